Background: an optimization exercise with open tools, aiming at small area, a short achievable clock period and few clock cycles. Do not read the settings as production practice. Where RTL was checked, it was by simulation tests only, not by an equivalence proof against the original. Runs are listed by start time; runs that overlapped did not see each other's results, and the first one shown may already differ from the original design. The series may have gaps, and a smaller design here may also do less where the tests do not look. No functional check of the RTL was part of runs 3, 4 and 7 to 11. Power figures rest on the tool's default switching activity, not on a simulated workload.

File: design.v
module gfrs_enc (
    input  wire        clk,
    input  wire        rst,           
    input  wire        cmd_valid,
    output wire        cmd_ready,
    input  wire [1:0]  cmd_op,        
    input  wire [3:0]  cmd_k,
    input  wire [15:0] cmd_poly,
    input  wire [15:0] cmd_base,
    input  wire [15:0] cmd_n,
    input  wire [7:0]  cmd_t,
    input  wire        in_valid,
    output wire        in_ready,
    input  wire [15:0] in_data,
    output wire        out_valid,
    input  wire        out_ready,
    output wire [11:0] out_data,
    output reg         done,
    output reg  [3:0]  status,
    output reg  [3:0]  einfo,
    output reg         field_valid
);
    localparam TMAX = 8;
    localparam OP_INIT = 2'd0;
    localparam OP_ENC  = 2'd1;
    localparam C_OK      = 4'd0;
    localparam C_ILLEGAL = 4'd1;
    localparam C_ARG     = 4'd2;
    localparam C_NOFIELD = 4'd3;
    localparam I_WORDSIZE  = 4'd1;
    localparam I_POLYDEG   = 4'd2;
    localparam I_NOTPRIM   = 4'd3;
    localparam I_GENBASE   = 4'd4;
    localparam I_ECCOUNT   = 4'd6;
    localparam I_DATACOUNT = 4'd7;
    localparam I_LENGTH    = 4'd8;
    localparam I_CWRANGE   = 4'd9;
    localparam I_TCAP      = 4'd12;
    localparam S_IDLE = 3'd0;
    localparam S_INIT = 3'd1;
    localparam S_GEN  = 3'd2;
    localparam S_DATA = 3'd3;
    localparam S_PAR  = 3'd4;
    reg [2:0]  state;
    reg [12:0] poly;         
    reg [12:0] kbit;         
    reg [11:0] pal;          
    reg [3:0]  shamt;        
    reg [11:0] fmask;        
    reg [11:0] alpha_b;      
    reg [15:0] base;
    reg [11:0] x;
    reg [11:0] icnt;
    reg [4:0]  tcnt;         
    reg [11:0] kcnt;         
    reg [4:0]  step;
    reg [11:0] root;
    reg        cw_err;
    reg [11:0] g [0:TMAX-1];
    reg [11:0] r [0:TMAX-1];
    function [11:0] xtime;
        input [11:0] v;
        input [12:0] p;
        input [12:0] kb;
        reg   [12:0] t;
        begin
            t = {v, 1'b0};
            if (|(t & kb)) t = t ^ p;
            xtime = t[11:0];
        end
    endfunction
    function [11:0] gf_mul;
        input [11:0] a;
        input [11:0] b;
        input [11:0] pa;
        reg   [11:0] acc;
        integer i;
        begin
            acc = 12'd0;
            for (i = 11; i >= 0; i = i - 1) begin
                acc = {acc[10:0], 1'b0} ^ (acc[11] ? pa : 12'd0);
                if (b[i]) acc = acc ^ a;
            end
            gf_mul = acc;
        end
    endfunction
    wire k_legal = (cmd_k == 4'd4) || (cmd_k == 4'd6) || (cmd_k == 4'd8) ||
                   (cmd_k == 4'd10) || (cmd_k == 4'd12);
    wire [15:0] cmd_kbit = 16'd1 << cmd_k;
    wire        deg_ok   = (cmd_poly >> cmd_k) == 16'd1;
    wire [3:0]  cmd_sh   = 4'd12 - cmd_k;
    wire [15:0] cmd_pal  = cmd_poly << cmd_sh;
    wire [11:0] x_next  = xtime(x, poly, kbit);
    wire [11:0] icnt_n  = icnt + 12'd1;
    wire [4:0]  tm1     = tcnt - 5'd1;
    wire [11:0] r_top   = r[tm1[2:0]] >> shamt;
    wire [11:0] fb      = in_data[11:0] ^ r_top;
    wire        cw_bad  = (in_data & ~{4'd0, fmask}) != 16'd0;
    assign cmd_ready = (state == S_IDLE);
    assign in_ready  = (state == S_DATA);
    assign out_valid = (state == S_PAR);
    assign out_data  = r_top;
    integer j;
    always @(posedge clk) begin
        done <= 1'b0;
        if (rst) begin
            state       <= S_IDLE;
            status      <= C_OK;
            einfo       <= 4'd0;
            field_valid <= 1'b0;
        end else begin
            case (state)
            S_IDLE: if (cmd_valid) begin
                if (cmd_op == OP_INIT) begin
                    poly  <= cmd_poly[12:0];
                    kbit  <= cmd_kbit[12:0];
                    pal   <= cmd_pal[11:0];
                    shamt <= cmd_sh;
                    fmask <= cmd_kbit[11:0] - 12'd1;
                    base  <= cmd_base;
                    alpha_b <= 12'd1;
                    x     <= 12'd1;
                    icnt  <= 12'd0;
                    if (!k_legal) begin
                        field_valid <= 1'b0;
                        status <= C_ARG; einfo <= I_WORDSIZE;
                        done <= 1'b1; state <= S_IDLE;
                    end else if (!deg_ok) begin
                        field_valid <= 1'b0;
                        status <= C_ARG; einfo <= I_POLYDEG;
                        done <= 1'b1; state <= S_IDLE;
                    end else begin
                        state <= S_INIT;
                    end
                end else if (cmd_op == OP_ENC) begin
                    tcnt   <= cmd_t[4:0];
                    kcnt   <= cmd_n[11:0] - {7'd0, cmd_t[4:0]};
                    step   <= 5'd0;
                    root   <= alpha_b;
                    cw_err <= 1'b0;
                    for (j = 0; j < TMAX; j = j + 1) begin
                        g[j] <= (j == 0) ? (12'd1 << shamt) : 12'd0;
                        r[j] <= 12'd0;
                    end
                    if (!field_valid) begin
                        status <= C_NOFIELD; einfo <= 4'd0;
                        done <= 1'b1; state <= S_IDLE;
                    end else if (cmd_t == 8'd0) begin
                        status <= C_ARG; einfo <= I_ECCOUNT;
                        done <= 1'b1; state <= S_IDLE;
                    end else if (cmd_n <= {8'd0, cmd_t}) begin
                        status <= C_ARG; einfo <= I_DATACOUNT;
                        done <= 1'b1; state <= S_IDLE;
                    end else if (cmd_n > {4'd0, fmask}) begin
                        status <= C_ARG; einfo <= I_LENGTH;
                        done <= 1'b1; state <= S_IDLE;
                    end else if (cmd_t > TMAX) begin
                        status <= C_ARG; einfo <= I_TCAP;
                        done <= 1'b1; state <= S_IDLE;
                    end else begin
                        state <= S_GEN;
                    end
                end else begin
                    status <= C_ILLEGAL; einfo <= 4'd0;
                    done <= 1'b1; state <= S_IDLE;
                end
            end
            S_INIT: begin
                x    <= x_next;
                icnt <= icnt_n;
                if ({4'd0, icnt_n} == base) alpha_b <= x_next;
                if (icnt_n == fmask) begin
                    if (x_next != 12'd1) begin
                        field_valid <= 1'b0;
                        status <= C_ARG; einfo <= I_NOTPRIM;
                    end else if (base > {4'd0, fmask} - 16'd1) begin
                        field_valid <= 1'b0;
                        status <= C_ARG; einfo <= I_GENBASE;
                    end else begin
                        field_valid <= 1'b1;
                        status <= C_OK; einfo <= 4'd0;
                    end
                    done <= 1'b1; state <= S_IDLE;
                end else if (x_next == 12'd1) begin
                    field_valid <= 1'b0;
                    status <= C_ARG; einfo <= I_NOTPRIM;
                    done <= 1'b1; state <= S_IDLE;
                end
            end
            S_GEN: begin
                g[0] <= gf_mul(g[0], root, pal);
                for (j = 1; j < TMAX; j = j + 1)
                    g[j] <= g[j-1] ^ gf_mul(g[j], root, pal);
                root <= xtime(root, poly, kbit);
                step <= step + 5'd1;
                if (step + 5'd1 == tcnt) state <= S_DATA;
            end
            S_DATA: if (in_valid) begin
                if (cw_bad) cw_err <= 1'b1;
                r[0] <= gf_mul(g[0], fb, pal);
                for (j = 1; j < TMAX; j = j + 1)
                    r[j] <= r[j-1] ^ gf_mul(g[j], fb, pal);
                kcnt <= kcnt - 12'd1;
                if (kcnt == 12'd1) begin
                    step <= 5'd0;
                    if (cw_err || cw_bad) begin
                        status <= C_ARG; einfo <= I_CWRANGE;
                        done <= 1'b1; state <= S_IDLE;
                    end else begin
                        state <= S_PAR;
                    end
                end
            end
            S_PAR: if (out_ready) begin
                for (j = 1; j < TMAX; j = j + 1)
                    r[j] <= r[j-1];
                step <= step + 5'd1;
                if (step + 5'd1 == tcnt) begin
                    status <= C_OK; einfo <= 4'd0;
                    done <= 1'b1; state <= S_IDLE;
                end
            end
            default: state <= S_IDLE;
            endcase
        end
    end
endmodule
File: run.sh
#!/bin/bash
# synth_recipe.tcl (not shown) runs the flow's synth.tcl, then flattens the netlist and writes it again
# the make line also repeats each setting of config.mk as NAME=value (left out here)
make -C /OpenROAD-flow-scripts/flow DESIGN_CONFIG=/design/flow/config.mk WORK_HOME=/design/flow/orfs CLKGATE_MAP_FILE= SYNTH_SCRIPT=/design/flow/synth_recipe.tcl finish
File: config.mk
export PLATFORM = sky130hd
export DESIGN_NAME = gfrs_enc
export DESIGN_NICKNAME = gfrs_enc
export VERILOG_FILES = /design/flow/design.v
export SDC_FILE = /design/flow/constraint.sdc
export NUM_CORES = 4
export LEC_CHECK = 0
export CAP_MARGIN = 20
export CORE_MARGIN = 2
export CORE_UTILIZATION = 35
export SLEW_MARGIN = 20
File: constraint.sdc
create_clock -name core_clock -period 15.0 [get_ports {clk}]
set_input_delay 3.0000 -clock core_clock [delete_from_list [all_inputs] [get_ports {clk}]]
set_output_delay 3.0000 -clock core_clock [all_outputs]
set_load 0.01 [all_outputs]
==> run summary, run 1 <==
- Pin count of the biggest net entering global routing: 129
- Slew Viols, Final: 0
- First-pass GRT wire length: ~470 mm
- Footprint of the multi-input gates: 66,610 sq um
- Startpoint Class: input pin
- Yosys top cell by area: xnor2_1
- Worst path bufs/invs: 2
- Sequential share of the synthesized area: around an eighth
- Resize count post-CTS: 0
- Final Hold Vio Count: 0
- Drt total wl: 314.6 mm
- Fraction of layout cells with a size suffix above 1: under 10%
- Die width: 485.5 um
- Root Driver: clkbuf_16
- Hold buffers post-CTS: 0
- Worst path top cell family by delay: compound AO/OA/AOI/OAI gates
- Post-CTS setup buffer count: 0
- Antenna-violating nets left: 0
- Synth area leaders: xnor2_1 (35%), nand2_1 (18%), edfxtp_1 (12%)
- Clock Path Buffers: 3
- Distinct cells, synth: 116
- Total clock buffers created by CTS: 45
- Worst path arrival time: 11,500 ps
- HP Class: flop to flop
- Worst Hold Launch: status[0]
- CP Class: input pin to flop
- Max Cap Violations: 0
- Highest-delay cell along the critical path: o41ai_1
- Critical-path cell list: clkdlybuf4s50_1 -> o41ai_1 -> a211o_4 -> buf_4 -> and3_1 -> nor3_2 -> xnor2_1 -> nor2_1 -> mux2_4 -> o31ai_1 -> a32oi_1 -> o21ai_2 -> xor2_1 -> nor3_1 -> nor4_1 -> a211oi_1 -> nand3b_1 -> xnor3_1 -> nand2_1 -> xor2_1 -> o21ai_0 -> a22o_1
- # H-tree levels: 2
- Die Ht: 485.5 um
- Crit path from: in_data[9]
- Clk sinks: 342
- Synth Warn #: 3
- Most common cell in the netlist: nand2_1
- Finish-stage setup viols: 0
- Worst reg2reg endpoint: r[2][0]
- Tot Pwr: 10,470 uW
- CTS tree: done
- Worst-case vdd ir drop: roughly 0.00014 V
- Top FF cell, synth: edfxtp_1
- # fillers: ~25,000
- Crit path capture type: flop
- CTS clk-pin slew, worst paths: 60 ps
- Hpwl dp: 207.8 mm
- Vias per inst: around 5.5
- Per-cell routed wire length: roughly 22 um
- Synth Cell Area: 81,150 sq um
- Core area: 230,300 sq um
- Worst Tran Pin Value: about 1100 ps
- Yosys top cell area share: 34.90%
- Pre-antenna DRT Iters: 8
- Nets@finish: 11,480
- Ports: about 110
- Via count: 78,740
- Drt initial violations: 9,225
- Outcome: timing/DRC/antenna clean
- Port Buffers: ~110
- Vias in the first global route: between 70,000 and 80,000
- Register bit total from synthesis: 342
- Syn Inst Count: ~12,000
- Gpl congestion: roughly 0.96
- Reg2reg start: tcnt[1]
- Grt ovf: 0
- Clock skew: 28.05 ps
- Leakage dissipation: 0.03068 uW
- Critical Path Sink: r[4][0]
- Initial Util: between 30% and 40%
- EDFF count, synth: roughly 330
- Period utilization: 73.92%
- Total die area: 235,700 sq um
- Pwr Density: about 120 nW/um^2
- Crit-path max cell delay: 1030 ps
- R2r worst-path depth: 25
- Worst skew pair latency: 690 ps
- DRC errors left: 0
- Crit path depth: 22
- Slew headroom: 25.01%
- Row Count: 176
- GRT Total Usage: roughly a quarter
- FF+latch area: 10,160 sq um
- Setup_tns: 0 ps
- Worst Path Required: 15,420 ps
- Antenna violations before repair: 15
- Synth Area per Inst: 6.795 sq um
- RSZ-0062 raised after global routing: no
- Synth top cells by count: nand2_1 (3,999), xnor2_1 (3,234), clkbuf_1 (712)
- CP max FO: 33
- CP dominant cell by count: xor2_1
- Fin crit period: 11,090 ps
- Fmax: 90.19 MHz
- Worst R2R Setup Slack: 5030 ps
- Area growth syn-to-layout: 5.962%
- Ys async rst share: 0%
==> cell families after synthesis <==
group	Yosys count	synth area share [%]
AO/OA/AOI/OAI	1206	9.615
XOR/XNOR	3910	43.73
adder cells (fa/ha/maj)	49	0.7648
buffers and inverters	1162	5.734
flip-flops	342	12.52
multiplexers	105	1.465
other	1	0.004621
AND/OR/NAND/NOR	5167	26.17
==> routing by layer <==
layer  global-route usage, %  part of all wire (%)  vias up
met1                   34.62                    41    37200
met2                   40.79                    44     4047
li1                        -                     -    36730
met3                   4.361                    11      759
met5                       0                 0.015        -
met4                   10.06                   4.3        8
==> flip-flops by register name, indices dropped and copies added (netlist names), 2 cells and up <==
| name | cells |
|---|---|
| g | 96 |
| r | 96 |
| base | 16 |
| alpha_b | 12 |
| fmask | 12 |
| icnt | 12 |
| kbit | 12 |
| kcnt | 12 |
| pal | 12 |
| poly | 12 |
| root | 12 |
| x | 12 |
| step | 5 |
| tcnt | 5 |
| einfo | 4 |
| shamt | 4 |
| state | 3 |
| status | 2 |
==> stage by stage <==
stage | setup WS, ps | cells | cell area, sq um | util (%) | hold WS (ps)
after floorplan | 3082 | 11940 | 81150 | - | 476.2
after global placement | 3757 | 14320 | 84510 | 36.69 | 453.8
after detailed placement | 3467 | 14320 | 84530 | 36.70 | 450.6
after CTS | 4124 | 14400 | 85960 | 37.32 | 468.4
after global routing | 3427 | 14400 | 85980 | 37.33 | 503.3
final | 3912 | 14410 | 85990 | 37.33 | 468.7
==> report_power, final <==
| group | total, uW | switching [uW] | internal [uW] |
|---|---|---|---|
| Combinational | 8250 | 4620 | 3630 |
| Sequential | 1070 | 15.9 | 1060 |
| Clock | 1150 | 526 | 624 |
==> area by class of cell <==
class                      count  area share [%]
clock buffer                  53           1.345
timing repair buffer         412           4.194
multi-input combinational  10440           77.46
clock inverter                27          0.3216
tap                         3026           4.403
antenna                        2        0.005820
sequential                   342           11.82
inverter                     104          0.4569
==> tightest hold or removal path, cell delays in order (launching register included) <==
cell and delay (ps):
dfxtp_1 310, nand2_1 50, a21oi_1 50
==> layout by cell type, fill, tap and decap left out, drive strengths merged, types with 35 or more instances in the layout <==
cell              n
nand2          4004
a211oi           35
or3              39
and2             55
clkdlybuf4s50   105
o22ai            47
o21ai           375
nand2b           50
xor2            586
xnor2          3243
o211ai           59
or2              50
a22o             36
and3            149
inv             102
clkbuf           53
a21oi           291
edfxtp          331
nand4            35
ha               48
nor3            156
buf             307
mux2i            79
nor2            361
nand3           130
xnor3            69
==> how the worst min path moves through the flow <==
stage / cells after the start / slack [ps] / end
3_3_place_gp: 2 / 450 / status[0]
6_report: 2 / 470 / status[0]
5_1_grt: 2 / 500 / status[0]
4_1_cts: 2 / 470 / status[0]
2_1_floorplan: 2 / 480 / status[0]
3_5_place_dp: 2 / 450 / status[0]
Testbench counts, summed over its fixed seeds: cycles 18,997.
==> inputs of run 2 (changes only) <==
==> design.v (replaced) <==
module gfrs_enc (
    input  wire        clk,
    input  wire        rst,           
    input  wire        cmd_valid,
    output wire        cmd_ready,
    input  wire [1:0]  cmd_op,        
    input  wire [3:0]  cmd_k,
    input  wire [15:0] cmd_poly,
    input  wire [15:0] cmd_base,
    input  wire [15:0] cmd_n,
    input  wire [7:0]  cmd_t,
    input  wire        in_valid,
    output wire        in_ready,
    input  wire [15:0] in_data,
    output wire        out_valid,
    input  wire        out_ready,
    output wire [11:0] out_data,
    output reg         done,
    output reg  [3:0]  status,
    output reg  [3:0]  einfo,
    output reg         field_valid
);
    localparam OP_INIT = 2'd0;
    localparam OP_ENC  = 2'd1;
    localparam C_OK      = 4'd0;
    localparam C_ILLEGAL = 4'd1;
    localparam C_ARG     = 4'd2;
    localparam C_NOFIELD = 4'd3;
    localparam I_WORDSIZE  = 4'd1;
    localparam I_POLYDEG   = 4'd2;
    localparam I_NOTPRIM   = 4'd3;
    localparam I_GENBASE   = 4'd4;
    localparam I_ECCOUNT   = 4'd6;
    localparam I_DATACOUNT = 4'd7;
    localparam I_LENGTH    = 4'd8;
    localparam I_CWRANGE   = 4'd9;
    localparam I_TCAP      = 4'd12;
    localparam S_IDLE = 3'd0;
    localparam S_IEXP = 3'd1;
    localparam S_ICHK = 3'd2;
    localparam S_GEN  = 3'd3;
    localparam S_DATA = 3'd4;
    localparam S_PAR  = 3'd5;
    reg [2:0]  state;
    reg [11:0] poly;         
    reg [4:0]  ksel;         
    reg [11:0] alpha_b;      
    reg [11:0] xreg;         
    reg        vld;          
    reg [3:0]  cnt;
    reg [3:0]  tcnt;         
    reg [11:0] kcnt;         
    reg        cw_err;
    reg        gb_bad;       
    reg [11:0] g [0:7];
    reg [11:0] r [0:7];
    integer i, j, q;
    wire [11:0] kmsb = {ksel[4], 1'b0, ksel[3], 1'b0, ksel[2], 1'b0,
                        ksel[1], 1'b0, ksel[0], 3'b000};
    wire [11:0] fmask = {{2{ksel[4]}}, {2{ksel[3] | ksel[4]}},
                         {2{ksel[2] | ksel[3] | ksel[4]}}, {2{~ksel[0]}}, 4'b1111};
    wire        dmode = (state == S_DATA);
    wire [11:0] xop   = xreg ^ (dmode ? r[7] : 12'd0);
    reg  [11:0] v [0:11];
    reg  [11:0] m [0:7];
    always @* begin
        v[0] = xop;
        for (i = 1; i < 12; i = i + 1)
            v[i] = {v[i-1][10:0], 1'b0} ^ ((|(v[i-1] & kmsb)) ? poly : 12'd0);
        for (q = 0; q < 8; q = q + 1) begin
            m[q] = 12'd0;
            for (i = 0; i < 12; i = i + 1)
                m[q] = m[q] ^ (g[q][i] ? v[i] : 12'd0);
        end
    end
    wire k_legal = (cmd_k == 4'd4) || (cmd_k == 4'd6) || (cmd_k == 4'd8) ||
                   (cmd_k == 4'd10) || (cmd_k == 4'd12);
    wire [4:0]  cmd_ksel = {cmd_k == 4'd12, cmd_k == 4'd10, cmd_k == 4'd8,
                            cmd_k == 4'd6, cmd_k == 4'd4};
    wire [15:0] cmd_kbit = 16'd1 << cmd_k;
    wire        deg_ok   = (cmd_poly >> cmd_k) == 16'd1;
    wire        base_bad = cmd_base > cmd_kbit - 16'd2;
    localparam [59:0] E4  = {12'd1, 12'd1, 12'd3, 12'd5, 12'd15};
    localparam [59:0] E6  = {12'd1, 12'd1, 12'd9, 12'd21, 12'd63};
    localparam [59:0] E8  = {12'd1, 12'd15, 12'd51, 12'd85, 12'd255};
    localparam [59:0] E10 = {12'd1, 12'd33, 12'd93, 12'd341, 12'd1023};
    localparam [59:0] E12 = {12'd315, 12'd585, 12'd819, 12'd1365, 12'd4095};
    wire [59:0] etab = ksel[0] ? E4 : ksel[1] ? E6 : ksel[2] ? E8 :
                       ksel[3] ? E10 : E12;
    wire [4:0]  ebit = {etab[48 + cnt], etab[36 + cnt], etab[24 + cnt],
                        etab[12 + cnt], etab[cnt]};
    wire [3:0] klast = ksel[0] ? 4'd3 : ksel[1] ? 4'd5 : ksel[2] ? 4'd7 :
                       ksel[3] ? 4'd9 : 4'd11;
    wire in_xfer = in_valid & in_ready;
    wire cw_bad  = (in_data & ~{4'd0, fmask}) != 16'd0;
    assign cmd_ready = (state == S_IDLE);
    assign in_ready  = ((state == S_DATA) && (kcnt != 12'd0)) ||
                       ((state == S_GEN) && (cnt == 4'd1));
    assign out_valid = (state == S_PAR);
    assign out_data  = r[7];
    wire [11:0] ab_x = {alpha_b[10:0], 1'b0} ^ ((|(alpha_b & kmsb)) ? poly : 12'd0);
    always @(posedge clk) begin
        done <= 1'b0;
        if (rst) begin
            state       <= S_IDLE;
            field_valid <= 1'b0;
        end else begin
            case (state)
            S_IDLE: if (cmd_valid) begin
                if (cmd_op == OP_INIT) begin
                    poly   <= cmd_poly[11:0];
                    ksel   <= cmd_ksel;
                    gb_bad <= base_bad;
                    kcnt   <= cmd_base[12:1];
                    cnt    <= 4'd1;
                    xreg   <= 12'd4;
                    g[0]   <= 12'd4;
                    for (j = 1; j < 6; j = j + 1) g[j] <= 12'd2;
                    g[6]   <= cmd_base[0] ? 12'd2 : 12'd1;
                    if (!k_legal) begin
                        field_valid <= 1'b0;
                        status <= C_ARG; einfo <= I_WORDSIZE;
                        done <= 1'b1;
                    end else if (!deg_ok) begin
                        field_valid <= 1'b0;
                        status <= C_ARG; einfo <= I_POLYDEG;
                        done <= 1'b1;
                    end else begin
                        state <= S_IEXP;
                    end
                end else if (cmd_op == OP_ENC) begin
                    tcnt   <= cmd_t[3:0];
                    cnt    <= cmd_t[3:0] - 4'd1;
                    kcnt   <= cmd_n[11:0] - {4'd0, cmd_t};
                    cw_err <= 1'b0;
                    vld    <= 1'b0;
                    xreg   <= ab_x;
                    for (j = 0; j < 8; j = j + 1) begin
                        g[j] <= (j == 7) ? alpha_b : 12'd0;
                        r[j] <= 12'd0;
                    end
                    if (!field_valid) begin
                        status <= C_NOFIELD; einfo <= 4'd0;
                        done <= 1'b1;
                    end else if (cmd_t == 8'd0) begin
                        status <= C_ARG; einfo <= I_ECCOUNT;
                        done <= 1'b1;
                    end else if (cmd_n <= {8'd0, cmd_t}) begin
                        status <= C_ARG; einfo <= I_DATACOUNT;
                        done <= 1'b1;
                    end else if (cmd_n > {4'd0, fmask}) begin
                        status <= C_ARG; einfo <= I_LENGTH;
                        done <= 1'b1;
                    end else if (cmd_t > 8'd8) begin
                        status <= C_ARG; einfo <= I_TCAP;
                        done <= 1'b1;
                    end else begin
                        state <= (cmd_t == 8'd1) ? S_DATA : S_GEN;
                    end
                end else begin
                    status <= C_ILLEGAL; einfo <= 4'd0;
                    done <= 1'b1;
                end
            end
            S_IEXP: begin
                g[0] <= m[0];
                xreg <= m[0];
                for (j = 1; j < 6; j = j + 1)
                    if (ebit[j-1]) g[j] <= m[j];
                if (kcnt[0]) g[6] <= m[6];
                kcnt <= kcnt >> 1;
                cnt  <= cnt + 4'd1;
                if (cnt == klast) state <= S_ICHK;
            end
            S_ICHK: begin
                if (g[1] != 12'd1 || g[2] == 12'd1 || g[3] == 12'd1 ||
                    g[4] == 12'd1 || g[5] == 12'd1) begin
                    field_valid <= 1'b0;
                    status <= C_ARG; einfo <= I_NOTPRIM;
                end else if (gb_bad) begin
                    field_valid <= 1'b0;
                    status <= C_ARG; einfo <= I_GENBASE;
                end else begin
                    field_valid <= 1'b1;
                    alpha_b <= g[6];
                    status <= C_OK; einfo <= 4'd0;
                end
                done <= 1'b1; state <= S_IDLE;
            end
            S_GEN: begin
                for (j = 0; j < 7; j = j + 1)
                    g[j] <= g[j] ^ m[j+1];
                g[7] <= g[7] ^ xreg;
                xreg <= v[1];
                cnt  <= cnt - 4'd1;
                if (in_xfer) begin
                    xreg <= in_data[11:0];
                    vld  <= 1'b1;
                    kcnt <= kcnt - 12'd1;
                    if (cw_bad) cw_err <= 1'b1;
                end
                if (cnt == 4'd1) state <= S_DATA;
            end
            S_DATA: begin
                if (vld)
                    for (j = 0; j < 8; j = j + 1)
                        r[j] <= ((j == 0) ? 12'd0 : r[j-1]) ^ m[j];
                if (in_xfer) begin
                    xreg <= in_data[11:0];
                    vld  <= 1'b1;
                    kcnt <= kcnt - 12'd1;
                    if (cw_bad) cw_err <= 1'b1;
                end else begin
                    xreg <= 12'd0;
                    vld  <= 1'b0;
                end
                if (vld && kcnt == 12'd0) begin
                    cnt <= tcnt;
                    if (cw_err) begin
                        status <= C_ARG; einfo <= I_CWRANGE;
                        done <= 1'b1; state <= S_IDLE;
                    end else begin
                        state <= S_PAR;
                    end
                end
            end
            S_PAR: if (out_ready) begin
                for (j = 0; j < 8; j = j + 1)
                    r[j] <= ((j == 0) ? 12'd0 : r[j-1]) ^ m[j];
                cnt <= cnt - 4'd1;
                if (cnt == 4'd1) begin
                    status <= C_OK; einfo <= 4'd0;
                    done <= 1'b1; state <= S_IDLE;
                end
            end
            default: state <= S_IDLE;
            endcase
        end
    end
endmodule
==> run 2 against run 1 <==
Effect of this change: still clean; clock skew rose by 2.4 ps; via count shrank 55%; area after synthesis fell by 54%; critical path type is now flop to flop; largest power group unchanged; highest routed layer unchanged.
==> run summary, run 2 <==
- Vias per inst: 5.880 (+7.6%)
- Synth Cell Area: 37,480 sq um (-54%)
- Antenna violations before repair: 4 (-11)
- Startpoint Class: flop
- Worst path top cell family by delay: compound AO/OA/AOI/OAI gates
- Worst skew pair latency: 610 ps (-80 ps)
- FF+latch area: 7968 sq um (-22%)
- Fin crit period: 14,270 ps (+3181 ps)
- Register bit total from synthesis: 267 (-22%)
- Final Hold Vio Count: 0 (unchanged)
- CTS tree: done
- First-pass GRT wire length: 246.2 mm (-48%)
- Most common cell in the netlist: nand2_1
- Sequential share of the synthesized area: 21.26% (+8.7 points)
- # fillers: 10,810 (-56%)
- Ports: 108 (unchanged)
- Worst Path Required: 15,310 ps (-110 ps)
- Nets@finish: 4,736 (-59%)
- Top FF cell, synth: edfxtp_1
- Outcome: timing/DRC/antenna clean
- Initial Util: 35.16% (-0.072 points)
- Worst path arrival time: 14,580 ps (+3080 ps)
- Setup_tns: 0 ps (unchanged)
- Hold buffers post-CTS: 0 (unchanged)
- RSZ-0062 raised after global routing: no
- WHS: 587.3 ps (+118.6 ps)
- Slew headroom: 16.95% (-8.1 points)
- Finish-stage setup viols: 0 (unchanged)
- Syn Inst Count: 4,604 (-61%)
- Worst path bufs/invs: 5 (+3)
- Port Buffers: 105 (unchanged)
- Synth Warn #: 5 (+2)
- Crit path capture type: flop
- Fraction of layout cells with a size suffix above 1: 7.691% (+3.0 points)
- DP Area: 40,550 sq um (-52%)
- Most frequent cells in the layout: nand2_1 (1,258), xnor2_1 (1,099), edfxtp_1 (262)
- CTS clk-pin slew, worst paths: 70 ps (about the same)
- Pwr Density: 130.7 nW/um^2 (+7.3%)
- Post-CTS setup buffer count: 0 (unchanged)
- Total die area: 109,700 sq um (-53%)
- Synth Area per Inst: 8.141 sq um (+20%)
- Die Ht: 331.2 um (-32%)
- Gpl congestion: 1.067 (+11%)
- Design area: 41,460 sq um (-52%)
- Fmax: 70.08 MHz (-22%)
- Distinct cells, synth: 119 (+2.6%)
- Layout Utilization: 38.89% (+1.6 points)
- Antenna-violating nets left: 0 (unchanged)
- Yosys top cell by area: xnor2_1
- Final worst setup slack: 731.0 ps (-3181 ps)
- DRC errors left: 0 (unchanged)
- Most common cell after layout, fill and taps aside: nand2_1
- Drt total wl: 174.3 mm (-45%)
- CP dominant cell by count: buf_4
- Worst-case vdd ir drop: 0.00009306 V (-32%)
- Clock skew: 30.48 ps (+2.436 ps)
- Pre-antenna DRT Iters: 8 (unchanged)
- Pin count of the biggest net entering global routing: 66 (-49%)
- Root Driver: clkbuf_16
- EDFF count, synth: 262 (-21%)
- HP Class: flop to flop
- Vias in the first global route: 33,610 (-54%)
- Slew Viols, Final: 0 (unchanged)
- Die width: 331.2 um (-32%)
- Clk sinks: 267 (-22%)
- Period utilization: 95.13% (+21 points)
- GRT Total Usage: 30.72% (+5.0 points)
- Footprint of the multi-input gates: 28,190 sq um (-58%)
- CP max FO: 28 (-15%)
- Leakage dissipation: 0.01563 uW (-49%)
- # H-tree levels: 1 (-1)
- Core area: 106,600 sq um (-54%)
- Via count: 35,480 (-55%)
- Total clock buffers created by CTS: 29 (-36%)
- Yosys top cell area share: 25.80% (-9.1 points)
- Synth top cells by count: nand2_1 (1,260), xnor2_1 (1,104), edfxtp_1 (262)
- Worst Tran Pin Value: 1237 ps (+112.0 ps)
- CP Class: flop to flop
- Row Count: 120 (-32%)
- Synth area leaders: xnor2_1 (26%), edfxtp_1 (21%), nand2_1 (13%)
- Hpwl dp: 125.7 mm (-39%)
- Ys async rst share: 0% (unchanged)
- Clock Path Buffers: 3 (unchanged)
- Resize count post-CTS: 0 (unchanged)
- Grt ovf: 0 (unchanged)
- Max Cap Violations: 0 (unchanged)
- Per-cell routed wire length: 28.88 um (+32%)
- Top Registers: g x96, r x96
- Crit-path max cell delay: 1000 ps (-30 ps)
- Area growth syn-to-layout: 10.62%
- Place WS: 1095 ps (-2372 ps)
- Highest-delay cell along the critical path: dfxtp_1
- Drt initial violations: 5,030 (-45%)
## run 2: cell types whose count changed in the layout (fill, tap and decap cells not counted), sizes merged, moves of 59 or more
cell and delta:
inv -59, buf -116, xnor2 -2123, edfxtp -69
o21ai -240, a21oi -162, nor2 -197, nand3 -71
nor3 -100, nand2 -2743, xnor3 +78, and3 -112
xor2 -514, and2 +82
## run 2: power breakdown
group | switching, uW | leakage [uW] | total (uW) | internal (uW)
logic | 1990 | 0.0127 | 3830 | 1840
registers | 35.5 | 0.00250 | 865 | 830
clock network | 334 | 0.000425 | 721 | 387
total | 2360 | 0.0156 | 5420 | 3060
## run 2: through the flow
step                cells  total power (uW)
floorplan            4605              3717
global placement     5980              4582
detailed placement   5980              4583
CTS                  6032              5337
global route         6032              5646
finish               6033              5421
## run 2: final timing paths
kind / end / slack, ps / from / cells past startpoint
max reg2reg: xreg[9] / 730 / state[0] / 36
min reg2reg: g[7][10] / 590 / alpha_b[10] / 2
max: xreg[9] / 730 / state[0] / 36
min: g[7][10] / 590 / alpha_b[10] / 2
## run 2: final cells by class
cell class,instances,share of cell area (%)
timing repair buffer,296,5.993
multi-input combinational,3966,67.99
sequential,267,19.22
clock buffer,35,1.805
antenna,1,0.006036
tap,1403,4.234
clock inverter,17,0.3229
inverter,48,0.4346
## run 2: routing by layer
layer | GRT usage (%) | vias up | share of wire [%]
met2 | 45.77 | 2404 | 42
li1 | - | 15520 | -
met3 | 7.852 | 507 | 13
met1 | 40.10 | 17040 | 39
met4 | 18.06 | 4 | 6.9
met5 | 0 | - | 0.0092
## run 2: worst reg2reg max path, delay by kind of cell (launching register included)
kind,cells,cell delay (ps)
AOI/OAI and AO/OA,15,5040
xor gates and xnor gates,4,1960
buffers and inverters,5,1260
DFF,1,1000
muxes,3,800
and+or+nand+nor,9,3930
## run 2: cell families after synthesis
| logic type | Yosys count | share of synthesized area, % |
|---|---|---|
| simple gates | 1873 | 21.92 |
| xor+xnor | 1343 | 37.32 |
| compound gates | 655 | 12.50 |
| buf+inv | 372 | 3.973 |
| flops | 267 | 21.26 |
| mux | 48 | 1.496 |
| fa+ha+maj | 45 | 1.522 |
| other cells | 1 | 0.01001 |
Testbench counts for the RTL of run 2, summed over its fixed seeds: cycles 15,498.
==> inputs of run 3 (changes only) <==
--- a/design.v
+++ b/design.v
@@ -43,2 +43,3 @@
     localparam S_PAR  = 3'd5;
+    localparam S_IH   = 3'd6;
     reg [2:0]  state;
@@ -47,2 +48,4 @@
     reg [11:0] alpha_b;      
+    reg [21:0] hh;           
+    reg        dmode;        
     reg [11:0] xreg;         
@@ -61,4 +64,4 @@
                          {2{ksel[2] | ksel[3] | ksel[4]}}, {2{~ksel[0]}}, 4'b1111};
-    wire        dmode = (state == S_DATA);
     wire [11:0] xop   = xreg ^ (dmode ? r[7] : 12'd0);
+    reg  [10:0] c;
     reg  [11:0] v [0:11];
@@ -66,5 +69,7 @@
     always @* begin
+        for (i = 0; i < 11; i = i + 1)
+            c[i] = ^(xop & hh[i +: 12]);
         v[0] = xop;
         for (i = 1; i < 12; i = i + 1)
-            v[i] = {v[i-1][10:0], 1'b0} ^ ((|(v[i-1] & kmsb)) ? poly : 12'd0);
+            v[i] = {v[i-1][10:0], 1'b0} ^ (c[i-1] ? poly : 12'd0);
         for (q = 0; q < 8; q = q + 1) begin
@@ -81,3 +86,12 @@
     wire        deg_ok   = (cmd_poly >> cmd_k) == 16'd1;
-    wire        base_bad = cmd_base > cmd_kbit - 16'd2;
+    reg         base_bad;
+    always @* begin
+        case (cmd_k)
+        4'd4:    base_bad = (|cmd_base[15:4])  || (&cmd_base[3:0]);
+        4'd6:    base_bad = (|cmd_base[15:6])  || (&cmd_base[5:0]);
+        4'd8:    base_bad = (|cmd_base[15:8])  || (&cmd_base[7:0]);
+        4'd10:   base_bad = (|cmd_base[15:10]) || (&cmd_base[9:0]);
+        default: base_bad = (|cmd_base[15:12]) || (&cmd_base[11:0]);
+        endcase
+    end
     localparam [59:0] E4  = {12'd1, 12'd1, 12'd3, 12'd5, 12'd15};
@@ -100,3 +114,22 @@
     assign out_data  = r[7];
+    wire [11:0] pal = ksel[0] ? {poly[3:0], 8'd0} : ksel[1] ? {poly[5:0], 6'd0} :
+                      ksel[2] ? {poly[7:0], 4'd0} : ksel[3] ? {poly[9:0], 2'd0} : poly;
+    reg  [11:0] la;
+    reg  [9:0]  hk;
+    reg  [21:0] hh_n;
+    always @* begin
+        la = pal;
+        for (i = 0; i < 10; i = i + 1) begin
+            hk[i] = la[11];
+            la = {la[10:0], 1'b0} ^ (la[11] ? pal : 12'd0);
+        end
+        for (i = 0; i < 22; i = i + 1)
+            hh_n[i] = ksel[0] ? (i == 3 ? 1'b1 : (i > 3 && i < 14) ? hk[(i - 4) % 10] : 1'b0) :
+                      ksel[1] ? (i == 5 ? 1'b1 : (i > 5 && i < 16) ? hk[(i - 6) % 10] : 1'b0) :
+                      ksel[2] ? (i == 7 ? 1'b1 : (i > 7 && i < 18) ? hk[(i - 8) % 10] : 1'b0) :
+                      ksel[3] ? (i == 9 ? 1'b1 : (i > 9 && i < 20) ? hk[(i - 10) % 10] : 1'b0) :
+                                (i == 11 ? 1'b1 : (i > 11) ? hk[(i - 12) % 10] : 1'b0);
+    end
     wire [11:0] ab_x = {alpha_b[10:0], 1'b0} ^ ((|(alpha_b & kmsb)) ? poly : 12'd0);
+    wire [11:0] a4   = ksel[0] ? {8'd0, poly[3:0]} : 12'd16;
     always @(posedge clk) begin
@@ -105,2 +138,3 @@
             state       <= S_IDLE;
+            dmode       <= 1'b0;
             field_valid <= 1'b0;
@@ -108,3 +142,14 @@
             case (state)
-            S_IDLE: if (cmd_valid) begin
+            S_IDLE: begin
+                tcnt   <= cmd_t[3:0];
+                cnt    <= cmd_t[3:0] - 4'd1;
+                cw_err <= 1'b0;
+                vld    <= 1'b0;
+                xreg   <= ab_x;
+                for (j = 0; j < 8; j = j + 1) begin
+                    g[j] <= (j == 7) ? alpha_b : 12'd0;
+                    r[j] <= 12'd0;
+                end
+                kcnt   <= (cmd_op == OP_INIT) ? cmd_base[11:0] : cmd_n[11:0] - {4'd0, cmd_t};
+              if (cmd_valid) begin
                 if (cmd_op == OP_INIT) begin
@@ -113,8 +158,2 @@
                     gb_bad <= base_bad;
-                    kcnt   <= cmd_base[12:1];
-                    cnt    <= 4'd1;
-                    xreg   <= 12'd4;
-                    g[0]   <= 12'd4;
-                    for (j = 1; j < 6; j = j + 1) g[j] <= 12'd2;
-                    g[6]   <= cmd_base[0] ? 12'd2 : 12'd1;
                     if (!k_legal) begin
@@ -128,15 +167,5 @@
                     end else begin
-                        state <= S_IEXP;
+                        state <= S_IH;
                     end
                 end else if (cmd_op == OP_ENC) begin
-                    tcnt   <= cmd_t[3:0];
-                    cnt    <= cmd_t[3:0] - 4'd1;
-                    kcnt   <= cmd_n[11:0] - {4'd0, cmd_t};
-                    cw_err <= 1'b0;
-                    vld    <= 1'b0;
-                    xreg   <= ab_x;
-                    for (j = 0; j < 8; j = j + 1) begin
-                        g[j] <= (j == 7) ? alpha_b : 12'd0;
-                        r[j] <= 12'd0;
-                    end
                     if (!field_valid) begin
@@ -158,2 +187,3 @@
                         state <= (cmd_t == 8'd1) ? S_DATA : S_GEN;
+                        dmode <= (cmd_t == 8'd1);
                     end
@@ -163,2 +193,17 @@
                 end
+              end
+            end
+            S_IH: begin
+                hh    <= hh_n;
+                kcnt  <= kcnt >> 2;
+                cnt   <= 4'd2;
+                xreg  <= a4;
+                g[0]  <= a4;
+                g[1]  <= 12'd8;                              
+                g[2]  <= 12'd2;                              
+                g[3]  <= (ksel[0] || ksel[2] || ksel[4]) ? 12'd8 : 12'd2;
+                g[4]  <= ksel[2] ? 12'd8 : 12'd2;
+                g[5]  <= ksel[4] ? 12'd8 : 12'd2;
+                g[6]  <= 12'd1 << kcnt[1:0];
+                state <= S_IEXP;
             end
@@ -201,3 +246,6 @@
                 end
-                if (cnt == 4'd1) state <= S_DATA;
+                if (cnt == 4'd1) begin
+                    state <= S_DATA;
+                    dmode <= 1'b1;
+                end
             end
@@ -218,2 +266,3 @@
                     cnt <= tcnt;
+                    dmode <= 1'b0;
                     if (cw_err) begin
--- a/config.mk
+++ b/config.mk
@@ -7,5 +7,8 @@
 export LEC_CHECK = 0
+export ABC_CLOCK_PERIOD_IN_PS = 5000
 export CAP_MARGIN = 20
 export CORE_MARGIN = 2
-export CORE_UTILIZATION = 35
+export CORE_UTILIZATION = 60
+export PLACE_DENSITY = 0.7
+export SETUP_SLACK_MARGIN = 5
 export SLEW_MARGIN = 20
==> run 3 against run 2 <==
Effect of this change: count of clock-buffer cells in the layout increased by 4; register-to-register slack gained 5600 ps; critical endpoint is now r[7][10]; power up 47%; die area is 41% lower; core utilization increased by 28 points; worst hold slack worse by 31 ps; largest power group unchanged; highest routed layer unchanged.
==> run summary, run 3 <==
- Synth Warn #: 5 (unchanged)
- Ports: 108 (unchanged)
- GRT Total Usage: 49.14% (+18 points)
- Hold buffers post-CTS: 0 (unchanged)
- DP Area: 39,760 sq um (-2.0%)
- Register bit total from synthesis: 287 (+7.5%)
- Clk sinks: 287 (+7.5%)
- Layout Utilization: 66.48% (+28 points)
- Gpl congestion: 1.050 (-1.5%)
- Sequential share of the synthesized area: 22.78% (+1.5 points)
- R2r worst-path depth: 16 (-56%)
- CTS clk-pin slew, worst paths: 60 ps (about the same)
- Fin crit period: 8647 ps (-5622 ps)
- Die width: 254.2 um (-23%)
- Post-CTS setup buffer count: 0 (unchanged)
- Resize count post-CTS: 0 (unchanged)
- First-pass GRT wire length: 226.0 mm (-8.2%)
- Pre-antenna DRT Iters: 8 (unchanged)
- Drt total wl: 159.9 mm (-8.2%)
- Final Hold Vio Count: 0 (unchanged)
- Startpoint Class: flop
- Worst reg2reg endpoint: r[7][10]
- Grt ovf: 0 (unchanged)
- Period utilization: 57.65% (-37 points)
- Total die area: 64,630 sq um (-41%)
- Hpwl dp: 109.8 mm (-13%)
- Fraction of layout cells with a size suffix above 1: 6.545% (-1.1 points)
- Top Registers: g x96, r x96, hh x19
- Clock skew: 34.48 ps (+4.000 ps)
- Pwr Density: 193.8 nW/um^2 (+48%)
- Tot Pwr: 7967 uW (+47%)
- Synth Area per Inst: 8.541 sq um (+4.9%)
- Yosys top cell by area: edfxtp_1
- Yosys top cell area share: 22.46% (-3.3 points)
- Root Driver: clkbuf_16
- Clock Path Buffers: 3 (unchanged)
- Leakage dissipation: 0.01720 uW (+10%)
- Crit-path max cell delay: 970 ps (-30 ps)
- Area growth syn-to-layout: 9.413%
- Critical-path cell list: and3b_1 -> or2_0 -> nand2_1 -> xor2_1 -> xnor3_1 -> buf_4 -> nand2_1 -> xnor3_1 -> xor3_1 -> xnor3_2 -> xnor2_1 -> nand2_1 -> xnor2_1 -> xnor2_1 -> xnor3_1 -> nor2_1
- Initial Util: 60.76% (+26 points)
- CP Class: flop to flop
- Setup_tns: 0 ps (unchanged)
- Max Cap Violations: 0 (unchanged)
- Vias in the first global route: 32,310 (-3.8%)
- Die Ht: 254.2 um (-23%)
- Critical Path Sink: r[7][10]
- Synth top cells by count: nand2_1 (1,364), xnor2_1 (733), xor2_1 (287)
- Worst Tran Pin Value: 1404 ps (+166.9 ps)
- Nets@finish: 4,519 (-4.6%)
- Design area: 41,100 sq um (-0.87%)
- Hold Crit Depth: 2 (unchanged)
- Row Count: 91 (-24%)
- Worst Hold Launch: field_valid
- Drt initial violations: 5,414 (+7.6%)
- EDFF count, synth: 281 (+7.3%)
- Most common cell in the netlist: nand2_1
- Crit path capture type: flop
- DRC errors left: 0 (unchanged)
- Worst R2R Setup Slack: 6350 ps (+5620 ps)
- Via count: 34,870 (-1.7%)
- Port Buffers: 105 (unchanged)
- # H-tree levels: 2 (+1)
- Highest-delay cell along the critical path: xor3_1
- Worst skew pair latency: 600 ps (about the same)
- Most frequent cells in the layout: nand2_1 (1,363), xnor2_1 (732), xor2_1 (286)
- Outcome: timing/DRC/antenna clean
- Reg2reg start: dmode
- Slew Viols, Final: 0 (unchanged)
- Slew headroom: 6.420% (-11 points)
- FF+latch area: 8558 sq um (+7.4%)
- Most common cell after layout, fill and taps aside: nand2_1
- Worst-case vdd ir drop: 0.0001764 V (+90%)
- Pin count of the biggest net entering global routing: 52 (-21%)
- Fmax: 115.6 MHz (+65%)
- Worst Path Required: 15,210 ps (-100 ps)
- Antenna-violating nets left: 0 (unchanged)
- Crit path from: dmode
- Synth Cell Area: 37,560 sq um (+0.23%)
- Per-cell routed wire length: 30.29 um (+4.9%)
- # fillers: 5,177 (-52%)
- Finish-stage setup viols: 0 (unchanged)
- HP Class: flop to flop
- Antenna violations before repair: 8 (+4)
- Core area: 61,830 sq um (-42%)
- Worst path arrival time: 8860 ps (-5720 ps)
- Syn Inst Count: 4,398 (-4.5%)
- Top FF cell, synth: edfxtp_1
- Distinct cells, synth: 86 (-28%)
- Vias per inst: 6.607 (+12%)
- CP max FO: 25 (-11%)
- RSZ-0062 raised after global routing: no
- Footprint of the multi-input gates: 27,870 sq um (-1.1%)
- Synth area leaders: edfxtp_1 (22%), xnor2_1 (17%), xnor3_1 (15%)
- Total clock buffers created by CTS: 36 (+24%)
- Ys async rst share: 0% (unchanged)
- CTS tree: done
run 3: cell count changes after synthesis, moves of 60 or more:
cell	previous run	this run
nand2_1	1260	1364
xor2_1	69	287
o21ai_0	112	177
and2_1	136	40
nor2_1	164	224
xnor2_1	1104	733
xnor3_1	147	258
run 3: worst min-delay path by stage:
stage                              to
after CTS                 field_valid
after global placement    field_valid
after floorplan            alpha_b[9]
final                     field_valid
after global routing      field_valid
after detailed placement  field_valid
run 3: layout make-up:
cell class | instances | share of cell area, %
Multi-Input combinational cell | 3790 | 67.80
Sequential cell | 287 | 20.82
Timing Repair Buffer | 254 | 5.327
Tap cell | 837 | 2.548
Clock buffer | 39 | 2.219
Clock inverter | 26 | 0.9011
Inverter | 35 | 0.3196
Antenna cell | 10 | 0.06088
run 3: cell families (layout without fill, tap and decap cells):
| kind of cell | after synthesis | in the layout | share of synthesized area [%] |
|---|---|---|---|
| and+or+nand+nor | 1877 | 1877 | 20.56 |
| other | 1 | 12 | 0.009983 |
| DFF | 287 | 287 | 22.78 |
| muxes | 31 | 31 | 0.9393 |
| AOI/OAI and AO/OA | 511 | 511 | 8.657 |
| buffers and inverters | 322 | 354 | 3.337 |
| xor gates and xnor gates | 1337 | 1337 | 42.62 |
| adders and majority gates | 32 | 32 | 1.086 |
run 3: report_power, final:
part / switching, uW / total, uW / internal, uW
registers: 40.2 / 950 / 910
logic: 3160 / 6040 / 2870
clock network: 394 / 977 / 584
run 3: critical path: cells and delay by family, from the launching register on:
family        cells  cell delay [ps]
buf+inv           1              270
flops             1              930
simple gates      6             2660
xor+xnor          9             4350
run 3: per-layer routing:
| layer | vias up | track usage (%) | routed length, um |
|---|---|---|---|
| li1 | 14580 | - | - |
| met1 | 16490 | 63.91 | 57390 |
| met2 | 2996 | 66.69 | 61630 |
| met3 | 792 | 20.83 | 27980 |
| met4 | 10 | 31.53 | 12780 |
| met5 | - | 0 | 104 |
run 3: stage by stage:
stage	std cells	hold slack [ps]	setup WS (ps)
finish	5278	556.5	6353
global route	5269	578.4	6324
CTS	5267	550.3	6939
detailed placement	5202	537.2	7009
global placement	5202	541.5	7006
floorplan	4399	485.4	7386
==> inputs of run 4 (changes only) <==
--- a/design.v
+++ b/design.v
@@ -114,4 +114,4 @@
     assign out_data  = r[7];
-    wire [11:0] pal = ksel[0] ? {poly[3:0], 8'd0} : ksel[1] ? {poly[5:0], 6'd0} :
-                      ksel[2] ? {poly[7:0], 4'd0} : ksel[3] ? {poly[9:0], 2'd0} : poly;
+    wire [15:0] cmd_pal = cmd_poly << (4'd12 - cmd_k);
+    wire [11:0] pal = alpha_b;
     reg  [11:0] la;
@@ -156,2 +156,3 @@
                     poly   <= cmd_poly[11:0];
+                    alpha_b <= cmd_pal[11:0];
                     ksel   <= cmd_ksel;
--- a/config.mk
+++ b/config.mk
@@ -7,8 +7,5 @@
 export LEC_CHECK = 0
-export ABC_CLOCK_PERIOD_IN_PS = 5000
 export CAP_MARGIN = 20
 export CORE_MARGIN = 2
-export CORE_UTILIZATION = 60
-export PLACE_DENSITY = 0.7
-export SETUP_SLACK_MARGIN = 5
+export CORE_UTILIZATION = 35
 export SLEW_MARGIN = 20
==> run 4 against run 3 <==
Effect of this change: wire length grew 3.3%; largest cell class unchanged; maximum frequency grew 14%; still clean; cell area rose by 0.90%; largest power group unchanged; core utilization down 28 points.
==> run summary, run 4 <==
- Outcome: timing/DRC/antenna clean
- Startpoint Class: flop
- Power Internal: 4920 uW (+13%)
- Worst skew pair latency: 610 ps (about the same)
- Top Registers: g x96, r x96, hh x19
- Layout Utilization: 38.85% (-28 points)
- Period utilization: 50.72% (-6.9 points)
- CTS clk-pin slew, worst paths: 60 ps (about the same)
- Highest-delay cell along the critical path: dfxtp_1
- DRC errors left: 0 (unchanged)
- Yosys top cell by area: edfxtp_1
- Fraction of layout cells with a size suffix above 1: 6.297% (-0.25 points)
- Synth top cells by count: nand2_1 (1,473), xnor2_1 (870), edfxtp_1 (281)
- Hold Crit Depth: 2 (unchanged)
- Fmax: 131.4 MHz (+14%)
- Nets@finish: 4,613 (+2.1%)
- Die Ht: 331.7 um (+30%)
- Leakage dissipation: 0.01670 uW (-2.9%)
- Most common cell after layout, fill and taps aside: nand2_1
- Worst path top cell family by delay: XOR/XNOR gates
- GRT busiest layer: met2
- Final Hold Vio Count: 0 (unchanged)
- First-pass GRT wire length: 235.6 mm (+4.3%)
- Yosys top cell area share: 22.46% (about the same)
- Drt total wl: 165.1 mm (+3.3%)
- Hold buffers post-CTS: 0 (unchanged)
- Drt initial violations: 4,506 (-17%)
- Root Driver: clkbuf_16
- GRT Total Usage: 29.27% (-20 points)
- Met1 Use GR: 37.04% (-27 points)
- Distinct cells, synth: 85 (-1.2%)
- Vias per inst: 5.742 (-13%)
- Core area: 106,800 sq um (+73%)
- Clock Path Buffers: 3 (unchanged)
- Worst reg2reg endpoint: xreg[7]
- Worst Path Required: 15,330 ps (+120 ps)
- Critical-path cell list: and3b_1 -> or2_1 -> nand2_1 -> xnor3_1 -> xnor3_2 -> nand2_1 -> xor3_2 -> xnor2_1 -> xor2_1 -> nand2_1 -> xnor3_1 -> xnor3_1 -> xnor2_1 -> o21a_1 -> a21oi_1
- RSZ-0062 raised after global routing: no
- EDFF count, synth: 281 (unchanged)
- Clk sinks: 287 (unchanged)
- Synth area leaders: edfxtp_1 (22%), xnor2_1 (20%), nand2_1 (15%)
- Post-CTS setup buffer count: 0 (unchanged)
- # fillers: 10,700 (+110%)
- Switching Share: 47.73% (+2.6 points)
- Hpwl dp: 114.3 mm (+4.1%)
- Final worst setup slack: 7391 ps (+1038 ps)
- Hold worst-path end: r[3][9]
- Worst Tran Pin Value: 1280 ps (-124.1 ps)
- GRT met3 Usage: 7.228% (-14 points)
- CTS tree: done
- Crit-path max cell delay: 910 ps (-60 ps)
- Place WS: 7687 ps (+677.6 ps)
- Setup_tns: 0 ps (unchanged)
- Pwr Density: 227.0 nW/um^2 (+17%)
- Sequential share of the synthesized area: 22.77% (about the same)
- Total die area: 110,000 sq um (+70%)
- R2r worst-path depth: 15 (-1)
- Clock share of power: 9.5% (-2.8 points)
- Most common cell in the netlist: nand2_1
- Worst Hold Launch: r[2][9]
- Max Cap Violations: 0 (unchanged)
- # H-tree levels: 2 (unchanged)
- Worst-case vdd ir drop: 0.0001505 V (-15%)
- WHS: 575.5 ps (+19.05 ps)
- Die width: 331.7 um (+30%)
- Most frequent cells in the layout: nand2_1 (1,473), xnor2_1 (868), edfxtp_1 (281)
- Synth Cell Area: 37,580 sq um (about the same)
- Initial Util: 35.20% (-26 points)
- Vias in the first global route: 32,330 (+0.037%)
- Slew Viols, Final: 0 (unchanged)
- Combinational Power Share: 80.3% (+4.5 points)
- Per-cell routed wire length: 27.83 um (-8.1%)
- Row Count: 120 (+32%)
- Finish-stage setup viols: 0 (unchanged)
- Grt ovf: 0 (unchanged)
- Pre-antenna DRT Iters: 8 (unchanged)
- Area growth syn-to-layout: 10.37%
- M2 GR Usage: 44.04% (-23 points)
- Crit path capture type: flop
- Worst path arrival time: 7940 ps (-920 ps)
- Pin count of the biggest net entering global routing: 57 (+9.6%)
- Antenna violations before repair: 1 (-7)
- Register bit total from synthesis: 287 (unchanged)
- Synth Warn #: 5 (unchanged)
- Gpl congestion: 1.001 (-4.7%)
- Resize count post-CTS: 0 (unchanged)
- Reg2reg start: dmode
- Fin crit period: 7609 ps (-1038 ps)
- CP Class: flop to flop
- Syn Inst Count: 4,507 (+2.5%)
- Top FF cell, synth: edfxtp_1
- Total clock buffers created by CTS: 38 (+5.6%)
- Ports: 108 (unchanged)
- Clock skew: 21.17 ps (-13.31 ps)
- Antenna-violating nets left: 0 (unchanged)
- Worst path bufs/invs: 0 (-1)
- Psw: 4492 uW (+25%)
- HP Class: flop to flop
- Ys async rst share: 0% (unchanged)
- CP max FO: 25 (unchanged)
- Port Buffers: 105 (unchanged)
- Synth Area per Inst: 8.338 sq um (-2.4%)
- Worst R2R Setup Slack: 7390 ps (+1040 ps)
- Via count: 34,070 (-2.3%)
- Reg power frac: 10.3% (-1.6 points)
- Slew headroom: 14.08% (+7.7 points)
## run 4: cells by family after synthesis
kind of cell | Yosys count | share of synthesized area, %
AO/OA/AOI/OAI | 505 | 8.467
XOR/XNOR | 1385 | 42.06
adder cells (fa/ha/maj) | 34 | 1.152
buffers and inverters | 323 | 3.476
flip-flops | 287 | 22.77
multiplexers | 45 | 1.279
other | 1 | 0.009979
AND/OR/NAND/NOR | 1927 | 20.78
## run 4: power by group through the flow
stage                     clock network [uW]  logic (uW)  registers (uW)
after CTS                                898        7380             962
after global routing                     923        7910             966
final                                    890        7560             966
after global placement                     0        7300             978
after detailed placement                   0        7330             979
after floorplan                            0        5750             952
## run 4: area by class of cell
cell class | count | area, sq um | area share, %
Inverter | 34 | 127.6 | 0.3077
Sequential cell | 287 | 8558 | 20.64
Clock inverter | 21 | 140.1 | 0.3379
Timing Repair Buffer | 237 | 2042 | 4.924
Antenna cell | 4 | 10.01 | 0.02414
Tap cell | 1403 | 1755 | 4.233
Clock buffer | 49 | 1002 | 2.417
Multi-Input combinational cell | 3898 | 27840 | 67.12
## run 4: routing by layer
metal / vias up / part of all wire, %
met4: 2 / 8.0
met5: - / 0.0067
met1: 16360 / 37
met3: 633 / 13
met2: 2312 / 42
li1: 14760 / -
## run 4: worst max-delay path by stage
stage / start / endpoint / slack (ps) / cells after the start
finish: dmode / xreg[7] / 7390 / 15
global route: dmode / xreg[7] / 7230 / 15
CTS: dmode / xreg[7] / 7680 / 15
detailed placement: dmode / xreg[7] / 7690 / 15
global placement: r[7][6] / g[0][10] / 7770 / 16
floorplan: rst / r[0][0] / 3890 / 3
## run 4: metrics by stage
stage          cells  power (uW)  instance area, sq um
3_5_place_dp    5859        8304                 40320
2_1_floorplan   4508        6698                 37580
3_3_place_gp    5859        8278                 40310
5_1_grt         5929        9804                 41460
6_report        5933        9412                 41470
4_1_cts         5929        9241                 41460
## run 4: worst register-to-register path: stages, from the launching register on
cell     delay (ps)
dfxtp_1         910
and3b_1         440
or2_1           520
nand2_1         160
xnor3_1         350
xnor3_2         810
nand2_1         220
xor3_2          570
xnor2_1         790
xor2_1          700
nand2_1         110
xnor3_1         410
xnor3_1         400
xnor2_1         730
o21a_1          190
a21oi_1          40
==> inputs of run 5 (changes only) <==
==> design.v (replaced) <==
module gfrs_enc (
    input  wire        clk,
    input  wire        rst,           
    input  wire        cmd_valid,
    output wire        cmd_ready,
    input  wire [1:0]  cmd_op,        
    input  wire [3:0]  cmd_k,
    input  wire [15:0] cmd_poly,
    input  wire [15:0] cmd_base,
    input  wire [15:0] cmd_n,
    input  wire [7:0]  cmd_t,
    input  wire        in_valid,
    output wire        in_ready,
    input  wire [15:0] in_data,
    output wire        out_valid,
    input  wire        out_ready,
    output wire [11:0] out_data,
    output reg         done,
    output reg  [3:0]  status,
    output reg  [3:0]  einfo,
    output reg         field_valid
);
    localparam OP_INIT = 2'd0;
    localparam OP_ENC  = 2'd1;
    localparam C_OK      = 4'd0;
    localparam C_ILLEGAL = 4'd1;
    localparam C_ARG     = 4'd2;
    localparam C_NOFIELD = 4'd3;
    localparam I_WORDSIZE  = 4'd1;
    localparam I_POLYDEG   = 4'd2;
    localparam I_NOTPRIM   = 4'd3;
    localparam I_GENBASE   = 4'd4;
    localparam I_ECCOUNT   = 4'd6;
    localparam I_DATACOUNT = 4'd7;
    localparam I_LENGTH    = 4'd8;
    localparam I_CWRANGE   = 4'd9;
    localparam I_TCAP      = 4'd12;
    localparam S_IDLE = 4'd0;
    localparam S_IA   = 4'd1;    
    localparam S_IH   = 4'd2;    
    localparam S_IEXP = 4'd3;
    localparam S_ICHK = 4'd4;
    localparam S_GEN  = 4'd5;
    localparam S_DATA = 4'd6;
    localparam S_PAR  = 4'd7;
    localparam S_WALK = 4'd8;    
    reg [3:0]  state;
    reg        dmode;        
    reg        p2;           
    reg        chk;          
    reg [2:0]  pcur;         
    reg        w2;           
    reg [11:0] root2;        
    reg [12:0] poly;         
    reg [4:0]  ksel;         
    reg [11:0] alpha_b;      
    reg [18:0] hh;           
    reg [11:0] xreg;         
    reg        vld;          
    reg [3:0]  cnt;
    reg [3:0]  tcnt;         
    reg [11:0] kcnt;         
    reg        cw_err;
    reg        gb_bad;       
    reg        phi, bhi;     
    reg [4:0]  ef;           
    reg [11:0] g [0:7];
    reg [11:0] r [0:7];
    integer i, j, q;
    wire [11:0] kmsb = {ksel[4], 1'b0, ksel[3], 1'b0, ksel[2], 1'b0,
                        ksel[1], 1'b0, ksel[0], 3'b000};
    wire [11:0] fmask = {{2{ksel[4]}}, {2{ksel[3] | ksel[4]}},
                         {2{ksel[2] | ksel[3] | ksel[4]}}, {2{~ksel[0]}}, 4'b1111};
    wire        big   = ksel[3] | ksel[4];
    wire [11:0] xop = xreg ^ (dmode ? r[7] : 12'd0);
    reg  [7:0]  c;
    reg  [11:0] v [0:8];
    reg  [7:0]  sel;
    reg  [11:0] m [0:7];
    always @* begin
        for (i = 0; i < 8; i = i + 1)
            c[i] = ^(xop & hh[i +: 12]);
        v[0] = xop;
        for (i = 1; i < 9; i = i + 1) begin
            if (i == 4) begin
                v[i] = xop << i;
                for (j = 0; j < i; j = j + 1)
                    v[i] = v[i] ^ (c[j] ? (poly[11:0] << (i - 1 - j)) : 12'd0);
            end else
                v[i] = {v[i-1][10:0], 1'b0} ^ (c[i-1] ? poly[11:0] : 12'd0);
        end
        for (q = 0; q < 8; q = q + 1) begin
            sel  = p2 ? {4'd0, g[q][11:8]} : g[q][7:0];
            m[q] = 12'd0;
            for (i = 0; i < 8; i = i + 1)
                m[q] = m[q] ^ (sel[i] ? v[i] : 12'd0);
        end
    end
    wire [11:0] pal_n = ksel[0] ? {poly[3:0], 8'd0} : ksel[1] ? {poly[5:0], 6'd0} :
                        ksel[2] ? {poly[7:0], 4'd0} : ksel[3] ? {poly[9:0], 2'd0} :
                        poly[11:0];
    wire        deg_ok = !phi && (ksel[0] ? (poly[12:4] == 9'd1) :
                                  ksel[1] ? (poly[12:6] == 7'd1) :
                                  ksel[2] ? (poly[12:8] == 5'd1) :
                                  ksel[3] ? (poly[12:10] == 3'd1) : poly[12]);
    wire        gb_n   = bhi || ((kcnt & ~fmask) != 12'd0) || ((kcnt & fmask) == fmask);
    reg  [11:0] la;
    reg  [7:0]  hk;
    reg  [18:0] hh_n;
    always @* begin
        la = alpha_b;
        for (i = 0; i < 8; i = i + 1) begin
            hk[i] = la[11];
            la = {la[10:0], 1'b0} ^ (la[11] ? alpha_b : 12'd0);
        end
        for (i = 0; i < 19; i = i + 1)
            hh_n[i] = ksel[0] ? (i == 3 ? 1'b1 : (i > 3 && i < 12) ? hk[(i - 4) % 8] : 1'b0) :
                      ksel[1] ? (i == 5 ? 1'b1 : (i > 5 && i < 14) ? hk[(i - 6) % 8] : 1'b0) :
                      ksel[2] ? (i == 7 ? 1'b1 : (i > 7 && i < 16) ? hk[(i - 8) % 8] : 1'b0) :
                      ksel[3] ? (i == 9 ? 1'b1 : (i > 9 && i < 18) ? hk[(i - 10) % 8] : 1'b0) :
                                (i == 11 ? 1'b1 : (i > 11) ? hk[(i - 12) % 8] : 1'b0);
    end
    localparam [59:0] E4  = {12'd1, 12'd1, 12'd3, 12'd5, 12'd15};
    localparam [59:0] E6  = {12'd1, 12'd1, 12'd9, 12'd21, 12'd63};
    localparam [59:0] E8  = {12'd1, 12'd15, 12'd51, 12'd85, 12'd255};
    localparam [59:0] E10 = {12'd1, 12'd33, 12'd93, 12'd341, 12'd1023};
    localparam [59:0] E12 = {12'd315, 12'd585, 12'd819, 12'd1365, 12'd4095};
    wire [59:0] etab = ksel[0] ? E4 : ksel[1] ? E6 : ksel[2] ? E8 :
                       ksel[3] ? E10 : E12;
    wire [4:0]  ebit = {etab[48 + cnt], etab[36 + cnt], etab[24 + cnt],
                        etab[12 + cnt], etab[cnt]};
    wire [3:0]  klast = ksel[0] ? 4'd3 : ksel[1] ? 4'd5 : ksel[2] ? 4'd7 :
                        ksel[3] ? 4'd9 : 4'd11;
    wire [11:0] a4 = ksel[0] ? {8'd0, poly[3:0]} : 12'd16;    
    wire in_xfer = in_valid & in_ready;
    wire cw_bad  = (in_data & ~{4'd0, fmask}) != 16'd0;
    assign cmd_ready = (state == S_IDLE);
    wire   owed      = (kcnt != {8'd0, tcnt});
    assign in_ready  = ((state == S_DATA) && owed && (p2 || !vld || !big)) ||
                       ((state == S_GEN) && (cnt == 4'd1) && (!big || (pcur == 3'd7)));
    assign out_valid = (state == S_PAR);
    assign out_data  = r[7];
    wire [11:0] ab_x = {alpha_b[10:0], 1'b0} ^ ((|(alpha_b & kmsb)) ? poly[11:0] : 12'd0);
    wire cmd_ksel_4  = (cmd_k == 4'd4);
    wire [4:0] cmd_ksel = {cmd_k == 4'd12, cmd_k == 4'd10, cmd_k == 4'd8,
                           cmd_k == 4'd6, cmd_k == 4'd4};
    always @(posedge clk) begin
        done <= 1'b0;
        chk  <= 1'b0;
        if (rst) begin
            state       <= S_IDLE;
            dmode       <= 1'b0;
            field_valid <= 1'b0;
        end else begin
            case (state)
            S_IDLE: begin
                tcnt   <= cmd_t[3:0];
                cnt    <= cmd_t[3:0] - 4'd1;
                cw_err <= 1'b0;
                vld    <= 1'b0;
                xreg   <= ab_x;
                root2  <= ab_x;
                pcur   <= 3'd0;
                p2     <= 1'b0;
                w2     <= 1'b0;
                for (j = 0; j < 8; j = j + 1) begin
                    g[j] <= (j == 7) ? alpha_b : 12'd0;
                    r[j] <= 12'd0;
                end
                kcnt   <= cmd_op[0] ? cmd_n[11:0] : cmd_base[11:0];
                ef     <= {!field_valid, cmd_t == 8'd0, cmd_n <= {8'd0, cmd_t},
                           (cmd_n & ~{4'd0, fmask}) != 16'd0, cmd_t > 8'd8};
                if (cmd_valid) begin
                    case (cmd_op)
                    OP_INIT: begin
                        poly  <= cmd_poly[12:0];
                        phi   <= |cmd_poly[15:13];
                        bhi   <= |cmd_base[15:12];
                        ksel  <= cmd_ksel;
                        state <= S_IA;
                    end
                    OP_ENC: begin
                        chk   <= 1'b1;
                        state <= (cmd_t == 8'd1) ? S_DATA : S_GEN;
                        dmode <= (cmd_t == 8'd1);
                    end
                    default: begin
                        status <= C_ILLEGAL; einfo <= 4'd0;
                        done <= 1'b1;
                    end
                    endcase
                end
            end
            S_IA: begin
                alpha_b <= pal_n;
                gb_bad  <= gb_n;
                state   <= S_IH;
                if (ksel == 5'd0) begin
                    field_valid <= 1'b0;
                    status <= C_ARG; einfo <= I_WORDSIZE;
                    done <= 1'b1; state <= S_IDLE;
                end else if (!deg_ok) begin
                    field_valid <= 1'b0;
                    status <= C_ARG; einfo <= I_POLYDEG;
                    done <= 1'b1; state <= S_IDLE;
                end
            end
            S_IH: if (big) begin
                hh      <= hh_n;
                alpha_b <= kcnt;                             
                kcnt    <= fmask - 12'd1;
                xreg    <= 12'd2;
                state   <= S_WALK;
            end else begin
                hh    <= hh_n;
                kcnt  <= kcnt >> 2;
                cnt   <= 4'd2;
                xreg  <= a4;
                g[0]  <= a4;
                g[1]  <= 12'd8;                              
                g[2]  <= 12'd2;                              
                g[3]  <= (ksel[0] || ksel[2] || ksel[4]) ? 12'd8 : 12'd2;
                g[4]  <= ksel[2] ? 12'd8 : 12'd2;
                g[5]  <= ksel[4] ? 12'd8 : 12'd2;
                g[6]  <= 12'd1 << kcnt[1:0];
                state <= S_IEXP;
            end
            S_IEXP: begin
                g[0] <= m[0];
                xreg <= m[0];
                for (j = 1; j < 6; j = j + 1)
                    if (ebit[j-1]) g[j] <= m[j];
                if (kcnt[0]) g[6] <= m[6];
                kcnt <= kcnt >> 1;
                cnt  <= cnt + 4'd1;
                if (cnt == klast) state <= S_ICHK;
            end
            S_ICHK: begin
                if (g[1] != 12'd1 || g[2] == 12'd1 || g[3] == 12'd1 ||
                    g[4] == 12'd1 || g[5] == 12'd1) begin
                    field_valid <= 1'b0;
                    status <= C_ARG; einfo <= I_NOTPRIM;
                end else if (gb_bad) begin
                    field_valid <= 1'b0;
                    status <= C_ARG; einfo <= I_GENBASE;
                end else begin
                    field_valid <= 1'b1;
                    alpha_b <= g[6];
                    status <= C_OK; einfo <= 4'd0;
                end
                done <= 1'b1; state <= S_IDLE;
            end
            S_WALK: if (!w2) begin
                if (kcnt == 12'd0) begin
                    if (xreg != 12'd1) begin
                        field_valid <= 1'b0;
                        status <= C_ARG; einfo <= I_NOTPRIM;
                        done <= 1'b1; state <= S_IDLE;
                    end else if (gb_bad) begin
                        field_valid <= 1'b0;
                        status <= C_ARG; einfo <= I_GENBASE;
                        done <= 1'b1; state <= S_IDLE;
                    end else begin
                        w2   <= 1'b1;
                        kcnt <= alpha_b;
                    end
                end else if (xreg == 12'd1) begin
                    field_valid <= 1'b0;
                    status <= C_ARG; einfo <= I_NOTPRIM;
                    done <= 1'b1; state <= S_IDLE;
                end else begin
                    xreg <= v[1];
                    kcnt <= kcnt - 12'd1;
                end
            end else begin
                if (kcnt == 12'd0) begin
                    field_valid <= 1'b1;
                    alpha_b <= xreg;
                    status <= C_OK; einfo <= 4'd0;
                    done <= 1'b1; state <= S_IDLE;
                end else begin
                    xreg <= v[1];
                    kcnt <= kcnt - 12'd1;
                end
            end
            S_GEN: if (big && pcur != 3'd7) begin
                for (j = 0; j < 7; j = j + 1)
                    if (pcur == j) g[j] <= g[j] ^ m[j+1];
                if (!p2) begin
                    xreg <= v[8];
                    p2   <= 1'b1;
                end else begin
                    xreg <= root2;
                    p2   <= 1'b0;
                    pcur <= pcur + 3'd1;
                end
            end else begin
                for (j = 0; j < 7; j = j + 1)
                    if (!big) g[j] <= g[j] ^ m[j+1];
                g[7]  <= g[7] ^ xreg;
                xreg  <= v[1];
                root2 <= v[1];
                pcur  <= 3'd0;
                cnt   <= cnt - 4'd1;
                if (in_xfer) begin
                    xreg <= in_data[11:0];
                    vld  <= 1'b1;
                    kcnt <= kcnt - 12'd1;
                    if (cw_bad) cw_err <= 1'b1;
                end
                if (cnt == 4'd1) begin
                    state <= S_DATA;
                    dmode <= 1'b1;
                end
            end
            S_DATA: if (big && vld && !p2) begin
                for (j = 0; j < 8; j = j + 1)
                    r[j] <= ((j == 0) ? 12'd0 : r[j-1]) ^ m[j];
                xreg  <= v[8];
                p2    <= 1'b1;
                dmode <= 1'b0;
            end else begin
                if (p2)
                    for (j = 0; j < 8; j = j + 1)
                        r[j] <= r[j] ^ m[j];
                else if (vld)
                    for (j = 0; j < 8; j = j + 1)
                        r[j] <= ((j == 0) ? 12'd0 : r[j-1]) ^ m[j];
                p2    <= 1'b0;
                dmode <= 1'b1;
                if (in_xfer) begin
                    xreg <= in_data[11:0];
                    vld  <= 1'b1;
                    kcnt <= kcnt - 12'd1;
                    if (cw_bad) cw_err <= 1'b1;
                end else begin
                    xreg <= 12'd0;
                    vld  <= 1'b0;
                end
                if ((p2 || (vld && !big)) && !owed) begin
                    cnt   <= tcnt;
                    dmode <= 1'b0;
                    if (cw_err) begin
                        status <= C_ARG; einfo <= I_CWRANGE;
                        done <= 1'b1; state <= S_IDLE;
                    end else begin
                        state <= S_PAR;
                    end
                end
            end
            S_PAR: if (out_ready) begin
                for (j = 0; j < 8; j = j + 1)
                    r[j] <= ((j == 0) ? 12'd0 : r[j-1]) ^ m[j];
                cnt <= cnt - 4'd1;
                if (cnt == 4'd1) begin
                    status <= C_OK; einfo <= 4'd0;
                    done <= 1'b1; state <= S_IDLE;
                end
            end
            default: state <= S_IDLE;
            endcase
            if (chk && ef != 5'd0) begin
                status <= ef[4] ? C_NOFIELD : C_ARG;
                einfo  <= ef[4] ? 4'd0 : ef[3] ? I_ECCOUNT : ef[2] ? I_DATACOUNT :
                          ef[1] ? I_LENGTH : I_TCAP;
                done   <= 1'b1;
                state  <= S_IDLE;
                dmode  <= 1'b0;
            end
        end
    end
endmodule
==> run 5 against run 4 <==
Effect of this change: still clean on timing, DRC and antenna; wire length shrank 12%; flip-flop and latch count grew 24; area after synthesis shrank 12%; first-iteration DRC count shrank 12%; critical path depth shrank 1; non-clock buffer count shrank 29; maximum frequency grew 11%; die area shrank 12%; global-route usage shrank 0.19 points; synthesized cell count shrank 15%; worst hold slack lost 59 ps; critical path type unchanged.
==> run summary, run 5 <==
- Outcome: timing/DRC/antenna clean
- Synth Cell Area: 33,050 sq um (-12%)
- CP max FO: 25 (unchanged)
- Clk sinks: 311 (+8.4%)
- Fraction of layout cells with a size suffix above 1: 7.613% (+1.3 points)
- Worst skew pair latency: 630 ps (+20 ps)
- Hpwl dp: 105.3 mm (-7.8%)
- Post-synthesis compound-gate area fraction: 9.498% (+1.0 points)
- Synth top cells by count: nor2_1 (716), xnor2_1 (609), nand2_1 (537)
- Drt total wl: 145.3 mm (-12%)
- Final Hold Vio Count: 0 (unchanged)
- RSZ-0062 raised after global routing: no
- Startpoint Class: flop
- Place WS: 8282 ps (+595.8 ps)
- Pre-antenna DRT Iters: 10 (+2)
- Ys async rst share: 0% (unchanged)
- DRC errors left: 0 (unchanged)
- Top FF cell, synth: edfxtp_1
- Nets@finish: 3,969 (-14%)
- Grt ovf: 0 (unchanged)
- Antenna-violating nets left: 0 (unchanged)
- Worst Path Required: 15,320 ps (about the same)
- Synth Warn #: 5 (unchanged)
- Yosys top cell area share: 27.53% (+5.1 points)
- Clock skew: 54.38 ps (+33.21 ps)
- # fillers: 9,403 (-12%)
- Synth area leaders: edfxtp_1 (28%), xnor2_1 (16%), nor2_1 (8.1%)
- Antenna violations before repair: 6 (+5)
- Worst path arrival time: 7200 ps (-740 ps)
- Die Ht: 311.3 um (-6.1%)
- Distinct cells, synth: 81 (-4.7%)
- Finish-stage setup viols: 0 (unchanged)
- Area growth syn-to-layout: 12.18%
- Design area: 37,080 sq um (-11%)
- Via count: 29,730 (-13%)
- First-pass GRT wire length: 206.4 mm (-12%)
- Syn Inst Count: 3,851 (-15%)
- Vias per inst: 5.777 (+0.61%)
- HP Class: flop to flop
- Port Buffers: 105 (unchanged)
- Slew headroom: 21.92% (+7.8 points)
- Drt initial violations: 3,966 (-12%)
- Sequential share of the synthesized area: 28.01% (+5.2 points)
- CTS clk-pin slew, worst paths: 70 ps (about the same)
- FF+latch area: 9260 sq um (+8.2%)
- Clock Path Buffers: 3 (unchanged)
- Gpl congestion: 1.032 (+3.2%)
- Final worst setup slack: 8115 ps (+723.9 ps)
- Initial Util: 35.36% (+0.16 points)
- Vias in the first global route: 28,320 (-12%)
- Post-synthesis mux area share: 5.239% (+4.0 points)
- Post-CTS setup buffer count: 0 (unchanged)
- Post-synthesis adder-cell area fraction: 1.060% (-0.092 points)
- Fmax: 145.2 MHz (+11%)
- Largest family of logic cells by synthesized area: XOR/XNOR gates
- Die width: 311.3 um (-6.1%)
- Worst Tran Pin Value: 1167 ps (-112.6 ps)
- Root Driver: clkbuf_16
- Slew Viols, Final: 0 (unchanged)
- Total die area: 96,900 sq um (-12%)
- Hold buffers post-CTS: 0 (unchanged)
- WHS: 516.8 ps (-58.78 ps)
- Per-cell routed wire length: 28.23 um (+1.5%)
- Most common cell in the netlist: nor2_1
- Synth Area per Inst: 8.582 sq um (+2.9%)
- Crit path capture type: flop
- Resize count post-CTS: 0 (unchanged)
- Row Count: 112 (-6.7%)
- CTS tree: done
- Pin count of the biggest net entering global routing: 120 (+110%)
- Post-synthesis xor/xnor area fraction: 33.06% (-9.0 points)
- Ports: 108 (unchanged)
- Fin crit period: 6885 ps (-723.9 ps)
- # H-tree levels: 2 (unchanged)
- Most common cell after layout, fill and taps aside: nor2_1
- Period utilization: 45.90% (-4.8 points)
- DP Area: 35,690 sq um (-11%)
- Top Registers: g x96, r x96, hh x16
- Most frequent cells in the layout: nor2_1 (715), xnor2_1 (607), nand2_1 (534)
- Total clock buffers created by CTS: 41 (+7.9%)
- EDFF count, synth: 303 (+7.8%)
- Yosys top cell by area: edfxtp_1
- Core area: 93,470 sq um (-12%)
- Max Cap Violations: 0 (unchanged)
- CP Class: flop to flop
- Setup_tns: 0 ps (unchanged)
- Footprint of the multi-input gates: 22,870 sq um (-18%)
- Simple-gate area share of the yosys netlist: 19.68% (-1.1 points)
- GRT Total Usage: 29.08% (-0.19 points)
- Register bit total from synthesis: 311 (+8.4%)
-- run 5: metrics by stage --
stage	util [%]	cells
2_1_floorplan	-	3852
4_1_cts	39.66	5142
3_3_place_gp	38.17	5068
5_1_grt	39.66	5142
6_report	39.67	5146
3_5_place_dp	38.18	5069
-- run 5: routing by layer --
| metal | share of wire [%] | GRT usage (%) | up-vias |
|---|---|---|---|
| met3 | 13 | 8.385 | 489 |
| met1 | 39 | 38.38 | 14220 |
| met2 | 41 | 42.12 | 2060 |
| li1 | - | - | 12950 |
| met4 | 6.8 | 17.03 | 10 |
| met5 | 0.054 | 0 | - |
-- run 5: final cells by class --
cell class / instances / area share, %
multi-input combinational: 3257 / 61.68
inverter: 39 / 0.3948
timing repair buffer: 208 / 4.964
antenna: 4 / 0.02700
clock inverter: 29 / 0.9280
clock buffer: 44 / 2.798
sequential: 311 / 24.98
tap: 1254 / 4.232
-- run 5: final timing paths --
check,slack [ps],from,cells past startpoint,endpoint
setup / recovery,8120,dmode,14,g[0][4]
hold / removal,520,field_valid,1,ef[4]
setup reg to reg,8120,dmode,14,g[0][4]
hold reg to reg,520,field_valid,1,ef[4]
-- run 5: logic make-up after synthesis --
kind of cell / after synthesis
buf+inv: 284
fa+ha+maj: 28
mux: 172
simple gates: 1541
flops: 311
compound gates: 499
other cells: 1
xor+xnor: 1015
-- run 5: critical path: stages, from the launching register on --
cell and delay (ps):
dfxtp_1 820, a21boi_0 340, o21ai_1 250, xor2_1 200, xnor3_2 530, xor2_1 760, nand2_2 530, xnor2_2 770
xor2_2 550, xor2_2 590, nor2_1 150, xnor3_1 380, xnor2_1 390, xor2_1 190, o221ai_1 140
Testbench counts for the RTL of run 5, summed over its fixed seeds: cycles 15,522.
Power of run 5 is left out: the tool's default activity adds up to more than one toggle a clock period on the data nets, which glitch-free logic cannot reach.
==> inputs of run 6 (changes only) <==
==> flow/run.sh (new file) <==
#!/bin/bash
set -euo pipefail
bash standard.sh SETUP_SLACK_MARGIN=9 finish > make.log 2>&1
==> standard.sh (new file) <==
#!/bin/bash
# synth_recipe.tcl (not shown) runs the flow's synth.tcl, then flattens the netlist and writes it again
# the make line also repeats each setting of config.mk as NAME=value (left out here)
make -C /OpenROAD-flow-scripts/flow DESIGN_CONFIG=/design/flow/config.mk WORK_HOME=/design/flow/orfs CLKGATE_MAP_FILE= SYNTH_SCRIPT=/design/flow/synth_recipe.tcl "${@:-finish}"
removed: run.sh
==> run 6 against run 5 <==
Effect of this change: final cell count shrank 0.14%; cell area is essentially flat; critical path depth shrank 9; first-iteration DRC count grew 5.6%; flip-flop and latch count is the same; area after synthesis is the same; global-route usage shrank 0.43 points; count of clock-buffer cells in the layout grew 4.
==> run summary, run 6 <==
- Outcome: timing/DRC/antenna clean
- Most common cell after layout, fill and taps aside: nor2_1
- Drt initial violations: 4,188 (+5.6%)
- Final Hold Vio Count: 0 (unchanged)
- Hold buffers post-CTS: 0 (unchanged)
- Placed insts: 5,059 (-0.20%)
- Worst Tran Pin Value: 1185 ps (+17.61 ps)
- Fin crit period: 6099 ps (-786.3 ps)
- Reg2reg start: r[7][5]
- Ys async rst share: 0% (unchanged)
- Pre-antenna DRT Iters: 10 (unchanged)
- Slew Viols, Final: 0 (unchanged)
- Drt total wl: 143.6 mm (-1.2%)
- Vias per inst: 5.776 (about the same)
- Top FF cell, synth: edfxtp_1
- HP Class: flop to flop
- Worst Hold Launch: field_valid
- Total die area: 96,900 sq um (unchanged)
- Design area: 37,060 sq um (about the same)
- Synth Warn #: 5 (unchanged)
- Worst path arrival time: 3100 ps (-4100 ps)
- Register bit total from synthesis: 311 (unchanged)
- Pin count of the biggest net entering global routing: 120 (unchanged)
- Synth area leaders: edfxtp_1 (28%), xnor2_1 (16%), nor2_1 (8.1%)
- Crit path capture type: output port
- Nets@finish: 3,964 (-0.13%)
- Synth top cells by count: nor2_1 (716), xnor2_1 (609), nand2_1 (537)
- Antenna-violating nets left: 0 (unchanged)
- Core area: 93,470 sq um (unchanged)
- CP Class: flop to output port
- Distinct cells, synth: 81 (unchanged)
- DRC errors left: 0 (unchanged)
- Fmax: 164.0 MHz (+13%)
- Max Cap Violations: 0 (unchanged)
- Crit-path max cell delay: 630 ps (-190 ps)
- Grt ovf: 0 (unchanged)
- Yosys top cell area share: 27.53% (unchanged)
- Area growth syn-to-layout: 12.12% (about the same)
- Synth Cell Area: 33,050 sq um (unchanged)
- Syn Inst Count: 3,851 (unchanged)
- Crit path from: kcnt[8]
- RSZ-0062 raised after global routing: yes
- Worst reg2reg endpoint: g[3][3]
- Worst path top cell family by delay: simple AND/OR/NAND/NOR gates
- CTS clk-pin slew, worst paths: 60 ps (about the same)
- GRT Total Usage: 28.66% (-0.43 points)
- Critical-path cell list: or4_1 -> nor4_2 -> nand4_1 -> a32o_1 -> clkdlybuf4s50_1
- Slew headroom: 20.46% (-1.5 points)
- R2r worst-path depth: 15 (+1)
- DP Area: 35,620 sq um (-0.18%)
- Root Driver: clkbuf_16
- Most common cell in the netlist: nor2_1
- Top Registers: g x96, r x96, hh x16
- Die width: 311.3 um (unchanged)
- Most frequent cells in the layout: nor2_1 (714), xnor2_1 (604), nand2_1 (534)
- Yosys top cell by area: edfxtp_1
- Clock skew: 49.02 ps (-5.363 ps)
- Highest-delay cell along the critical path: or4_1
- Synth Area per Inst: 8.582 sq um (unchanged)
- Die Ht: 311.3 um (unchanged)
- Row Count: 112 (unchanged)
- Worst R2R Setup Slack: 9100 ps (+980 ps)
- Worst path bufs/invs: 1 (+1)
- Sequential share of the synthesized area: 28.01% (unchanged)
- Worst Path Required: 12,000 ps (-3320 ps)
- Gpl congestion: 1.045 (+1.2%)
- Final std cells w/o fill: 5,139 (-0.14%)
- Finish-stage setup viols: 0 (unchanged)
- Period utilization: 40.66% (-5.2 points)
- Worst skew pair latency: 620 ps (about the same)
- CTS tree: done
- Hpwl dp: 104.2 mm (-1.1%)
- Initial Util: 35.36% (unchanged)
- Critical Path Sink: in_ready
- Ports: 108 (unchanged)
- Hold Crit Depth: 1 (unchanged)
- Setup_tns: 0 ps (unchanged)
- Clk sinks: 311 (unchanged)
- Antenna violations before repair: 5 (-1)
- Per-cell routed wire length: 27.95 um (-1.0%)
- # H-tree levels: 2 (unchanged)
- EDFF count, synth: 303 (unchanged)
- Clock Path Buffers: 3 (unchanged)
- Port Buffers: 105 (unchanged)
- Startpoint Class: flop
- First-pass GRT wire length: 203.6 mm (-1.4%)
- Total clock buffers created by CTS: 40 (-2.4%)
- Crit path depth: 5 (-9)
- Fraction of layout cells with a size suffix above 1: 7.775% (+0.16 points)
- CP max FO: 3 (-88%)
- Via count: 29,680 (-0.16%)
- Vias in the first global route: 28,060 (-0.91%)
==> run 6: cell count changes in the layout (fill, tap and decap cells not counted), moves of 3 or more <==
cell       delta
buf_4         -4
bufinv_16     -4
clkbuf_1      +5
clkinv_1      +3
diode_2       -3
mux2i_2       -3
xnor2_1       -3
xnor2_4       +3
xnor3_1       -3
xnor3_2       +3
==> run 6: kinds of logic after synthesis <==
group | synth area share [%]
simple gates | 19.68
fa+ha+maj | 1.060
xor+xnor | 33.06
compound gates | 9.498
other cells | 0.01135
buf+inv | 3.441
flops | 28.01
mux | 5.239
==> run 6: how the worst min path moves through the flow <==
stage,to
final,ef[4]
after global routing,ef[4]
after CTS,ef[4]
after detailed placement,ef[4]
after global placement,ef[4]
after floorplan,hh[3]
==> run 6: cell type report <==
class	count	area (sq um)
Inverter	39	146.4
Antenna cell	1	2.502
Tap cell	1254	1569
Multi-Input combinational cell	3257	23020
Clock inverter	25	211.5
Sequential cell	311	9265
Fill cell	9348	56410
Timing Repair Buffer	204	1810
Clock buffer	48	1031
==> run 6: timing repair <==
item	in CTS	in global routing
setup buffers	4	0
gates resized for setup	13	11
endpoints found under the setup margin	102	36
pin swaps	0	1
==> run 6: routing by layer <==
metal	routed length (um)	part of all wire, %	GRT usage [%]	vias up
met5	0	0	0	-
met4	8738	6.1	15.17	0
met3	18250	13	8.066	443
met2	60170	42	42.41	2063
met1	56460	39	37.82	14230
li1	-	-	-	12950
==> run 6: through the flow <==
step	hold WS, ps	util, %	setup slack, ps
2_1_floorplan	472.6	-	8942
3_3_place_gp	492.3	38.09	8564
3_5_place_dp	488.7	38.11	8413
4_1_cts	505.3	39.54	8818
5_1_grt	531.3	39.64	8806
6_report	518.5	39.65	8901
Power of run 6 is left out for the same reason.
==> inputs of run 7 (changes only) <==
--- a/design.v
+++ b/design.v
@@ -53,2 +53,4 @@
     reg [11:0] root2;        
+    reg        owed;         
+    reg        glast;        
     reg [12:0] poly;         
@@ -137,5 +139,3 @@
     assign cmd_ready = (state == S_IDLE);
-    wire   owed      = (kcnt != {8'd0, tcnt});
-    assign in_ready  = ((state == S_DATA) && owed && (p2 || !vld || !big)) ||
-                       ((state == S_GEN) && (cnt == 4'd1) && (!big || (pcur == 3'd7)));
+    assign in_ready  = ((state == S_DATA) && owed && (p2 || !vld || !big)) || glast;
     assign out_valid = (state == S_PAR);
@@ -147,4 +147,6 @@
     always @(posedge clk) begin
-        done <= 1'b0;
-        chk  <= 1'b0;
+        done  <= 1'b0;
+        chk   <= 1'b0;
+        glast <= 1'b0;
+        if (in_xfer) owed <= (kcnt != {8'd0, tcnt} + 12'd1);
         if (rst) begin
@@ -170,2 +172,3 @@
                 kcnt   <= cmd_op[0] ? cmd_n[11:0] : cmd_base[11:0];
+                owed   <= (cmd_n[11:0] != {8'd0, cmd_t[3:0]});
                 ef     <= {!field_valid, cmd_t == 8'd0, cmd_n <= {8'd0, cmd_t},
@@ -183,2 +186,3 @@
                         chk   <= 1'b1;
+                        glast <= (cmd_t == 8'd2) && !big;
                         state <= (cmd_t == 8'd1) ? S_DATA : S_GEN;
@@ -292,2 +296,3 @@
                 end else begin
+                    glast <= (cnt == 4'd1) && (pcur == 3'd6);
                     xreg <= root2;
@@ -304,2 +309,3 @@
                 cnt   <= cnt - 4'd1;
+                glast <= (cnt == 4'd2) && !big;
                 if (in_xfer) begin
==> run 7 against run 6 <==
Effect of this change: synthesized cell count increased by 2.0%; area after synthesis increased by 0.12%; core utilization increased by 0.57 points; cell area increased by 1.4%; worst hold slack got worse by 68 ps.
==> run summary, run 7 <==
- Outcome: timing/DRC/antenna clean
- CTS tree: done
- Place WS: 8351 ps (-62.11 ps)
- Worst skew pair latency: 630 ps (about the same)
- WHS: 450.3 ps (-68.21 ps)
- Die Ht: 311.5 um (about the same)
- Slew headroom: 21.45% (+0.99 points)
- CP dominant cell by count: xnor2_1
- Worst Hold Launch: field_valid
- Pre-antenna DRT Iters: 8 (-2)
- Gpl congestion: 1.067 (+2.1%)
- Vias per inst: 5.867 (+1.6%)
- R2r worst-path depth: 15 (unchanged)
- Ys async rst share: 0% (unchanged)
- Area growth syn-to-layout: 13.61%
- Max Cap Violations: 0 (unchanged)
- Most common cell after layout, fill and taps aside: nor2_1
- Yosys top cell by area: edfxtp_1
- Syn Inst Count: 3,927 (+2.0%)
- Pin count of the biggest net entering global routing: 73 (-39%)
- Synth Warn #: 5 (unchanged)
- Final worst setup slack: 8929 ps (+27.49 ps)
- Setup_tns: 0 ps (unchanged)
- CP max FO: 20 (+17)
- # H-tree levels: 2 (unchanged)
- Synth area leaders: edfxtp_1 (27%), xnor2_1 (17%), nor2_1 (7.6%)
- Port Buffers: 105 (unchanged)
- Vias in the first global route: 28,760 (+2.5%)
- Initial Util: 35.40% (+0.043 points)
- Clock skew: 50.57 ps (+1.544 ps)
- Core area: 93,470 sq um (unchanged)
- Ports: 108 (unchanged)
- DP Area: 35,880 sq um (+0.72%)
- Reg2reg start: r[7][6]
- HP Class: flop to flop
- GRT Total Usage: 30.47% (+1.8 points)
- Fmax: 164.7 MHz (+0.45%)
- Clock Path Buffers: 3 (unchanged)
- Synth top cells by count: nor2_1 (671), xnor2_1 (657), nand2_1 (600)
- Synth Area per Inst: 8.426 sq um (-1.8%)
- Total die area: 97,020 sq um (+0.12%)
- Root Driver: clkbuf_16
- Sequential share of the synthesized area: 28.10% (+0.087 points)
- Total clock buffers created by CTS: 40 (unchanged)
- Per-cell routed wire length: 29.04 um (+3.9%)
- Fin crit period: 6071 ps (-27.49 ps)
- Period utilization: 40.47% (-0.18 points)
- Fraction of layout cells with a size suffix above 1: 8.010% (+0.23 points)
- Finish-stage setup viols: 0 (unchanged)
- Hold worst-path end: ef[4]
- Drt total wl: 152.5 mm (+6.2%)
- Hold Crit Depth: 1 (unchanged)
- Synth Cell Area: 33,090 sq um (+0.12%)
- Worst path arrival time: 6350 ps (+3250 ps)
- Antenna-violating nets left: 0 (unchanged)
- Via count: 30,810 (+3.8%)
- Register bit total from synthesis: 313 (+0.64%)
- Critical-path cell list: and3b_1 -> or2_2 -> nand2_1 -> xnor3_1 -> xnor3_1 -> buf_4 -> nand2_1 -> xnor2_1 -> xnor3_2 -> xnor2_4 -> nor2_1 -> xnor2_1 -> xnor2_1 -> xor2_1 -> o22ai_1
- Top Registers: g x96, r x96, hh x16
- Crit path capture type: flop
- First-pass GRT wire length: 214.5 mm (+5.4%)
- Die width: 311.5 um (about the same)
- Slew Viols, Final: 0 (unchanged)
- Nets@finish: 4,076 (+2.8%)
- Startpoint Class: flop
- Crit-path max cell delay: 690 ps (+60 ps)
- Most common cell in the netlist: nor2_1
- Highest-delay cell along the critical path: xnor2_1
- Distinct cells, synth: 79 (-2.5%)
- Top FF cell, synth: edfxtp_1
- Clk sinks: 313 (+0.64%)
- EDFF count, synth: 303 (unchanged)
- Most frequent cells in the layout: nor2_1 (668), xnor2_1 (640), nand2_1 (597)
- Drt initial violations: 4,918 (+17%)
- Design area: 37,590 sq um (+1.4%)
- # fillers: 9,460 (+1.2%)
- Grt ovf: 0 (unchanged)
- CTS clk-pin slew, worst paths: 60 ps (about the same)
- Worst Path Required: 15,280 ps (+3280 ps)
- Hpwl dp: 108.4 mm (+4.0%)
- Worst reg2reg endpoint: g[0][8]
- Worst Tran Pin Value: 1155 ps (-29.18 ps)
- Antenna violations before repair: 8 (+3)
- Row Count: 112 (unchanged)
- Worst R2R Setup Slack: 8930 ps (-170 ps)
- RSZ-0062 raised after global routing: no
- CP Class: flop to flop
- DRC errors left: 0 (unchanged)
- Yosys top cell area share: 27.50% (-0.033 points)
- Final Hold Vio Count: 0 (unchanged)
run 7: cell types whose count changed in the layout (fill, tap and decap cells not counted), sizes merged, moves of 15 or more:
cell and delta:
xnor3 -21, nor2b +19, o21ai +15, nand2 +62
xnor2 +35, mux2i -17, nand2b -33, buf +22
nor2 -39, nor3 +23
run 7: metal layers:
layer	track usage, %	share of wire [%]
met1	40.99	39
met2	43.95	41
met3	8.485	13
met4	16.55	6.5
met5	0.5435	0.088
run 7: stage by stage:
step                cells  utilization [%]
detailed placement   5163            38.38
CTS                  5240            39.98
finish               5252            40.22
global route         5249            40.21
floorplan            3928                -
global placement     5163            38.36
run 7: cell type report:
type,instances,area (sq um),share of cell area (%)
antenna,3,7.507,0.01997
clock buffer,46,1023,2.722
clock inverter,28,301.5,0.8021
inverter,43,161.4,0.4293
multi-input combinational,3338,23250,61.84
sequential,313,9304,24.75
tap,1254,1569,4.174
timing repair buffer,227,1979,5.265
run 7: worst max-delay path, delay by kind of cell, from the launching register on:
family / cells / cell delay, ps
flip-flops: 1 / 640
buffers and inverters: 1 / 340
XOR/XNOR: 8 / 3180
AO/OA/AOI/OAI: 1 / 100
AND/OR/NAND/NOR: 5 / 1430
run 7: logic make-up (layout without fill, tap and decap cells):
| logic type | Yosys count | in the layout | synth area share (%) |
|---|---|---|---|
| mux | 157 | 157 | 4.787 |
| compound gates | 523 | 523 | 9.831 |
| simple gates | 1585 | 1585 | 20.17 |
| fa+ha+maj | 30 | 30 | 1.134 |
| other cells | 1 | 5 | 0.01133 |
| xor+xnor | 1040 | 1041 | 32.64 |
| flops | 313 | 313 | 28.10 |
| buf+inv | 278 | 344 | 3.327 |
run 7: worst max path at each step:
stage / cells after the start / to / slack [ps] / start
after floorplan: 4 / bhi / 9330 / rst
after global placement: 14 / xreg[6] / 8390 / dmode
after detailed placement: 14 / g[4][5] / 8350 / dmode
after CTS: 14 / xreg[6] / 9040 / xreg[8]
after global routing: 14 / g[2][10] / 9010 / r[7][11]
final: 15 / g[0][8] / 8930 / r[7][6]
run 7: timing repair:
item	CTS	global route
cloned	1	0
hold endpoints to repair	0	0
setup endpoints to repair	161	116
resized for setup	18	24
pin swaps	2	4
hold buffers	0	0
setup buffers	2	8
Power of run 7 is left out for the same reason.
==> inputs of run 8 (changes only) <==
--- a/design.v
+++ b/design.v
@@ -47,3 +47,3 @@
     reg [3:0]  state;
-    reg        dmode;        
+    reg [11:0] r7x;          
     reg        p2;           
@@ -76,3 +76,3 @@
     wire        big   = ksel[3] | ksel[4];
-    wire [11:0] xop = xreg ^ (dmode ? r[7] : 12'd0);
+    wire [11:0] xop = xreg ^ r7x;
     reg  [7:0]  c;
@@ -149,2 +149,3 @@
         chk   <= 1'b0;
+        r7x   <= 12'd0;
         glast <= 1'b0;
@@ -153,3 +154,2 @@
             state       <= S_IDLE;
-            dmode       <= 1'b0;
             field_valid <= 1'b0;
@@ -188,3 +188,2 @@
                         state <= (cmd_t == 8'd1) ? S_DATA : S_GEN;
-                        dmode <= (cmd_t == 8'd1);
                     end
@@ -318,3 +317,2 @@
                     state <= S_DATA;
-                    dmode <= 1'b1;
                 end
@@ -326,12 +324,14 @@
                 p2    <= 1'b1;
-                dmode <= 1'b0;
             end else begin
-                if (p2)
+                if (p2) begin
                     for (j = 0; j < 8; j = j + 1)
                         r[j] <= r[j] ^ m[j];
-                else if (vld)
+                    r7x <= r[7] ^ m[7];
+                end else if (vld) begin
                     for (j = 0; j < 8; j = j + 1)
                         r[j] <= ((j == 0) ? 12'd0 : r[j-1]) ^ m[j];
+                    r7x <= r[6] ^ m[7];
+                end else
+                    r7x <= r[7];
                 p2    <= 1'b0;
-                dmode <= 1'b1;
                 if (in_xfer) begin
@@ -347,3 +347,3 @@
                     cnt   <= tcnt;
-                    dmode <= 1'b0;
+                    r7x   <= 12'd0;
                     if (cw_err) begin
@@ -373,3 +373,3 @@
                 state  <= S_IDLE;
-                dmode  <= 1'b0;
+                r7x    <= 12'd0;
             end
==> run 8 against run 7 <==
Effect of this change: via count is 5.3% higher; sequential share of layout area is 0.17 points lower; non-clock buffer count is 17 higher; clock skew is 18 ps lower; die area is 2.4% higher; first-iteration DRC count is 2.8% lower; still clean on timing, DRC and antenna; critical path depth is 2 higher; count of clock-buffer cells in the layout is 1 higher; area after synthesis is 2.5% higher; core utilization hardly changed.
==> run summary, run 8 <==
- Outcome: timing/DRC/antenna clean
- Total clock buffers created by CTS: 41 (+2.5%)
- Slew headroom: 20.04% (-1.4 points)
- Vias per inst: 5.984 (+2.0%)
- Clk sinks: 324 (+3.5%)
- Initial Util: 35.21% (-0.19 points)
- Most common cell in the netlist: nor2_1
- Worst skew pair latency: 620 ps (about the same)
- Drt initial violations: 4,781 (-2.8%)
- Total die area: 99,370 sq um (+2.4%)
- HP Class: flop to flop
- Area growth syn-to-layout: 14.32%
- First-pass GRT wire length: 230.7 mm (+7.5%)
- Top Registers: g x96, r x96, hh x16
- Sequential share of the synthesized area: 28.08% (about the same)
- Nets@finish: 4,224 (+3.6%)
- Row Count: 114 (+1.8%)
- CP Class: flop to flop
- Top FF cell, synth: edfxtp_1
- # H-tree levels: 2 (unchanged)
- Max Cap Violations: 0 (unchanged)
- Crit path capture type: flop
- Die width: 315.2 um (+1.2%)
- Per-cell routed wire length: 30.72 um (+5.8%)
- Hold buffers post-CTS: 0 (unchanged)
- CTS tree: done
- Port Buffers: 105 (unchanged)
- Startpoint Class: flop
- Synth area leaders: edfxtp_1 (27%), xnor2_1 (20%), nor2_1 (9.0%)
- Gpl congestion: 1.064 (-0.29%)
- EDFF count, synth: 303 (unchanged)
- CP max FO: 13 (-35%)
- Critical-path cell list: xor2_2 -> o211ai_1 -> a211oi_1 -> a211oi_2 -> or2_1 -> a221oi_2 -> buf_4 -> xnor3_2 -> xnor2_4 -> buf_4 -> nand2_1 -> xnor3_1 -> xnor2_1 -> xor2_1 -> xnor3_1 -> xor2_1 -> o22ai_1
- Yosys top cell by area: edfxtp_1
- Fin crit period: 6019 ps (-52.11 ps)
- Yosys top cell area share: 26.84% (-0.66 points)
- Highest-delay cell along the critical path: xnor3_2
- Grt ovf: 0 (unchanged)
- Via count: 32,440 (+5.3%)
- Distinct cells, synth: 87 (+10%)
- Most common cell after layout, fill and taps aside: nor2_1
- Clock Path Buffers: 3 (unchanged)
- Die Ht: 315.2 um (+1.2%)
- CTS clk-pin slew, worst paths: 70 ps (about the same)
- Worst Tran Pin Value: 1196 ps (+40.20 ps)
- # fillers: 9,643 (+1.9%)
- Syn Inst Count: 4,068 (+3.6%)
- Period utilization: 40.13% (-0.35 points)
- Clock skew: 32.73 ps (-17.83 ps)
- DRC errors left: 0 (unchanged)
- RSZ-0062 raised after global routing: yes
- GRT Total Usage: 32.59% (+2.1 points)
- Ys async rst share: 0% (unchanged)
- Fmax: 166.1 MHz (+0.87%)
- Pin count of the biggest net entering global routing: 72 (-1.4%)
- Final Hold Vio Count: 0 (unchanged)
- Crit-path max cell delay: 650 ps (-40 ps)
- Finish-stage setup viols: 0 (unchanged)
- Most frequent cells in the layout: nor2_1 (810), xnor2_1 (739), nand2_1 (441)
- Synth Warn #: 5 (unchanged)
- Pre-antenna DRT Iters: 6 (-2)
- Antenna violations before repair: 4 (-4)
- Drt total wl: 166.5 mm (+9.2%)
- Register bit total from synthesis: 324 (+3.5%)
- Worst Path Required: 15,300 ps (+20 ps)
- Synth Area per Inst: 8.334 sq um (-1.1%)
- Core area: 96,280 sq um (+3.0%)
- Hpwl dp: 121.2 mm (+12%)
- Vias in the first global route: 29,870 (+3.8%)
- Fraction of layout cells with a size suffix above 1: 8.838% (+0.83 points)
- Synth top cells by count: nor2_1 (815), xnor2_1 (759), nand2_1 (443)
- Root Driver: clkbuf_16
- Synth Cell Area: 33,900 sq um (+2.5%)
- Setup_tns: 0 ps (unchanged)
- Slew Viols, Final: 0 (unchanged)
- Antenna-violating nets left: 0 (unchanged)
- Ports: 108 (unchanged)
- Worst path arrival time: 6310 ps (-40 ps)
[run 8: metrics by stage]
step	util [%]	cells	instance area, sq um	setup slack, ps	hold slack (ps)
floorplan	-	4069	33910	9327	424.4
global placement	38.15	5326	36730	8078	500.1
detailed placement	38.15	5326	36730	8043	492.1
CTS	39.78	5399	38300	8854	513.2
global route	40.24	5417	38750	8891	540.3
finish	40.25	5421	38760	8981	534.4
[run 8: cells by family (layout without fill, tap and decap cells)]
group,after synthesis,after routing,share of synthesized area [%]
buffers and inverters,300,372,3.488
other,1,6,0.01106
multiplexers,68,68,2.015
XOR/XNOR,1127,1127,33.59
AND/OR/NAND/NOR,1582,1582,19.66
flip-flops,324,324,28.08
AO/OA/AOI/OAI,636,636,12.04
adder cells (fa/ha/maj),30,30,1.107
[run 8: timing repair]
| action | 4_1_cts | 5_1_grt |
|---|---|---|
| hold endpoints to repair | 0 | 0 |
| gates resized for setup | 37 | 38 |
| setup buffers | 0 | 17 |
| endpoints found under the setup margin | 149 | 118 |
| pin swaps | 0 | 7 |
[run 8: worst paths after layout]
| check | from | to | slack [ps] | depth (start not counted) |
|---|---|---|---|---|
| max | xreg[7] | g[4][7] | 8980 | 17 |
| min | field_valid | ef[4] | 530 | 1 |
| max reg2reg | xreg[7] | g[4][7] | 8980 | 17 |
| min reg2reg | field_valid | ef[4] | 530 | 1 |
[run 8: critical path, delay by kind of cell, from the launching register on]
| family | cells | cell delay (ps) |
|---|---|---|
| xor+xnor | 8 | 3330 |
| buf+inv | 2 | 420 |
| compound gates | 5 | 1080 |
| simple gates | 2 | 310 |
| flops | 1 | 550 |
[run 8: cell type report]
type,instances,area [sq um],share of cell area [%]
Multi-Input combinational cell,3445,23930,61.73
Sequential cell,324,9524,24.57
Timing Repair Buffer,244,2156,5.562
Tap cell,1276,1597,4.119
Clock buffer,47,1070,2.760
Clock inverter,26,266.5,0.6876
Inverter,55,209.0,0.5391
Antenna cell,4,10.01,0.02583
[run 8: metal layers]
| layer | global-route usage (%) | part of all wire [%] |
|---|---|---|
| met1 | 43.21 | 39 |
| met2 | 47.56 | 41 |
| met3 | 9.953 | 13 |
| met4 | 16.76 | 6.2 |
| met5 | 0 | 0.0078 |
Power of run 8 is left out for the same reason.
==> inputs of run 9 (changes only) <==
==> flow/run.sh (replaced) <==
#!/bin/bash
set -euo pipefail
bash standard.sh SETUP_SLACK_MARGIN=11 finish > make.log 2>&1
==> run 9 against run 8 <==
Effect of this change: worst hold slack got worse by 12 ps; cell area up 34%; first-iteration DRC count rose by 27%; synthesized cell count unchanged; highest routed layer unchanged; wire length grew 12%; global-route usage up 3.2 points; sequential share of layout area down 6.2 points; via count up 15%; clock skew grew 2.0 ps; core utilization rose by 14 points; die area is the same.
==> run summary, run 9 <==
- Largest family of logic cells by synthesized area: XOR/XNOR gates
- Nets@finish: 4,871 (+15%)
- # H-tree levels: 2 (unchanged)
- Worst path arrival time: 5600 ps (-710 ps)
- Most common cell after layout, fill and taps aside: nor2_1
- Synth Cell Area: 33,900 sq um (unchanged)
- # fillers: 8,198 (-15%)
- Worst R2R Setup Slack: 9720 ps (+730 ps)
- Per-cell routed wire length: 30.83 um (+0.38%)
- Most common cell in the netlist: nor2_1
- Outcome: timing/DRC/antenna clean
- RSZ-0062 raised after global routing: yes
- Pin count of the biggest net entering global routing: 67 (-6.9%)
- Die width: 315.2 um (unchanged)
- Yosys top cell area share: 26.84% (unchanged)
- Slew Viols, Final: 0 (unchanged)
- Max Cap Violations: 0 (unchanged)
- Startpoint Class: flop
- Antenna-violating nets left: 0 (unchanged)
- Total die area: 99,370 sq um (unchanged)
- Final worst setup slack: 9715 ps (+734.3 ps)
- Via count: 37,250 (+15%)
- Core area: 96,280 sq um (unchanged)
- Fraction of layout cells with a size suffix above 1: 38.97% (+30 points)
- Place WS: 8248 ps (+205.1 ps)
- Antenna violations before repair: 8 (+4)
- Initial Util: 35.21% (unchanged)
- Clock Path Buffers: 3 (unchanged)
- CP max FO: 7 (-6)
- Die Ht: 315.2 um (unchanged)
- Top Registers: g x96, r x96, hh x16
- DRC errors left: 0 (unchanged)
- Slew headroom: 14.93% (-5.1 points)
- Grt ovf: 0 (unchanged)
- HP Class: flop to flop
- Clk sinks: 324 (unchanged)
- EDFF count, synth: 303 (unchanged)
- Simple-gate area share of the yosys netlist: 19.66% (unchanged)
- Fmax: 189.2 MHz (+14%)
- Crit path capture type: flop
- R2r worst-path depth: 18 (+1)
- Synth Warn #: 5 (unchanged)
- Synth area leaders: edfxtp_1 (27%), xnor2_1 (20%), nor2_1 (9.0%)
- Synth top cells by count: nor2_1 (815), xnor2_1 (759), nand2_1 (443)
- Post-synthesis compound-gate area fraction: 12.04% (unchanged)
- Top FF cell, synth: edfxtp_1
- CTS clk-pin slew, worst paths: 70 ps (about the same)
- Gpl congestion: 1.082 (+1.7%)
- Synth Area per Inst: 8.334 sq um (unchanged)
- Fin crit period: 5285 ps (-734.3 ps)
- Final std cells w/o fill: 6,074 (+12%)
- Ports: 108 (unchanged)
- Worst Hold Launch: field_valid
- Hold Crit Depth: 1 (unchanged)
- CP Class: flop to flop
- Distinct cells, synth: 87 (unchanged)
- Period utilization: 35.23% (-4.9 points)
- Most frequent cells in the layout: nor2_1 (642), buf_4 (506), xnor2_1 (375)
- Post-synthesis mux area share: 2.015% (unchanged)
- Final Hold Vio Count: 0 (unchanged)
- Root Driver: clkbuf_16
- Clock skew: 34.73 ps (+2.000 ps)
- First-pass GRT wire length: 254.3 mm (+10%)
- Vias per inst: 6.132 (+2.5%)
- Vias in the first global route: 34,390 (+15%)
- CTS tree: done
- Hpwl dp: 122.8 mm (+1.3%)
- Hold worst-path end: ef[4]
- Syn Inst Count: 4,068 (unchanged)
- Reg2reg start: xreg[7]
- Port Buffers: 105 (unchanged)
- Ys async rst share: 0% (unchanged)
- Register bit total from synthesis: 324 (unchanged)
- Worst reg2reg endpoint: r[5][11]
- Finish-stage setup viols: 0 (unchanged)
- Drt initial violations: 6,055 (+27%)
- Total clock buffers created by CTS: 42 (+2.4%)
- Worst skew pair latency: 630 ps (about the same)
- Post-synthesis xor/xnor area fraction: 33.59% (unchanged)
- Yosys top cell by area: edfxtp_1
- Row Count: 114 (unchanged)
- Hold buffers post-CTS: 0 (unchanged)
- Pre-antenna DRT Iters: 9 (+3)
- Setup_tns: 0 ps (unchanged)
- Area growth syn-to-layout: 52.84%
- GRT Total Usage: 35.78% (+3.2 points)
- Sequential share of the synthesized area: 28.08% (unchanged)
- Drt total wl: 187.3 mm (+12%)
- Layout Utilization: 53.82% (+14 points)
- Worst Path Required: 15,310 ps (about the same)
- Worst Tran Pin Value: 1273 ps (+77.82 ps)
- Placed insts: 5,310 (-0.30%)
- Post-synthesis adder-cell area fraction: 1.107% (unchanged)
-- run 9: cell count changes in the layout (fill, tap and decap cells not counted), moves of 43 or more --
| cell | delta |
|---|---|
| buf_12 | +71 |
| nor2_2 | +71 |
| nor2_1 | -168 |
| nand2_1 | -72 |
| xnor2_2 | +301 |
| buf_4 | +373 |
| clkdlybuf4s50_1 | -47 |
| xor2_2 | +43 |
| xnor2_4 | +63 |
| xor2_1 | -67 |
| xnor2_1 | -364 |
| nor2_4 | +97 |
| o21ai_0 | -45 |
| buf_6 | +186 |
-- run 9: cell families (layout without fill, tap and decap cells) --
group           count (synthesis)  in the layout
simple gates                 1582           1584
mux                            68             68
compound gates                636            636
xor+xnor                     1127           1129
fa+ha+maj                      30             30
flops                         324            324
buf+inv                       300           1018
other cells                     1              9
-- run 9: layout make-up --
type	instances	area, sq um	area share, %
Inverter	55	246.5	0.4757
Tap cell	1276	1597	3.081
Clock buffer	51	1085	2.094
Multi-Input combinational cell	3449	30370	58.62
Timing Repair Buffer	886	8706	16.80
Sequential cell	324	9543	18.42
Antenna cell	7	17.52	0.03381
Clock inverter	26	245.2	0.4733
-- run 9: metal layers --
metal	up-vias	routed length [um]	GRT usage (%)
li1	15160	-	-
met1	17870	66670	45.49
met2	3262	76190	51.77
met3	947	26580	10.12
met4	6	17700	25.95
met5	-	131	0
-- run 9: stage by stage --
step / hold WS [ps] / area, sq um
floorplan: 424.4 / 35470
global placement: 474.8 / 37790
detailed placement: 492.9 / 37790
CTS: 510.7 / 48570
global route: 531.4 / 51800
finish: 522.5 / 51810
-- run 9: repair_timing --
action | in CTS | in global routing
setup buffers | 517 | 154
resized for setup | 1057 | 377
pin swaps | 451 | 300
cloned | 9 | 0
setup endpoints to repair | 467 | 342
-- run 9: how the worst max path moves through the flow --
| stage | slack (ps) | depth (start not counted) | start | to |
|---|---|---|---|---|
| 2_1_floorplan | 10430 | 3 | rst | r[0][0] |
| 3_3_place_gp | 8300 | 15 | xreg[9] | r7x[8] |
| 3_5_place_dp | 8250 | 15 | xreg[9] | r7x[8] |
| 4_1_cts | 10070 | 17 | xreg[8] | xreg[8] |
| 5_1_grt | 9680 | 18 | xreg[7] | r[5][11] |
| 6_report | 9720 | 18 | xreg[7] | r[5][11] |
-- run 9: critical path: stages (launching register included) --
cell and delay, ps:
edfxtp_1 490, xnor2_2 200, buf_6 140, o211ai_1 290, nand2_1 140, xnor2_2 220, xor3_4 490, buf_4 170
buf_6 140, and3_4 190, or2_4 300, xnor2_4 250, nor2_1 100, xnor2_1 190, xnor2_2 600, xnor3_2 440
xnor2_4 290, xnor2_2 190, o22ai_1 130
Power of run 9 is left out for the same reason.
==> inputs of run 10 (changes only) <==
--- a/design.v
+++ b/design.v
@@ -47,3 +47,3 @@
     reg [3:0]  state;
-    reg [11:0] r7x;          
+    reg        dmode;        
     reg        p2;           
@@ -76,3 +76,3 @@
     wire        big   = ksel[3] | ksel[4];
-    wire [11:0] xop = xreg ^ r7x;
+    wire [11:0] xop = xreg ^ (dmode ? r[7] : 12'd0);
     reg  [7:0]  c;
@@ -149,3 +149,2 @@
         chk   <= 1'b0;
-        r7x   <= 12'd0;
         glast <= 1'b0;
@@ -154,2 +153,3 @@
             state       <= S_IDLE;
+            dmode       <= 1'b0;
             field_valid <= 1'b0;
@@ -188,2 +188,3 @@
                         state <= (cmd_t == 8'd1) ? S_DATA : S_GEN;
+                        dmode <= (cmd_t == 8'd1);
                     end
@@ -317,2 +318,3 @@
                     state <= S_DATA;
+                    dmode <= 1'b1;
                 end
@@ -324,14 +326,12 @@
                 p2    <= 1'b1;
+                dmode <= 1'b0;
             end else begin
-                if (p2) begin
+                if (p2)
                     for (j = 0; j < 8; j = j + 1)
                         r[j] <= r[j] ^ m[j];
-                    r7x <= r[7] ^ m[7];
-                end else if (vld) begin
+                else if (vld)
                     for (j = 0; j < 8; j = j + 1)
                         r[j] <= ((j == 0) ? 12'd0 : r[j-1]) ^ m[j];
-                    r7x <= r[6] ^ m[7];
-                end else
-                    r7x <= r[7];
                 p2    <= 1'b0;
+                dmode <= 1'b1;
                 if (in_xfer) begin
@@ -347,3 +347,3 @@
                     cnt   <= tcnt;
-                    r7x   <= 12'd0;
+                    dmode <= 1'b0;
                     if (cw_err) begin
@@ -373,3 +373,3 @@
                 state  <= S_IDLE;
-                r7x    <= 12'd0;
+                dmode  <= 1'b0;
             end
==> flow/run.sh (replaced) <==
#!/bin/bash
set -euo pipefail
bash standard.sh SETUP_SLACK_MARGIN=9 finish > make.log 2>&1
--- a/config.mk
+++ b/config.mk
@@ -9,3 +9,3 @@
 export CORE_MARGIN = 2
-export CORE_UTILIZATION = 35
+export CORE_UTILIZATION = 45
 export SLEW_MARGIN = 20
==> run 10 against run 9 <==
Effect of this change: core utilization is 2.8 points lower; sequential share of layout area is 6.6 points higher; non-clock buffer count is 660 lower; clock skew is 4.2 ps lower; count of clock-buffer cells in the layout is 9 lower; cell area is 28% lower; synthesized cell count is 3.5% lower; area after synthesis is 2.4% lower; still clean on timing, DRC and antenna; critical path depth is 3 lower; via count is 17% lower; register-to-register slack worse by 790 ps; critical path type unchanged.
==> run summary, run 10 <==
- Register bit total from synthesis: 313 (-3.4%)
- Drt initial violations: 4,639 (-23%)
- Finish-stage setup viols: 0 (unchanged)
- Synth Area per Inst: 8.426 sq um (+1.1%)
- Synth top cells by count: nor2_1 (671), xnor2_1 (657), nand2_1 (600)
- Per-cell routed wire length: 31.15 um (+1.0%)
- Fmax: 164.6 MHz (-13%)
- Total die area: 75,720 sq um (-24%)
- Yosys top cell area share: 27.50% (+0.66 points)
- Synth Warn #: 5 (unchanged)
- Vias in the first global route: 28,680 (-17%)
- Crit path from: r[7][3]
- Worst Hold Launch: field_valid
- Core area: 72,830 sq um (-24%)
- Top Registers: g x96, r x96, hh x16
- Initial Util: 45.43% (+10 points)
- Distinct cells, synth: 79 (-9.2%)
- Grt ovf: 0 (unchanged)
- Worst path bufs/invs: 1 (-2)
- Most common cell after layout, fill and taps aside: nor2_1
- RSZ-0062 raised after global routing: no
- Root Driver: clkbuf_16
- Port Buffers: 105 (unchanged)
- Final std cells w/o fill: 4,956 (-18%)
- Slew headroom: 20.42% (+5.5 points)
- CP dominant cell by count: xnor2_1
- Syn Inst Count: 3,927 (-3.5%)
- # H-tree levels: 2 (unchanged)
- Synth Cell Area: 33,090 sq um (-2.4%)
- Final Hold Vio Count: 0 (unchanged)
- Worst path top cell family by delay: XOR/XNOR gates
- Sequential share of the synthesized area: 28.10% (about the same)
- Antenna violations before repair: 8 (unchanged)
- CTS tree: done
- First-pass GRT wire length: 215.9 mm (-15%)
- Critical Path Sink: g[2][7]
- Worst reg2reg endpoint: g[2][7]
- Top FF cell, synth: edfxtp_1
- Die width: 275.2 um (-13%)
- Slew Viols, Final: 0 (unchanged)
- CTS clk-pin slew, worst paths: 60 ps (about the same)
- CP max FO: 12 (+5)
- CP Class: flop to flop
- Pin count of the biggest net entering global routing: 66 (-1.5%)
- Hold Crit Depth: 1 (unchanged)
- Final worst setup slack: 8923 ps (-792.6 ps)
- Startpoint Class: flop
- Worst R2R Setup Slack: 8920 ps (-790 ps)
- Clock Path Buffers: 3 (unchanged)
- Max Cap Violations: 0 (unchanged)
- Fraction of layout cells with a size suffix above 1: 7.841% (-31 points)
- Gpl congestion: 1.056 (-2.4%)
- DRC errors left: 0 (unchanged)
- Antenna-violating nets left: 0 (unchanged)
- Total clock buffers created by CTS: 40 (-4.8%)
- Via count: 30,920 (-17%)
- Worst Path Required: 15,320 ps (about the same)
- Crit path depth: 15 (-3)
- Worst Tran Pin Value: 1190 ps (-83.64 ps)
- Place WS: 8169 ps (-79.07 ps)
- Outcome: timing/DRC/antenna clean
- Period utilization: 40.51% (+5.3 points)
- EDFF count, synth: 303 (unchanged)
- Highest-delay cell along the critical path: xor3_1
- Hpwl dp: 112.8 mm (-8.1%)
- Crit path capture type: flop
- Ports: 108 (unchanged)
- Row Count: 99 (-13%)
- Clock skew: 30.52 ps (-4.213 ps)
- Nets@finish: 4,076 (-16%)
- Placed insts: 4,865 (-8.4%)
- WHS: 479.3 ps (-43.25 ps)
- Yosys top cell by area: edfxtp_1
- Most frequent cells in the layout: nor2_1 (667), xnor2_1 (642), nand2_1 (597)
- Ys async rst share: 0% (unchanged)
- Drt total wl: 154.4 mm (-18%)
- Most common cell in the netlist: nor2_1
- Synth area leaders: edfxtp_1 (27%), xnor2_1 (17%), nor2_1 (7.6%)
- Clk sinks: 313 (-3.4%)
- Worst path arrival time: 6400 ps (+800 ps)
- Area growth syn-to-layout: 12.24%
- Pre-antenna DRT Iters: 6 (-3)
- Worst skew pair latency: 600 ps (-30 ps)
- R2r worst-path depth: 15 (-3)
- Setup_tns: 0 ps (unchanged)
- # fillers: 7,004 (-15%)
- Reg2reg start: r[7][3]
- Fin crit period: 6077 ps (+792.6 ps)
- GRT Total Usage: 40.25% (+4.5 points)
- Die Ht: 275.2 um (-13%)
- HP Class: flop to flop
- Critical-path cell list: and2_1 -> o21ai_0 -> xnor2_1 -> xnor3_2 -> xnor2_4 -> buf_4 -> nand2_2 -> xnor3_2 -> xor3_1 -> nand2_1 -> xnor3_1 -> xnor2_1 -> xnor2_1 -> xnor2_1 -> o2bb2ai_1
- Crit-path max cell delay: 780 ps (+180 ps)
- Vias per inst: 6.238 (+1.7%)
## run 10: cell types whose count changed in the layout (fill, tap and decap cells not counted), sizes merged, moves of 16 or more
| cell | change |
|---|---|
| a211oi | -17 |
| xnor2 | -106 |
| o22ai | -49 |
| xnor3 | +16 |
| mux2i | +81 |
| clkdlybuf4s50 | +47 |
| a21oi | -19 |
| nand2 | +157 |
| buf | -686 |
| nor2 | -140 |
## run 10: worst min-delay path by stage
stage / slack [ps] / to
3_5_place_dp: 460 / ef[4]
6_report: 480 / ef[4]
2_1_floorplan: 420 / hh[3]
5_1_grt: 500 / field_valid
4_1_cts: 480 / ef[4]
3_3_place_gp: 470 / ef[4]
## run 10: cell type report
type / instances / area, sq um / area share [%]
diodes: 5 / 12.51 / 0.03369
repair buffers: 226 / 1963 / 5.286
clock buffers: 42 / 1008 / 2.715
well taps: 959 / 1200 / 3.231
flip-flops and latches: 313 / 9304 / 25.05
inverters: 43 / 161.4 / 0.4346
clock inverters: 29 / 324.1 / 0.8726
multi-input cells: 3339 / 23170 / 62.38
## run 10: cell families (layout without fill, tap and decap cells)
group	count (synthesis)	in the layout	synth area share, %
compound gates	523	523	9.831
xor+xnor	1040	1042	32.64
fa+ha+maj	30	30	1.134
buf+inv	278	340	3.327
flops	313	313	28.10
mux	157	157	4.787
other cells	1	7	0.01133
simple gates	1585	1585	20.17
## run 10: metrics by stage
| stage | util, % | area, sq um |
|---|---|---|
| detailed placement | 48.62 | 35420 |
| global route | 50.97 | 37130 |
| CTS | 50.63 | 36880 |
| global placement | 48.61 | 35410 |
| floorplan | - | 33110 |
| finish | 50.99 | 37140 |
## run 10: what timing repair did
item / CTS / global route
resized for setup: 15 / 25
endpoints found under the setup margin: 150 / 117
gates cloned: 1 / 1
pin swaps: 1 / 5
hold buffers: 0 / 0
setup buffers: 1 / 11
## run 10: routing by layer
| layer | global-route usage (%) | share of wire, % |
|---|---|---|
| met1 | 55.11 | 40 |
| met2 | 57.97 | 41 |
| met3 | 10.93 | 13 |
| met4 | 20.67 | 6.3 |
| met5 | 0 | 0.029 |
## run 10: worst register-to-register path: stages (launching register included)
cell and delay (ps):
edfxtp_1 590, and2_1 330, o21ai_0 400, xnor2_1 200, xnor3_2 560, xnor2_4 460, buf_4 200, nand2_2 70
xnor3_2 560, xor3_1 790, nand2_1 190, xnor3_1 400, xnor2_1 150, xnor2_1 620, xnor2_1 130, o2bb2ai_1 150
Power of run 10 is left out for the same reason.
==> inputs of run 11 (changes only) <==
--- a/design.v
+++ b/design.v
@@ -47,3 +47,3 @@
     reg [3:0]  state;
-    reg        dmode;        
+    reg [11:0] r7x;          
     reg        p2;           
@@ -76,3 +76,3 @@
     wire        big   = ksel[3] | ksel[4];
-    wire [11:0] xop = xreg ^ (dmode ? r[7] : 12'd0);
+    wire [11:0] xop = xreg ^ r7x;
     reg  [7:0]  c;
@@ -149,2 +149,3 @@
         chk   <= 1'b0;
+        r7x   <= 12'd0;
         glast <= 1'b0;
@@ -153,3 +154,2 @@
             state       <= S_IDLE;
-            dmode       <= 1'b0;
             field_valid <= 1'b0;
@@ -188,3 +188,2 @@
                         state <= (cmd_t == 8'd1) ? S_DATA : S_GEN;
-                        dmode <= (cmd_t == 8'd1);
                     end
@@ -318,3 +317,2 @@
                     state <= S_DATA;
-                    dmode <= 1'b1;
                 end
@@ -326,12 +324,14 @@
                 p2    <= 1'b1;
-                dmode <= 1'b0;
             end else begin
-                if (p2)
+                if (p2) begin
                     for (j = 0; j < 8; j = j + 1)
                         r[j] <= r[j] ^ m[j];
-                else if (vld)
+                    r7x <= r[7] ^ m[7];
+                end else if (vld) begin
                     for (j = 0; j < 8; j = j + 1)
                         r[j] <= ((j == 0) ? 12'd0 : r[j-1]) ^ m[j];
+                    r7x <= r[6] ^ m[7];
+                end else
+                    r7x <= r[7];
                 p2    <= 1'b0;
-                dmode <= 1'b1;
                 if (in_xfer) begin
@@ -347,3 +347,3 @@
                     cnt   <= tcnt;
-                    dmode <= 1'b0;
+                    r7x   <= 12'd0;
                     if (cw_err) begin
@@ -373,3 +373,3 @@
                 state  <= S_IDLE;
-                dmode  <= 1'b0;
+                r7x    <= 12'd0;
             end
==> flow/run.sh (replaced) <==
#!/bin/bash
set -euo pipefail
bash standard.sh SETUP_SLACK_MARGIN=10 cts > make_cts.log 2>&1
bash standard.sh SETUP_SLACK_MARGIN=9.5 finish > make.log 2>&1
--- a/config.mk
+++ b/config.mk
@@ -9,3 +9,3 @@
 export CORE_MARGIN = 2
-export CORE_UTILIZATION = 45
+export CORE_UTILIZATION = 35
 export SLEW_MARGIN = 20
==> run 11 against run 10 <==
Effect of this change: highest routed layer unchanged; non-clock buffer count rose by 173; still clean; via count grew 8.3%; global-route usage fell by 6.3 points; critical path depth rose by 3; clock skew grew 2.9 ps; worst hold slack gained 9.7 ps; sequential share of layout area shrank 2.1 points; core utilization decreased by 7.8 points; count of clock-buffer cells in the layout increased by 13; maximum frequency increased by 14%.
==> run summary, run 11 <==
- Fmax: 188.4 MHz (+14%)
- Ys async rst share: 0% (unchanged)
- Fraction of layout cells with a size suffix above 1: 15.53% (+7.7 points)
- Worst skew pair latency: 610 ps (about the same)
- Register bit total from synthesis: 324 (+3.5%)
- CP Class: flop to flop
- Period utilization: 35.39% (-5.1 points)
- Total die area: 99,370 sq um (+31%)
- Area growth syn-to-layout: 22.71%
- Vias per inst: 6.000 (-3.8%)
- Top Registers: g x96, r x96, hh x16
- Sequential share of the synthesized area: 28.08% (about the same)
- Drt initial violations: 5,208 (+12%)
- Worst reg2reg endpoint: r7x[11]
- GRT Total Usage: 33.92% (-6.3 points)
- Hpwl dp: 123.7 mm (+9.6%)
- Die Ht: 315.2 um (+15%)
- Row Count: 114 (+15%)
- Clk sinks: 324 (+3.5%)
- Distinct cells, synth: 87 (+10%)
- Worst Tran Pin Value: 1248 ps (+57.96 ps)
- Initial Util: 35.21% (-10 points)
- CTS clk-pin slew, worst paths: 60 ps (about the same)
- Worst Path Required: 15,440 ps (+120 ps)
- HP Class: flop to flop
- Most common cell after layout, fill and taps aside: nor2_1
- Synth top cells by count: nor2_1 (815), xnor2_1 (759), nand2_1 (443)
- Gpl congestion: 1.011 (-4.3%)
- Root Driver: clkbuf_16
- Yosys top cell area share: 26.84% (-0.66 points)
- Drt total wl: 171.8 mm (+11%)
- Synth Warn #: 5 (unchanged)
- Core area: 96,280 sq um (+32%)
- RSZ-0062 raised after global routing: no
- Antenna-violating nets left: 0 (unchanged)
- Ports: 108 (unchanged)
- Grt ovf: 0 (unchanged)
- DRC errors left: 0 (unchanged)
- Finish-stage setup viols: 0 (unchanged)
- Startpoint Class: flop
- Most frequent cells in the layout: nor2_1 (798), xnor2_1 (656), nand2_1 (432)
- Per-cell routed wire length: 30.78 um (-1.2%)
- First-pass GRT wire length: 240.5 mm (+11%)
- Port Buffers: 105 (unchanged)
- R2r worst-path depth: 18 (+3)
- Die width: 315.2 um (+15%)
- Total clock buffers created by CTS: 43 (+7.5%)
- Slew headroom: 16.22% (-4.2 points)
- Nets@finish: 4,383 (+7.5%)
- EDFF count, synth: 303 (unchanged)
- Worst path arrival time: 5750 ps (-650 ps)
- Via count: 33,480 (+8.3%)
- Hold Crit Depth: 1 (unchanged)
- Clock Path Buffers: 3 (unchanged)
- Antenna violations before repair: 3 (-5)
- Pre-antenna DRT Iters: 9 (+3)
- Worst R2R Setup Slack: 9690 ps (+770 ps)
- Syn Inst Count: 4,068 (+3.6%)
- Final Hold Vio Count: 0 (unchanged)
- Synth Cell Area: 33,900 sq um (+2.5%)
- Most common cell in the netlist: nor2_1
- CTS tree: done
- Synth Area per Inst: 8.334 sq um (-1.1%)
- CP max FO: 8 (-4)
- Clock skew: 33.38 ps (+2.859 ps)
- Top FF cell, synth: edfxtp_1
- Max Cap Violations: 0 (unchanged)
- Worst Hold Launch: field_valid
- Fin crit period: 5309 ps (-768.4 ps)
- Pin count of the biggest net entering global routing: 104 (+58%)
- Vias in the first global route: 31,320 (+9.2%)
- Yosys top cell by area: edfxtp_1
- Outcome: timing/DRC/antenna clean
- # H-tree levels: 2 (unchanged)
- Crit path capture type: flop
- Hold worst-path end: ef[4]
- Setup_tns: 0 ps (unchanged)
- Reg2reg start: xreg[9]
- Synth area leaders: edfxtp_1 (27%), xnor2_1 (20%), nor2_1 (9.0%)
- Slew Viols, Final: 0 (unchanged)
## run 11: metrics by stage
stage | instances | utilization (%) | hold slack, ps | setup slack [ps] | area, sq um
2_1_floorplan | 4069 | - | 424.4 | 10010 | 33930
3_3_place_gp | 5323 | 38.13 | 480.0 | 7995 | 36720
3_5_place_dp | 5324 | 38.15 | 468.1 | 7919 | 36730
4_1_cts | 5578 | 43.19 | 489.9 | 9892 | 41580
5_1_grt | 5578 | 43.20 | 513.9 | 9602 | 41590
6_report | 5580 | 43.21 | 489.0 | 9691 | 41600
## run 11: worst max path at each step
stage,startpoint,endpoint,depth (start not counted),slack (ps)
finish,xreg[9],r7x[11],18,9690
global route,xreg[7],g[2][5],17,9600
CTS,xreg[7],r7x[11],18,9890
detailed placement,xreg[8],r7x[11],15,7920
global placement,xreg[9],r7x[11],15,7990
floorplan,p2,in_ready,8,10010
## run 11: per-layer routing
layer	wire (um)	share of wire (%)	global-route usage, %
met5	25	0.015	0
met4	11120	6.5	17.34
met3	22010	13	8.598
met2	71010	41	49.56
met1	67620	39	46.07
## run 11: cells by family after synthesis
| logic type | count (synthesis) | synth area share [%] |
|---|---|---|
| XOR/XNOR | 1127 | 33.59 |
| other | 1 | 0.01106 |
| adder cells (fa/ha/maj) | 30 | 1.107 |
| multiplexers | 68 | 2.015 |
| flip-flops | 324 | 28.08 |
| AND/OR/NAND/NOR | 1582 | 19.66 |
| AO/OA/AOI/OAI | 636 | 12.04 |
| buffers and inverters | 300 | 3.488 |
## run 11: worst max-delay path, cell delays in order, from the launching register on
cell and delay [ps]:
edfxtp_1 380, buf_4 200, xor2_4 220, a211oi_2 330, nor2_1 130, xnor2_2 230, xnor3_2 560, buf_4 180
nor2_2 170, xnor3_2 430, xor3_4 440, xnor2_4 160, buf_4 160, nor2_1 220, xnor3_1 290, xnor3_1 270
xor2_1 280, a221oi_2 120, nor2_2 370
## run 11: area by class of cell
class	count	area, sq um
flip-flops and latches	324	9534
clock inverters	22	262.8
clock buffers	55	1131
multi-input cells	3447	25210
diodes	2	5.005
inverters	55	225.2
repair buffers	399	3631
fillers	9418	54680
well taps	1276	1597
## run 11: timing repair
| action | in CTS | in global routing |
|---|---|---|
| hold endpoints to repair | 0 | 0 |
| resized for setup | 300 | 0 |
| hold buffers | 0 | 0 |
| endpoints found under the setup margin | 329 | 0 |
| setup buffers | 173 | 0 |
Power of run 11 is left out for the same reason.
==> inputs of run 12 (changes only) <==
--- a/design.v
+++ b/design.v
@@ -47,2 +47,3 @@
     reg [3:0]  state;
+    reg        sidle, sdat, spar;    
     reg [11:0] r7x;          
@@ -138,5 +139,5 @@
     wire cw_bad  = (in_data & ~{4'd0, fmask}) != 16'd0;
-    assign cmd_ready = (state == S_IDLE);
-    assign in_ready  = ((state == S_DATA) && owed && (p2 || !vld || !big)) || glast;
-    assign out_valid = (state == S_PAR);
+    assign cmd_ready = sidle;
+    assign in_ready  = (sdat && owed && (p2 || !vld || !big)) || glast;
+    assign out_valid = spar;
     assign out_data  = r[7];
@@ -153,3 +154,3 @@
         if (rst) begin
-            state       <= S_IDLE;
+            state <= S_IDLE; sidle <= 1'b1; sdat <= 1'b0; spar <= 1'b0;
             field_valid <= 1'b0;
@@ -182,3 +183,3 @@
                         ksel  <= cmd_ksel;
-                        state <= S_IA;
+                        state <= S_IA; sidle <= 1'b0; sdat <= 1'b0; spar <= 1'b0;
                     end
@@ -188,2 +189,3 @@
                         state <= (cmd_t == 8'd1) ? S_DATA : S_GEN;
+                        sidle <= 1'b0; sdat <= (cmd_t == 8'd1); spar <= 1'b0;
                     end
@@ -199,3 +201,3 @@
                 gb_bad  <= gb_n;
-                state   <= S_IH;
+                state <= S_IH; sidle <= 1'b0; sdat <= 1'b0; spar <= 1'b0;
                 if (ksel == 5'd0) begin
@@ -203,3 +205,3 @@
                     status <= C_ARG; einfo <= I_WORDSIZE;
-                    done <= 1'b1; state <= S_IDLE;
+                    done <= 1'b1; state <= S_IDLE; sidle <= 1'b1; sdat <= 1'b0; spar <= 1'b0;
                 end else if (!deg_ok) begin
@@ -207,3 +209,3 @@
                     status <= C_ARG; einfo <= I_POLYDEG;
-                    done <= 1'b1; state <= S_IDLE;
+                    done <= 1'b1; state <= S_IDLE; sidle <= 1'b1; sdat <= 1'b0; spar <= 1'b0;
                 end
@@ -215,3 +217,3 @@
                 xreg    <= 12'd2;
-                state   <= S_WALK;
+                state <= S_WALK; sidle <= 1'b0; sdat <= 1'b0; spar <= 1'b0;
             end else begin
@@ -228,3 +230,3 @@
                 g[6]  <= 12'd1 << kcnt[1:0];
-                state <= S_IEXP;
+                state <= S_IEXP; sidle <= 1'b0; sdat <= 1'b0; spar <= 1'b0;
             end
@@ -253,3 +255,3 @@
                 end
-                done <= 1'b1; state <= S_IDLE;
+                done <= 1'b1; state <= S_IDLE; sidle <= 1'b1; sdat <= 1'b0; spar <= 1'b0;
             end
@@ -260,3 +262,3 @@
                         status <= C_ARG; einfo <= I_NOTPRIM;
-                        done <= 1'b1; state <= S_IDLE;
+                        done <= 1'b1; state <= S_IDLE; sidle <= 1'b1; sdat <= 1'b0; spar <= 1'b0;
                     end else if (gb_bad) begin
@@ -264,3 +266,3 @@
                         status <= C_ARG; einfo <= I_GENBASE;
-                        done <= 1'b1; state <= S_IDLE;
+                        done <= 1'b1; state <= S_IDLE; sidle <= 1'b1; sdat <= 1'b0; spar <= 1'b0;
                     end else begin
@@ -272,3 +274,3 @@
                     status <= C_ARG; einfo <= I_NOTPRIM;
-                    done <= 1'b1; state <= S_IDLE;
+                    done <= 1'b1; state <= S_IDLE; sidle <= 1'b1; sdat <= 1'b0; spar <= 1'b0;
                 end else begin
@@ -282,3 +284,3 @@
                     status <= C_OK; einfo <= 4'd0;
-                    done <= 1'b1; state <= S_IDLE;
+                    done <= 1'b1; state <= S_IDLE; sidle <= 1'b1; sdat <= 1'b0; spar <= 1'b0;
                 end else begin
@@ -316,3 +318,3 @@
                 if (cnt == 4'd1) begin
-                    state <= S_DATA;
+                    state <= S_DATA; sidle <= 1'b0; sdat <= 1'b1; spar <= 1'b0;
                 end
@@ -350,5 +352,5 @@
                         status <= C_ARG; einfo <= I_CWRANGE;
-                        done <= 1'b1; state <= S_IDLE;
+                        done <= 1'b1; state <= S_IDLE; sidle <= 1'b1; sdat <= 1'b0; spar <= 1'b0;
                     end else begin
-                        state <= S_PAR;
+                        state <= S_PAR; sidle <= 1'b0; sdat <= 1'b0; spar <= 1'b1;
                     end
@@ -362,6 +364,6 @@
                     status <= C_OK; einfo <= 4'd0;
-                    done <= 1'b1; state <= S_IDLE;
+                    done <= 1'b1; state <= S_IDLE; sidle <= 1'b1; sdat <= 1'b0; spar <= 1'b0;
                 end
             end
-            default: state <= S_IDLE;
+            default: begin state <= S_IDLE; sidle <= 1'b1; sdat <= 1'b0; spar <= 1'b0; end
             endcase
@@ -372,3 +374,3 @@
                 done   <= 1'b1;
-                state  <= S_IDLE;
+                state <= S_IDLE; sidle <= 1'b1; sdat <= 1'b0; spar <= 1'b0;
                 r7x    <= 12'd0;
==> run 12 against run 11 <==
Effect of this change: die area increased by 0.12%; critical endpoint is now g[6][3]; clock skew is 24 ps higher; core utilization fell by 1.7 points; critical path type unchanged; synthesized cell count decreased by 1.9%; count of clock-buffer cells in the layout decreased by 1; via count decreased by 4.9%; still clean on timing, DRC and antenna; wire length fell by 12%; register-to-register slack improved by 80 ps; global-route usage fell by 4.2 points; flip-flop and latch count is 3 higher; sequential share of layout area up 1.0 points; setup slack gained 79 ps.
==> run summary, run 12 <==
- Crit path depth: 15 (-3)
- Slew headroom: 16.64% (+0.41 points)
- Worst R2R Setup Slack: 9770 ps (+80 ps)
- Finish-stage setup viols: 0 (unchanged)
- Fraction of layout cells with a size suffix above 1: 11.68% (-3.8 points)
- Die width: 315.4 um (about the same)
- Most common cell in the netlist: nor2_1
- Slew Viols, Final: 0 (unchanged)
- Via count: 31,840 (-4.9%)
- # H-tree levels: 2 (unchanged)
- Hpwl dp: 110.5 mm (-11%)
- FF+latch area: 9584 sq um (+0.52%)
- Outcome: timing/DRC/antenna clean
- EDFF count, synth: 303 (unchanged)
- GRT Total Usage: 29.70% (-4.2 points)
- Pre-antenna DRT Iters: 13 (+4)
- Vias per inst: 5.891 (-1.8%)
- Setup_tns: 0 ps (unchanged)
- Core area: 96,420 sq um (+0.15%)
- Worst Tran Pin Value: 1242 ps (-6.155 ps)
- Period utilization: 34.87% (-0.53 points)
- Critical-path cell list: xnor2_1 -> buf_6 -> o211ai_1 -> nand2_1 -> xnor2_2 -> xor3_4 -> and2_1 -> xnor2_2 -> nor2_1 -> xnor2_1 -> xnor2_1 -> xor2_1 -> xnor2_1 -> xnor2_1 -> o21ai_0
- WHS: 492.0 ps (+3.018 ps)
- Worst path bufs/invs: 1 (-2)
- Worst path top cell family by delay: XOR/XNOR gates
- Ports: 108 (unchanged)
- Final Hold Vio Count: 0 (unchanged)
- Port Buffers: 105 (unchanged)
- Crit path from: xreg[8]
- Synth Cell Area: 33,940 sq um (+0.12%)
- Top FF cell, synth: edfxtp_1
- Register bit total from synthesis: 327 (+0.93%)
- Syn Inst Count: 3,991 (-1.9%)
- Yosys top cell area share: 26.81% (-0.033 points)
- CTS tree: done
- Area growth syn-to-layout: 18.03%
- Yosys top cell by area: edfxtp_1
- CP dominant cell by count: xnor2_1
- CP Class: flop to flop
- Fin crit period: 5230 ps (-78.80 ps)
- Initial Util: 35.20% (about the same)
- Worst Path Required: 15,290 ps (-150 ps)
- CP max FO: 13 (+5)
- Root Driver: clkbuf_16
- RSZ-0062 raised after global routing: no
- R2r worst-path depth: 15 (-3)
- Highest-delay cell along the critical path: xnor2_2
- Pin count of the biggest net entering global routing: 86 (-17%)
- Clk sinks: 327 (+0.93%)
- Top Registers: g x96, r x96, hh x16
- Distinct cells, synth: 89 (+2.3%)
- Worst path arrival time: 5520 ps (-230 ps)
- Layout Utilization: 41.55% (-1.7 points)
- Synth area leaders: edfxtp_1 (27%), xnor2_1 (16%), nor2_1 (9.3%)
- Clock skew: 57.12 ps (+23.74 ps)
- Startpoint Class: flop
- Worst skew pair latency: 620 ps (about the same)
- Sequential share of the synthesized area: 28.22% (+0.14 points)
- Max Cap Violations: 0 (unchanged)
- Antenna violations before repair: 3 (unchanged)
- Drt total wl: 150.8 mm (-12%)
- Synth Area per Inst: 8.505 sq um (+2.1%)
- Total die area: 99,490 sq um (+0.12%)
- Drt initial violations: 4,719 (-9.4%)
- Most common cell after layout, fill and taps aside: nor2_1
- CTS clk-pin slew, worst paths: 60 ps (about the same)
- Per-cell routed wire length: 27.90 um (-9.4%)
- Synth top cells by count: nor2_1 (845), xnor2_1 (622), nand2_1 (451)
- Vias in the first global route: 29,800 (-4.9%)
- Crit-path max cell delay: 840 ps (+280 ps)
- Worst reg2reg endpoint: g[6][3]
- Footprint of the multi-input gates: 24,590 sq um (-2.5%)
- Antenna-violating nets left: 0 (unchanged)
- Most frequent cells in the layout: nor2_1 (837), xnor2_1 (565), nand2_1 (445)
- Crit path capture type: flop
- Grt ovf: 0 (unchanged)
- Reg2reg start: xreg[8]
- Fmax: 191.2 MHz (+1.5%)
- Synth Warn #: 5 (unchanged)
- HP Class: flop to flop
- First-pass GRT wire length: 215.4 mm (-10%)
- Row Count: 114 (unchanged)
- Critical Path Sink: g[6][3]
- Total clock buffers created by CTS: 41 (-4.7%)
- # fillers: 9,615 (+2.1%)
- Clock Path Buffers: 3 (unchanged)
- DRC errors left: 0 (unchanged)
- Nets@finish: 4,209 (-4.0%)
- Die Ht: 315.4 um (about the same)
- Ys async rst share: 0% (unchanged)
- Gpl congestion: 1.022 (+1.1%)
run 12: changes by cell type after synthesis, moves of 30 or more:
| cell | change |
|---|---|
| mux2i_1 | +60 |
| nor2_1 | +30 |
| o21ai_0 | -31 |
| o22ai_1 | -49 |
| xnor2_1 | -137 |
| xnor3_1 | +36 |
run 12: layer usage:
| layer | GRT usage (%) | up-vias | share of wire, % |
|---|---|---|---|
| li1 | - | 13780 | - |
| met1 | 40.79 | 15330 | 40 |
| met2 | 44.06 | 2300 | 42 |
| met3 | 8.081 | 421 | 13 |
| met4 | 12.09 | 2 | 5.0 |
| met5 | 0 | - | 0.0086 |
run 12: worst min-delay path, cell delays in order (launching register included):
cell     delay, ps
dfxtp_1        330
nand2_1         60
a21oi_1         50
run 12: cells by family (layout without fill, tap and decap cells):
kind of cell	count (synthesis)	in the layout	share of synthesized area, %
flops	327	327	28.22
mux	127	127	3.749
other cells	1	3	0.01105
buf+inv	291	424	3.417
fa+ha+maj	30	30	1.106
simple gates	1608	1608	19.75
compound gates	574	574	11.20
xor+xnor	1033	1035	32.55
run 12: what timing repair did:
item,in CTS,in global routing
hold buffers,0,0
endpoints found under the setup margin,243,0
resized for setup,179,0
setup buffers,91,0
run 12: metrics by stage:
step	instances	setup slack, ps	cell area [sq um]
2_1_floorplan	3992	9423	34030
5_1_grt	5403	9632	40060
3_5_place_dp	5234	8633	36640
6_report	5404	9770	40060
4_1_cts	5402	9957	40040
3_3_place_gp	5233	8716	36570
run 12: area by class of cell:
class                      instances  area share (%)
multi-input combinational       3376           61.37
antenna                            1        0.006246
clock buffer                      54           2.839
timing repair buffer             302           6.930
tap                             1276           3.985
sequential                       327           23.92
clock inverter                    20          0.4966
inverter                          48          0.4497
run 12: how the worst min path moves through the flow:
stage / start / cells past startpoint / end
after floorplan: ksel[0] / 0 / hh[3]
after global placement: field_valid / 1 / ef[4]
after detailed placement: field_valid / 1 / ef[4]
after CTS: field_valid / 2 / field_valid
after global routing: field_valid / 1 / ef[4]
final: field_valid / 2 / field_valid
Testbench counts for the RTL of run 12, summed over its fixed seeds: cycles 15,522.
Power of run 12 is left out for the same reason.
==> inputs of run 13 (changes only) <==
==> flow/run.sh (replaced) <==
#!/bin/bash
set -euo pipefail
bash standard.sh SETUP_SLACK_MARGIN=9.6 cts > make_cts.log 2>&1
bash standard.sh SETUP_SLACK_MARGIN=9.2 finish > make.log 2>&1
==> run 13 against run 12 <==
Effect of this change: global-route usage up 0.18 points; still clean; first-iteration DRC count up 15%; setup slack worse by 500 ps; die area unchanged.
==> run summary, run 13 <==
- Outcome: timing/DRC/antenna clean
- Ports: 108 (unchanged)
- # fillers: 9,790 (+1.8%)
- Final Hold Vio Count: 0 (unchanged)
- EDFF count, synth: 303 (unchanged)
- Period utilization: 38.18% (+3.3 points)
- Gpl congestion: 1.067 (+4.4%)
- Root Driver: clkbuf_16
- Syn Inst Count: 3,991 (unchanged)
- Worst R2R Setup Slack: 9270 ps (-500 ps)
- Fraction of layout cells with a size suffix above 1: 9.378% (-2.3 points)
- Worst skew pair latency: 610 ps (about the same)
- Top Registers: g x96, r x96, hh x16
- Clk sinks: 327 (unchanged)
- GRT Total Usage: 29.88% (+0.18 points)
- Finish-stage setup viols: 0 (unchanged)
- Most frequent cells in the layout: nor2_1 (836), xnor2_1 (579), nand2_1 (446)
- Crit path capture type: flop
- Met1 Use GR: 40.70% (-0.095 points)
- CTS clk-pin slew, worst paths: 60 ps (about the same)
- Slew Viols, Final: 0 (unchanged)
- M2 GR Usage: 43.15% (-0.92 points)
- Synth Cell Area: 33,940 sq um (unchanged)
- GRT met3 Usage: 9.491% (+1.4 points)
- Die Ht: 315.4 um (unchanged)
- Port Buffers: 105 (unchanged)
- Vias in the first global route: 29,590 (-0.71%)
- Antenna-violating nets left: 0 (unchanged)
- Hold worst-path end: ef[4]
- HP Class: flop to flop
- Reg2reg start: xreg[8]
- Yosys top cell area share: 26.81% (unchanged)
- Antenna violations before repair: 5 (+2)
- RSZ-0062 raised after global routing: no
- Most common cell in the netlist: nor2_1
- Clock skew: 44.23 ps (-12.88 ps)
- Die width: 315.4 um (unchanged)
- Register bit total from synthesis: 327 (unchanged)
- Initial Util: 35.20% (unchanged)
- Pin count of the biggest net entering global routing: 86 (unchanged)
- Slew headroom: 13.90% (-2.7 points)
- DRC errors left: 0 (unchanged)
- CP max FO: 13 (unchanged)
- CP Class: flop to flop
- Grt ovf: 0 (unchanged)
- Setup_tns: 0 ps (unchanged)
- GRT busiest layer: met2
- Distinct cells, synth: 89 (unchanged)
- CTS tree: done
- Yosys top cell by area: edfxtp_1
- Pre-antenna DRT Iters: 7 (-6)
- WHS: 492.5 ps (+0.4130 ps)
- First-pass GRT wire length: 215.5 mm (about the same)
- Worst Tran Pin Value: 1292 ps (+50.03 ps)
- Drt initial violations: 5,432 (+15%)
- Clock Path Buffers: 3 (unchanged)
- Fmax: 174.6 MHz (-8.7%)
- R2r worst-path depth: 16 (+1)
- Nets@finish: 4,139 (-1.7%)
- Synth area leaders: edfxtp_1 (27%), xnor2_1 (16%), nor2_1 (9.3%)
- Drt total wl: 152.8 mm (+1.4%)
- Top FF cell, synth: edfxtp_1
- Per-cell routed wire length: 28.67 um (+2.7%)
- Most common cell after layout, fill and taps aside: nor2_1
- Vias per inst: 5.951 (+1.0%)
- Worst Hold Launch: field_valid
- Worst Path Required: 15,440 ps (+150 ps)
- Total clock buffers created by CTS: 39 (-4.9%)
- Max Cap Violations: 0 (unchanged)
- Total die area: 99,490 sq um (unchanged)
- Core area: 96,420 sq um (unchanged)
- Startpoint Class: flop
- Synth Warn #: 5 (unchanged)
- Synth top cells by count: nor2_1 (845), xnor2_1 (622), nand2_1 (451)
- Row Count: 114 (unchanged)
- Sequential share of the synthesized area: 28.22% (unchanged)
- Via count: 31,730 (-0.33%)
- Worst reg2reg endpoint: r7x[9]
- # H-tree levels: 2 (unchanged)
- Fin crit period: 5727 ps (+496.7 ps)
- Hold Crit Depth: 1 (-1)
- Area growth syn-to-layout: 14.52%
- Synth Area per Inst: 8.505 sq um (unchanged)
- Hpwl dp: 111.4 mm (+0.77%)
- Worst path arrival time: 6170 ps (+650 ps)
- Ys async rst share: 0% (unchanged)
## run 13: changes by cell type in the layout (fill, tap and decap cells not counted), sizes merged
| cell | change |
|---|---|
| xor2 | +1 |
| diode | +3 |
| bufbuf | +1 |
| xor3 | -1 |
| bufinv | -4 |
| clkdlybuf4s50 | +1 |
| clkinvlp | +1 |
| buf | -70 |
| clkinv | -4 |
## run 13: final cells by class
type	count	area, sq um	area share (%)
antenna	4	10.01	0.02575
clock buffer	54	1074	2.762
clock inverter	13	90.09	0.2318
inverter	48	180.2	0.4635
multi-input combinational	3376	24210	62.28
sequential	327	9582	24.65
tap	1276	1597	4.107
timing repair buffer	234	2130	5.478
## run 13: how the worst max path moves through the flow
| stage | end | depth (start not counted) | slack [ps] | start |
|---|---|---|---|---|
| after global placement | r[1][7] | 5 | 8420 | rst |
| final | r7x[9] | 16 | 9270 | xreg[8] |
| after global routing | g[0][11] | 15 | 9220 | xreg[9] |
| after CTS | r7x[9] | 16 | 9480 | xreg[8] |
| after detailed placement | r[1][7] | 5 | 8370 | rst |
| after floorplan | r[0][0] | 3 | 9420 | rst |
## run 13: cells by family after synthesis
group	count (synthesis)	synth area share, %
and+or+nand+nor	1608	19.75
xor gates and xnor gates	1033	32.55
AOI/OAI and AO/OA	574	11.20
DFF	327	28.22
buffers and inverters	291	3.417
muxes	127	3.749
adders and majority gates	30	1.106
other	1	0.01105
## run 13: what timing repair did
action / CTS / global route
gates resized for setup: 106 / 0
setup buffers: 19 / 0
endpoints found under the setup margin: 278 / 0
hold buffers: 0 / 0
endpoints found under the hold margin: 0 / 0
## run 13: worst max-delay path, cell delays in order (launching register included)
cell and delay, ps:
edfxtp_1 540, xnor2_1 220, buf_4 270, o211ai_1 170, a211oi_1 470, a211oi_2 110
or2_1 260, a221oi_2 240, buf_4 280, xor3_2 690, xor3_2 630, nand2_1 100
xor3_1 270, xnor3_1 360, xor2_1 210, or3_1 340, a21oi_2 400
## run 13: layer usage
layer	part of all wire [%]	routed length (um)
met3	14	21100
met4	5.4	8287
met2	41	63050
met5	0.0085	13
met1	40	60390
## run 13: stage by stage
stage	std cells	area, sq um	util, %	worst slack [ps]
final	5332	38870	40.31	9273
after floorplan	3992	34000	-	9423
after global routing	5328	38860	40.30	9223
after detailed placement	5238	36710	38.07	8368
after CTS	5328	38850	40.29	9476
after global placement	5237	36670	38.03	8423
Power of run 13 is left out for the same reason.
==> inputs of run 14 (changes only) <==
--- a/design.v
+++ b/design.v
@@ -38,3 +38,2 @@
     localparam S_IDLE = 4'd0;
-    localparam S_IA   = 4'd1;    
     localparam S_IH   = 4'd2;    
@@ -48,2 +47,3 @@
     reg        sidle, sdat, spar;    
+    reg        pre;          
     reg [11:0] r7x;          
@@ -101,5 +101,12 @@
     end
-    wire [11:0] pal_n = ksel[0] ? {poly[3:0], 8'd0} : ksel[1] ? {poly[5:0], 6'd0} :
-                        ksel[2] ? {poly[7:0], 4'd0} : ksel[3] ? {poly[9:0], 2'd0} :
-                        poly[11:0];
+    reg  [11:0] cmd_pal;
+    always @* begin
+        case (cmd_k)
+        4'd4:    cmd_pal = {cmd_poly[3:0], 8'd0};
+        4'd6:    cmd_pal = {cmd_poly[5:0], 6'd0};
+        4'd8:    cmd_pal = {cmd_poly[7:0], 4'd0};
+        4'd10:   cmd_pal = {cmd_poly[9:0], 2'd0};
+        default: cmd_pal = cmd_poly[11:0];
+        endcase
+    end
     wire        deg_ok = !phi && (ksel[0] ? (poly[12:4] == 9'd1) :
@@ -152,2 +159,3 @@
         glast <= 1'b0;
+        pre   <= 1'b0;
         if (in_xfer) owed <= (kcnt != {8'd0, tcnt} + 12'd1);
@@ -173,2 +181,3 @@
                 kcnt   <= cmd_op[0] ? cmd_n[11:0] : cmd_base[11:0];
+                pre    <= 1'b1;
                 owed   <= (cmd_n[11:0] != {8'd0, cmd_t[3:0]});
@@ -183,3 +192,4 @@
                         ksel  <= cmd_ksel;
-                        state <= S_IA; sidle <= 1'b0; sdat <= 1'b0; spar <= 1'b0;
+                        alpha_b <= cmd_pal;
+                        state <= S_IH; sidle <= 1'b0; sdat <= 1'b0; spar <= 1'b0;
                     end
@@ -189,2 +199,11 @@
                         state <= (cmd_t == 8'd1) ? S_DATA : S_GEN;
+                        if (pre && !big && cmd_t > 8'd2) begin
+                            for (j = 0; j < 7; j = j + 1)
+                                g[j] <= g[j] ^ m[j+1];
+                            g[7]  <= g[7] ^ xreg;
+                            xreg  <= v[1];
+                            root2 <= v[1];
+                            cnt   <= cmd_t[3:0] - 4'd2;
+                            glast <= (cmd_t == 8'd3);
+                        end
                         sidle <= 1'b0; sdat <= (cmd_t == 8'd1); spar <= 1'b0;
@@ -198,17 +217,12 @@
             end
-            S_IA: begin
-                alpha_b <= pal_n;
+            S_IH: if (ksel == 5'd0) begin
+                field_valid <= 1'b0;
+                status <= C_ARG; einfo <= I_WORDSIZE;
+                done <= 1'b1; state <= S_IDLE; sidle <= 1'b1; sdat <= 1'b0; spar <= 1'b0;
+            end else if (!deg_ok) begin
+                field_valid <= 1'b0;
+                status <= C_ARG; einfo <= I_POLYDEG;
+                done <= 1'b1; state <= S_IDLE; sidle <= 1'b1; sdat <= 1'b0; spar <= 1'b0;
+            end else if (big) begin
                 gb_bad  <= gb_n;
-                state <= S_IH; sidle <= 1'b0; sdat <= 1'b0; spar <= 1'b0;
-                if (ksel == 5'd0) begin
-                    field_valid <= 1'b0;
-                    status <= C_ARG; einfo <= I_WORDSIZE;
-                    done <= 1'b1; state <= S_IDLE; sidle <= 1'b1; sdat <= 1'b0; spar <= 1'b0;
-                end else if (!deg_ok) begin
-                    field_valid <= 1'b0;
-                    status <= C_ARG; einfo <= I_POLYDEG;
-                    done <= 1'b1; state <= S_IDLE; sidle <= 1'b1; sdat <= 1'b0; spar <= 1'b0;
-                end
-            end
-            S_IH: if (big) begin
                 hh      <= hh_n;
@@ -219,2 +233,3 @@
             end else begin
+                gb_bad <= gb_n;
                 hh    <= hh_n;
@@ -365,2 +380,7 @@
                     done <= 1'b1; state <= S_IDLE; sidle <= 1'b1; sdat <= 1'b0; spar <= 1'b0;
+                    for (j = 0; j < 8; j = j + 1)
+                        g[j] <= (j == 7) ? alpha_b : 12'd0;
+                    xreg  <= ab_x;
+                    root2 <= ab_x;
+                    pre   <= 1'b1;
                 end
==> flow/run.sh (replaced) <==
#!/bin/bash
set -euo pipefail
bash standard.sh SETUP_SLACK_MARGIN=10 cts > make_cts.log 2>&1
bash standard.sh SETUP_SLACK_MARGIN=9.5 finish > make.log 2>&1
==> run 14 against run 13 <==
Effect of this change: global-route usage rose by 1.8 points; count of clock-buffer cells in the layout is 1 higher; cell area rose by 9.2%; register-to-register slack improved by 320 ps; critical path type unchanged; largest cell class unchanged; highest routed layer unchanged.
==> run summary, run 14 <==
- Antenna-violating nets left: 0 (unchanged)
- Slew headroom: 17.30% (+3.4 points)
- HP Class: flop to flop
- Startpoint Class: flop
- Top FF cell, synth: edfxtp_1
- Clock skew: 36.53 ps (-7.706 ps)
- Per-cell routed wire length: 29.01 um (+1.2%)
- Register bit total from synthesis: 328 (+0.31%)
- Syn Inst Count: 4,212 (+5.5%)
- EDFF count, synth: 303 (unchanged)
- Final Hold Vio Count: 0 (unchanged)
- Vias per inst: 5.953 (about the same)
- Synth top cells by count: xnor2_1 (844), nor2_1 (805), nand2_1 (541)
- Worst R2R Setup Slack: 9590 ps (+320 ps)
- Synth area leaders: edfxtp_1 (26%), xnor2_1 (21%), nor2_1 (8.7%)
- Crit path capture type: flop
- DRC errors left: 0 (unchanged)
- Ports: 108 (unchanged)
- Worst reg2reg endpoint: r[3][5]
- # fillers: 9,653 (-1.4%)
- Synth Area per Inst: 8.273 sq um (-2.7%)
- Worst skew pair latency: 620 ps (about the same)
- Fraction of layout cells with a size suffix above 1: 14.77% (+5.4 points)
- Hold worst-path end: sidle
- Gpl congestion: 1.060 (-0.70%)
- Antenna violations before repair: 5 (unchanged)
- Pre-antenna DRT Iters: 10 (+3)
- Clock Path Buffers: 3 (unchanged)
- Yosys top cell by area: edfxtp_1
- Nets@finish: 4,527 (+9.4%)
- Place WS: 8115 ps (-253.8 ps)
- Die width: 319.5 um (+1.3%)
- Hold buffers post-CTS: 0 (unchanged)
- Layout Utilization: 43.05% (+2.7 points)
- Hpwl dp: 114.9 mm (+3.1%)
- Area growth syn-to-layout: 21.77%
- CP Class: flop to flop
- Distinct cells, synth: 87 (-2.2%)
- Setup_tns: 0 ps (unchanged)
- Final worst setup slack: 9594 ps (+320.3 ps)
- Clk sinks: 328 (+0.31%)
- Total die area: 102,100 sq um (+2.6%)
- Drt total wl: 166.2 mm (+8.8%)
- Hold Crit Depth: 1 (unchanged)
- Row Count: 115 (+0.88%)
- Fmax: 185.0 MHz (+5.9%)
- RSZ-0062 raised after global routing: no
- Die Ht: 319.5 um (+1.3%)
- Worst Path Required: 15,310 ps (-130 ps)
- Vias in the first global route: 32,150 (+8.7%)
- Grt ovf: 0 (unchanged)
- Max Cap Violations: 0 (unchanged)
- Drt initial violations: 5,236 (-3.6%)
- Top Registers: g x96, r x96, hh x16
- First-pass GRT wire length: 235.2 mm (+9.1%)
- Synth Warn #: 5 (unchanged)
- Ys async rst share: 0% (unchanged)
- Worst Hold Launch: sidle
- Root Driver: clkbuf_16
- R2r worst-path depth: 18 (+2)
- Port Buffers: 105 (unchanged)
- Slew Viols, Final: 0 (unchanged)
- Synth Cell Area: 34,840 sq um (+2.7%)
- Total clock buffers created by CTS: 41 (+5.1%)
- Via count: 34,120 (+7.5%)
- Most frequent cells in the layout: nor2_1 (795), xnor2_1 (730), nand2_1 (534)
- Period utilization: 36.04% (-2.1 points)
- Fin crit period: 5406 ps (-320.3 ps)
- Outcome: timing/DRC/antenna clean
- CP max FO: 13 (unchanged)
- Core area: 98,560 sq um (+2.2%)
- CTS tree: done
- CTS clk-pin slew, worst paths: 70 ps (about the same)
- # H-tree levels: 2 (unchanged)
- Pin count of the biggest net entering global routing: 132 (+53%)
- Most common cell in the netlist: xnor2_1
- Initial Util: 35.35% (+0.15 points)
- Yosys top cell area share: 26.11% (-0.69 points)
- Most common cell after layout, fill and taps aside: nor2_1
- Worst Tran Pin Value: 1231 ps (-60.58 ps)
- GRT Total Usage: 31.67% (+1.8 points)
- Worst path arrival time: 5720 ps (-450 ps)
- Finish-stage setup viols: 0 (unchanged)
- Reg2reg start: xreg[5]
- Sequential share of the synthesized area: 27.55% (-0.67 points)
[run 14: how the worst max path moves through the flow]
stage,endpoint,depth (start not counted),startpoint
6_report,r[3][5],18,xreg[5]
5_1_grt,r7x[9],16,xreg[11]
4_1_cts,r7x[5],19,xreg[5]
3_5_place_dp,g[1][10],11,cmd_op[0]
3_3_place_gp,g[3][1],11,cmd_op[0]
2_1_floorplan,r[0][0],3,rst
[run 14: cells by family after synthesis]
| logic type | count (synthesis) | synth area share [%] |
|---|---|---|
| xor gates and xnor gates | 1193 | 33.93 |
| muxes | 93 | 2.880 |
| and+or+nand+nor | 1618 | 19.26 |
| buffers and inverters | 295 | 3.415 |
| DFF | 328 | 27.55 |
| other | 1 | 0.01076 |
| adders and majority gates | 34 | 1.221 |
| AOI/OAI and AO/OA | 650 | 11.74 |
[run 14: critical path, stage by stage, from the launching register on]
cell	delay, ps
edfxtp_1	510
xnor2_1	230
buf_6	220
nor2_1	90
xnor2_2	210
xnor3_2	480
buf_4	160
mux2i_2	250
xnor2_2	200
buf_4	350
xor2_4	200
buf_4	210
nor2_1	70
xnor2_1	150
xnor2_1	900
xnor2_1	260
xor2_1	360
xnor2_1	160
o22ai_1	100
[run 14: routing by layer]
layer	share of wire [%]	GRT usage (%)
met5	0.017	0
met4	9.3	24.09
met3	13	8.694
met2	41	45.95
met1	36	39.91
[run 14: what timing repair did]
action                     CTS  global route
setup buffers              180             0
gates resized for setup    275             2
setup endpoints to repair  381             2
cloned                       6             0
pin swaps                  102             1
[run 14: area by class of cell]
type	instances	area [sq um]	area share, %
clock buffers	55	1151	2.713
inverters	46	176.4	0.4158
multi-input cells	3593	26020	61.32
diodes	2	5.005	0.01179
well taps	1287	1610	3.795
flip-flops and latches	328	9602	22.63
clock inverters	20	132.6	0.3126
repair buffers	400	3737	8.808
[run 14: metrics by stage]
stage | instances | instance area (sq um) | hold WS, ps
floorplan | 4213 | 35000 | 484.0
detailed placement | 5468 | 37590 | 458.0
global route | 5730 | 42430 | 491.9
finish | 5731 | 42430 | 472.0
global placement | 5468 | 37580 | 453.5
CTS | 5729 | 42400 | 471.6
Testbench counts for the RTL of run 14, summed over its fixed seeds: cycles 15,407.
Power of run 14 is left out for the same reason.
==> inputs of run 15 (changes only) <==
==> design.v: back to that of run 12 <==
==> flow/run.sh (replaced) <==
#!/bin/bash
set -euo pipefail
bash standard.sh SETUP_SLACK_MARGIN=10 cts > make_cts.log 2>&1
bash standard.sh SETUP_SLACK_MARGIN=10 finish > make.log 2>&1
==> run 15 against run 14 <==
Effect of this change: die area is 2.6% lower; via count fell by 4.2%; non-clock buffer count increased by 40; highest routed layer unchanged; register-to-register slack improved by 300 ps; final cell count fell by 3.3%; still clean on timing, DRC and antenna; maximum frequency grew 5.9%.
==> run summary, run 15 <==
- Outcome: timing/DRC/antenna clean
- Drt initial violations: 4,921 (-6.0%)
- EDFF count, synth: 303 (unchanged)
- Fin crit period: 5104 ps (-302.0 ps)
- Pre-antenna DRT Iters: 9 (-1)
- First-pass GRT wire length: 215.4 mm (-8.4%)
- Slew Viols, Final: 0 (unchanged)
- Worst Path Required: 15,290 ps (-20 ps)
- Synth area leaders: edfxtp_1 (27%), xnor2_1 (16%), nor2_1 (9.3%)
- GRT Total Usage: 29.70% (-2.0 points)
- Startpoint Class: flop
- Top Registers: g x96, r x96, hh x16
- Most common cell after layout, fill and taps aside: nor2_1
- Most frequent cells in the layout: nor2_1 (826), xnor2_1 (507), nand2_1 (431)
- CTS clk-pin slew, worst paths: 70 ps (about the same)
- Period utilization: 34.03% (-2.0 points)
- Yosys top cell area share: 26.81% (+0.69 points)
- Core area: 96,420 sq um (-2.2%)
- CTS tree: done
- Fmax: 195.9 MHz (+5.9%)
- Die Ht: 315.4 um (-1.3%)
- Top FF cell, synth: edfxtp_1
- Layout Utilization: 44.12% (+1.1 points)
- Area growth syn-to-layout: 25.33%
- Synth Warn #: 5 (unchanged)
- Diodes inserted: 0 (-2)
- DRC errors left: 0 (unchanged)
- Crit path capture type: flop
- Root Driver: clkbuf_16
- Total clock buffers created by CTS: 41 (unchanged)
- Syn Inst Count: 3,991 (-5.2%)
- Place WS: 8633 ps (+518.3 ps)
- # H-tree levels: 2 (unchanged)
- CP dominant cell by count: buf_6
- Gpl congestion: 1.022 (-3.6%)
- Final Hold Vio Count: 0 (unchanged)
- Synth Area per Inst: 8.505 sq um (+2.8%)
- Via count: 32,680 (-4.2%)
- Drt total wl: 154.7 mm (-7.0%)
- Final worst setup slack: 9896 ps (+302.0 ps)
- Register bit total from synthesis: 327 (-0.30%)
- Antenna violations before repair: 2 (-3)
- Crit-path max cell delay: 560 ps (-340 ps)
- Worst path top cell family by delay: XOR/XNOR gates
- Distinct cells, synth: 89 (+2.3%)
- Worst path bufs/invs: 8 (+4)
- Sequential share of the synthesized area: 28.22% (+0.67 points)
- Fraction of layout cells with a size suffix above 1: 18.00% (+3.2 points)
- Setup_tns: 0 ps (unchanged)
- Ys async rst share: 0% (unchanged)
- Die width: 315.4 um (-1.3%)
- Clk sinks: 327 (-0.30%)
- Slew headroom: 18.82% (+1.5 points)
- Clock skew: 58.88 ps (+22.35 ps)
- Critical-path cell list: buf_6 -> xor2_4 -> nand2_2 -> xnor2_2 -> xnor2_1 -> xnor3_2 -> buf_12 -> buf_6 -> nand2_2 -> xor3_4 -> buf_6 -> xor2_4 -> clkbuf_16 -> xnor2_4 -> buf_12 -> buf_4 -> buf_6 -> nand2_4 -> xor2_4 -> xnor2_4 -> xnor2_1 -> o22ai_1
- Worst skew pair latency: 620 ps (about the same)
- Worst Tran Pin Value: 1209 ps (-21.92 ps)
- Total die area: 99,490 sq um (-2.6%)
- HP Class: flop to flop
- Max Cap Violations: 0 (unchanged)
- Most common cell in the netlist: nor2_1
- Vias per inst: 5.896 (-0.97%)
- Yosys top cell by area: edfxtp_1
- Finish-stage setup viols: 0 (unchanged)
- RSZ-0062 raised after global routing: yes
- Antenna-violating nets left: 0 (unchanged)
- CP max FO: 8 (-5)
- Nets@finish: 4,349 (-3.9%)
- Row Count: 114 (-0.87%)
- Worst path arrival time: 5390 ps (-330 ps)
- Synth top cells by count: nor2_1 (845), xnor2_1 (622), nand2_1 (451)
- Clock Path Buffers: 3 (unchanged)
- Highest-delay cell along the critical path: xor3_4
- CP Class: flop to flop
- Grt ovf: 0 (unchanged)
- Port Buffers: 105 (unchanged)
- Ports: 108 (unchanged)
- Hpwl dp: 110.5 mm (-3.8%)
- Pin count of the biggest net entering global routing: 86 (-35%)
- Synth Cell Area: 33,940 sq um (-2.6%)
- Per-cell routed wire length: 27.90 um (-3.8%)
- Vias in the first global route: 29,800 (-7.3%)
- Initial Util: 35.20% (-0.15 points)
## run 15: worst reg2reg max path: stages (launching register included)
cell and delay [ps]:
edfxtp_1 490, buf_6 180, xor2_4 300, nand2_2 110, xnor2_2 160, xnor2_1 210, xnor3_2 520, buf_12 170
buf_6 110, nand2_2 50, xor3_4 560, buf_6 160, xor2_4 260, clkbuf_16 220, xnor2_4 130, buf_12 150
buf_4 110, buf_6 80, nand2_4 50, xor2_4 200, xnor2_4 290, xnor2_1 170, o22ai_1 100
## run 15: logic make-up (layout without fill, tap and decap cells)
logic type | after synthesis | after routing | synth area share (%)
DFF | 327 | 327 | 28.22
muxes | 127 | 127 | 3.749
buffers and inverters | 291 | 562 | 3.417
adders and majority gates | 30 | 30 | 1.106
AOI/OAI and AO/OA | 574 | 574 | 11.20
and+or+nand+nor | 1608 | 1608 | 19.75
xor gates and xnor gates | 1033 | 1037 | 32.55
other | 1 | 2 | 0.01105
## run 15: metal layers
layer  GRT usage (%)  up-vias  part of all wire, %
met5               0        -               0.0084
met4           12.09        2                  5.5
met3           8.081      487                   14
met2           44.06     2425                   42
met1           40.79    15740                   39
li1                -    14020                    -
## run 15: final cells by class
class | count | area [sq um]
fillers | 9354 | 53880
multi-input cells | 3378 | 25710
flip-flops and latches | 327 | 9587
repair buffers | 440 | 4131
well taps | 1276 | 1597
clock buffers | 54 | 1137
clock inverters | 20 | 198.9
inverters | 48 | 180.2
## run 15: path summary, 6_finish.rpt
path | end | slack, ps | cells past startpoint | start
worst min register to register | ef[4] | 490 | 1 | field_valid
worst max-delay path | g[0][10] | 9900 | 22 | xreg[5]
worst max register to register | g[0][10] | 9900 | 22 | xreg[5]
worst min-delay path | ef[4] | 490 | 1 | field_valid
## run 15: per-stage QoR
stage	cell area, sq um	hold WS, ps	std cells
finish	42540	495.0	5543
global route	42540	517.5	5543
CTS	40040	498.3	5402
detailed placement	36640	474.7	5234
global placement	36570	489.7	5233
floorplan	34030	424.4	3992
## run 15: timing repair
item                                    4_1_cts  5_1_grt
pin swaps                                    56      137
gates resized for setup                     179      217
endpoints found under the setup margin      243      245
cloned                                        3        3
setup buffers                                91      137
hold endpoints to repair                      0        0
hold buffers                                  0        0
Testbench counts for the RTL of run 15, summed over its fixed seeds: cycles 15,522.
Power of run 15 is left out for the same reason.
==> inputs of run 16 (changes only) <==
--- a/design.v
+++ b/design.v
@@ -51,2 +51,3 @@
     reg        chk;          
+    reg        cerr;         
     reg [2:0]  pcur;         
@@ -140,3 +141,3 @@
     assign cmd_ready = sidle;
-    assign in_ready  = (sdat && owed && (p2 || !vld || !big)) || glast;
+    assign in_ready  = ((sdat && owed && (p2 || !vld || !big)) || glast) && !cerr;
     assign out_valid = spar;
@@ -150,2 +151,3 @@
         chk   <= 1'b0;
+        cerr  <= 1'b0;
         r7x   <= 12'd0;
@@ -187,2 +189,4 @@
                         chk   <= 1'b1;
+                        cerr  <= !field_valid || cmd_t == 8'd0 || cmd_n <= {8'd0, cmd_t} ||
+                                 (cmd_n & ~{4'd0, fmask}) != 16'd0 || cmd_t > 8'd8;
                         glast <= (cmd_t == 8'd2) && !big;
@@ -374,2 +378,3 @@
                 done   <= 1'b1;
+                glast  <= 1'b0;
                 state <= S_IDLE; sidle <= 1'b1; sdat <= 1'b0; spar <= 1'b0;
==> flow/run.sh (replaced) <==
#!/bin/bash
set -euo pipefail
bash standard.sh SETUP_SLACK_MARGIN=10 cts > make_cts.log 2>&1
bash standard.sh SETUP_SLACK_MARGIN=9.5 finish > make.log 2>&1
==> run 16 against run 15 <==
Effect of this change: still clean; register-to-register slack got worse by 290 ps; first-iteration DRC count increased by 2.3%; clock skew decreased by 34 ps; die area decreased by 0.30%.
==> run summary, run 16 <==
- Outcome: timing/DRC/antenna clean
- EDFF count, synth: 303 (unchanged)
- Syn Inst Count: 4,106 (+2.9%)
- Ys async rst share: 0% (unchanged)
- Synth Cell Area: 33,840 sq um (-0.31%)
- Slew headroom: 16.10% (-2.7 points)
- Per-cell routed wire length: 29.18 um (+4.6%)
- Initial Util: 35.15% (-0.056 points)
- GRT Total Usage: 32.00% (+2.3 points)
- Most common cell after layout, fill and taps aside: nor2_1
- Slew Viols, Final: 0 (unchanged)
- Gpl congestion: 1.031 (+0.89%)
- CTS clk-pin slew, worst paths: 60 ps (about the same)
- Port Buffers: 105 (unchanged)
- Worst Path Required: 15,310 ps (+20 ps)
- Clock skew: 24.46 ps (-34.42 ps)
- Setup_tns: 0 ps (unchanged)
- Final Hold Vio Count: 0 (unchanged)
- Fin crit period: 5398 ps (+293.4 ps)
- Ports: 108 (unchanged)
- Finish-stage setup viols: 0 (unchanged)
- Worst skew pair latency: 620 ps (about the same)
- Final std cells w/o fill: 5,554 (+0.20%)
- Drt total wl: 162.1 mm (+4.8%)
- Most common cell in the netlist: nor2_1
- CTS tree: done
- CP Class: flop to flop
- Fmax: 185.3 MHz (-5.4%)
- Grt ovf: 0 (unchanged)
- Worst path arrival time: 5710 ps (+320 ps)
- Hpwl dp: 116.5 mm (+5.4%)
- Total clock buffers created by CTS: 43 (+4.9%)
- Die width: 314.9 um (-0.15%)
- Synth area leaders: edfxtp_1 (27%), xnor2_1 (21%), nor2_1 (9.3%)
- Top Registers: g x96, r x96, hh x16
- Vias per inst: 5.950 (+0.92%)
- Nets@finish: 4,355 (+0.14%)
- Max Cap Violations: 0 (unchanged)
- DRC errors left: 0 (unchanged)
- Sequential share of the synthesized area: 28.37% (+0.15 points)
- Clk sinks: 328 (+0.31%)
- Row Count: 114 (unchanged)
- Yosys top cell area share: 26.89% (+0.082 points)
- Worst Tran Pin Value: 1258 ps (+49.41 ps)
- Die Ht: 314.9 um (-0.15%)
- Pre-antenna DRT Iters: 6 (-3)
- Vias in the first global route: 31,260 (+4.9%)
- Area growth syn-to-layout: 19.66%
- Placed insts: 5,361 (+2.4%)
- CP max FO: 11 (+3)
- Antenna violations before repair: 6 (+4)
- Fraction of layout cells with a size suffix above 1: 12.61% (-5.4 points)
- Period utilization: 35.99% (+2.0 points)
- Crit path capture type: flop
- HP Class: flop to flop
- # H-tree levels: 2 (unchanged)
- Distinct cells, synth: 81 (-9.0%)
- Top FF cell, synth: edfxtp_1
- Startpoint Class: flop
- Synth top cells by count: nor2_1 (837), xnor2_1 (810), nand2_1 (481)
- RSZ-0062 raised after global routing: no
- Pin count of the biggest net entering global routing: 105 (+22%)
- Clock Path Buffers: 3 (unchanged)
- Drt initial violations: 5,035 (+2.3%)
- Most frequent cells in the layout: nor2_1 (827), xnor2_1 (728), nand2_1 (475)
- Yosys top cell by area: edfxtp_1
- Antenna-violating nets left: 0 (unchanged)
- Synth Warn #: 5 (unchanged)
- Root Driver: clkbuf_16
- Synth Area per Inst: 8.241 sq um (-3.1%)
- First-pass GRT wire length: 228.6 mm (+6.1%)
- Register bit total from synthesis: 328 (+0.31%)
- Total die area: 99,180 sq um (-0.30%)
- Core area: 96,280 sq um (-0.15%)
- Via count: 33,040 (+1.1%)
[run 16: cell types whose count changed after synthesis, moves of 15 or more]
cell / change
nand2_1: +30
o21ai_0: +30
mux2i_1: -32
nor2b_1: -15
xnor3_1: -46
xnor2_1: +188
[run 16: layer usage]
metal  wire, um  GRT usage (%)  vias to the layer above  part of all wire (%)
li1           -              -                    14140                     -
met4      13030          21.16                        4                   8.0
met1      63090          41.79                    15850                    39
met2      66670          46.62                     2456                    41
met3      19250          8.137                      594                    12
met5         35              0                        -                 0.022
[run 16: critical path, stage by stage (launching register included)]
cell and delay, ps:
edfxtp_1 360, buf_4 190, xnor2_4 330, a211o_1 210
nand2_1 100, xnor2_2 270, xnor3_4 560, buf_4 170
buf_12 130, nand2_1 140, xnor3_4 620, xnor2_4 390
nor2_1 110, xnor2_1 570, xnor2_1 230, xnor2_2 370
xnor2_1 190, o221ai_1 150
[run 16: timing repair]
item / 4_1_cts / 5_1_grt
hold buffers: 0 / 0
endpoints found under the setup margin: 234 / 0
setup buffers: 111 / 0
hold endpoints to repair: 0 / 0
resized for setup: 215 / 0
[run 16: through the flow]
| stage | utilization, % | cell area [sq um] | setup WS [ps] | hold WS [ps] |
|---|---|---|---|---|
| after floorplan | - | 33930 | 9641 | 424.4 |
| after global placement | 38.06 | 36640 | 8273 | 474.9 |
| after detailed placement | 38.10 | 36680 | 8288 | 476.3 |
| after CTS | 42.04 | 40480 | 9849 | 500.8 |
| after global routing | 42.05 | 40480 | 9528 | 526.2 |
| final | 42.06 | 40490 | 9602 | 495.0 |
[run 16: worst paths after layout]
kind	start	endpoint	slack, ps	cells past startpoint
worst max-delay path	xreg[10]	g[0][4]	9600	17
worst min-delay path	sidle	sidle	500	2
worst max register to register	xreg[10]	g[0][4]	9600	17
worst min register to register	sidle	sidle	500	2
[run 16: cell type report]
class,count,area [sq um]
clock inverter,20,247.7
inverter,43,165.2
clock buffer,58,1175
multi-input combinational,3497,24770
timing repair buffer,329,2929
fill,9514,55790
tap,1276,1597
antenna,3,7.507
sequential,328,9604
[run 16: cell families after synthesis]
logic type | synth area share, %
adders and majority gates | 1.109
buffers and inverters | 3.280
and+or+nand+nor | 19.96
muxes | 2.947
xor gates and xnor gates | 33.10
other | 0.01108
DFF | 28.37
AOI/OAI and AO/OA | 11.23
Testbench counts for the RTL of run 16, summed over its fixed seeds: cycles 15,522.
Power of run 16 is left out for the same reason.
==> inputs of run 17 (changes only) <==
==> flow/run.sh (replaced) <==
#!/bin/bash
set -euo pipefail
bash standard.sh SETUP_SLACK_MARGIN=9.8 cts > make_cts.log 2>&1
bash standard.sh SETUP_SLACK_MARGIN=9.4 finish > make.log 2>&1
==> run 17 against run 16 <==
Effect of this change: wire length fell by 2.1%; largest cell class unchanged; sequential share of layout area rose by 0.67 points; count of clock-buffer cells in the layout fell by 1; final cell count fell by 1.0%; global-route usage fell by 0.92 points; still clean; critical path type unchanged; critical endpoint is now g[4][10].
==> run summary, run 17 <==
- Outcome: timing/DRC/antenna clean
- Synth top cells by count: nor2_1 (837), xnor2_1 (810), nand2_1 (481)
- Core area: 96,280 sq um (unchanged)
- First-pass GRT wire length: 222.9 mm (-2.5%)
- Die Ht: 314.9 um (unchanged)
- Crit path from: xreg[10]
- FF+latch area: 9603 sq um (about the same)
- Period utilization: 36.54% (+0.56 points)
- CP max FO: 10 (-1)
- Row Count: 114 (unchanged)
- Die width: 314.9 um (unchanged)
- Register bit total from synthesis: 328 (unchanged)
- Synth Area per Inst: 8.241 sq um (unchanged)
- Antenna violations before repair: 5 (-1)
- Drt initial violations: 5,585 (+11%)
- Max Cap Violations: 0 (unchanged)
- Vias per inst: 5.981 (+0.53%)
- CTS tree: done
- Worst R2R Setup Slack: 9520 ps (-80 ps)
- Via count: 32,880 (-0.48%)
- HP Class: flop to flop
- DRC errors left: 0 (unchanged)
- # H-tree levels: 2 (unchanged)
- Setup_tns: 0 ps (unchanged)
- Most common cell in the netlist: nor2_1
- Area growth syn-to-layout: 16.35%
- Slew headroom: 12.40% (-3.7 points)
- Crit path capture type: flop
- Most common cell after layout, fill and taps aside: nor2_1
- Distinct cells, synth: 81 (unchanged)
- Fin crit period: 5481 ps (+83.68 ps)
- Per-cell routed wire length: 28.85 um (-1.1%)
- Syn Inst Count: 4,106 (unchanged)
- Grt ovf: 0 (unchanged)
- Hpwl dp: 113.9 mm (-2.3%)
- R2r worst-path depth: 17 (unchanged)
- Worst reg2reg endpoint: g[4][10]
- Startpoint Class: flop
- WL met1: 58.85 mm (-6.7%)
- CP Class: flop to flop
- Worst path bufs/invs: 2 (-1)
- Ports: 108 (unchanged)
- Antenna-violating nets left: 0 (unchanged)
- Gpl congestion: 1.076 (+4.4%)
- Critical-path cell list: buf_4 -> xnor2_4 -> o211ai_1 -> nand2_1 -> xnor2_2 -> xnor3_4 -> nand2_1 -> xnor3_1 -> xnor2_4 -> buf_12 -> nor2_1 -> xnor2_1 -> xnor2_1 -> xnor2_1 -> xor2_1 -> xor2_1 -> a22o_1
- Final Hold Vio Count: 0 (unchanged)
- Synth Cell Area: 33,840 sq um (unchanged)
- Synth area leaders: edfxtp_1 (27%), xnor2_1 (21%), nor2_1 (9.3%)
- Worst path top cell family by delay: XOR/XNOR gates
- Crit path depth: 17 (unchanged)
- Critical Path Sink: g[4][10]
- Synth Warn #: 5 (unchanged)
- Pre-antenna DRT Iters: 6 (unchanged)
- Nets@finish: 4,301 (-1.2%)
- Fmax: 182.4 MHz (-1.5%)
- Vias in the first global route: 31,090 (-0.55%)
- Worst skew pair latency: 640 ps (+20 ps)
- Highest-delay cell along the critical path: xnor3_4
- Finish-stage setup viols: 0 (unchanged)
- Clock skew: 62.80 ps (+38.34 ps)
- Yosys top cell area share: 26.89% (unchanged)
- Final std cells w/o fill: 5,498 (-1.0%)
- Highest metal used: met5
- Met3 WL post-DR: 22.60 mm (+17%)
- Sequential share of the synthesized area: 28.37% (unchanged)
- Total clock buffers created by CTS: 42 (-2.3%)
- Hold buffers post-CTS: 0 (unchanged)
- Total die area: 99,180 sq um (unchanged)
- Slew Viols, Final: 0 (unchanged)
- Worst Path Required: 15,370 ps (+60 ps)
- Layout Utilization: 40.89% (-1.2 points)
- Port Buffers: 105 (unchanged)
- Top FF cell, synth: edfxtp_1
- CP dominant cell by count: xnor2_1
- Fraction of layout cells with a size suffix above 1: 9.597% (-3.0 points)
- Drt total wl: 158.6 mm (-2.1%)
- Initial Util: 35.15% (unchanged)
- Placed insts: 5,357 (-0.075%)
- Crit-path max cell delay: 640 ps (+20 ps)
- Worst Tran Pin Value: 1314 ps (+55.52 ps)
- Root Driver: clkbuf_16
- Clock Path Buffers: 3 (unchanged)
- Worst path arrival time: 5850 ps (+140 ps)
- Pin count of the biggest net entering global routing: 62 (-41%)
- WL met2: 64.02 mm (-4.0%)
- Footprint of the multi-input gates: 24,220 sq um (-2.2%)
- Ys async rst share: 0% (unchanged)
- RSZ-0062 raised after global routing: no
- Clk sinks: 328 (unchanged)
- Reg2reg start: xreg[10]
- Yosys top cell by area: edfxtp_1
- Most frequent cells in the layout: nor2_1 (830), xnor2_1 (778), nand2_1 (478)
- CTS clk-pin slew, worst paths: 60 ps (about the same)
- Top Registers: g x96, r x96, hh x16
- EDFF count, synth: 303 (unchanged)
- # fillers: 9,601 (+0.91%)
- GRT Total Usage: 31.08% (-0.92 points)
run 17: per-stage QoR:
stage,cell area [sq um],hold WS (ps),worst slack [ps]
after global routing,39370,525.1,9409
after detailed placement,36620,483.3,8198
final,39370,502.6,9519
after CTS,39340,500.0,9786
after global placement,36600,480.5,8344
after floorplan,33900,424.4,9641
run 17: layout make-up:
cell class                      count  share of cell area [%]
Timing Repair Buffer              275                   6.178
Antenna cell                        2                 0.01271
Clock buffer                       57                   2.863
Tap cell                         1276                   4.055
Clock inverter                     19                  0.5689
Sequential cell                   328                   24.39
Inverter                           43                  0.4195
Multi-Input combinational cell   3498                   61.51
run 17: worst reg2reg max path, stage by stage (launching register included):
cell and delay (ps):
edfxtp_1 360, buf_4 190, xnor2_4 220, o211ai_1 320
nand2_1 150, xnor2_2 240, xnor3_4 640, nand2_1 160
xnor3_1 580, xnor2_4 250, buf_12 160, nor2_1 60
xnor2_1 520, xnor2_1 200, xnor2_1 370, xor2_1 450
xor2_1 140, a22o_1 200
run 17: kinds of logic after synthesis:
group | Yosys count | synth area share (%)
XOR/XNOR | 1149 | 33.10
AO/OA/AOI/OAI | 592 | 11.23
AND/OR/NAND/NOR | 1624 | 19.96
adder cells (fa/ha/maj) | 30 | 1.109
other | 1 | 0.01108
flip-flops | 328 | 28.37
multiplexers | 99 | 2.947
buffers and inverters | 283 | 3.280
run 17: timing repair:
action	4_1_cts	5_1_grt
setup buffers	61	0
pin swaps	31	0
cloned	2	0
endpoints found under the hold margin	0	0
endpoints found under the setup margin	251	2
gates resized for setup	119	1
run 17: per-layer routing:
layer,track usage [%],vias to the layer above
li1,-,14040
met1,39.50,15600
met2,44.23,2611
met3,10.54,630
met4,21.00,6
met5,1.209,-
run 17: worst min path at each step:
stage,endpoint,cells past startpoint,startpoint
global route,ef[4],1,field_valid
finish,sidle,2,sidle
floorplan,hh[3],0,ksel[0]
CTS,ef[4],1,field_valid
detailed placement,ef[4],1,field_valid
global placement,sidle,2,sidle
Power of run 17 is left out for the same reason.
==> inputs of run 18 (changes only) <==
==> flow/run.sh (replaced) <==
#!/bin/bash
set -euo pipefail
bash standard.sh SETUP_SLACK_MARGIN=10 cts > make_cts.log 2>&1
bash standard.sh SETUP_SLACK_MARGIN=9.5 finish > make.log 2>&1
--- a/config.mk
+++ b/config.mk
@@ -7,5 +7,5 @@
 export LEC_CHECK = 0
-export CAP_MARGIN = 20
+export CAP_MARGIN = 10
 export CORE_MARGIN = 2
 export CORE_UTILIZATION = 35
-export SLEW_MARGIN = 20
+export SLEW_MARGIN = 10
==> run 18 against run 17 <==
Effect of this change: via count up 0.12%; critical path depth unchanged; cell area up 2.5%; count of clock-buffer cells in the layout down 2; still clean on timing, DRC and antenna; die area unchanged; highest routed layer unchanged; final cell count up 1.1%; maximum frequency up 3.5%; worst hold slack worse by 3.5 ps; flip-flop and latch count unchanged.
==> run summary, run 18 <==
- Ys async rst share: 0% (unchanged)
- Vias per inst: 5.924 (-0.96%)
- Antenna violations before repair: 4 (-1)
- Period utilization: 35.30% (-1.2 points)
- Port Buffers: 105 (unchanged)
- Initial Util: 35.15% (unchanged)
- Footprint of the multi-input gates: 24,650 sq um (+1.8%)
- Distinct cells, synth: 81 (unchanged)
- Final worst setup slack: 9705 ps (+186.0 ps)
- CTS tree: done
- Syn Inst Count: 4,106 (unchanged)
- Row Count: 114 (unchanged)
- Drt total wl: 162.1 mm (+2.2%)
- CTS clk-pin slew, worst paths: 70 ps (about the same)
- Worst reg2reg endpoint: g[1][7]
- Fmax: 188.8 MHz (+3.5%)
- Reg2reg start: xreg[11]
- Finish-stage setup viols: 0 (unchanged)
- Yosys top cell by area: edfxtp_1
- Core area: 96,280 sq um (unchanged)
- Worst Path Required: 15,320 ps (-50 ps)
- Synth area leaders: edfxtp_1 (27%), xnor2_1 (21%), nor2_1 (9.3%)
- Antenna-violating nets left: 0 (unchanged)
- Most common cell after layout, fill and taps aside: nor2_1
- GRT Total Usage: 32.07% (+0.99 points)
- Slew headroom: 17.11% (+4.7 points)
- Grt ovf: 0 (unchanged)
- Worst Hold Launch: sidle
- Hold worst-path end: sidle
- Clk sinks: 328 (unchanged)
- Register bit total from synthesis: 328 (unchanged)
- Synth Warn #: 5 (unchanged)
- Max Cap Violations: 0 (unchanged)
- Clock skew: 79.54 ps (+16.73 ps)
- Synth Cell Area: 33,840 sq um (unchanged)
- Total clock buffers created by CTS: 44 (+4.8%)
- Pin count of the biggest net entering global routing: 105 (+69%)
- Top Registers: g x96, r x96, hh x16
- Final Hold Vio Count: 0 (unchanged)
- Worst skew pair latency: 650 ps (about the same)
- Synth Area per Inst: 8.241 sq um (unchanged)
- Root Driver: clkbuf_16
- Fin crit period: 5295 ps (-186.0 ps)
- Total die area: 99,180 sq um (unchanged)
- Clock Path Buffers: 3 (unchanged)
- HP Class: flop to flop
- CP Class: flop to flop
- Worst R2R Setup Slack: 9700 ps (+190 ps)
- Setup_tns: 0 ps (unchanged)
- Worst Tran Pin Value: 1243 ps (-70.72 ps)
- Ports: 108 (unchanged)
- Via count: 32,920 (+0.12%)
- Pre-antenna DRT Iters: 6 (unchanged)
- Gpl congestion: 1.031 (-4.2%)
- Die width: 314.9 um (unchanged)
- Place WS: 8242 ps (+43.98 ps)
- FF+latch area: 9604 sq um (about the same)
- First-pass GRT wire length: 229.2 mm (+2.9%)
- R2r worst-path depth: 17 (unchanged)
- Hold Crit Depth: 2 (unchanged)
- Drt initial violations: 4,811 (-14%)
- Top FF cell, synth: edfxtp_1
- Outcome: timing/DRC/antenna clean
- Area growth syn-to-layout: 19.21%
- # H-tree levels: 2 (unchanged)
- Nets@finish: 4,362 (+1.4%)
- Yosys top cell area share: 26.89% (unchanged)
- Hold buffers post-CTS: 0 (unchanged)
- Fraction of layout cells with a size suffix above 1: 12.36% (+2.8 points)
- Startpoint Class: flop
- # fillers: 9,563 (-0.40%)
- Per-cell routed wire length: 29.17 um (+1.1%)
- Sequential share of the synthesized area: 28.37% (unchanged)
- Synth top cells by count: nor2_1 (837), xnor2_1 (810), nand2_1 (481)
- Vias in the first global route: 31,350 (+0.85%)
- Die Ht: 314.9 um (unchanged)
- Crit path capture type: flop
- Most common cell in the netlist: nor2_1
- DRC errors left: 0 (unchanged)
- RSZ-0062 raised after global routing: no
- Slew Viols, Final: 0 (unchanged)
- Hpwl dp: 116.6 mm (+2.4%)
- CP max FO: 7 (-3)
- Most frequent cells in the layout: nor2_1 (827), xnor2_1 (741), nand2_1 (476)
- EDFF count, synth: 303 (unchanged)
- Worst path arrival time: 5610 ps (-240 ps)
## run 18: per-layer routing
metal	up-vias	share of wire [%]	GRT usage [%]
met2	2479	41	46.58
met4	4	8.3	21.90
li1	14160	-	-
met3	569	13	8.203
met1	15720	38	41.69
met5	-	0.018	0
## run 18: how the worst max path moves through the flow
| stage | startpoint | end | slack, ps | depth (start not counted) |
|---|---|---|---|---|
| floorplan | rst | r[0][0] | 9640 | 3 |
| global placement | xreg[5] | r7x[8] | 8270 | 16 |
| detailed placement | xreg[5] | r7x[8] | 8240 | 16 |
| CTS | vld | in_ready | 9910 | 6 |
| global route | xreg[9] | g[1][4] | 9570 | 18 |
| finish | xreg[11] | g[1][7] | 9700 | 17 |
## run 18: final cells by class
cell class	count	share of cell area, %
diodes	1	0.006203
clock buffers	55	2.832
clock inverters	23	0.5118
inverters	43	0.4094
multi-input cells	3497	61.10
flip-flops and latches	328	23.81
well taps	1276	3.958
repair buffers	335	7.373
## run 18: what timing repair did
item | 4_1_cts | 5_1_grt
setup buffers | 119 | 0
gates resized for setup | 198 | 0
setup endpoints to repair | 243 | 0
## run 18: metrics by stage
stage | util [%] | hold WS (ps) | instance area [sq um] | std cells
floorplan | - | 424.4 | 33930 | 4107
global placement | 38.06 | 474.9 | 36640 | 5359
detailed placement | 38.06 | 487.3 | 36640 | 5359
CTS | 41.88 | 503.5 | 40320 | 5557
global route | 41.89 | 524.7 | 40340 | 5557
finish | 41.90 | 499.1 | 40340 | 5558
## run 18: kinds of logic after synthesis
logic type                 after synthesis  synth area share, %
AOI/OAI and AO/OA                      592                11.23
xor gates and xnor gates              1149                33.10
adders and majority gates               30                1.109
other                                    1              0.01108
and+or+nand+nor                       1624                19.96
muxes                                   99                2.947
DFF                                    328                28.37
buffers and inverters                  283                3.280
## run 18: critical path, cell delays in order, from the launching register on
cell	delay [ps]
edfxtp_1	550
xor2_4	250
a211o_1	310
nand2_1	120
xnor2_2	140
xnor3_4	550
buf_12	170
buf_4	150
and3_1	260
or2_4	330
xnor2_4	290
nor2_1	100
xnor2_1	150
xnor2_1	660
xnor2_1	260
xnor2_1	380
xnor2_1	170
o22ai_1	110
Power of run 18 is left out for the same reason.
==> inputs of run 19 (changes only) <==
--- a/design.v
+++ b/design.v
@@ -51,3 +51,2 @@
     reg        chk;          
-    reg        cerr;         
     reg [2:0]  pcur;         
@@ -141,3 +140,3 @@
     assign cmd_ready = sidle;
-    assign in_ready  = ((sdat && owed && (p2 || !vld || !big)) || glast) && !cerr;
+    assign in_ready  = (sdat && owed && (p2 || !vld || !big)) || glast;
     assign out_valid = spar;
@@ -151,3 +150,2 @@
         chk   <= 1'b0;
-        cerr  <= 1'b0;
         r7x   <= 12'd0;
@@ -189,4 +187,2 @@
                         chk   <= 1'b1;
-                        cerr  <= !field_valid || cmd_t == 8'd0 || cmd_n <= {8'd0, cmd_t} ||
-                                 (cmd_n & ~{4'd0, fmask}) != 16'd0 || cmd_t > 8'd8;
                         glast <= (cmd_t == 8'd2) && !big;
@@ -378,3 +374,2 @@
                 done   <= 1'b1;
-                glast  <= 1'b0;
                 state <= S_IDLE; sidle <= 1'b1; sdat <= 1'b0; spar <= 1'b0;
==> run 19 against run 18 <==
Effect of this change: register-to-register slack better by 60 ps; first-iteration DRC count is 3.7% higher; setup slack better by 58 ps; worst hold slack worse by 11 ps; non-clock buffer count decreased by 7; flip-flop and latch count shrank 1; still clean; maximum frequency is 1.1% higher; critical endpoint is now r7x[10]; largest cell class unchanged; sequential share of layout area barely moved; clock skew decreased by 21 ps; global-route usage down 2.2 points; core utilization down 0.12 points.
==> run summary, run 19 <==
- Worst R2R Setup Slack: 9760 ps (+60 ps)
- Drt total wl: 151.3 mm (-6.7%)
- Per-cell routed wire length: 27.88 um (-4.4%)
- Outcome: timing/DRC/antenna clean
- Initial Util: 35.20% (+0.056 points)
- Crit path capture type: flop
- DRC errors left: 0 (unchanged)
- Synth Area per Inst: 8.505 sq um (+3.2%)
- RSZ-0062 raised after global routing: no
- Sequential share of the synthesized area: 28.22% (-0.15 points)
- Antenna violations before repair: 2 (-2)
- Synth area leaders: edfxtp_1 (27%), xnor2_1 (16%), nor2_1 (9.3%)
- Ports: 108 (unchanged)
- Most common cell in the netlist: nor2_1
- Fin crit period: 5237 ps (-58.20 ps)
- Grt ovf: 0 (unchanged)
- Startpoint Class: flop
- Total clock buffers created by CTS: 40 (-9.1%)
- Worst skew pair latency: 620 ps (-30 ps)
- Hold Crit Depth: 2 (unchanged)
- Top Registers: g x96, r x96, hh x16
- Core area: 96,420 sq um (+0.15%)
- Vias in the first global route: 29,890 (-4.7%)
- Root Driver: clkbuf_16
- Port Buffers: 105 (unchanged)
- Antenna-violating nets left: 0 (unchanged)
- CTS tree: done
- Most common cell after layout, fill and taps aside: nor2_1
- Synth Cell Area: 33,940 sq um (+0.31%)
- Fraction of layout cells with a size suffix above 1: 12.55% (+0.20 points)
- Clock skew: 58.12 ps (-21.42 ps)
- Row Count: 114 (unchanged)
- Hpwl dp: 110.5 mm (-5.2%)
- Worst Tran Pin Value: 1365 ps (+122.1 ps)
- Fmax: 190.9 MHz (+1.1%)
- Vias per inst: 5.881 (-0.72%)
- Drt initial violations: 4,989 (+3.7%)
- Slew headroom: 8.321% (-8.8 points)
- Slew Viols, Final: 0 (unchanged)
- Finish-stage setup viols: 0 (unchanged)
- Via count: 31,910 (-3.1%)
- Period utilization: 34.92% (-0.39 points)
- Max Cap Violations: 0 (unchanged)
- First-pass GRT wire length: 216.2 mm (-5.7%)
- Hold buffers post-CTS: 0 (unchanged)
- HP Class: flop to flop
- Pin count of the biggest net entering global routing: 86 (-18%)
- Clk sinks: 327 (-0.30%)
- CP max FO: 11 (+4)
- Most frequent cells in the layout: nor2_1 (836), xnor2_1 (560), nand2_1 (446)
- Worst Path Required: 15,450 ps (+130 ps)
- Yosys top cell area share: 26.81% (-0.082 points)
- Setup_tns: 0 ps (unchanged)
- CTS clk-pin slew, worst paths: 60 ps (about the same)
- Syn Inst Count: 3,991 (-2.8%)
- Die Ht: 315.4 um (+0.15%)
- Final Hold Vio Count: 0 (unchanged)
- Die width: 315.4 um (+0.15%)
- Synth Warn #: 5 (unchanged)
- Ys async rst share: 0% (unchanged)
- Yosys top cell by area: edfxtp_1
- Total die area: 99,490 sq um (+0.30%)
- Diodes inserted: 0 (-1)
- Nets@finish: 4,233 (-3.0%)
- Area growth syn-to-layout: 18.69%
- Gpl congestion: 1.022 (-0.88%)
- # H-tree levels: 2 (unchanged)
- CP Class: flop to flop
- Synth top cells by count: nor2_1 (845), xnor2_1 (622), nand2_1 (451)
- EDFF count, synth: 303 (unchanged)
- Register bit total from synthesis: 327 (-0.30%)
- Clock Path Buffers: 3 (unchanged)
- R2r worst-path depth: 17 (unchanged)
- Top FF cell, synth: edfxtp_1
- Pre-antenna DRT Iters: 8 (+2)
- GRT Total Usage: 29.83% (-2.2 points)
- Distinct cells, synth: 89 (+9.9%)
- Worst path arrival time: 5690 ps (+80 ps)
run 19: changes by cell type after synthesis, moves of 15 or more:
| cell | delta |
|---|---|
| mux2i_1 | +32 |
| nand2_1 | -30 |
| nor2b_1 | +15 |
| o21ai_0 | -30 |
| xnor2_1 | -188 |
| xnor3_1 | +46 |
run 19: cell families (layout without fill, tap and decap cells):
logic type	count (synthesis)	count (layout)	synth area share, %
compound gates	574	574	11.20
xor+xnor	1033	1034	32.55
fa+ha+maj	30	30	1.106
buf+inv	291	448	3.417
flops	327	327	28.22
mux	127	127	3.749
other cells	1	2	0.01105
simple gates	1608	1608	19.75
run 19: area by class of cell:
type	instances	area (sq um)
Sequential cell	327	9585
Clock buffer	48	1041
Clock inverter	24	252.7
Fill cell	9617	56140
Multi-Input combinational cell	3375	24650
Inverter	48	180.2
Tap cell	1276	1597
Timing Repair Buffer	328	2979
run 19: timing repair:
item	CTS	global route
resized for setup	199	0
setup buffers	118	0
setup endpoints to repair	243	0
run 19: path summary, 6_finish.rpt:
kind,startpoint,end
worst max-delay path,xreg[9],r7x[10]
worst min-delay path,field_valid,field_valid
worst max register to register,xreg[9],r7x[10]
worst min register to register,field_valid,field_valid
run 19: routing by layer:
metal,global-route usage (%),up-vias,routed length (um)
li1,-,13800,-
met1,40.51,15510,60170
met2,43.87,2218,63500
met3,8.999,388,20090
met4,12.68,2,7481
met5,0,-,13
run 19: through the flow:
stage / util, % / setup WS [ps] / cells / cell area, sq um / hold slack (ps)
2_1_floorplan: - / 9423 / 3992 / 34030 / 424.4
3_3_place_gp: 37.93 / 8716 / 5233 / 36570 / 489.7
3_5_place_dp: 37.97 / 8633 / 5234 / 36620 / 471.1
4_1_cts: 41.78 / 9903 / 5426 / 40280 / 497.7
5_1_grt: 41.78 / 9571 / 5426 / 40280 / 499.4
6_report: 41.78 / 9763 / 5426 / 40280 / 488.4
run 19: worst max-delay path, cell delays in order (launching register included):
cell,delay [ps]
edfxtp_1,510
xnor2_1,180
buf_4,220
o211ai_1,310
nand2_1,150
xnor2_2,170
buf_4,150
buf_4,130
xor3_2,540
a21oi_2,530
nor3_1,140
xor2_1,180
xnor2_1,170
xnor2_2,460
xnor3_1,340
xnor2_2,300
xnor2_1,170
o22ai_1,420
Testbench counts for the RTL of run 19, summed over its fixed seeds: cycles 15,522.
Power of run 19 is left out for the same reason.

-- port drivers added, routing unchanged --
The flow's constraints put no driver on any port. The routed layouts listed below were extracted and timed again, unchanged, in two steps.
Step 1: set_driving_cell puts a clkbuf_16 on clk and a buf_2 on each other input, an assumption about the parent block.
Step 2 adds t to the input delays and takes it off the output delays; t is the mean of the earliest and latest rising clock arrival at the registers after step 1. Input paths then give back, and output paths get back, about the clock's delay inside the block.
Three values: ideal, step 1, step 2; two values: the first two.
run | t, ns | setup WS [ns] | worst hold slack (ns) | slew at the worst register clock pin (ns) | worst data-port slew with drivers (ns)
run 1 | 0.750 | 3.912 / 3.971 / 3.222 | 0.469 / 0.469 / 0.469 | 0.08 / 0.08 | 0.06
run 2 | 0.661 | 0.731 / 0.731 / 0.731 | 0.587 / 0.587 / 0.587 | 0.09 / 0.09 | 0.06
run 3 | 0.646 | 6.353 / 6.353 / 6.353 | 0.556 / 0.556 / 0.556 | 0.07 / 0.07 | 0.05
run 4 | 0.669 | 7.391 / 7.391 / 7.391 | 0.576 / 0.576 / 0.576 | 0.07 / 0.07 | 0.05
run 5 | 0.670 | 8.115 / 8.115 / 8.115 | 0.517 / 0.517 / 0.517 | 0.07 / 0.07 | 0.04
run 6 | 0.661 | 8.901 / 8.838 / 8.943 | 0.518 / 0.518 / 0.518 | 0.07 / 0.07 | 0.05
run 7 | 0.672 | 8.929 / 8.929 / 8.929 | 0.450 / 0.450 / 0.450 | 0.07 / 0.07 | 0.07
run 8 | 0.664 | 8.981 / 8.981 / 8.981 | 0.534 / 0.534 / 0.534 | 0.07 / 0.07 | 0.05
run 9 | 0.680 | 9.715 / 9.715 / 9.715 | 0.523 / 0.523 / 0.523 | 0.07 / 0.07 | 0.06
run 10 | 0.657 | 8.923 / 8.923 / 8.923 | 0.479 / 0.479 / 0.479 | 0.08 / 0.08 | 0.06
run 11 | 0.665 | 9.691 / 9.691 / 9.261 | 0.489 / 0.489 / 0.489 | 0.06 / 0.06 | 0.06
run 12 | 0.670 | 9.770 / 9.770 / 9.380 | 0.492 / 0.492 / 0.492 | 0.08 / 0.08 | 0.05
run 13 | 0.657 | 9.273 / 9.273 / 8.920 | 0.492 / 0.492 / 0.492 | 0.07 / 0.07 | 0.05
run 14 | 0.673 | 9.594 / 9.594 / 9.301 | 0.472 / 0.472 / 0.472 | 0.07 / 0.07 | 0.06
run 15 | 0.668 | 9.896 / 9.896 / 9.485 | 0.495 / 0.495 / 0.495 | 0.08 / 0.08 | 0.05
run 16 | 0.677 | 9.602 / 9.602 / 9.356 | 0.495 / 0.495 / 0.495 | 0.07 / 0.07 | 0.06
run 17 | 0.680 | 9.519 / 9.519 / 9.388 | 0.503 / 0.503 / 0.503 | 0.07 / 0.07 | 0.05
run 18 | 0.682 | 9.705 / 9.705 / 9.331 | 0.499 / 0.499 / 0.499 | 0.07 / 0.07 | 0.06
run 19 | 0.664 | 9.763 / 9.763 / 9.414 | 0.488 / 0.488 / 0.488 | 0.07 / 0.07 | 0.05
After both steps setup and hold are still met in every run listed. For run 1, which loses most, drivers alone change the setup slack by +0.059 ns; drivers and shift together by -0.690 ns.
